Context: an optimization exercise on an open-source flow, tuned for small area, a short achievable clock period and few clock cycles. The choices shown serve that exercise and are no tape-out recipe. At most, simulation tests tie the RTL to the original design; equivalence was not proved. Runs are listed by start time; runs that overlapped did not see each other's results, and the first one shown may already differ from the original design. Some runs may be left out. An edit can pass the tests and still lose a function that they never use. The RTL of run 2 was laid out without a check of its function. Power and IR drop assume default switching activity.

==> flow/design.v <==
module bcu (
    input  wire        clk,
    input  wire        rst,
    input  wire        cmd_valid,
    output wire        cmd_ready,
    input  wire [15:0] cmd_cw,
    input  wire [63:0] cmd_opnd,
    input  wire [7:0]  cmd_paylen,
    input  wire        pay_valid,
    output wire        pay_ready,
    input  wire [7:0]  pay_data,
    output reg         dout_valid,
    output reg  [7:0]  dout_data,
    output reg         rsp_valid,
    output reg  [2:0]  rsp_status,
    output reg  [63:0] rsp_res,
    output reg  [63:0] rsp_need,
    output reg  [63:0] rsp_have
);
    localparam integer BUFCAP = 64;
    localparam [2:0] ST_OK    = 3'd0;
    localparam [2:0] ST_INSUF = 3'd1;
    localparam [2:0] ST_MALF  = 3'd2;
    localparam [2:0] ST_INVAL = 3'd3;
    localparam [2:0] ST_CAP   = 3'd5;
    localparam [3:0] S_IDLE = 4'd0;
    localparam [3:0] S_EXEC = 4'd1;
    localparam [3:0] S_RD   = 4'd2;    
    localparam [3:0] S_WR   = 4'd3;    
    localparam [3:0] S_VRD  = 4'd4;    
    localparam [3:0] S_VWR  = 4'd5;    
    localparam [3:0] S_OUT  = 4'd6;    
    localparam [3:0] S_PAY  = 4'd7;    
    localparam [3:0] S_RDDN = 4'd8;    
    localparam [3:0] S_VRDN = 4'd9;    
    reg [3:0]  state;
    reg [7:0]  mem [0:BUFCAP-1];
    reg [6:0]  len;
    reg [6:0]  off;
    reg [15:0] cw;
    reg [63:0] opnd;
    reg [7:0]  paylen;
    reg [63:0] acc;
    reg [7:0]  cnt;
    reg [6:0]  ptr;
    reg        err;
    assign cmd_ready = (state == S_IDLE);
    assign pay_ready = (state == S_PAY);
    wire [7:0] low  = cw[7:0];
    wire       arg0 = (cw[15:8] == 8'd0);
    wire [3:0] typ  = cw[6:3];
    wire       le   = cw[2];
    wire       sgn  = cw[1];
    reg is_fget, is_fput, is_vget, is_vput;
    always @(*) begin
        is_fget = 1'b0;
        is_fput = 1'b0;
        is_vget = 1'b0;
        is_vput = 1'b0;
        if (arg0) begin
            case (low)
                8'h00, 8'h08,
                8'h10, 8'h12, 8'h14, 8'h16,
                8'h18, 8'h1C,
                8'h20, 8'h22, 8'h24, 8'h26,
                8'h28, 8'h2A, 8'h2C, 8'h2E,
                8'h30, 8'h34,
                8'h38, 8'h3C:                  is_fget = 1'b1;
                8'h80, 8'h88,
                8'h90, 8'h94, 8'h98, 8'h9C,
                8'hA0, 8'hA4, 8'hA8, 8'hAC,
                8'hB0, 8'hB4, 8'hB8, 8'hBC:    is_fput = 1'b1;
                8'h40, 8'h42, 8'h48, 8'h4A:    is_vget = 1'b1;
                8'hC0, 8'hC2, 8'hC8, 8'hCA:    is_vput = 1'b1;
                default: ;
            endcase
        end
    end
    wire is_getraw    = (cw == 16'h0050);
    wire is_putraw    = (cw == 16'h00D0);
    wire is_getrem    = (cw == 16'h0058);
    wire is_construct = (cw == 16'h0078);
    wire is_rewind    = (cw == 16'h0079);
    wire is_setoff    = (cw == 16'h007A);
    wire is_getoff    = (cw == 16'h007B);
    wire is_getbuf    = (cw == 16'h007C);
    wire is_feof      = (cw == 16'h007D);
    reg [3:0] nbytes;
    always @(*) begin
        case (typ)
            4'd0, 4'd1: nbytes = 4'd1;
            4'd2:       nbytes = 4'd2;
            4'd3:       nbytes = 4'd3;
            4'd4, 4'd6: nbytes = 4'd4;
            default:    nbytes = 4'd8;
        endcase
    end
    wire        is_bool = (typ == 4'd1);
    wire        w64     = (typ == 4'd9);       
    wire [6:0]  rem     = len - off;
    wire [63:0] put_val = is_bool ? {63'd0, (opnd != 64'd0)} : opnd;
    wire [63:0] vu32 = sgn ? {32'd0, (opnd[31:0] << 1) ^ {32{opnd[31]}}} : {32'd0, opnd[31:0]};
    wire [63:0] vu64 = sgn ? ((opnd << 1) ^ {64{opnd[63]}}) : opnd;
    wire [63:0] vput = w64 ? vu64 : vu32;
    reg [3:0] vlen;
    integer k;
    always @(*) begin
        vlen = 4'd1;
        for (k = 1; k < 10; k = k + 1)
            if ((vput >> (7 * k)) != 64'd0)
                vlen = k + 1;
    end
    wire [7:0] rbyte = mem[ptr[5:0]];
    reg [63:0] fget_res;
    always @(*) begin
        case (nbytes)
            4'd1: fget_res = is_bool ? {63'd0, (acc[7:0] != 8'd0)} : {56'd0, acc[7:0]};
            4'd2: fget_res = sgn ? {{48{acc[15]}}, acc[15:0]} : {48'd0, acc[15:0]};
            4'd3: fget_res = {40'd0, acc[23:0]};
            4'd4: fget_res = sgn ? {{32{acc[31]}}, acc[31:0]} : {32'd0, acc[31:0]};
            default: fget_res = acc;
        endcase
    end
    wire [31:0] vz32 = (acc[31:0] >> 1) ^ {32{acc[0]}};
    wire [63:0] vz64 = (acc >> 1) ^ {64{acc[0]}};
    wire [63:0] vget_res = w64 ? (sgn ? vz64 : acc)
                               : (sgn ? {{32{vz32[31]}}, vz32} : {32'd0, acc[31:0]});
    task automatic respond(input [2:0] st, input [63:0] res,
                           input [63:0] need, input [63:0] have);
        begin
            rsp_valid  <= 1'b1;
            rsp_status <= st;
            rsp_res    <= res;
            rsp_need   <= need;
            rsp_have   <= have;
            state      <= S_IDLE;
        end
    endtask
    always @(posedge clk) begin
        if (rst) begin
            state      <= S_IDLE;
            len        <= 7'd0;
            off        <= 7'd0;
            rsp_valid  <= 1'b0;
            rsp_status <= ST_OK;
            rsp_res    <= 64'd0;
            rsp_need   <= 64'd0;
            rsp_have   <= 64'd0;
            dout_valid <= 1'b0;
            dout_data  <= 8'd0;
            cw         <= 16'd0;
            opnd       <= 64'd0;
            paylen     <= 8'd0;
            acc        <= 64'd0;
            cnt        <= 8'd0;
            ptr        <= 7'd0;
            err        <= 1'b0;
        end else begin
            rsp_valid  <= 1'b0;
            dout_valid <= 1'b0;
            case (state)
            S_IDLE: begin
                if (cmd_valid) begin
                    cw     <= cmd_cw;
                    opnd   <= cmd_opnd;
                    paylen <= cmd_paylen;
                    state  <= S_EXEC;
                end
            end
            S_EXEC: begin
                acc <= 64'd0;
                cnt <= 8'd0;
                if (is_fget) begin
                    if ({3'd0, rem} < {6'd0, nbytes})
                        respond(ST_INSUF, 64'd0, {60'd0, nbytes}, {57'd0, rem});
                    else begin
                        ptr   <= off;
                        state <= S_RD;
                    end
                end else if (is_fput) begin
                    if ({1'b0, len} + {4'd0, nbytes} > BUFCAP)
                        respond(ST_CAP, 64'd0, 64'd0, 64'd0);
                    else begin
                        acc   <= le ? put_val : (put_val << (64 - 8 * nbytes));
                        state <= S_WR;
                    end
                end else if (is_vget) begin
                    ptr   <= off;
                    state <= S_VRD;
                end else if (is_vput) begin
                    if ({1'b0, len} + {4'd0, vlen} > BUFCAP)
                        respond(ST_CAP, 64'd0, 64'd0, 64'd0);
                    else begin
                        acc   <= vput;
                        state <= S_VWR;
                    end
                end else if (is_getraw) begin
                    if (opnd[63])
                        respond(ST_INVAL, 64'd0, 64'd0, 64'd0);
                    else if (opnd == 64'd0)
                        respond(ST_OK, 64'd0, 64'd0, 64'd0);
                    else if (opnd > {57'd0, rem})
                        respond(ST_INSUF, 64'd0, opnd, {57'd0, rem});
                    else begin
                        ptr   <= off;
                        cnt   <= opnd[7:0];
                        state <= S_OUT;
                    end
                end else if (is_getrem) begin
                    if (rem == 7'd0)
                        respond(ST_INSUF, 64'd0, 64'd1, 64'd0);
                    else begin
                        ptr   <= off;
                        cnt   <= {1'b0, rem};
                        opnd  <= {57'd0, rem};
                        state <= S_OUT;
                    end
                end else if (is_getbuf) begin
                    if (len == 7'd0)
                        respond(ST_OK, 64'd0, 64'd0, 64'd0);
                    else begin
                        ptr   <= 7'd0;
                        cnt   <= {1'b0, len};
                        opnd  <= {57'd0, len};
                        state <= S_OUT;
                    end
                end else if (is_putraw) begin
                    err <= ({2'd0, len} + {1'b0, paylen} > BUFCAP);
                    ptr <= len;
                    if (paylen == 8'd0)
                        respond(ST_OK, 64'd0, 64'd0, 64'd0);
                    else
                        state <= S_PAY;
                end else if (is_construct) begin
                    err <= (opnd > {56'd0, paylen}) || (paylen > BUFCAP);
                    ptr <= 7'd0;
                    if (paylen == 8'd0) begin
                        if (opnd != 64'd0)
                            respond(ST_INVAL, 64'd0, 64'd0, 64'd0);
                        else begin
                            len <= 7'd0;
                            off <= 7'd0;
                            respond(ST_OK, 64'd0, 64'd0, 64'd0);
                        end
                    end else
                        state <= S_PAY;
                end else if (is_rewind) begin
                    off <= 7'd0;
                    respond(ST_OK, 64'd0, 64'd0, 64'd0);
                end else if (is_setoff) begin
                    if (opnd > {57'd0, len})
                        respond(ST_INVAL, 64'd0, 64'd0, 64'd0);
                    else begin
                        off <= opnd[6:0];
                        respond(ST_OK, 64'd0, 64'd0, 64'd0);
                    end
                end else if (is_getoff) begin
                    respond(ST_OK, {57'd0, off}, 64'd0, 64'd0);
                end else if (is_feof) begin
                    respond(ST_OK, {63'd0, (off >= len)}, 64'd0, 64'd0);
                end else begin
                    respond(ST_INVAL, 64'd0, 64'd0, 64'd0);
                end
            end
            S_RD: begin
                if (le)
                    acc <= acc | ({56'd0, rbyte} << (8 * cnt));
                else
                    acc <= {acc[55:0], rbyte};
                ptr <= ptr + 7'd1;
                cnt <= cnt + 8'd1;
                if (cnt == {4'd0, nbytes} - 8'd1)
                    state <= S_RDDN;
            end
            S_RDDN: begin
                off <= ptr;
                respond(ST_OK, fget_res, 64'd0, 64'd0);
            end
            S_WR: begin
                if (le) begin
                    mem[len[5:0]] <= acc[7:0];
                    acc <= acc >> 8;
                end else begin
                    mem[len[5:0]] <= acc[63:56];
                    acc <= acc << 8;
                end
                len <= len + 7'd1;
                cnt <= cnt + 8'd1;
                if (cnt == {4'd0, nbytes} - 8'd1)
                    respond(ST_OK, {60'd0, nbytes}, 64'd0, 64'd0);
            end
            S_VRD: begin
                if (ptr >= len)
                    respond(ST_MALF, 64'd0, 64'd0, 64'd0);
                else begin
                    acc <= acc | ({57'd0, rbyte[6:0]} << (7 * cnt));
                    ptr <= ptr + 7'd1;
                    cnt <= cnt + 8'd1;
                    if (!rbyte[7])
                        state <= S_VRDN;
                    else if (cnt == (w64 ? 8'd9 : 8'd4))
                        respond(ST_MALF, 64'd0, 64'd0, 64'd0);
                end
            end
            S_VRDN: begin
                off <= ptr;
                respond(ST_OK, vget_res, 64'd0, 64'd0);
            end
            S_VWR: begin
                if (acc < 64'd128) begin
                    mem[len[5:0]] <= {1'b0, acc[6:0]};
                    respond(ST_OK, {56'd0, cnt + 8'd1}, 64'd0, 64'd0);
                end else
                    mem[len[5:0]] <= {1'b1, acc[6:0]};
                acc <= acc >> 7;
                len <= len + 7'd1;
                cnt <= cnt + 8'd1;
            end
            S_OUT: begin
                dout_valid <= 1'b1;
                dout_data  <= rbyte;
                ptr        <= ptr + 7'd1;
                cnt        <= cnt - 8'd1;
                if (cnt == 8'd1) begin
                    if (!is_getbuf)
                        off <= ptr + 7'd1;
                    respond(ST_OK, opnd, 64'd0, 64'd0);
                end
            end
            S_PAY: begin
                if (pay_valid) begin
                    if (!err) begin
                        mem[ptr[5:0]] <= pay_data;
                        ptr <= ptr + 7'd1;
                    end
                    cnt <= cnt + 8'd1;
                    if (cnt == paylen - 8'd1) begin
                        if (is_putraw) begin
                            if (err)
                                respond(ST_CAP, 64'd0, 64'd0, 64'd0);
                            else begin
                                len <= ptr + 7'd1;
                                respond(ST_OK, {56'd0, paylen}, 64'd0, 64'd0);
                            end
                        end else begin
                            if (opnd > {56'd0, paylen})
                                respond(ST_INVAL, 64'd0, 64'd0, 64'd0);
                            else if (err)
                                respond(ST_CAP, 64'd0, 64'd0, 64'd0);
                            else begin
                                len <= paylen[6:0];
                                off <= opnd[6:0];
                                respond(ST_OK, 64'd0, 64'd0, 64'd0);
                            end
                        end
                    end
                end
            end
            default: state <= S_IDLE;
            endcase
        end
    end
endmodule
==> flow/run.sh <==
#!/bin/bash
# synth_recipe.tcl (not shown) runs the flow's synth.tcl, then flattens the netlist and writes it again
# the make line also repeats each setting of config.mk as NAME=value (left out here)
make -C /OpenROAD-flow-scripts/flow DESIGN_CONFIG=/design/flow/config.mk WORK_HOME=/design/flow/orfs CLKGATE_MAP_FILE= SYNTH_SCRIPT=/design/flow/synth_recipe.tcl finish
==> flow/config.mk <==
export PLATFORM = sky130hd
export DESIGN_NAME = bcu
export DESIGN_NICKNAME = bcu
export VERILOG_FILES = /design/flow/design.v
export SDC_FILE = /design/flow/constraint.sdc
export NUM_CORES = 4
export LEC_CHECK = 0
export CAP_MARGIN = 20
export CORE_MARGIN = 2
export CORE_UTILIZATION = 40
export SLEW_MARGIN = 20
==> flow/constraint.sdc <==
create_clock -name core_clock -period 10.0 [get_ports {clk}]
set_input_delay 2.0000 -clock core_clock [delete_from_list [all_inputs] [get_ports {clk}]]
set_output_delay 2.0000 -clock core_clock [all_outputs]
set_load 0.01 [all_outputs]
==> results of run 1 <==
==> stage by stage <==
step	instances	setup slack, ns	total power (W)
floorplan	4839	3.74	0.00667
finish	6610	2.48	0.0118
global placement	6428	2.89	0.00805
detailed placement	6428	2.79	0.00806
global route	6608	2.12	0.0122
CTS	6608	2.77	0.0117
==> final timing paths <==
check                                 start           to  depth (start not counted)
worst max-delay path                  cw[6]  rsp_res[25]                         20
worst min-delay path            rsp_need[1]  rsp_need[1]                          2
worst max register to register        cw[6]  rsp_res[25]                         20
worst min register to register  rsp_need[1]  rsp_need[1]                          2
==> placed cells by master, fill, tap and decap left out, types with 42 or more instances in the layout <==
| cell | Yosys | layout |
|---|---|---|
| edfxtp_1 | 512 | 512 |
| nand2_1 | 493 | 491 |
| nor2_1 | 441 | 436 |
| dfxtp_1 | 397 | 391 |
| clkdlybuf4s50_1 | 0 | 305 |
| a21oi_1 | 307 | 299 |
| o21ai_0 | 272 | 271 |
| buf_4 | 28 | 150 |
| mux2i_1 | 136 | 135 |
| xnor2_1 | 133 | 133 |
| a22oi_1 | 125 | 125 |
| nand3_1 | 120 | 120 |
| mux4_2 | 110 | 110 |
| clkbuf_16 | 0 | 98 |
| nor3_1 | 92 | 86 |
| a22o_1 | 85 | 85 |
| and2_1 | 74 | 74 |
| ha_1 | 68 | 68 |
| inv_1 | 67 | 67 |
| a221oi_1 | 66 | 66 |
| a222oi_1 | 63 | 63 |
| o211ai_1 | 61 | 61 |
| a211oi_1 | 61 | 61 |
| nor4_1 | 42 | 42 |
==> power by group <==
group	leakage, nW	switching (W)	internal [W]
sequential	7.94	0.000513	0.00423
combinational	8.77	0.00237	0.00107
clock	1.56	0.00162	0.00203
==> flip-flops by register name, indices dropped and copies added, names as in the netlist, 16 cells and up, named ones only <==
signal	cells
opnd	64
rsp_res	64
cw	16
mem	512
rsp_have	64
rsp_need	64
acc	64
==> area by class of cell <==
| cell class | count | area, sq um | share of cell area, % |
|---|---|---|---|
| Clock inverter | 54 | 589 | 1.05 |
| Clock buffer | 126 | 2630 | 4.67 |
| Inverter | 72 | 270 | 0.481 |
| Sequential cell | 909 | 23300 | 41.5 |
| Antenna cell | 2 | 5.00 | 0.00890 |
| Tap cell | 1612 | 2020 | 3.59 |
| Timing Repair Buffer | 458 | 4230 | 7.53 |
| Multi-Input combinational cell | 3377 | 23100 | 41.1 |
==> logic make-up (layout without fill, tap and decap cells) <==
logic type / after synthesis / count (layout)
AOI/OAI and AO/OA: 1347 / 1347
and+or+nand+nor: 1523 / 1523
muxes: 275 / 275
xor gates and xnor gates: 159 / 159
adders and majority gates: 73 / 73
buffers and inverters: 553 / 710
other: 0 / 2
DFF: 909 / 909
==> worst max-delay path: stages (launching register included) <==
cell and delay [ns]:
dfxtp_1 0.70, nor4bb_4 0.38, buf_4 0.55, mux2i_4 0.47, buf_4 0.53, xnor2_1 0.12
mux2i_1 0.36, nand3_1 0.18, o21ai_0 0.19, a32oi_1 0.15, ha_1 0.29, fa_1 0.44
xor2_1 0.15, or3_1 0.32, o41ai_2 0.57, a32oi_1 0.17, o221ai_2 0.19, o31a_2 0.71
buf_12 0.43, nand2_1 0.11, o21ai_0 0.10
==> metal layers <==
| metal | global-route usage (%) | vias up |
|---|---|---|
| li1 | - | 18300 |
| met1 | 43.5 | 21100 |
| met2 | 46.6 | 2855 |
| met3 | 10.2 | 630 |
| met4 | 13.9 | 14 |
| met5 | 0 | - |
==> impl_metrics.tcl, run 1 <==
set metrics [dict create \
    synth_top_cell_by_area "edfxtp_1" \
    crit_type "flop to flop" \
    cts_setup_buffers 0 \
    rows 127 \
    required_ns 10.60 \
    hpwl_um 140000 \
    synth_area_leaders "edfxtp_1, dfxtp_1, mux4_2" \
    core_sq_mm 0.120 \
    worst_slew_pin_slew_ns 1.17 \
    drive_gt1_share_pct 10.7 \
    p_leak_nw 18.3 \
    initial_core_util_pct 40.4 \
    wl_met3_um 27200 \
    synth-xor-area-share_pct 2.86 \
    ant_nets 0 \
    area_growth_pct 15.6 \
    skew_ns 0.0618 \
    n_fill_cell 11200 \
    fin_tns_setup_ns 0 \
    rsz0062_at_grt "false" \
    die_h_um 353 \
    nets 5088 \
    synth_top_area_share_pct 31.6 \
    fmax_mhz 133 \
    outcome "finished clean" \
    highest_layer "met5" \
    dpl-instance-area_sq_mm 0.0530 \
    clk_latency_ns 0.73 \
    cp-end-kind "flop" \
    drc_errors 0 \
    final_util_pct 46.7 \
    synth-compound-area-share_pct 18.9 \
    avgSynthCellArea_sq_um 10.1 \
    grt_pass1_wl_um 294000 \
    die_w_um 353 \
    wl_per_cell_um 31.2 \
    setup_violations 0 \
    h-tree-depth 3 \
    cts.hold.buffers_added 0 \
    cp-start-kind "flop" \
    globalplace.congestion 1.05 \
    cts_tree "done" \
    viasPerCell 6.49 \
    numCtsBuffers 98 \
    regToRegSetupSlack_ns 2.48 \
    synthCells 4839 \
    async_flop_share_pct 0 \
    clk_pin_slew_ns 0.06 \
    drv_slew 0 \
    ctsResizeCount 0 \
    ys_warn_count 1 \
    wl_met1_um 82200 \
    dieArea_sq_mm 0.124 \
    ys_top_cells_by_count "edfxtp_1, nand2_1, nor2_1" \
    cap_violations 0 \
    min_period_over_period_pct 75.2 \
    grt_usage_pct 32.0 \
    synth_comb_area_leader "compound AO/OA/AOI/OAI gates" \
    cts-root-buf "clkbuf_16" \
    wl_met2_um 87000 \
    yosysSeqAreaShare_pct 47.9 \
    fin_crit_ns 7.52 \
    hold_path_class "flop to flop" \
    yosysMostFrequentCell "edfxtp_1" \
    synth-edff-count 512 \
    cts_num_sinks 909 \
    grt_pass1_vias 39800 \
    whs_ns 0.437 \
    port_buffers 306 \
    wl_um 206000 \
    ys_types 96 \
    synthAdderAreaFrac_pct 1.93 \
    maxSlewHeadroom_pct 21.6 \
    ioPinCount 307 \
    stdcell_area_sq_mm 0.0562 \
    cp_max_fo 149 \
    power_density_mw_per_mm2 211 \
    first_iter_violations 6785 \
    synth_ff_type "edfxtp_1" \
    synth-seq-cells 909 \
    cts.path.max_buffers 3 \
    synth-simple-area-share_pct 14.6 \
    peakVddDrop_uv 195 \
    vias 42900 \
    hold_viol_final 0 \
    critPathArrivalTime_ns 8.12 \
    dr.pass1.iters 10 \
    overflow 0 \
    grt_max_degree 150 \
    synth_mux_area_share_pct 8.78 \
    antenna_found_initial 7 \
    synth_area_sq_mm 0.0486 \
]
Testbench counts, summed over its fixed seeds: cycles 111,686.
==> run 2, diff against run 1 <==
==> flow/design.v (replaced) <==
module bcu (
    input  wire        clk,
    input  wire        rst,
    input  wire        cmd_valid,
    output wire        cmd_ready,
    input  wire [15:0] cmd_cw,
    input  wire [63:0] cmd_opnd,
    input  wire [7:0]  cmd_paylen,
    input  wire        pay_valid,
    output wire        pay_ready,
    input  wire [7:0]  pay_data,
    output reg         dout_valid,
    output wire [7:0]  dout_data,
    output reg         rsp_valid,
    output reg  [2:0]  rsp_status,
    output wire [63:0] rsp_res,
    output wire [63:0] rsp_need,
    output wire [63:0] rsp_have
);
    localparam [2:0] ST_OK    = 3'd0;
    localparam [2:0] ST_INSUF = 3'd1;
    localparam [2:0] ST_MALF  = 3'd2;
    localparam [2:0] ST_INVAL = 3'd3;
    localparam [2:0] ST_CAP   = 3'd5;
    reg st_idle;     
    reg st_exec;     
    reg st_pay;      
    reg st_out;      
    reg st_vw;       
    reg st_v2;       
    reg st_p2;       
    reg [511:0] mb;              
    reg [6:0]   len;
    reg [6:0]   off;
    reg [7:0]   cw;              
    reg         cw_ok;           
    reg [7:0]   paylen;
    reg [63:0]  r;               
    reg [6:0]   ptr;             
    reg [8:0]   wp;              
    reg [7:0]   cnt;
    reg         werr;            
    reg [63:0]  win;             
    reg         nb;              
    reg [6:0]   have;
    assign cmd_ready = st_idle;
    assign pay_ready = st_pay;
    assign dout_data = win[7:0];
    assign rsp_res   = nb ? 64'd0 : r;
    assign rsp_need  = nb ? r : 64'd0;
    assign rsp_have  = {57'd0, have};
    wire take = st_idle & cmd_valid;
    wire [2:0] rrow = ptr[5:3];
    wire [2:0] rcol = ptr[2:0];
    reg  [63:0] bank_rd;
    integer b, q;
    always @(*) begin
        for (b = 0; b < 8; b = b + 1) begin : rd
            reg [2:0]  row;
            reg [63:0] col;
            row = rrow + ((b < rcol) ? 3'd1 : 3'd0);
            for (q = 0; q < 8; q = q + 1)
                col[8*q +: 8] = mb[8*(8*q + b) +: 8];
            bank_rd[8*b +: 8] = col[8*row +: 8];
        end
    end
    wire [127:0] bank_rd2 = {bank_rd, bank_rd};
    wire [63:0]  window   = bank_rd2[8*rcol +: 64];
    wire [3:0] typ = cw[6:3];
    wire       le  = cw[2];
    wire       sgn = cw[1];
    reg is_fget, is_fput, is_vget, is_vput;
    always @(*) begin
        is_fget = 1'b0;
        is_fput = 1'b0;
        is_vget = 1'b0;
        is_vput = 1'b0;
        if (cw_ok) begin
            case (cw)
                8'h00, 8'h08,
                8'h10, 8'h12, 8'h14, 8'h16,
                8'h18, 8'h1C,
                8'h20, 8'h22, 8'h24, 8'h26,
                8'h28, 8'h2A, 8'h2C, 8'h2E,
                8'h30, 8'h34,
                8'h38, 8'h3C:                  is_fget = 1'b1;
                8'h80, 8'h88,
                8'h90, 8'h94, 8'h98, 8'h9C,
                8'hA0, 8'hA4, 8'hA8, 8'hAC,
                8'hB0, 8'hB4, 8'hB8, 8'hBC:    is_fput = 1'b1;
                8'h40, 8'h42, 8'h48, 8'h4A:    is_vget = 1'b1;
                8'hC0, 8'hC2, 8'hC8, 8'hCA:    is_vput = 1'b1;
                default: ;
            endcase
        end
    end
    wire is_getraw    = cw_ok & (cw == 8'h50);
    wire is_putraw    = cw_ok & (cw == 8'hD0);
    wire is_getrem    = cw_ok & (cw == 8'h58);
    wire is_construct = cw_ok & (cw == 8'h78);
    wire is_rewind    = cw_ok & (cw == 8'h79);
    wire is_setoff    = cw_ok & (cw == 8'h7A);
    wire is_getoff    = cw_ok & (cw == 8'h7B);
    wire is_getbuf    = cw_ok & (cw == 8'h7C);
    wire is_feof      = cw_ok & (cw == 8'h7D);
    reg [3:0] nbytes;
    always @(*) begin
        case (typ)
            4'd0, 4'd1: nbytes = 4'd1;
            4'd2:       nbytes = 4'd2;
            4'd3:       nbytes = 4'd3;
            4'd4, 4'd6: nbytes = 4'd4;
            default:    nbytes = 4'd8;
        endcase
    end
    wire        is_bool = (typ == 4'd1);
    wire        w64     = cw[3];             
    wire [6:0]  rem     = len - off;
    wire [7:0] w0 = win[7:0],   w1 = win[15:8],  w2 = win[23:16], w3 = win[31:24];
    wire [7:0] w4 = win[39:32], w5 = win[47:40], w6 = win[55:48], w7 = win[63:56];
    reg [63:0] fget_res;
    always @(*) begin
        case (nbytes)
            4'd1: fget_res = is_bool ? {63'd0, (w0 != 8'd0)} : {56'd0, w0};
            4'd2: begin
                fget_res[15:0]  = le ? {w1, w0} : {w0, w1};
                fget_res[63:16] = {48{sgn & fget_res[15]}};
            end
            4'd3: fget_res = {40'd0, (le ? {w2, w1, w0} : {w0, w1, w2})};
            4'd4: begin
                fget_res[31:0]  = le ? {w3, w2, w1, w0} : {w0, w1, w2, w3};
                fget_res[63:32] = {32{sgn & fget_res[31]}};
            end
            default: fget_res = le ? win : {w0, w1, w2, w3, w4, w5, w6, w7};
        endcase
    end
    reg  [8:0]  pc;              
    reg  [7:0]  term;            
    reg  [55:0] vacc;
    integer i;
    always @(*) begin
        pc[0] = 1'b1;
        for (i = 0; i < 8; i = i + 1)
            pc[i+1] = pc[i] & win[8*i+7];
        for (i = 0; i < 8; i = i + 1) begin
            term[i] = pc[i] & ~win[8*i+7] & (rem > i);
            vacc[7*i +: 7] = pc[i] ? win[8*i +: 7] : 7'd0;
        end
    end
    wire       v_ok32  = |term[4:0];
    wire       v_ok64  = |term[7:0];
    wire       v_more  = pc[8] & (rem > 7'd8);           
    reg  [3:0] v_n;
    always @(*) begin
        v_n = 4'd0;
        for (i = 7; i >= 0; i = i - 1)
            if (term[i]) v_n = i + 1;
    end
    wire       t8      = ~w0[7];
    wire       t9      = w0[7] & ~w1[7] & (rem > 7'd9);
    wire [63:0] acc2   = {(t9 & w1[0]), w0[6:0], r[55:0]};
    wire [63:0] vsrc   = st_v2 ? acc2 : {8'd0, vacc};
    wire [31:0] vz32   = (vsrc[31:0] >> 1) ^ {32{vsrc[0]}};
    wire [63:0] vz64   = (vsrc >> 1) ^ {64{vsrc[0]}};
    wire [63:0] vget_res = w64 ? (sgn ? vz64 : vsrc)
                               : (sgn ? {{32{vz32[31]}}, vz32} : {32'd0, vsrc[31:0]});
    wire        zz    = sgn & ~st_p2;
    wire [63:0] vu32  = {32'd0, zz ? ((r[31:0] << 1) ^ {32{r[31]}}) : r[31:0]};
    wire [63:0] vu64  = zz ? ((r << 1) ^ {64{r[63]}}) : r;
    wire [63:0] vu    = (w64 | st_p2) ? vu64 : vu32;
    reg  [9:0]  nz;              
    reg  [63:0] venc;
    always @(*) begin
        nz[0] = 1'b1;
        for (i = 1; i < 10; i = i + 1)
            nz[i] = |(vu >> (7 * i));
        for (i = 0; i < 8; i = i + 1)
            venc[8*i +: 8] = {nz[i+1], vu[7*i +: 7]};
    end
    reg [3:0] vlen;
    always @(*) begin
        vlen = 4'd1;
        for (i = 1; i < 10; i = i + 1)
            if (nz[i]) vlen = i + 1;
    end
    wire [63:0] put_val = is_bool ? {63'd0, (r != 64'd0)} : r;
    wire        is_var  = is_vput | st_p2;
    wire [2:0] wcol = len[2:0];
    wire [2:0] wrow = len[5:3];
    reg  [63:0] put_bank;
    always @(*) begin
        for (b = 0; b < 8; b = b + 1) begin : wr
            reg [2:0] k;
            if (is_var || le)
                k = b[2:0] - wcol;
            else
                k = nbytes[2:0] - 3'd1 + wcol - b[2:0];
            put_bank[8*b +: 8] = is_var ? venc[8*k +: 8] : put_val[8*k +: 8];
        end
    end
    wire [5:0] wa   = st_pay ? wp[5:0] : len[5:0];
    wire       wact = st_pay ? (~werr & (wp[8:6] == 3'd0)) : ((st_exec | st_p2) & ~len[6]);
    reg  [63:0] wen;             
    always @(*) begin
        for (b = 0; b < 8; b = b + 1) begin : we
            reg [2:0] row;
            reg       wrap;
            row  = wa[5:3] + ((b < wa[2:0]) ? 3'd1 : 3'd0);
            wrap = (b < wa[2:0]) && (wa[5:3] == 3'd7);
            for (q = 0; q < 8; q = q + 1)
                wen[8*q + b] = wact && (row == q) &&
                               (st_pay ? (wa[2:0] == b) : !wrap);
        end
    end
    always @(posedge clk) begin
        for (b = 0; b < 8; b = b + 1)
            for (q = 0; q < 8; q = q + 1)
                if (wen[8*q + b])
                    mb[8*(8*q + b) +: 8] <= st_pay ? pay_data : put_bank[8*b +: 8];
    end
    task automatic respond(input [2:0] st, input [63:0] res);
        begin
            rsp_valid  <= 1'b1;
            rsp_status <= st;
            r          <= res;
            nb         <= 1'b0;
            have       <= 7'd0;
            st_idle    <= 1'b1;
        end
    endtask
    task automatic insuf(input [63:0] need);
        begin
            rsp_valid  <= 1'b1;
            rsp_status <= ST_INSUF;
            r          <= need;
            nb         <= 1'b1;
            have       <= rem;
            st_idle    <= 1'b1;
        end
    endtask
    always @(posedge clk) begin
        win <= window;
        if (rst) begin
            st_idle    <= 1'b1;
            st_exec    <= 1'b0;
            st_pay     <= 1'b0;
            st_out     <= 1'b0;
            st_vw      <= 1'b0;
            st_v2      <= 1'b0;
            st_p2      <= 1'b0;
            len        <= 7'd0;
            off        <= 7'd0;
            ptr        <= 7'd0;
            rsp_valid  <= 1'b0;
            dout_valid <= 1'b0;
        end else begin
            rsp_valid  <= 1'b0;
            dout_valid <= 1'b0;
            if (take) begin
                st_idle <= 1'b0;
                cw      <= cmd_cw[7:0];
                cw_ok   <= (cmd_cw[15:8] == 8'd0);
                r       <= cmd_opnd;
                paylen  <= cmd_paylen;
                cnt     <= cmd_paylen;
                wp      <= cmd_cw[3] ? 9'd0 : {2'd0, len};
                werr    <= cmd_cw[3] & ((|cmd_opnd[63:8]) || (cmd_opnd[7:0] > cmd_paylen) ||
                                        (cmd_paylen > 8'd64));
                if ((cmd_cw == 16'h00D0 || cmd_cw == 16'h0078) && cmd_paylen != 8'd0)
                    st_pay  <= 1'b1;
                else
                    st_exec <= 1'b1;
                if (cmd_cw[7:0] == 8'h7C)
                    ptr <= 7'd0;
            end
            if (st_exec) begin
                st_exec <= 1'b0;
                ptr     <= off;
                if (is_fget) begin
                    if (rem < {3'd0, nbytes})
                        insuf({60'd0, nbytes});
                    else begin
                        off <= off + {3'd0, nbytes};
                        ptr <= off + {3'd0, nbytes};
                        respond(ST_OK, fget_res);
                    end
                end else if (is_fput) begin
                    if ({1'b0, len} + {4'd0, nbytes} > 8'd64)
                        respond(ST_CAP, 64'd0);
                    else begin
                        len <= len + {3'd0, nbytes};
                        respond(ST_OK, {60'd0, nbytes});
                    end
                end else if (is_vget) begin
                    if (w64 ? v_ok64 : v_ok32) begin
                        off <= off + {3'd0, v_n};
                        ptr <= off + {3'd0, v_n};
                        respond(ST_OK, vget_res);
                    end else if (w64 && v_more) begin
                        r     <= {8'd0, vacc};
                        ptr   <= off + 7'd8;
                        st_vw <= 1'b1;
                    end else
                        respond(ST_MALF, 64'd0);
                end else if (is_vput) begin
                    if ({1'b0, len} + {4'd0, vlen} > 8'd64)
                        respond(ST_CAP, 64'd0);
                    else if (vlen > 4'd8) begin
                        len   <= len + 7'd8;
                        r     <= {8'd0, vu[63:56]};
                        cnt   <= {4'd0, vlen};
                        st_p2 <= 1'b1;
                    end else begin
                        len <= len + {3'd0, vlen};
                        respond(ST_OK, {60'd0, vlen});
                    end
                end else if (is_getraw) begin
                    if (r[63])
                        respond(ST_INVAL, 64'd0);
                    else if (r == 64'd0)
                        respond(ST_OK, 64'd0);
                    else if (r > {57'd0, rem})
                        insuf(r);
                    else begin
                        dout_valid <= 1'b1;
                        ptr        <= off + 7'd1;
                        cnt        <= r[7:0] - 8'd1;
                        rsp_status <= ST_OK;
                        nb         <= 1'b0;
                        have       <= 7'd0;
                        if (r[6:0] == 7'd1) begin
                            off       <= off + 7'd1;
                            rsp_valid <= 1'b1;
                            st_idle   <= 1'b1;
                        end else
                            st_out <= 1'b1;
                    end
                end else if (is_getrem) begin
                    if (rem == 7'd0)
                        insuf(64'd1);
                    else begin
                        dout_valid <= 1'b1;
                        ptr        <= off + 7'd1;
                        cnt        <= {1'b0, rem} - 8'd1;
                        r          <= {57'd0, rem};
                        nb         <= 1'b0;
                        have       <= 7'd0;
                        rsp_status <= ST_OK;
                        if (rem == 7'd1) begin
                            off       <= off + 7'd1;
                            rsp_valid <= 1'b1;
                            st_idle   <= 1'b1;
                        end else
                            st_out <= 1'b1;
                    end
                end else if (is_getbuf) begin
                    if (len == 7'd0)
                        respond(ST_OK, 64'd0);
                    else begin
                        dout_valid <= 1'b1;
                        ptr        <= 7'd1;
                        cnt        <= {1'b0, len} - 8'd1;
                        r          <= {57'd0, len};
                        nb         <= 1'b0;
                        have       <= 7'd0;
                        rsp_status <= ST_OK;
                        if (len == 7'd1) begin
                            ptr       <= off;
                            rsp_valid <= 1'b1;
                            st_idle   <= 1'b1;
                        end else
                            st_out <= 1'b1;
                    end
                end else if (is_putraw) begin
                    respond(ST_OK, 64'd0);                   
                end else if (is_construct) begin             
                    if (r != 64'd0)
                        respond(ST_INVAL, 64'd0);
                    else begin
                        len <= 7'd0;
                        off <= 7'd0;
                        ptr <= 7'd0;
                        respond(ST_OK, 64'd0);
                    end
                end else if (is_rewind) begin
                    off <= 7'd0;
                    ptr <= 7'd0;
                    respond(ST_OK, 64'd0);
                end else if (is_setoff) begin
                    if (r > {57'd0, len})
                        respond(ST_INVAL, 64'd0);
                    else begin
                        off <= r[6:0];
                        ptr <= r[6:0];
                        respond(ST_OK, 64'd0);
                    end
                end else if (is_getoff) begin
                    respond(ST_OK, {57'd0, off});
                end else if (is_feof) begin
                    respond(ST_OK, {63'd0, (off >= len)});
                end else begin
                    respond(ST_INVAL, 64'd0);
                end
            end
            if (st_out) begin
                dout_valid <= 1'b1;
                ptr        <= ptr + 7'd1;
                cnt        <= cnt - 8'd1;
                if (cnt == 8'd1) begin
                    st_out    <= 1'b0;
                    rsp_valid <= 1'b1;
                    st_idle   <= 1'b1;
                    if (is_getbuf)
                        ptr <= off;
                    else
                        off <= ptr + 7'd1;
                end
            end
            if (st_vw) begin
                st_vw <= 1'b0;
                st_v2 <= 1'b1;
            end
            if (st_v2) begin
                st_v2 <= 1'b0;
                if (t8 | t9) begin
                    off <= off + (t8 ? 7'd9 : 7'd10);
                    ptr <= off + (t8 ? 7'd9 : 7'd10);
                    respond(ST_OK, vget_res);
                end else begin
                    ptr <= off;
                    respond(ST_MALF, 64'd0);
                end
            end
            if (st_p2) begin
                st_p2 <= 1'b0;
                len   <= len + {3'd0, vlen};
                respond(ST_OK, {56'd0, cnt});
            end
            if (st_pay && pay_valid) begin
                wp  <= wp + 9'd1;
                cnt <= cnt - 8'd1;
                if (cnt == 8'd1) begin
                    st_pay <= 1'b0;
                    if (!cw[3]) begin                        
                        if ({2'd0, len} + {1'b0, paylen} > 9'd64)
                            respond(ST_CAP, 64'd0);
                        else begin
                            len <= len + paylen[6:0];
                            respond(ST_OK, {56'd0, paylen});
                        end
                    end else begin                           
                        if (r > {56'd0, paylen})
                            respond(ST_INVAL, 64'd0);
                        else if (paylen > 8'd64)
                            respond(ST_CAP, 64'd0);
                        else begin
                            len <= paylen[6:0];
                            off <= r[6:0];
                            ptr <= r[6:0];
                            respond(ST_OK, 64'd0);
                        end
                    end
                end
            end
        end
    end
endmodule
==> run 2 against run 1 <==
Compared with the run above:
- critical path type unchanged
- setup slack worse by 0.52 ns
- final area up 3.0%
- synthesized cell count up 8.6%
- flip-flop and latch count down 193
- critical path depth up 2
- wire length up 18%
- global-route usage up 4.1 points
- still clean
- combinational power down 11%
==> impl_metrics.tcl, run 2 <==
set metrics [dict create \
    cp-start-kind "flop" \
    ys_types 99 \
    dieArea_sq_mm 0.131 \
    cts-root-buf "clkbuf_16" \
    h-tree-depth 3 \
    die_w_um 361 \
    final_common_cell "edfxtp_1" \
    cp_slowest_cell "and4_1" \
    ctsResizeCount 0 \
    grt_max_degree 98 \
    port_buffers 249 \
    cts_setup_buffers 0 \
    rsz0062_at_grt "false" \
    fin_crit_ns 8.04 \
    clk_pin_slew_ns 0.07 \
    first_iter_violations 7723 \
    die_h_um 361 \
    worstPathCellList "buf_4, inv_1, a22o_1, a22oi_1, and4_1, nand3_1, o21ai_0, o211a_1, nor2_1, ha_1, fa_1, a21o_1, a21oi_1, xnor2_1, o41ai_1, nand3_1, nor2_1, nor2_1, nor3_1, nand2_1, a221oi_1, a21oi_1" \
    cts.path.max_buffers 3 \
    cp-end-kind "flop" \
    pwr-share-clk_pct 30.8 \
    ant_nets 0 \
    maxSlewHeadroom_pct 14.0 \
    critPathMostFrequentCell "nor2_1" \
    largest_reg_flops 512 \
    drv_slew 0 \
    drive_gt1_share_pct 12.8 \
    cts_tree "done" \
    crit_type "flop to flop" \
    power_frac_comb_pct 30.1 \
    cts.hold.buffers_added 0 \
    initial_core_util_pct 40.1 \
    p_leak_nw 20.1 \
    synth-edff-count 622 \
    sw_frac_of_total_pct 36.6 \
    wl_per_cell_um 34.7 \
    peakVddDrop_uv 159 \
    synth_area_leaders "edfxtp_1, mux4_2, a21oi_1" \
    synth_ff_type "edfxtp_1" \
    slowest_delay_ns 0.84 \
    ioPinCount 307 \
    ys_warn_count 1 \
    worstHoldStart "st_vw" \
    grt_usage_pct 36.1 \
    cap_violations 0 \
    nets 5523 \
    clk_latency_ns 0.74 \
    avgSynthCellArea_sq_um 9.72 \
    overflow 0 \
    globalplace.congestion 1.08 \
    async_flop_share_pct 0 \
    skew_ns 0.0469 \
    crit_start "cw[1]" \
    vias 47400 \
    power_density_mw_per_mm2 176 \
    synth_top_area_share_pct 36.6 \
    cp_max_fo 32 \
    rows 131 \
    hold_viol_final 0 \
    final_util_pct 45.5 \
    netSwitchingPower_w 0.00373 \
    antenna_found_initial 11 \
    area_growth_pct 13.4 \
    synth_top_cell_by_area "edfxtp_1" \
    hold_path_class "flop to flop" \
    yosysMostFrequentCell "edfxtp_1" \
    p_seq_share_pct 39.0 \
    ys_top_cells_by_count "edfxtp_1, a21oi_1, nand2_1" \
    r2r_start "cw[1]" \
    required_ns 10.45 \
    wl_um 244000 \
    yosysSeqAreaShare_pct 40.3 \
    fin_tns_setup_ns 0 \
    min_period_over_period_pct 80.4 \
    intPower_w 0.00645 \
    hpwl_um 179000 \
    drc_errors 0 \
    synthCells 5254 \
    viasPerCell 6.74 \
    numCtsBuffers 82 \
    core_sq_mm 0.127 \
    fmax_mhz 124 \
    final_cell_mix "edfxtp_1, a21oi_1, nand2_1" \
    setup_violations 0 \
    synth-seq-cells 716 \
    dr.pass1.iters 8 \
    cts_num_sinks 716 \
    critPathArrivalTime_ns 8.49 \
    outcome "finished clean" \
    grt_pass1_wl_um 336000 \
    grt_pass1_vias 42700 \
    worst_slew_pin_slew_ns 1.28 \
    top_regs "mb (512), r (64), win (64)" \
    synth_area_sq_mm 0.0511 \
]
run 2: cell types whose count changed after synthesis, sizes merged, moves of 39 or more:
cell / change
dfxtp: -303
a21oi: +237
edfxtp: +110
mux2i: +104
a22oi: -85
mux4: +75
a222oi: -61
a22o: -55
ha: +53
nor2b: +50
o22ai: +50
xor2: +44
a31oi: +43
o221ai: +39
run 2: logic make-up after synthesis:
kind of cell / Yosys count / share of synthesized area [%]
AOI/OAI and AO/OA: 1531 / 18.9
buffers and inverters: 633 / 5.32
other: 1 / 0.00734
and+or+nand+nor: 1568 / 14.6
DFF: 716 / 40.3
muxes: 492 / 14.5
xor gates and xnor gates: 184 / 3.17
adders and majority gates: 129 / 3.26
run 2: critical path: cells and delay by family, from the launching register on:
kind                       cells  cell delay (ns)
and+or+nand+nor                8             2.84
AOI/OAI and AO/OA              9             2.81
buffers and inverters          2             0.89
adders and majority gates      2             0.61
DFF                            1             0.38
xor gates and xnor gates       1             0.19
run 2: path summary, 6_finish.rpt:
| check | end | slack (ns) | depth (start not counted) |
|---|---|---|---|
| worst max-delay path | cnt[5] | 1.96 | 22 |
| worst min register to register | st_vw | 0.43 | 1 |
| worst min-delay path | st_vw | 0.43 | 1 |
| worst max register to register | cnt[5] | 1.96 | 22 |
run 2: metrics by stage:
step / setup WS (ns) / hold slack (ns) / power (W) / std cells / instance area, sq um
2_1_floorplan: 3.68 / 0.391 / 0.00558 / 5310 / 51300
3_3_place_gp: 2.38 / 0.403 / 0.00692 / 6869 / 55100
3_5_place_dp: 2.25 / 0.417 / 0.00695 / 6871 / 55100
4_1_cts: 2.26 / 0.426 / 0.0101 / 7022 / 57800
5_1_grt: 1.58 / 0.432 / 0.0104 / 7024 / 57900
6_report: 1.96 / 0.430 / 0.0102 / 7031 / 57900
run 2: layout make-up:
class	instances	area [sq um]
clock buffers	108	2200
flip-flops and latches	716	20600
clock inverters	43	542
well taps	1662	2080
repair buffers	430	3840
multi-input cells	3961	28200
inverters	104	393
fillers	11900	69300
diodes	7	17.5
run 2: layer usage:
layer  up-vias  track usage (%)  wire, um
met2      3380             52.4    102000
met3       758             10.9     29600
met4        16             21.4     17600
li1      19900                -         -
met1     23400             47.4     94500
met5         -                0       209
run 2: power by group through the flow:
stage	sequential (W)	clock (W)	combinational, W
2_1_floorplan	0.00371	0	0.00187
3_3_place_gp	0.00399	0	0.00293
3_5_place_dp	0.00400	0	0.00295
4_1_cts	0.00393	0.00316	0.00296
5_1_grt	0.00395	0.00327	0.00320
6_report	0.00398	0.00314	0.00307
==> run 3, diff against run 2 <==
==> flow/design.v (replaced) <==
module bcu (
    input  wire        clk,
    input  wire        rst,
    input  wire        cmd_valid,
    output wire        cmd_ready,
    input  wire [15:0] cmd_cw,
    input  wire [63:0] cmd_opnd,
    input  wire [7:0]  cmd_paylen,
    input  wire        pay_valid,
    output wire        pay_ready,
    input  wire [7:0]  pay_data,
    output reg         dout_valid,
    output wire [7:0]  dout_data,
    output reg         rsp_valid,
    output reg  [2:0]  rsp_status,
    output wire [63:0] rsp_res,
    output wire [63:0] rsp_need,
    output wire [63:0] rsp_have
);
    localparam [2:0] ST_OK    = 3'd0;
    localparam [2:0] ST_INSUF = 3'd1;
    localparam [2:0] ST_MALF  = 3'd2;
    localparam [2:0] ST_INVAL = 3'd3;
    localparam [2:0] ST_CAP   = 3'd5;
    reg st_idle;     
    reg st_exec;     
    reg st_pay;      
    reg st_out;      
    reg st_vw;       
    reg st_v2;       
    reg st_p1;       
    reg st_wr;       
    reg [511:0] mb;              
    reg [6:0]   len;
    reg [6:0]   off;
    reg [3:0]   x_typ;           
    reg         x_le, x_sgn;
    reg         x_fget, x_vget;  
    reg         x_raw, x_rem, x_buf;     
    reg         x_con;           
    reg         x_inv, x_cap;    
    reg [6:0]   x_len;           
    reg [63:0]  r;               
    reg [6:0]   ptr;             
    reg [8:0]   wa;              
    reg [63:0]  e;               
    reg [7:0]   hx;              
    reg [7:0]   cnt;
    reg         werr;            
    reg [63:0]  win;             
    reg         nb;              
    reg [6:0]   have;
    reg         ovl_o, ovl_b;    
    reg         stale;           
    assign cmd_ready = st_idle;
    assign pay_ready = st_pay;
    assign dout_data = win[7:0];
    assign rsp_res   = nb ? 64'd0 : r;
    assign rsp_need  = nb ? r : 64'd0;
    assign rsp_have  = {57'd0, have};
    wire [6:0] rem  = len - off;
    wire       take = st_idle & cmd_valid;
    wire [2:0] rrow = ptr[5:3];
    wire [2:0] rcol = ptr[2:0];
    reg  [63:0] bank_rd;
    integer b, q, i;
    always @(*) begin
        for (b = 0; b < 8; b = b + 1) begin : rd
            reg [2:0]  row;
            reg [63:0] col;
            row = rrow + ((b < rcol) ? 3'd1 : 3'd0);
            for (q = 0; q < 8; q = q + 1)
                col[8*q +: 8] = mb[8*(8*q + b) +: 8];
            bank_rd[8*b +: 8] = col[8*row +: 8];
        end
    end
    wire [127:0] bank_rd2 = {bank_rd, bank_rd};
    wire [63:0]  window   = bank_rd2[8*rcol +: 64];
    wire [7:0] c     = cmd_cw[7:0];
    wire       c_ok  = (cmd_cw[15:8] == 8'd0);
    wire [3:0] c_typ = c[6:3];
    wire       c_le  = c[2];
    wire       c_sgn = c[1];
    wire       c_w64 = c[3];
    reg c_fget, c_fput, c_vget, c_vput;
    always @(*) begin
        c_fget = 1'b0;
        c_fput = 1'b0;
        c_vget = 1'b0;
        c_vput = 1'b0;
        if (c_ok) begin
            case (c)
                8'h00, 8'h08,
                8'h10, 8'h12, 8'h14, 8'h16,
                8'h18, 8'h1C,
                8'h20, 8'h22, 8'h24, 8'h26,
                8'h28, 8'h2A, 8'h2C, 8'h2E,
                8'h30, 8'h34,
                8'h38, 8'h3C:                  c_fget = 1'b1;
                8'h80, 8'h88,
                8'h90, 8'h94, 8'h98, 8'h9C,
                8'hA0, 8'hA4, 8'hA8, 8'hAC,
                8'hB0, 8'hB4, 8'hB8, 8'hBC:    c_fput = 1'b1;
                8'h40, 8'h42, 8'h48, 8'h4A:    c_vget = 1'b1;
                8'hC0, 8'hC2, 8'hC8, 8'hCA:    c_vput = 1'b1;
                default: ;
            endcase
        end
    end
    wire c_getraw    = c_ok & (c == 8'h50);
    wire c_putraw    = c_ok & (c == 8'hD0);
    wire c_getrem    = c_ok & (c == 8'h58);
    wire c_construct = c_ok & (c == 8'h78);
    wire c_rewind    = c_ok & (c == 8'h79);
    wire c_setoff    = c_ok & (c == 8'h7A);
    wire c_getoff    = c_ok & (c == 8'h7B);
    wire c_getbuf    = c_ok & (c == 8'h7C);
    wire c_feof      = c_ok & (c == 8'h7D);
    function [3:0] width(input [3:0] t);
        case (t)
            4'd0, 4'd1: width = 4'd1;
            4'd2:       width = 4'd2;
            4'd3:       width = 4'd3;
            4'd4, 4'd6: width = 4'd4;
            default:    width = 4'd8;
        endcase
    endfunction
    wire [3:0] c_n = width(c_typ);
    wire [63:0] op = cmd_opnd;
    wire [63:0] u  = c_w64 ? (c_sgn ? ((op << 1) ^ {64{op[63]}}) : op)
                           : {32'd0, (c_sgn ? ((op[31:0] << 1) ^ {32{op[31]}}) : op[31:0])};
    reg  [9:0]  nz;              
    reg  [63:0] venc;
    reg  [3:0]  vlen;
    always @(*) begin
        nz[0] = 1'b1;
        for (i = 1; i < 10; i = i + 1)
            nz[i] = |(u >> (7 * i));
        for (i = 0; i < 8; i = i + 1)
            venc[8*i +: 8] = {nz[i+1], u[7*i +: 7]};
        vlen = 4'd1;
        for (i = 1; i < 10; i = i + 1)
            if (nz[i]) vlen = i + 1;
    end
    wire [63:0] v = (c_typ == 4'd1) ? {63'd0, (op != 64'd0)} : op;
    reg  [63:0] fenc;
    always @(*) begin
        for (i = 0; i < 8; i = i + 1) begin : fe
            reg [2:0] k;
            k = c_le ? i[2:0] : (c_n[2:0] - 3'd1 - i[2:0]);
            fenc[8*i +: 8] = v[8*k +: 8];
        end
    end
    reg [9:0] lge;               
    always @(*)
        for (i = 0; i < 10; i = i + 1)
            lge[i] = ({1'b0, len} >= 8'd64 - i);
    wire cap_f = ({1'b0, len} + {4'd0, c_n} > 8'd64);
    wire cap_v = |(nz & lge);
    wire [7:0] w0 = win[7:0],   w1 = win[15:8],  w2 = win[23:16], w3 = win[31:24];
    wire [7:0] w4 = win[39:32], w5 = win[47:40], w6 = win[55:48], w7 = win[63:56];
    wire [3:0] x_n = width(x_typ);
    reg [63:0] fget_res;
    always @(*) begin
        case (x_n)
            4'd1: fget_res = (x_typ == 4'd1) ? {63'd0, (w0 != 8'd0)} : {56'd0, w0};
            4'd2: begin
                fget_res[15:0]  = x_le ? {w1, w0} : {w0, w1};
                fget_res[63:16] = {48{x_sgn & fget_res[15]}};
            end
            4'd3: fget_res = {40'd0, (x_le ? {w2, w1, w0} : {w0, w1, w2})};
            4'd4: begin
                fget_res[31:0]  = x_le ? {w3, w2, w1, w0} : {w0, w1, w2, w3};
                fget_res[63:32] = {32{x_sgn & fget_res[31]}};
            end
            default: fget_res = x_le ? win : {w0, w1, w2, w3, w4, w5, w6, w7};
        endcase
    end
    wire       x_w64 = x_typ[0];     
    reg  [8:0] pc;                   
    reg  [7:0] term;                 
    reg [55:0] vacc;
    always @(*) begin
        pc[0] = 1'b1;
        for (i = 0; i < 8; i = i + 1)
            pc[i+1] = pc[i] & win[8*i+7];
        for (i = 0; i < 8; i = i + 1) begin
            term[i] = pc[i] & ~win[8*i+7] & (rem > i);
            vacc[7*i +: 7] = pc[i] ? win[8*i +: 7] : 7'd0;
        end
    end
    wire       v_ok   = x_w64 ? (|term[7:0]) : (|term[4:0]);
    wire       v_more = x_w64 & pc[8] & (rem > 7'd8);
    reg  [3:0] v_n;
    always @(*) begin
        v_n = 4'd0;
        for (i = 7; i >= 0; i = i - 1)
            if (term[i]) v_n = i + 1;
    end
    wire        t8     = ~w0[7];
    wire        t9     = w0[7] & ~w1[7] & (rem > 7'd9);
    wire [63:0] acc2   = {(t9 & w1[0]), w0[6:0], r[55:0]};
    wire [63:0] vsrc   = st_v2 ? acc2 : {8'd0, vacc};
    wire [31:0] vz32   = (vsrc[31:0] >> 1) ^ {32{vsrc[0]}};
    wire [63:0] vz64   = (vsrc >> 1) ^ {64{vsrc[0]}};
    wire [63:0] vget_res = x_w64 ? (x_sgn ? vz64 : vsrc)
                                 : (x_sgn ? {{32{vz32[31]}}, vz32} : {32'd0, vsrc[31:0]});
    reg [63:0] put_bank;         
    always @(*) begin
        for (b = 0; b < 8; b = b + 1) begin : wr
            reg [2:0] k;
            k = b[2:0] - wa[2:0];
            put_bank[8*b +: 8] = st_pay ? pay_data : e[8*k +: 8];
        end
    end
    wire wact = (wa[8:6] == 3'd0) & (st_pay ? ~werr : st_wr);
    reg  [63:0] wen;
    always @(*) begin
        for (b = 0; b < 8; b = b + 1) begin : we
            reg [2:0] row;
            reg       wrap;
            row  = wa[5:3] + ((b < wa[2:0]) ? 3'd1 : 3'd0);
            wrap = (b < wa[2:0]) && (wa[5:3] == 3'd7);
            for (q = 0; q < 8; q = q + 1)
                wen[8*q + b] = wact && (row == q) &&
                               (st_pay ? (wa[2:0] == b) : !wrap);
        end
    end
    always @(posedge clk) begin
        for (b = 0; b < 8; b = b + 1)
            for (q = 0; q < 8; q = q + 1)
                if (wen[8*q + b])
                    mb[8*(8*q + b) +: 8] <= put_bank[8*b +: 8];
    end
    wire fast_buf = take & c_getbuf & (len != 7'd0) & ~(st_wr & ovl_b);
    always @(posedge clk)
        win <= fast_buf ? mb[63:0] : window;
    task automatic respond(input [2:0] st, input [63:0] res);
        begin
            rsp_valid  <= 1'b1;
            rsp_status <= st;
            r          <= res;
            nb         <= 1'b0;
            have       <= 7'd0;
        end
    endtask
    task automatic insuf(input [63:0] need);
        begin
            rsp_valid  <= 1'b1;
            rsp_status <= ST_INSUF;
            r          <= need;
            nb         <= 1'b1;
            have       <= rem;
        end
    endtask
    task automatic stream(input [6:0] n, input [6:0] p1, input is_buf);
        begin
            dout_valid <= 1'b1;
            rsp_status <= ST_OK;
            nb         <= 1'b0;
            have       <= 7'd0;
            cnt        <= {1'b0, n} - 8'd1;
            x_buf      <= is_buf;
            ptr        <= p1;
            if (n == 7'd1) begin
                rsp_valid <= 1'b1;
                st_idle   <= 1'b1;
                if (is_buf)
                    ptr <= off;
                else
                    off <= p1;
            end else begin
                st_idle <= 1'b0;
                st_out  <= 1'b1;
            end
        end
    endtask
    always @(posedge clk) begin
        if (rst) begin
            st_idle    <= 1'b1;
            st_exec    <= 1'b0;
            st_pay     <= 1'b0;
            st_out     <= 1'b0;
            st_vw      <= 1'b0;
            st_v2      <= 1'b0;
            st_p1      <= 1'b0;
            st_wr      <= 1'b0;
            len        <= 7'd0;
            off        <= 7'd0;
            ptr        <= 7'd0;
            rsp_valid  <= 1'b0;
            dout_valid <= 1'b0;
        end else begin
            rsp_valid  <= 1'b0;
            dout_valid <= 1'b0;
            st_wr      <= 1'b0;
            if (take) begin
                x_typ  <= c_typ;
                x_le   <= c_le;
                x_sgn  <= c_sgn;
                x_fget <= c_fget;
                x_vget <= c_vget;
                x_raw  <= 1'b0;
                x_rem  <= 1'b0;
                x_buf  <= 1'b0;
                x_con  <= c[3];
                stale  <= st_wr & ovl_o & (c_fget | c_vget);
                if (c_fput || c_vput) begin
                    st_wr <= 1'b1;
                    wa    <= {2'd0, len};
                    e     <= c_vput ? venc : fenc;
                    hx    <= u[63:56];
                    ovl_o <= (rem < 7'd8);
                    ovl_b <= (len < 7'd8);
                    if (c_fput ? cap_f : cap_v)
                        respond(ST_CAP, 64'd0);
                    else if (c_fput) begin
                        len <= len + {3'd0, c_n};
                        respond(ST_OK, {60'd0, c_n});
                    end else begin
                        len <= len + {3'd0, vlen};
                        if (vlen > 4'd8) begin
                            rsp_status <= ST_OK;
                            r          <= {60'd0, vlen};
                            nb         <= 1'b0;
                            have       <= 7'd0;
                            st_idle    <= 1'b0;
                            st_p1      <= 1'b1;
                        end else
                            respond(ST_OK, {60'd0, vlen});
                    end
                end else if (c_fget || c_vget) begin
                    st_idle <= 1'b0;
                    st_exec <= 1'b1;
                end else if (c_getraw) begin
                    if (op[63])
                        respond(ST_INVAL, 64'd0);
                    else if (op == 64'd0)
                        respond(ST_OK, 64'd0);
                    else if (op > {57'd0, rem})
                        insuf(op);
                    else begin
                        r <= op;
                        if (st_wr & ovl_o) begin
                            x_raw   <= 1'b1;
                            st_idle <= 1'b0;
                            st_exec <= 1'b1;
                        end else
                            stream(op[6:0], off + 7'd1, 1'b0);
                    end
                end else if (c_getrem) begin
                    if (rem == 7'd0)
                        insuf(64'd1);
                    else begin
                        r <= {57'd0, rem};
                        if (st_wr & ovl_o) begin
                            x_rem   <= 1'b1;
                            st_idle <= 1'b0;
                            st_exec <= 1'b1;
                        end else
                            stream(rem, off + 7'd1, 1'b0);
                    end
                end else if (c_getbuf) begin
                    if (len == 7'd0)
                        respond(ST_OK, 64'd0);
                    else begin
                        r <= {57'd0, len};
                        if (st_wr & ovl_b) begin
                            x_buf   <= 1'b1;
                            ptr     <= 7'd0;
                            st_idle <= 1'b0;
                            st_exec <= 1'b1;
                        end else
                            stream(len, 7'd1, 1'b1);
                    end
                end else if ((c_putraw || c_construct) && cmd_paylen != 8'd0) begin
                    st_idle <= 1'b0;
                    st_pay  <= 1'b1;
                    cnt     <= cmd_paylen;
                    wa      <= c_construct ? 9'd0 : {2'd0, len};
                    r       <= c_construct ? op : {56'd0, cmd_paylen};
                    x_inv   <= (op > {56'd0, cmd_paylen});
                    x_cap   <= c_construct ? (cmd_paylen > 8'd64)
                                           : ({2'd0, len} + {1'b0, cmd_paylen} > 9'd64);
                    x_len   <= c_construct ? cmd_paylen[6:0] : (len + cmd_paylen[6:0]);
                    werr    <= c_construct & ((op > {56'd0, cmd_paylen}) || (cmd_paylen > 8'd64));
                end else if (c_putraw) begin
                    respond(ST_OK, 64'd0);                   
                end else if (c_construct) begin             
                    if (op != 64'd0)
                        respond(ST_INVAL, 64'd0);
                    else begin
                        len <= 7'd0;
                        off <= 7'd0;
                        ptr <= 7'd0;
                        respond(ST_OK, 64'd0);
                    end
                end else if (c_rewind) begin
                    off <= 7'd0;
                    ptr <= 7'd0;
                    respond(ST_OK, 64'd0);
                end else if (c_setoff) begin
                    if (op > {57'd0, len})
                        respond(ST_INVAL, 64'd0);
                    else begin
                        off <= op[6:0];
                        ptr <= op[6:0];
                        respond(ST_OK, 64'd0);
                    end
                end else if (c_getoff) begin
                    respond(ST_OK, {57'd0, off});
                end else if (c_feof) begin
                    respond(ST_OK, {63'd0, (rem == 7'd0)});
                end else begin
                    respond(ST_INVAL, 64'd0);
                end
            end
            if (st_exec) begin
                if (stale) begin
                    stale <= 1'b0;                           
                end else begin
                    st_exec <= 1'b0;
                    st_idle <= 1'b1;
                    if (x_fget) begin
                        if (rem < {3'd0, x_n})
                            insuf({60'd0, x_n});
                        else begin
                            off <= off + {3'd0, x_n};
                            ptr <= off + {3'd0, x_n};
                            respond(ST_OK, fget_res);
                        end
                    end else if (x_vget) begin
                        if (v_ok) begin
                            off <= off + {3'd0, v_n};
                            ptr <= off + {3'd0, v_n};
                            respond(ST_OK, vget_res);
                        end else if (v_more) begin
                            r       <= {8'd0, vacc};
                            ptr     <= off + 7'd8;
                            st_idle <= 1'b0;
                            st_vw   <= 1'b1;
                        end else
                            respond(ST_MALF, 64'd0);
                    end else if (x_raw) begin
                        stream(r[6:0], off + 7'd1, 1'b0);
                    end else if (x_rem) begin
                        stream(rem, off + 7'd1, 1'b0);
                    end else begin
                        stream(len, 7'd1, 1'b1);
                    end
                end
            end
            if (st_out) begin
                dout_valid <= 1'b1;
                ptr        <= ptr + 7'd1;
                cnt        <= cnt - 8'd1;
                if (cnt == 8'd1) begin
                    st_out    <= 1'b0;
                    st_idle   <= 1'b1;
                    rsp_valid <= 1'b1;
                    if (x_buf)
                        ptr <= off;
                    else
                        off <= ptr + 7'd1;
                end
            end
            if (st_vw) begin
                st_vw <= 1'b0;
                st_v2 <= 1'b1;
            end
            if (st_v2) begin
                st_v2   <= 1'b0;
                st_idle <= 1'b1;
                if (t8 | t9) begin
                    off <= off + (t8 ? 7'd9 : 7'd10);
                    ptr <= off + (t8 ? 7'd9 : 7'd10);
                    respond(ST_OK, vget_res);
                end else begin
                    ptr <= off;
                    respond(ST_MALF, 64'd0);
                end
            end
            if (st_p1) begin
                st_p1     <= 1'b0;
                st_wr     <= 1'b1;
                wa        <= wa + 9'd8;
                e         <= {48'd0, 7'd0, hx[7], hx[7], hx[6:0]};
                st_idle   <= 1'b1;
                rsp_valid <= 1'b1;
            end
            if (st_pay && pay_valid) begin
                wa  <= wa + 9'd1;
                cnt <= cnt - 8'd1;
                if (cnt == 8'd1) begin
                    st_pay  <= 1'b0;
                    st_idle <= 1'b1;
                    if (x_con ? x_inv : 1'b0)
                        respond(ST_INVAL, 64'd0);
                    else if (x_cap)
                        respond(ST_CAP, 64'd0);
                    else begin
                        len <= x_len;
                        if (x_con) begin
                            off <= r[6:0];
                            ptr <= r[6:0];
                            respond(ST_OK, 64'd0);
                        end else
                            respond(ST_OK, r);
                    end
                end
            end
        end
    end
endmodule
--- a/flow/config.mk
+++ b/flow/config.mk
@@ -8,4 +8,5 @@
 export CAP_MARGIN = 20
 export CORE_MARGIN = 2
 export CORE_UTILIZATION = 40
+export SETUP_SLACK_MARGIN = 5
 export SLEW_MARGIN = 20
==> run 3 against run 2 <==
Compared with the run above:
- sequential power down 8.0%
- via count up 13%
- synthesized cell count increased by 9.4%
- critical path type is now input pin to flop
- combinational power fell by 64%
- worst hold slack worse by 0.0077 ns
- flip-flop and latch count grew 79
- non-clock buffer count up 198
- global-route usage down 0.76 points
==> impl_metrics.tcl, run 3 <==
set metrics [dict create \
    outcome "finished clean" \
    synth_area_sq_mm 0.0564 \
    cp-end-kind "flop" \
    clk_pin_slew_ns 0.06 \
    cap_violations 0 \
    final_util_pct 48.0 \
    cts_num_sinks 795 \
    hold_path_class "flop to flop" \
    overflow 0 \
    ant_nets 0 \
    synthCells 5748 \
    ys_warn_count 1 \
    whs_path_depth 1 \
    cts-root-buf "clkbuf_16" \
    viasPerCell 6.78 \
    crit_type "input pin to flop" \
    ioPinCount 307 \
    yosysMostFrequentCell "edfxtp_1" \
    port_buffers 249 \
    rows 137 \
    power_density_mw_per_mm2 124 \
    grt_pass1_wl_um 363000 \
    cts.path.max_buffers 3 \
    worst_slew_pin_slew_ns 1.28 \
    stdcell_area_sq_mm 0.0670 \
    worstPathCellList "clkdlybuf4s50_1, buf_8, clkinvlp_4, ha_1, nand2_1, nor3_1, a21oi_2, a2111oi_4, buf_4, o2111ai_4, a21oi_2, o221ai_2, a211o_1, a221o_1, o2bb2ai_1" \
    critPathMostFrequentCell "a21oi_2" \
    final_common_cell "edfxtp_1" \
    drc_errors 0 \
    skew_ns 0.0492 \
    h-tree-depth 3 \
    wl_per_cell_um 33.7 \
    hpwl_um 191000 \
    critPathArrivalTime_ns 5.66 \
    grt_max_degree 115 \
    cp-start-kind "input pin" \
    grt_pass1_vias 48000 \
    drv_slew 0 \
    required_ns 10.60 \
    vias 53600 \
    clk_latency_ns 0.74 \
    min_period_over_period_pct 50.6 \
    synth_top_cell_by_area "edfxtp_1" \
    ff2ff_path_depth 20 \
    cts_tree "done" \
    n_fill_cell 12900 \
    fin_crit_ns 5.06 \
    yosysSeqAreaShare_pct 40.7 \
    cp_slowest_cell "clkdlybuf4s50_1" \
    wl_um 266000 \
    fin_tns_setup_ns 0 \
    synth-seq-cells 795 \
    dieArea_sq_mm 0.144 \
    nets 6172 \
    slowest_delay_ns 0.49 \
    initial_core_util_pct 40.4 \
    dpl-instance-area_sq_mm 0.0608 \
    die_w_um 379 \
    peakVddDrop_uv 147 \
    antenna_found_initial 16 \
    ys_types 109 \
    setup_violations 0 \
    rsz0062_at_grt "true" \
    ys_top_cells_by_count "edfxtp_1, nand2_1, a21oi_1" \
    synth_area_leaders "edfxtp_1, mux4_2, a21oi_1" \
    first_iter_violations 10000 \
    grt_usage_pct 35.3 \
    synth_top_area_share_pct 37.3 \
    largest_reg_flops 512 \
    dr.pass1.iters 9 \
    maxSlewHeadroom_pct 14.7 \
    numCtsBuffers 90 \
    multi_input_area_sq_mm 0.0322 \
    fmax_mhz 198 \
    async_flop_share_pct 0 \
    globalplace.congestion 1.09 \
    synth-edff-count 700 \
    cp_max_fo 10 \
    p_leak_nw 23.4 \
    seq_area_sq_mm 0.0229 \
    core_sq_mm 0.140 \
    area_growth_pct 18.9 \
    die_h_um 379 \
    drive_gt1_share_pct 18.7 \
    hold_viol_final 0 \
    final_cell_mix "edfxtp_1, nand2_1, a21oi_1" \
    synth_ff_type "edfxtp_1" \
    avgSynthCellArea_sq_um 9.81 \
]
==> run 3: changes by cell type in the layout (fill, tap and decap cells not counted), sizes merged, moves of 42 or more <==
cell	delta
nand2	+107
a21oi	-61
clkdlybuf4s50	-42
nor2b	+52
a22oi	+101
mux4	+48
o21ai	+87
edfxtp	+78
buf	+191
a211oi	+76
==> run 3: area by class of cell <==
cell class / count / area share (%)
Sequential cell: 795 / 34.2
Multi-Input combinational cell: 4332 / 48.0
Clock buffer: 110 / 3.59
Timing Repair Buffer: 628 / 8.94
Clock inverter: 55 / 1.10
Tap cell: 1876 / 3.50
Inverter: 99 / 0.608
Antenna cell: 11 / 0.0411
==> run 3: worst paths after layout <==
kind              slack, ns   startpoint     end
setup / recovery       4.94  cmd_opnd[0]  off[5]
hold / removal         0.42        st_vw   st_vw
setup reg to reg       5.05       len[1]  off[4]
hold reg to reg        0.42        st_vw   st_vw
==> run 3: kinds of logic after synthesis <==
group | share of synthesized area [%]
AND/OR/NAND/NOR | 14.9
AO/OA/AOI/OAI | 18.9
flip-flops | 40.7
buffers and inverters | 5.19
multiplexers | 14.8
XOR/XNOR | 2.69
adder cells (fa/ha/maj) | 2.89
other | 0.00665
==> run 3: layer usage <==
layer | share of wire, % | global-route usage, % | vias to the layer above | wire length, um
li1 | - | - | 22100 | -
met1 | 39 | 48.8 | 26200 | 103000
met2 | 40 | 49.4 | 4458 | 107000
met3 | 16 | 12.4 | 828 | 41700
met4 | 5.6 | 16.0 | 8 | 15000
met5 | 0.019 | 0 | - | 51
==> run 3: repair_timing <==
action | in CTS | in global routing
endpoints found under the setup margin | 358 | 152
setup buffers | 54 | 94
hold buffers | 0 | 0
resized for setup | 175 | 228
pin swaps | 30 | 81
gates cloned | 3 | 11
==> run 3: per-stage QoR <==
| step | hold WS (ns) | worst slack (ns) | power [W] | cells |
|---|---|---|---|---|
| 2_1_floorplan | 0.390 | 4.66 | 0.00426 | 5804 |
| 3_3_place_gp | 0.400 | 2.82 | 0.00466 | 7566 |
| 3_5_place_dp | 0.412 | 2.85 | 0.00466 | 7566 |
| 4_1_cts | 0.421 | 4.89 | 0.00822 | 7788 |
| 5_1_grt | 0.437 | 4.94 | 0.00852 | 7895 |
| 6_report | 0.423 | 4.94 | 0.00833 | 7906 |
==> run 3: power breakdown <==
part	total, W	internal [W]	leakage (nW)	switching, W
combinational	0.00111	0.000418	14.7	0.000689
clock	0.00357	0.00205	1.52	0.00152
sequential	0.00366	0.00361	7.21	0.0000506
total	0.00833	0.00608	23.4	0.00226
==> run 3: worst max-delay path: cells and delay by family <==
kind,cells,cell delay (ns)
adder cells (fa/ha/maj),1,0.34
AO/OA/AOI/OAI,8,1.89
AND/OR/NAND/NOR,2,0.24
buffers and inverters,4,1.15
Testbench counts for the RTL of run 3, summed over its fixed seeds: cycles 63,520.
==> run 4, diff against run 3 <==
--- a/flow/design.v
+++ b/flow/design.v
@@ -29,29 +29,25 @@
     reg st_vw;       
     reg st_v2;       
     reg st_p1;       
-    reg st_wr;       
     reg [511:0] mb;              
     reg [6:0]   len;
     reg [6:0]   off;
     reg [3:0]   x_typ;           
     reg         x_le, x_sgn;
     reg         x_fget, x_vget;  
-    reg         x_raw, x_rem, x_buf;     
+    reg         x_buf;           
     reg         x_con;           
     reg         x_inv, x_cap;    
     reg [6:0]   x_len;           
     reg [63:0]  r;               
     reg [6:0]   ptr;             
-    reg [8:0]   wa;              
-    reg [63:0]  e;               
+    reg [8:0]   wp;              
     reg [7:0]   hx;              
     reg [7:0]   cnt;
     reg         werr;            
     reg [63:0]  win;             
     reg         nb;              
     reg [6:0]   have;
-    reg         ovl_o, ovl_b;    
-    reg         stale;           
     assign cmd_ready = st_idle;
     assign pay_ready = st_pay;
     assign dout_data = win[7:0];
@@ -143,14 +139,6 @@
             if (nz[i]) vlen = i + 1;
     end
     wire [63:0] v = (c_typ == 4'd1) ? {63'd0, (op != 64'd0)} : op;
-    reg  [63:0] fenc;
-    always @(*) begin
-        for (i = 0; i < 8; i = i + 1) begin : fe
-            reg [2:0] k;
-            k = c_le ? i[2:0] : (c_n[2:0] - 3'd1 - i[2:0]);
-            fenc[8*i +: 8] = v[8*k +: 8];
-        end
-    end
     reg [9:0] lge;               
     always @(*)
         for (i = 0; i < 10; i = i + 1)
@@ -205,15 +193,24 @@
     wire [63:0] vz64   = (vsrc >> 1) ^ {64{vsrc[0]}};
     wire [63:0] vget_res = x_w64 ? (x_sgn ? vz64 : vsrc)
                                  : (x_sgn ? {{32{vz32[31]}}, vz32} : {32'd0, vsrc[31:0]});
-    reg [63:0] put_bank;         
+    wire [63:0] wsrc = st_p1 ? {48'd0, 7'd0, hx[7], hx[7], hx[6:0]}
+                             : (c_vput ? venc : v);
+    wire [5:0]  wa   = (st_pay | st_p1) ? wp[5:0] : len[5:0];
+    wire        w_be = ~st_p1 & ~c_vput & ~c_le;
+    wire [2:0]  w_nm1 = c_n[2:0] - 3'd1;
+    reg [63:0] put_bank;
     always @(*) begin
         for (b = 0; b < 8; b = b + 1) begin : wr
             reg [2:0] k;
-            k = b[2:0] - wa[2:0];
-            put_bank[8*b +: 8] = st_pay ? pay_data : e[8*k +: 8];
+            if (w_be)
+                k = w_nm1 + wa[2:0] - b[2:0];
+            else
+                k = b[2:0] - wa[2:0];
+            put_bank[8*b +: 8] = st_pay ? pay_data : wsrc[8*k +: 8];
         end
     end
-    wire wact = (wa[8:6] == 3'd0) & (st_pay ? ~werr : st_wr);
+    wire wact = (st_pay | st_p1) ? (~(werr & st_pay) & (wp[8:6] == 3'd0))
+                                 : (take & (c_fput | c_vput) & ~len[6]);
     reg  [63:0] wen;
     always @(*) begin
         for (b = 0; b < 8; b = b + 1) begin : we
@@ -232,7 +229,7 @@
                 if (wen[8*q + b])
                     mb[8*(8*q + b) +: 8] <= put_bank[8*b +: 8];
     end
-    wire fast_buf = take & c_getbuf & (len != 7'd0) & ~(st_wr & ovl_b);
+    wire fast_buf = take & c_getbuf & (len != 7'd0);
     always @(posedge clk)
         win <= fast_buf ? mb[63:0] : window;
     task automatic respond(input [2:0] st, input [63:0] res);
@@ -284,7 +281,6 @@
             st_vw      <= 1'b0;
             st_v2      <= 1'b0;
             st_p1      <= 1'b0;
-            st_wr      <= 1'b0;
             len        <= 7'd0;
             off        <= 7'd0;
             ptr        <= 7'd0;
@@ -293,25 +289,17 @@
         end else begin
             rsp_valid  <= 1'b0;
             dout_valid <= 1'b0;
-            st_wr      <= 1'b0;
             if (take) begin
                 x_typ  <= c_typ;
                 x_le   <= c_le;
                 x_sgn  <= c_sgn;
                 x_fget <= c_fget;
                 x_vget <= c_vget;
-                x_raw  <= 1'b0;
-                x_rem  <= 1'b0;
                 x_buf  <= 1'b0;
                 x_con  <= c[3];
-                stale  <= st_wr & ovl_o & (c_fget | c_vget);
                 if (c_fput || c_vput) begin
-                    st_wr <= 1'b1;
-                    wa    <= {2'd0, len};
-                    e     <= c_vput ? venc : fenc;
+                    wp    <= {2'd0, len} + 9'd8;
                     hx    <= u[63:56];
-                    ovl_o <= (rem < 7'd8);
-                    ovl_b <= (len < 7'd8);
                     if (c_fput ? cap_f : cap_v)
                         respond(ST_CAP, 64'd0);
                     else if (c_fput) begin
@@ -341,43 +329,27 @@
                         insuf(op);
                     else begin
                         r <= op;
-                        if (st_wr & ovl_o) begin
-                            x_raw   <= 1'b1;
-                            st_idle <= 1'b0;
-                            st_exec <= 1'b1;
-                        end else
-                            stream(op[6:0], off + 7'd1, 1'b0);
+                        stream(op[6:0], off + 7'd1, 1'b0);
                     end
                 end else if (c_getrem) begin
                     if (rem == 7'd0)
                         insuf(64'd1);
                     else begin
                         r <= {57'd0, rem};
-                        if (st_wr & ovl_o) begin
-                            x_rem   <= 1'b1;
-                            st_idle <= 1'b0;
-                            st_exec <= 1'b1;
-                        end else
-                            stream(rem, off + 7'd1, 1'b0);
+                        stream(rem, off + 7'd1, 1'b0);
                     end
                 end else if (c_getbuf) begin
                     if (len == 7'd0)
                         respond(ST_OK, 64'd0);
                     else begin
                         r <= {57'd0, len};
-                        if (st_wr & ovl_b) begin
-                            x_buf   <= 1'b1;
-                            ptr     <= 7'd0;
-                            st_idle <= 1'b0;
-                            st_exec <= 1'b1;
-                        end else
-                            stream(len, 7'd1, 1'b1);
+                        stream(len, 7'd1, 1'b1);
                     end
                 end else if ((c_putraw || c_construct) && cmd_paylen != 8'd0) begin
                     st_idle <= 1'b0;
                     st_pay  <= 1'b1;
                     cnt     <= cmd_paylen;
-                    wa      <= c_construct ? 9'd0 : {2'd0, len};
+                    wp      <= c_construct ? 9'd0 : {2'd0, len};
                     r       <= c_construct ? op : {56'd0, cmd_paylen};
                     x_inv   <= (op > {56'd0, cmd_paylen});
                     x_cap   <= c_construct ? (cmd_paylen > 8'd64)
@@ -416,9 +388,7 @@
                 end
             end
             if (st_exec) begin
-                if (stale) begin
-                    stale <= 1'b0;                           
-                end else begin
+                begin
                     st_exec <= 1'b0;
                     st_idle <= 1'b1;
                     if (x_fget) begin
@@ -441,12 +411,6 @@
                             st_vw   <= 1'b1;
                         end else
                             respond(ST_MALF, 64'd0);
-                    end else if (x_raw) begin
-                        stream(r[6:0], off + 7'd1, 1'b0);
-                    end else if (x_rem) begin
-                        stream(rem, off + 7'd1, 1'b0);
-                    end else begin
-                        stream(len, 7'd1, 1'b1);
                     end
                 end
             end
@@ -482,14 +446,11 @@
             end
             if (st_p1) begin
                 st_p1     <= 1'b0;
-                st_wr     <= 1'b1;
-                wa        <= wa + 9'd8;
-                e         <= {48'd0, 7'd0, hx[7], hx[7], hx[6:0]};
                 st_idle   <= 1'b1;
                 rsp_valid <= 1'b1;
             end
             if (st_pay && pay_valid) begin
-                wa  <= wa + 9'd1;
+                wp  <= wp + 9'd1;
                 cnt <= cnt - 8'd1;
                 if (cnt == 8'd1) begin
                     st_pay  <= 1'b0;
--- a/flow/config.mk
+++ b/flow/config.mk
@@ -7,6 +7,6 @@
 export LEC_CHECK = 0
 export CAP_MARGIN = 20
 export CORE_MARGIN = 2
-export CORE_UTILIZATION = 40
+export CORE_UTILIZATION = 60
 export SETUP_SLACK_MARGIN = 5
 export SLEW_MARGIN = 20
==> run 4 against run 3 <==
Compared with the run above:
- still clean on timing, DRC and antenna
- utilization rose by 24 points
- setup slack got worse by 0.19 ns
- total power fell by 1.6%
- non-clock buffer count fell by 61
- flip-flop and latch count fell by 70
- area after synthesis fell by 9.2%
- synthesized cell count fell by 10%
- highest routed layer unchanged
==> impl_metrics.tcl, run 4 <==
set metrics [dict create \
    outcome "finished clean" \
    peakVddDrop_uv 180 \
    clk_pin_slew_ns 0.07 \
    nets 5588 \
    clk_latency_ns 0.68 \
    port_buffers 249 \
    required_ns 10.54 \
    initial_core_util_pct 60.3 \
    cts-root-buf "clkbuf_16" \
    cts.hold.buffers_added 0 \
    die_w_um 296 \
    synth_area_sq_mm 0.0512 \
    final_cell_mix "edfxtp_1, nand2_1, o21ai_0" \
    hold_viol_final 0 \
    rsz0062_at_grt "true" \
    wl_um 229000 \
    rows 107 \
    fmax_mhz 190 \
    top_regs "mb (512), r (64), win (64)" \
    numCtsBuffers 77 \
    grt_max_degree 130 \
    cts_num_sinks 725 \
    dp_slack_ns 2.59 \
    yosysSeqAreaShare_pct 40.7 \
    cts.path.max_buffers 3 \
    first_iter_violations 9062 \
    antenna_found_initial 20 \
    globalplace.congestion 1.11 \
    viasPerCell 7.47 \
    whs_ns 0.419 \
    h-tree-depth 3 \
    power_density_mw_per_mm2 134 \
    overflow 0 \
    worst_slack_ns 4.75 \
    synth_area_leaders "edfxtp_1, mux4_2, mux2i_1" \
    drv_slew 0 \
    critPathArrivalTime_ns 5.79 \
    hpwl_um 153000 \
    avgSynthCellArea_sq_um 9.94 \
    async_flop_share_pct 0 \
    yosysMostFrequentCell "edfxtp_1" \
    core_sq_mm 0.0849 \
    ant_nets 0 \
    wl_per_cell_um 34.8 \
    vias 49100 \
    synth_top_cell_by_area "edfxtp_1" \
    cap_violations 0 \
    area_growth_pct 19.5 \
    cp-start-kind "input pin" \
    drc_errors 0 \
    synth-seq-cells 725 \
    ys_types 117 \
    ioPinCount 307 \
    min_period_over_period_pct 52.5 \
    synth_top_area_share_pct 37.0 \
    dr.pass1.iters 13 \
    dieArea_sq_mm 0.0877 \
    synth_ff_type "edfxtp_1" \
    crit_type "input pin to flop" \
    drive_gt1_share_pct 21.4 \
    grt_pass1_wl_um 318000 \
    die_h_um 296 \
    cp_max_fo 8 \
    worst_slew_pin_slew_ns 1.27 \
    fin_crit_ns 5.25 \
    hold_path_class "flop to flop" \
    cp-end-kind "flop" \
    grt_pass1_vias 44700 \
    skew_ns 0.0566 \
    setup_violations 0 \
    p_leak_nw 21.4 \
    synthCells 5153 \
    maxSlewHeadroom_pct 14.3 \
    fin_tns_setup_ns 0 \
    cts_tree "done" \
    ys_top_cells_by_count "edfxtp_1, nand2_1, o21ai_0" \
    ys_warn_count 1 \
    final_common_cell "edfxtp_1" \
    grt_usage_pct 50.5 \
    largest_reg_flops 512 \
    synth-edff-count 631 \
]
==> run 4: cell count changes after synthesis, moves of 60 or more <==
cell / before / now
a21oi_1: 482 / 291
nor2_1: 459 / 339
clkbuf_1: 397 / 301
a22oi_1: 141 / 70
nand2_1: 601 / 541
edfxtp_1: 700 / 631
nand3_1: 86 / 147
==> run 4: through the flow <==
| step | util [%] | cells | total power [W] | area (sq um) |
|---|---|---|---|---|
| 3_5_place_dp | 64.0 | 6220 | 0.00487 | 54300 |
| 4_1_cts | 70.1 | 6464 | 0.00794 | 59500 |
| 2_1_floorplan | - | 5209 | 0.00434 | 51700 |
| 5_1_grt | 72.1 | 6566 | 0.00833 | 61200 |
| 3_3_place_gp | 64.0 | 6220 | 0.00485 | 54300 |
| 6_report | 72.1 | 6575 | 0.00820 | 61200 |
==> run 4: cell families after synthesis <==
family,synth area share [%]
xor gates and xnor gates,3.18
buffers and inverters,5.17
AOI/OAI and AO/OA,18.5
other,0.00732
adders and majority gates,3.32
muxes,13.9
DFF,40.7
and+or+nand+nor,15.2
==> run 4: metal layers <==
| metal | global-route usage [%] | part of all wire, % |
|---|---|---|
| met3 | 19.8 | 16 |
| met2 | 70.7 | 40 |
| met4 | 42.7 | 11 |
| met5 | 0 | 0.12 |
| met1 | 61.1 | 32 |
==> run 4: layout make-up <==
class,count,area [sq um]
Tap cell,1144,1430
Sequential cell,725,20900
Clock inverter,47,627
Multi-Input combinational cell,3881,30100
Inverter,105,420
Antenna cell,9,22.5
Timing Repair inverter,1,5.00
Fill cell,6106,23700
Timing Repair Buffer,567,5700
Clock buffer,96,2030
==> run 4: power breakdown <==
group / switching, W / total [W] / internal, W
combinational: 0.00105 / 0.00165 / 0.000600
sequential: 0.000102 / 0.00353 / 0.00342
clock: 0.00133 / 0.00302 / 0.00169
==> run 4: path summary, 6_finish.rpt <==
check	to	startpoint	slack, ns	cells after the start
max	len[6]	cmd_opnd[56]	4.75	20
max reg2reg	r[0]	len[0]	4.91	18
min	st_vw	st_vw	0.42	1
min reg2reg	st_vw	st_vw	0.42	1
==> run 4: worst max-delay path, cell delays in order <==
cell,delay [ns]
dlygate4sd2_1,0.73
and4_1,0.30
nor3_1,0.07
a211oi_4,0.26
o211ai_4,0.11
or3_4,0.40
o21ai_2,0.13
a22o_1,0.17
ha_2,0.20
buf_6,0.10
inv_4,0.02
fa_2,0.33
nor2b_1,0.13
o21ai_1,0.08
nand2b_1,0.12
nand3_2,0.09
o31ai_1,0.24
nand4_1,0.10
o21ai_1,0.12
nor3_1,0.07
==> run 4: timing repair <==
item	4_1_cts	5_1_grt
endpoints found under the setup margin	1220	996
endpoints found under the hold margin	0	0
cloned	11	8
setup buffers	90	92
gates resized for setup	475	202
pin swaps	67	82
Testbench counts for the RTL of run 4, summed over its fixed seeds: cycles 63,484.
==> run 5, diff against run 4 <==
--- a/flow/design.v
+++ b/flow/design.v
@@ -23,18 +23,14 @@
     localparam [2:0] ST_INVAL = 3'd3;
     localparam [2:0] ST_CAP   = 3'd5;
     reg st_idle;     
-    reg st_exec;     
     reg st_pay;      
     reg st_out;      
-    reg st_vw;       
     reg st_v2;       
     reg st_p1;       
     reg [511:0] mb;              
     reg [6:0]   len;
     reg [6:0]   off;
-    reg [3:0]   x_typ;           
-    reg         x_le, x_sgn;
-    reg         x_fget, x_vget;  
+    reg         x_sgn;           
     reg         x_buf;           
     reg         x_con;           
     reg         x_inv, x_cap;    
@@ -45,12 +41,12 @@
     reg [7:0]   hx;              
     reg [7:0]   cnt;
     reg         werr;            
-    reg [63:0]  win;             
+    reg [7:0]   dq;              
     reg         nb;              
     reg [6:0]   have;
     assign cmd_ready = st_idle;
     assign pay_ready = st_pay;
-    assign dout_data = win[7:0];
+    assign dout_data = dq;
     assign rsp_res   = nb ? 64'd0 : r;
     assign rsp_need  = nb ? r : 64'd0;
     assign rsp_have  = {57'd0, have};
@@ -84,7 +80,7 @@
         c_fput = 1'b0;
         c_vget = 1'b0;
         c_vput = 1'b0;
-        if (c_ok) begin
+        begin
             case (c)
                 8'h00, 8'h08,
                 8'h10, 8'h12, 8'h14, 8'h16,
@@ -103,15 +99,15 @@
             endcase
         end
     end
-    wire c_getraw    = c_ok & (c == 8'h50);
-    wire c_putraw    = c_ok & (c == 8'hD0);
-    wire c_getrem    = c_ok & (c == 8'h58);
-    wire c_construct = c_ok & (c == 8'h78);
-    wire c_rewind    = c_ok & (c == 8'h79);
-    wire c_setoff    = c_ok & (c == 8'h7A);
-    wire c_getoff    = c_ok & (c == 8'h7B);
-    wire c_getbuf    = c_ok & (c == 8'h7C);
-    wire c_feof      = c_ok & (c == 8'h7D);
+    wire c_getraw    = (c == 8'h50);
+    wire c_putraw    = (c == 8'hD0);
+    wire c_getrem    = (c == 8'h58);
+    wire c_construct = (c == 8'h78);
+    wire c_rewind    = (c == 8'h79);
+    wire c_setoff    = (c == 8'h7A);
+    wire c_getoff    = (c == 8'h7B);
+    wire c_getbuf    = (c == 8'h7C);
+    wire c_feof      = (c == 8'h7D);
     function [3:0] width(input [3:0] t);
         case (t)
             4'd0, 4'd1: width = 4'd1;
@@ -145,26 +141,27 @@
             lge[i] = ({1'b0, len} >= 8'd64 - i);
     wire cap_f = ({1'b0, len} + {4'd0, c_n} > 8'd64);
     wire cap_v = |(nz & lge);
+    wire [63:0] win = window;
     wire [7:0] w0 = win[7:0],   w1 = win[15:8],  w2 = win[23:16], w3 = win[31:24];
     wire [7:0] w4 = win[39:32], w5 = win[47:40], w6 = win[55:48], w7 = win[63:56];
-    wire [3:0] x_n = width(x_typ);
     reg [63:0] fget_res;
     always @(*) begin
-        case (x_n)
-            4'd1: fget_res = (x_typ == 4'd1) ? {63'd0, (w0 != 8'd0)} : {56'd0, w0};
+        case (c_n)
+            4'd1: fget_res = (c_typ == 4'd1) ? {63'd0, (w0 != 8'd0)} : {56'd0, w0};
             4'd2: begin
-                fget_res[15:0]  = x_le ? {w1, w0} : {w0, w1};
-                fget_res[63:16] = {48{x_sgn & fget_res[15]}};
+                fget_res[15:0]  = c_le ? {w1, w0} : {w0, w1};
+                fget_res[63:16] = {48{c_sgn & fget_res[15]}};
             end
-            4'd3: fget_res = {40'd0, (x_le ? {w2, w1, w0} : {w0, w1, w2})};
+            4'd3: fget_res = {40'd0, (c_le ? {w2, w1, w0} : {w0, w1, w2})};
             4'd4: begin
-                fget_res[31:0]  = x_le ? {w3, w2, w1, w0} : {w0, w1, w2, w3};
-                fget_res[63:32] = {32{x_sgn & fget_res[31]}};
+                fget_res[31:0]  = c_le ? {w3, w2, w1, w0} : {w0, w1, w2, w3};
+                fget_res[63:32] = {32{c_sgn & fget_res[31]}};
             end
-            default: fget_res = x_le ? win : {w0, w1, w2, w3, w4, w5, w6, w7};
+            default: fget_res = c_le ? win : {w0, w1, w2, w3, w4, w5, w6, w7};
         endcase
     end
-    wire       x_w64 = x_typ[0];     
+    wire       x_w64 = st_v2 | c_w64;    
+    wire       v_sgn = st_v2 ? x_sgn : c_sgn;
     reg  [8:0] pc;                   
     reg  [7:0] term;                 
     reg [55:0] vacc;
@@ -179,11 +176,11 @@
     end
     wire       v_ok   = x_w64 ? (|term[7:0]) : (|term[4:0]);
     wire       v_more = x_w64 & pc[8] & (rem > 7'd8);
-    reg  [3:0] v_n;
+    reg  [6:0] v_off;
     always @(*) begin
-        v_n = 4'd0;
-        for (i = 7; i >= 0; i = i - 1)
-            if (term[i]) v_n = i + 1;
+        v_off = 7'd0;
+        for (i = 0; i < 8; i = i + 1)
+            v_off = v_off | ({7{term[i]}} & (off + i + 1));
     end
     wire        t8     = ~w0[7];
     wire        t9     = w0[7] & ~w1[7] & (rem > 7'd9);
@@ -191,8 +188,8 @@
     wire [63:0] vsrc   = st_v2 ? acc2 : {8'd0, vacc};
     wire [31:0] vz32   = (vsrc[31:0] >> 1) ^ {32{vsrc[0]}};
     wire [63:0] vz64   = (vsrc >> 1) ^ {64{vsrc[0]}};
-    wire [63:0] vget_res = x_w64 ? (x_sgn ? vz64 : vsrc)
-                                 : (x_sgn ? {{32{vz32[31]}}, vz32} : {32'd0, vsrc[31:0]});
+    wire [63:0] vget_res = x_w64 ? (v_sgn ? vz64 : vsrc)
+                                 : (v_sgn ? {{32{vz32[31]}}, vz32} : {32'd0, vsrc[31:0]});
     wire [63:0] wsrc = st_p1 ? {48'd0, 7'd0, hx[7], hx[7], hx[6:0]}
                              : (c_vput ? venc : v);
     wire [5:0]  wa   = (st_pay | st_p1) ? wp[5:0] : len[5:0];
@@ -231,7 +228,7 @@
     end
     wire fast_buf = take & c_getbuf & (len != 7'd0);
     always @(posedge clk)
-        win <= fast_buf ? mb[63:0] : window;
+        dq <= fast_buf ? mb[7:0] : window[7:0];
     task automatic respond(input [2:0] st, input [63:0] res);
         begin
             rsp_valid  <= 1'b1;
@@ -275,10 +272,8 @@
     always @(posedge clk) begin
         if (rst) begin
             st_idle    <= 1'b1;
-            st_exec    <= 1'b0;
             st_pay     <= 1'b0;
             st_out     <= 1'b0;
-            st_vw      <= 1'b0;
             st_v2      <= 1'b0;
             st_p1      <= 1'b0;
             len        <= 7'd0;
@@ -290,14 +285,12 @@
             rsp_valid  <= 1'b0;
             dout_valid <= 1'b0;
             if (take) begin
-                x_typ  <= c_typ;
-                x_le   <= c_le;
                 x_sgn  <= c_sgn;
-                x_fget <= c_fget;
-                x_vget <= c_vget;
                 x_buf  <= 1'b0;
                 x_con  <= c[3];
-                if (c_fput || c_vput) begin
+                if (!c_ok) begin
+                    respond(ST_INVAL, 64'd0);
+                end else if (c_fput || c_vput) begin
                     wp    <= {2'd0, len} + 9'd8;
                     hx    <= u[63:56];
                     if (c_fput ? cap_f : cap_v)
@@ -317,9 +310,26 @@
                         end else
                             respond(ST_OK, {60'd0, vlen});
                     end
-                end else if (c_fget || c_vget) begin
-                    st_idle <= 1'b0;
-                    st_exec <= 1'b1;
+                end else if (c_fget) begin
+                    if (rem < {3'd0, c_n})
+                        insuf({60'd0, c_n});
+                    else begin
+                        off <= off + {3'd0, c_n};
+                        ptr <= off + {3'd0, c_n};
+                        respond(ST_OK, fget_res);
+                    end
+                end else if (c_vget) begin
+                    if (v_ok) begin
+                        off <= v_off;
+                        ptr <= v_off;
+                        respond(ST_OK, vget_res);
+                    end else if (v_more) begin
+                        r       <= {8'd0, vacc};
+                        ptr     <= off + 7'd8;
+                        st_idle <= 1'b0;
+                        st_v2   <= 1'b1;
+                    end else
+                        respond(ST_MALF, 64'd0);
                 end else if (c_getraw) begin
                     if (op[63])
                         respond(ST_INVAL, 64'd0);
@@ -387,33 +397,6 @@
                     respond(ST_INVAL, 64'd0);
                 end
             end
-            if (st_exec) begin
-                begin
-                    st_exec <= 1'b0;
-                    st_idle <= 1'b1;
-                    if (x_fget) begin
-                        if (rem < {3'd0, x_n})
-                            insuf({60'd0, x_n});
-                        else begin
-                            off <= off + {3'd0, x_n};
-                            ptr <= off + {3'd0, x_n};
-                            respond(ST_OK, fget_res);
-                        end
-                    end else if (x_vget) begin
-                        if (v_ok) begin
-                            off <= off + {3'd0, v_n};
-                            ptr <= off + {3'd0, v_n};
-                            respond(ST_OK, vget_res);
-                        end else if (v_more) begin
-                            r       <= {8'd0, vacc};
-                            ptr     <= off + 7'd8;
-                            st_idle <= 1'b0;
-                            st_vw   <= 1'b1;
-                        end else
-                            respond(ST_MALF, 64'd0);
-                    end
-                end
-            end
             if (st_out) begin
                 dout_valid <= 1'b1;
                 ptr        <= ptr + 7'd1;
@@ -428,10 +411,6 @@
                         off <= ptr + 7'd1;
                 end
             end
-            if (st_vw) begin
-                st_vw <= 1'b0;
-                st_v2 <= 1'b1;
-            end
             if (st_v2) begin
                 st_v2   <= 1'b0;
                 st_idle <= 1'b1;
==> run 5 against run 4 <==
Compared with the run above:
- the layout now fails its checks (capacitance limit, slew limit)
- register-to-register slack got worse by 0.42 ns
- final cell count shrank 2.5%
- clock power shrank 8.6%
- flip-flop and latch count is 64 lower
- clock skew grew 0.058 ns
- utilization is 2.2 points higher
- critical endpoint is now mb[329]
==> impl_metrics.tcl, run 5 <==
set metrics [dict create \
    outcome "finished with violations" \
    so_faults "capacitance limit, slew limit" \
    min_period_over_period_pct 55.1 \
    area_growth_pct 22.9 \
    skew_ns 0.114 \
    highest_layer "met5" \
    fin_crit_ns 5.51 \
    clk_latency_ns 0.74 \
    required_ns 10.26 \
    overflow 0 \
    nets 5515 \
    slowest_delay_ns 1.04 \
    avgSynthCellArea_sq_um 9.77 \
    vias 50100 \
    cap_violations 1 \
    top_regs "mb (512), r (64), wp (9)" \
    cts.path.max_buffers 3 \
    r2r-end "mb[329]" \
    cts_num_sinks 661 \
    dp_slack_ns 2.58 \
    grt_pass1_wl_um 319000 \
    grt_pass1_vias 44500 \
    p_leak_nw 21.3 \
    final_cell_mix "edfxtp_1, nor2_1, a21oi_1" \
    critPathArrivalTime_ns 5.77 \
    power_density_mw_per_mm2 122 \
    worst_slew_pin_slew_ns 1.64 \
    wl_um 242000 \
    maxSlewHeadroom_pct -9.89 \
    synth_area_leaders "edfxtp_1, mux4_2, mux2i_1" \
    numCtsBuffers 70 \
    fin_tns_setup_ns 0 \
    synth_ff_type "edfxtp_1" \
    cts_tree "done" \
    drive_gt1_share_pct 23.5 \
    h-tree-depth 3 \
    yosysSeqAreaShare_pct 40.2 \
    die_w_um 288 \
    final_util_pct 74.2 \
    antenna_found_initial 20 \
    critPathMostFrequentCell "nor2_1" \
    worst_slack_ns 4.49 \
    cts-root-buf "clkbuf_16" \
    ff2ff_path_depth 8 \
    stdcell_area_sq_mm 0.0596 \
    hold_path_class "flop to flop" \
    clk_pin_slew_ns 0.06 \
    port_buffers 249 \
    async_flop_share_pct 0 \
    hold_viol_final 0 \
    worstHoldStart "x_len[3]" \
    wl_met1_um 74300 \
    cp_slowest_cell "o21ai_0" \
    worstPathCellList "nor2_1, mux2i_1, nor2_1, nand2_1, nor2_1, o21ai_0, nand2_1, nor2_1" \
    globalplace.congestion 1.12 \
    wl_met2_um 94700 \
    rows 104 \
    crit_type "flop to flop" \
    synth_area_sq_mm 0.0485 \
    rsz0062_at_grt "true" \
    ant_nets 0 \
    dr.pass1.iters 14 \
    dpl-instance-area_sq_mm 0.0522 \
    drc_errors 0 \
    setup_violations 0 \
    final_common_cell "edfxtp_1" \
    core_sq_mm 0.0803 \
    die_h_um 288 \
    r2r_start "st_pay" \
    synth_top_area_share_pct 38.7 \
    whs_path_depth 2 \
    viasPerCell 7.82 \
    ioPinCount 307 \
    wl_per_cell_um 37.7 \
    grt_max_degree 130 \
    first_iter_violations 10800 \
    synth_top_cell_by_area "edfxtp_1" \
    initial_core_util_pct 60.4 \
    regToRegSetupSlack_ns 4.49 \
    total_power_w 0.00728 \
    ys_warn_count 1 \
    synthCells 4964 \
    hpwl_um 151000 \
    cp-start-kind "flop" \
    cp_max_fo 8 \
    peakVddDrop_uv 213 \
    yosysMostFrequentCell "edfxtp_1" \
    dieArea_sq_mm 0.0832 \
    wl_met3_um 43800 \
    drv_slew 9 \
    synth-edff-count 625 \
    n_fill_cell 5289 \
    fmax_mhz 182 \
    grt_usage_pct 53.3 \
    ys_top_cells_by_count "edfxtp_1, nor2_1, a21oi_1" \
    cp-end-kind "flop" \
    hold_path_end "len[3]" \
    synth-seq-cells 661 \
    largest_reg_flops 512 \
    ys_types 105 \
]
[run 5: cell types whose count changed after synthesis, moves of 57 or more]
cell     before  now
a21oi_1     291  465
dfxtp_1      94   36
mux2i_1     204  278
mux4_2      192  135
nand2_1     541  342
nand3_1     147   80
nor2_1      339  548
o21ai_0     348  288
[run 5: how the worst max path moves through the flow]
stage / from / end / depth (start not counted)
floorplan: cmd_opnd[14] / len[5] / 17
global placement: cmd_opnd[31] / r[2] / 15
detailed placement: cmd_opnd[31] / r[2] / 15
CTS: cmd_cw[4] / r[1] / 17
global route: cmd_opnd[22] / len[3] / 18
finish: st_pay / mb[329] / 8
[run 5: logic make-up (layout without fill, tap and decap cells)]
family / count (synthesis) / after routing / share of synthesized area [%]
fa+ha+maj: 134 / 134 / 3.54
mux: 513 / 513 / 14.3
buf+inv: 559 / 873 / 4.95
compound gates: 1427 / 1427 / 19.1
simple gates: 1473 / 1475 / 14.2
other cells: 1 / 72 / 0.00773
xor+xnor: 196 / 197 / 3.74
flops: 661 / 661 / 40.2
[run 5: timing repair]
action	CTS	global route
endpoints found under the hold margin	0	0
setup endpoints to repair	1155	1036
setup buffers	109	117
gates cloned	12	11
hold buffers	0	0
pin swaps	49	67
gates resized for setup	493	253
[run 5: through the flow]
step	hold slack, ns	cells
finish	0.492	6412
floorplan	0.471	5020
global route	0.526	6403
detailed placement	0.501	6016
global placement	0.492	6016
CTS	0.513	6264
[run 5: power breakdown]
group | switching, W | internal, W | total (W) | leakage (nW)
Sequential | 0.0000283 | 0.00316 | 0.00319 | 6.04
Combinational | 0.000878 | 0.000459 | 0.00134 | 14.1
Clock | 0.00130 | 0.00146 | 0.00276 | 1.09
[run 5: layer usage]
metal | vias up | global-route usage [%]
met2 | 5705 | 74.2
met5 | - | 1.53
met4 | 34 | 42.3
met3 | 1969 | 24.2
met1 | 23100 | 63.8
li1 | 19400 | -
[run 5: area by class of cell]
class / count / area, sq um / share of cell area (%)
antenna: 15 / 37.5 / 0.0630
clock buffer: 86 / 1830 / 3.08
clock inverter: 41 / 439 / 0.737
inverter: 102 / 444 / 0.745
multi-input combinational: 3803 / 29500 / 49.5
sequential: 661 / 19500 / 32.7
tap: 1060 / 1330 / 2.23
timing repair buffer: 644 / 6490 / 10.9
[run 5: worst max-delay path, delay by kind of cell (launching register included)]
kind / cells / cell delay [ns]
AO/OA/AOI/OAI: 1 / 1.04
flip-flops: 1 / 0.31
multiplexers: 1 / 0.92
AND/OR/NAND/NOR: 6 / 2.80
Testbench counts for the RTL of run 5, summed over its fixed seeds: cycles 57,881.
==> run 6, diff against run 5 <==
--- a/flow/design.v
+++ b/flow/design.v
@@ -191,9 +191,9 @@
     wire [63:0] vget_res = x_w64 ? (v_sgn ? vz64 : vsrc)
                                  : (v_sgn ? {{32{vz32[31]}}, vz32} : {32'd0, vsrc[31:0]});
     wire [63:0] wsrc = st_p1 ? {48'd0, 7'd0, hx[7], hx[7], hx[6:0]}
-                             : (c_vput ? venc : v);
+                             : (c[6] ? venc : v);
     wire [5:0]  wa   = (st_pay | st_p1) ? wp[5:0] : len[5:0];
-    wire        w_be = ~st_p1 & ~c_vput & ~c_le;
+    wire        w_be = ~st_p1 & ~c[6] & ~c_le;
     wire [2:0]  w_nm1 = c_n[2:0] - 3'd1;
     reg [63:0] put_bank;
     always @(*) begin
@@ -207,7 +207,7 @@
         end
     end
     wire wact = (st_pay | st_p1) ? (~(werr & st_pay) & (wp[8:6] == 3'd0))
-                                 : (take & (c_fput | c_vput) & ~len[6]);
+                                 : (take & c[7] & ~len[6]);
     reg  [63:0] wen;
     always @(*) begin
         for (b = 0; b < 8; b = b + 1) begin : we
@@ -290,12 +290,17 @@
                 x_con  <= c[3];
                 if (!c_ok) begin
                     respond(ST_INVAL, 64'd0);
-                end else if (c_fput || c_vput) begin
+                end else case (c)
+                8'h80, 8'h88,
+                8'h90, 8'h94, 8'h98, 8'h9C,
+                8'hA0, 8'hA4, 8'hA8, 8'hAC,
+                8'hB0, 8'hB4, 8'hB8, 8'hBC,
+                8'hC0, 8'hC2, 8'hC8, 8'hCA: begin
                     wp    <= {2'd0, len} + 9'd8;
                     hx    <= u[63:56];
-                    if (c_fput ? cap_f : cap_v)
+                    if (c[6] ? cap_v : cap_f)
                         respond(ST_CAP, 64'd0);
-                    else if (c_fput) begin
+                    else if (!c[6]) begin
                         len <= len + {3'd0, c_n};
                         respond(ST_OK, {60'd0, c_n});
                     end else begin
@@ -310,7 +315,14 @@
                         end else
                             respond(ST_OK, {60'd0, vlen});
                     end
-                end else if (c_fget) begin
+                end
+                8'h00, 8'h08,
+                8'h10, 8'h12, 8'h14, 8'h16,
+                8'h18, 8'h1C,
+                8'h20, 8'h22, 8'h24, 8'h26,
+                8'h28, 8'h2A, 8'h2C, 8'h2E,
+                8'h30, 8'h34,
+                8'h38, 8'h3C: begin
                     if (rem < {3'd0, c_n})
                         insuf({60'd0, c_n});
                     else begin
@@ -318,7 +330,8 @@
                         ptr <= off + {3'd0, c_n};
                         respond(ST_OK, fget_res);
                     end
-                end else if (c_vget) begin
+                end
+                8'h40, 8'h42, 8'h48, 8'h4A: begin
                     if (v_ok) begin
                         off <= v_off;
                         ptr <= v_off;
@@ -330,7 +343,8 @@
                         st_v2   <= 1'b1;
                     end else
                         respond(ST_MALF, 64'd0);
-                end else if (c_getraw) begin
+                end
+                8'h50: begin                                 
                     if (op[63])
                         respond(ST_INVAL, 64'd0);
                     else if (op == 64'd0)
@@ -341,47 +355,52 @@
                         r <= op;
                         stream(op[6:0], off + 7'd1, 1'b0);
                     end
-                end else if (c_getrem) begin
+                end
+                8'h58: begin                                 
                     if (rem == 7'd0)
                         insuf(64'd1);
                     else begin
                         r <= {57'd0, rem};
                         stream(rem, off + 7'd1, 1'b0);
                     end
-                end else if (c_getbuf) begin
+                end
+                8'h7C: begin                                 
                     if (len == 7'd0)
                         respond(ST_OK, 64'd0);
                     else begin
                         r <= {57'd0, len};
                         stream(len, 7'd1, 1'b1);
                     end
-                end else if ((c_putraw || c_construct) && cmd_paylen != 8'd0) begin
-                    st_idle <= 1'b0;
-                    st_pay  <= 1'b1;
-                    cnt     <= cmd_paylen;
-                    wp      <= c_construct ? 9'd0 : {2'd0, len};
-                    r       <= c_construct ? op : {56'd0, cmd_paylen};
-                    x_inv   <= (op > {56'd0, cmd_paylen});
-                    x_cap   <= c_construct ? (cmd_paylen > 8'd64)
-                                           : ({2'd0, len} + {1'b0, cmd_paylen} > 9'd64);
-                    x_len   <= c_construct ? cmd_paylen[6:0] : (len + cmd_paylen[6:0]);
-                    werr    <= c_construct & ((op > {56'd0, cmd_paylen}) || (cmd_paylen > 8'd64));
-                end else if (c_putraw) begin
-                    respond(ST_OK, 64'd0);                   
-                end else if (c_construct) begin             
-                    if (op != 64'd0)
-                        respond(ST_INVAL, 64'd0);
-                    else begin
+                end
+                8'hD0, 8'h78: begin                          
+                    if (cmd_paylen != 8'd0) begin
+                        st_idle <= 1'b0;
+                        st_pay  <= 1'b1;
+                        cnt     <= cmd_paylen;
+                        wp      <= c[3] ? 9'd0 : {2'd0, len};
+                        r       <= c[3] ? op : {56'd0, cmd_paylen};
+                        x_inv   <= (op > {56'd0, cmd_paylen});
+                        x_cap   <= c[3] ? (cmd_paylen > 8'd64)
+                                        : ({2'd0, len} + {1'b0, cmd_paylen} > 9'd64);
+                        x_len   <= c[3] ? cmd_paylen[6:0] : (len + cmd_paylen[6:0]);
+                        werr    <= c[3] & ((op > {56'd0, cmd_paylen}) || (cmd_paylen > 8'd64));
+                    end else if (!c[3]) begin
+                        respond(ST_OK, 64'd0);               
+                    end else if (op != 64'd0) begin
+                        respond(ST_INVAL, 64'd0);            
+                    end else begin
                         len <= 7'd0;
                         off <= 7'd0;
                         ptr <= 7'd0;
                         respond(ST_OK, 64'd0);
                     end
-                end else if (c_rewind) begin
+                end
+                8'h79: begin                                 
                     off <= 7'd0;
                     ptr <= 7'd0;
                     respond(ST_OK, 64'd0);
-                end else if (c_setoff) begin
+                end
+                8'h7A: begin                                 
                     if (op > {57'd0, len})
                         respond(ST_INVAL, 64'd0);
                     else begin
@@ -389,13 +408,11 @@
                         ptr <= op[6:0];
                         respond(ST_OK, 64'd0);
                     end
-                end else if (c_getoff) begin
-                    respond(ST_OK, {57'd0, off});
-                end else if (c_feof) begin
-                    respond(ST_OK, {63'd0, (rem == 7'd0)});
-                end else begin
-                    respond(ST_INVAL, 64'd0);
                 end
+                8'h7B: respond(ST_OK, {57'd0, off});         
+                8'h7D: respond(ST_OK, {63'd0, (rem == 7'd0)});   
+                default: respond(ST_INVAL, 64'd0);
+                endcase
             end
             if (st_out) begin
                 dout_valid <= 1'b1;
--- a/flow/config.mk
+++ b/flow/config.mk
@@ -5,8 +5,8 @@
 export SDC_FILE = /design/flow/constraint.sdc
 export NUM_CORES = 4
 export LEC_CHECK = 0
-export CAP_MARGIN = 20
+export CAP_MARGIN = 35
 export CORE_MARGIN = 2
 export CORE_UTILIZATION = 60
 export SETUP_SLACK_MARGIN = 5
-export SLEW_MARGIN = 20
+export SLEW_MARGIN = 35
==> run 6 against run 5 <==
Compared with the run above:
- the flow now stops in 5_1_grt
- area after synthesis is 0.59% lower
- synthesized cell count is 4.3% lower
==> impl_metrics.tcl, run 6 <==
set metrics [dict create \
    numCtsBuffers 70 \
    ys_types 121 \
    synth_area_leaders "edfxtp_1, mux4_2, mux2i_1" \
    synth_top_cell_by_area "edfxtp_1" \
    async_flop_share_pct 0 \
    outcome "stopped before the end" \
    cts.path.max_buffers 3 \
    globalplace.congestion 1.09 \
    ioPinCount 307 \
    h-tree-depth 3 \
    place_inst 5814 \
    cts.hold.buffers_added 0 \
    haltStage "5_1_grt" \
    synth_area_sq_mm 0.0482 \
    initial_core_util_pct 60.9 \
    cts_num_sinks 661 \
    cts-root-buf "clkbuf_16" \
    overflow 187 \
    port_buffers 249 \
    worst_path_end_type "register data pin" \
    postGrtWorstEndpoint "len[6]$_SDFF_PP0_/D" \
    synth_top_area_share_pct 38.9 \
    yosysSeqAreaShare_pct 40.4 \
    synth_ff_type "edfxtp_1" \
    ys_top_cells_by_count "edfxtp_1, nand2_1, nor2_1" \
    synthCells 4750 \
    synth-edff-count 625 \
    synth-seq-cells 661 \
    yosysMostFrequentCell "edfxtp_1" \
    hpwl_um 157000 \
    error_line "[ERROR GRT-0232] Routing congestion too high. Check the congestion heatmap in the GUI." \
    ys_warn_count 1 \
    grt_usage_pct 77.9 \
    grt_max_degree 126 \
    die_h_um 288 \
    avgSynthCellArea_sq_um 10.2 \
    die_w_um 288 \
    rows 103 \
]
## run 6: timing repair
item | CTS
pin swaps | 53
setup buffers | 122
resized for setup | 462
gates cloned | 18
setup endpoints to repair | 969
## run 6: power by group through the flow
stage	Sequential, W	Clock [W]	Combinational, W
after global placement	0.00325	0	0.00120
after CTS	0.00319	0.00281	0.00133
after detailed placement	0.00325	0	0.00123
after floorplan	0.00324	0	0.000742
## run 6: kinds of logic after synthesis
logic type / after synthesis / share of synthesized area [%]
compound gates: 1336 / 18.6
simple gates: 1387 / 13.6
buf+inv: 520 / 4.83
fa+ha+maj: 133 / 3.54
xor+xnor: 189 / 3.68
flops: 661 / 40.4
mux: 523 / 15.3
other cells: 1 / 0.00777
## run 6: stage by stage
stage / area (sq um) / worst slack [ns]
4_1_cts: 57200 / 4.93
3_5_place_dp: 52000 / 2.38
3_3_place_gp: 51800 / 2.40
2_1_floorplan: 49100 / 4.65
## run 6: routing by layer
layer,overflow,global-route usage [%]
met1,6,78.8
met2,93,91.0
met3,1,66.7
met4,87,74.4
met5,0,38.3
## run 6: worst max-delay path by stage
stage | slack, ns | cells past startpoint | startpoint | end
after floorplan | 4.65 | 17 | cmd_cw[3] | len[6]
after global placement | 2.40 | 12 | cmd_cw[5] | r[7]
after detailed placement | 2.38 | 12 | cmd_cw[5] | r[7]
after CTS | 4.93 | 14 | ptr[3] | r[16]
Testbench counts for the RTL of run 6, summed over its fixed seeds: cycles 57,881.
==> run 7, diff against run 6 <==
==> flow/flow/run.sh (new file) <==
#!/bin/bash
# Layout flow: the standard flow (standard.sh: the standard synthesis, floorplan,
# placement, CTS, routing and finish, with flow/config.mk's settings), except that
# buffer_ports gives every input and output port a sky130_fd_sc_hd__buf_2 buffer instead
# of the default buffer cell. make's full output goes to flow_make.log in this folder;
# ORFS keeps each step's own log under orfs/logs/.
set -euo pipefail
bash standard.sh "BUFFER_PORTS_ARGS=-buffer_cell sky130_fd_sc_hd__buf_2" finish > flow_make.log 2>&1
==> flow/standard.sh (new file) <==
#!/bin/bash
# synth_recipe.tcl (not shown) runs the flow's synth.tcl, then flattens the netlist and writes it again
# the make line also repeats each setting of config.mk as NAME=value (left out here)
make -C /OpenROAD-flow-scripts/flow DESIGN_CONFIG=/design/flow/config.mk WORK_HOME=/design/flow/orfs CLKGATE_MAP_FILE= SYNTH_SCRIPT=/design/flow/synth_recipe.tcl "${@:-finish}"
removed: flow/run.sh
==> run 7 against run 6 <==
Compared with the run above:
- synthesized cell count unchanged
- area after synthesis unchanged
- now fails the layout checks on capacitance limit, slew limit
==> impl_metrics.tcl, run 7 <==
set metrics [dict create \
    outcome "finished with violations" \
    so_faults "capacitance limit, slew limit" \
    p_seq_share_pct 43.5 \
    top_regs "mb (512), r (64), wp (9)" \
    power_density_mw_per_mm2 128 \
    final_common_cell "edfxtp_1" \
    async_flop_share_pct 0 \
    seq_area_sq_mm 0.0195 \
    ys_top_cells_by_count "edfxtp_1, nand2_1, nor2_1" \
    synth_top_area_share_pct 38.9 \
    skew_ns 0.0705 \
    intPower_w 0.00508 \
    yosysSeqAreaShare_pct 40.4 \
    cts_num_sinks 661 \
    fin_crit_ns 5.50 \
    synth_ff_type "edfxtp_1" \
    fin_tns_setup_ns 0 \
    synth_top_cell_by_area "edfxtp_1" \
    min_period_over_period_pct 55.0 \
    drc_errors 0 \
    area_growth_pct 18.9 \
    cap_violations 2 \
    final_cell_mix "edfxtp_1, nand2_1, nor2_1" \
    viasPerCell 7.78 \
    fmax_mhz 182 \
    cts_tree "done" \
    dieArea_sq_mm 0.0827 \
    peakVddDrop_uv 185 \
    die_h_um 288 \
    rows 103 \
    wl_per_cell_um 37.1 \
    cp-end-kind "flop" \
    h-tree-depth 3 \
    pwr-share-clk_pct 36.8 \
    synth-edff-count 625 \
    globalplace.congestion 1.13 \
    netSwitchingPower_w 0.00227 \
    p_leak_nw 21.0 \
    yosysMostFrequentCell "edfxtp_1" \
    rsz0062_at_grt "true" \
    avgSynthCellArea_sq_um 10.2 \
    cts.hold.buffers_added 0 \
    initial_core_util_pct 60.9 \
    ys_warn_count 1 \
    overflow 0 \
    grt_max_degree 130 \
    required_ns 10.40 \
    core_sq_mm 0.0793 \
    drv_slew 5 \
    multi_input_area_sq_mm 0.0289 \
    die_w_um 288 \
    synth_area_sq_mm 0.0482 \
    nets 5295 \
    cts.path.max_buffers 3 \
    hold_viol_final 0 \
    grt_pass1_wl_um 309000 \
    port_buffers 249 \
    critPathArrivalTime_ns 5.91 \
    numCtsBuffers 69 \
    ioPinCount 307 \
    first_iter_violations 10300 \
    wl_um 229000 \
    grt_usage_pct 51.9 \
    drive_gt1_share_pct 26.6 \
    cp_max_fo 20 \
    maxSlewHeadroom_pct -23.6 \
    n_fill_cell 5449 \
    synth-seq-cells 661 \
    ant_nets 0 \
    antenna_found_initial 15 \
    clk_pin_slew_ns 0.07 \
    largest_reg_flops 512 \
    dr.pass1.iters 13 \
    setup_violations 0 \
    sw_frac_of_total_pct 30.9 \
    final_util_pct 72.3 \
    worst_slew_pin_slew_ns 1.80 \
    ys_types 121 \
    cp-start-kind "flop" \
    cts-root-buf "clkbuf_16" \
    synth_area_leaders "edfxtp_1, mux4_2, mux2i_1" \
    clk_latency_ns 0.69 \
    vias 48100 \
    hpwl_um 149000 \
    hold_path_class "flop to flop" \
    grt_pass1_vias 43100 \
    power_frac_comb_pct 19.7 \
    crit_type "flop to flop" \
    synthCells 4750 \
]
==> run 7: cell counts after synthesis <==
Identical to the previous run, type by type.
==> run 7: power by group through the flow <==
stage	Sequential [W]	Clock, W	Combinational [W]
2_1_floorplan	0.00324	0	0.000742
3_3_place_gp	0.00325	0	0.00114
3_5_place_dp	0.00325	0	0.00116
4_1_cts	0.00319	0.00265	0.00125
5_1_grt	0.00320	0.00276	0.00146
6_report	0.00319	0.00271	0.00145
==> run 7: metrics by stage <==
stage / std cells / hold slack, ns / total power [W] / instance area (sq um) / setup WS, ns
2_1_floorplan: 4806 / 0.439 / 0.00398 / 49100 / 4.65
3_3_place_gp: 5819 / 0.490 / 0.00439 / 50600 / 2.81
6_report: 6178 / 0.534 / 0.00735 / 57300 / 4.50
3_5_place_dp: 5821 / 0.501 / 0.00442 / 50700 / 2.78
4_1_cts: 6080 / 0.525 / 0.00709 / 55600 / 4.79
5_1_grt: 6168 / 0.543 / 0.00741 / 57300 / 4.75
==> run 7: timing repair <==
| item | 4_1_cts | 5_1_grt |
|---|---|---|
| endpoints found under the hold margin | 0 | 0 |
| cloned | 17 | 10 |
| pin swaps | 41 | 46 |
| setup endpoints to repair | 652 | 590 |
| resized for setup | 261 | 189 |
| setup buffers | 116 | 75 |
==> run 7: per-layer routing <==
layer	vias up	GRT usage (%)	wire (um)	share of wire, %
met4	10	42.3	26400	12
met5	-	0	84	0.037
met2	5105	73.8	91700	40
met3	1578	20.6	39100	17
li1	18800	-	-	-
met1	22600	62.2	72100	31
==> run 7: final timing paths <==
check / start / to / slack, ns / cells after the start
setup / recovery: ptr[4] / r[43] / 4.50 / 12
hold / removal: mb[4] / dq[4] / 0.53 / 1
setup reg to reg: ptr[4] / r[43] / 4.50 / 12
hold reg to reg: mb[4] / dq[4] / 0.53 / 1
==> run 7: area by class of cell <==
type / count / area share (%)
Antenna cell: 11 / 0.0480
Multi-Input combinational cell: 3633 / 50.4
Timing Repair Buffer: 604 / 8.60
Tap cell: 1050 / 2.29
Clock inverter: 45 / 0.836
Clock buffer: 81 / 3.09
Sequential cell: 661 / 34.0
Inverter: 93 / 0.742
==> run 7: logic make-up after synthesis <==
family | count (synthesis) | synth area share (%)
simple gates | 1387 | 13.6
compound gates | 1336 | 18.6
flops | 661 | 40.4
mux | 523 | 15.3
buf+inv | 520 | 4.83
xor+xnor | 189 | 3.68
fa+ha+maj | 133 | 3.54
other cells | 1 | 0.00777
==> run 7: worst max-delay path, cell delays in order (launching register included) <==
cell      delay, ns
dfxtp_2        0.57
buf_4          0.42
mux4_2         0.37
mux2i_1        1.14
mux2i_1        0.41
mux4_2         0.68
mux2i_4        0.23
buf_12         0.24
nand2b_4       0.22
nor2_4         0.12
a211oi_2       0.30
o311ai_1       0.12
a221o_1        0.34
==> run 8, diff against run 7 <==
==> flow/run.sh (new file) <==
#!/bin/bash
# synth_recipe.tcl (not shown) runs the flow's synth.tcl, then flattens the netlist and writes it again
# the make line also repeats each setting of config.mk as NAME=value (left out here)
make -C /OpenROAD-flow-scripts/flow DESIGN_CONFIG=/design/flow/config.mk WORK_HOME=/design/flow/orfs CLKGATE_MAP_FILE= SYNTH_SCRIPT=/design/flow/synth_recipe.tcl finish
--- a/flow/config.mk
+++ b/flow/config.mk
@@ -7,6 +7,6 @@
 export LEC_CHECK = 0
 export CAP_MARGIN = 35
 export CORE_MARGIN = 2
-export CORE_UTILIZATION = 60
+export CORE_UTILIZATION = 50
 export SETUP_SLACK_MARGIN = 5
 export SLEW_MARGIN = 35
removed: flow/flow/run.sh
removed: flow/standard.sh
==> run 8 against run 7 <==
Compared with the run above:
- now clean on timing, DRC and antenna
- via count is 5.1% lower
- area after synthesis is the same
- die area rose by 20%
- clock-buffer cell count is 7 higher
- final cell count rose by 4.1%
- maximum frequency grew 6.7%
- sequential power about the same
- utilization fell by 10 points
- largest cell class unchanged
- largest power group unchanged
==> impl_metrics.tcl, run 8 <==
set metrics [dict create \
    outcome "finished clean" \
    largest_reg_flops 512 \
    critPathMostFrequentCell "o211ai_1" \
    cp_slowest_cell "o311ai_0" \
    cts.hold.buffers_added 0 \
    yosysSeqAreaShare_pct 40.4 \
    grt_max_degree 117 \
    hold_viol_final 0 \
    ff2ff_path_depth 14 \
    port_buffers 249 \
    dr.pass1.iters 14 \
    die_w_um 315 \
    critPathTopFamily "compound AO/OA/AOI/OAI gates" \
    rsz0062_at_grt "true" \
    vias 45600 \
    min_period_over_period_pct 51.6 \
    required_ns 10.56 \
    peakVddDrop_uv 187 \
    ioPinCount 307 \
    clk_pin_slew_ns 0.06 \
    hpwl_um 154000 \
    cp-start-kind "input pin" \
    fmax_mhz 194 \
    maxSlewHeadroom_pct 28.7 \
    h-tree-depth 3 \
    fin_crit_ns 5.16 \
    grt_usage_pct 43.0 \
    drc_errors 0 \
    overflow 0 \
    ant_nets 0 \
    globalplace.congestion 1.10 \
    hold_path_class "flop to flop" \
    hold_path_end "len[6]" \
    ys_types 121 \
    p_leak_nw 21.1 \
    grt_pass1_wl_um 305000 \
    final_cell_count_no_fill 6434 \
    highest_layer "met5" \
    cts_tree "done" \
    rows 113 \
    cts.path.max_buffers 3 \
    cp.buffers_inverters 1 \
    r2r_start "ptr[2]" \
    synth_ff_type "edfxtp_1" \
    synthCells 4750 \
    synth_top_area_share_pct 38.9 \
    synth_top_cell_by_area "edfxtp_1" \
    viasPerCell 7.09 \
    first_iter_violations 7862 \
    ys_top_cells_by_count "edfxtp_1, nand2_1, nor2_1" \
    die_h_um 315 \
    initial_core_util_pct 50.6 \
    avgSynthCellArea_sq_um 10.2 \
    setup_violations 0 \
    fin_tns_setup_ns 0 \
    r2r-end "r[7]" \
    worst_slew_pin_slew_ns 1.07 \
    grt_pass1_vias 41400 \
    worstPathCellList "clkdlybuf4s15_1, o311ai_0, nand3_2, nor4_4, o21ai_1, o211ai_1, o211ai_1, ha_2, fa_2, a21o_1, a21oi_2, nor4_2, mux2i_1, o221ai_2, o211a_1" \
    cap_violations 0 \
    power_density_mw_per_mm2 125 \
    cts_num_sinks 661 \
    drive_gt1_share_pct 23.7 \
    whs_path_depth 1 \
    dieArea_sq_mm 0.0990 \
    cp-end-kind "flop" \
    core_sq_mm 0.0953 \
    place_inst 6032 \
    clk_latency_ns 0.70 \
    wl_met1_um 78600 \
    wl_met3_um 31100 \
    nets 5332 \
    yosysMostFrequentCell "edfxtp_1" \
    antenna_found_initial 24 \
    async_flop_share_pct 0 \
    top_regs "mb (512), r (64), wp (9)" \
    wl_met2_um 91000 \
    numCtsBuffers 74 \
    slowest_delay_ns 0.59 \
    skew_ns 0.0549 \
    wl_um 222000 \
    ys_warn_count 1 \
    synth-seq-cells 661 \
    synth-edff-count 625 \
    final_cell_mix "edfxtp_1, nand2_1, nor2_1" \
    synth_area_leaders "edfxtp_1, mux4_2, mux2i_1" \
    regToRegSetupSlack_ns 4.89 \
    cp_max_fo 9 \
    drv_slew 0 \
    area_growth_pct 23.2 \
    critPathArrivalTime_ns 5.72 \
    worstHoldStart "x_len[6]" \
    synth_area_sq_mm 0.0482 \
    crit_type "input pin to flop" \
    wl_per_cell_um 34.5 \
    final_common_cell "edfxtp_1" \
    cts-root-buf "clkbuf_16" \
]
## run 8: final cells by class
type	instances	area (sq um)
sequential	661	19500
inverter	93	435
tap	1265	1580
fill	7900	35900
timing repair buffer	638	6330
multi-input combinational	3631	29100
antenna	10	25.0
clock buffer	88	1900
clock inverter	48	579
## run 8: repair_timing
action / 4_1_cts / 5_1_grt
hold endpoints to repair: 0 / 0
pin swaps: 54 / 62
gates cloned: 14 / 11
setup buffers: 136 / 94
endpoints found under the setup margin: 928 / 700
gates resized for setup: 404 / 235
## run 8: cell families after synthesis
kind of cell    count (synthesis)  share of synthesized area (%)
compound gates               1336                           18.6
xor+xnor                      189                           3.68
fa+ha+maj                     133                           3.54
buf+inv                       520                           4.83
flops                         661                           40.4
mux                           523                           15.3
other cells                     1                        0.00777
simple gates                 1387                           13.6
## run 8: worst max path at each step
stage / slack (ns) / cells past startpoint / to / startpoint
floorplan: 4.65 / 17 / len[6] / cmd_cw[3]
global placement: 2.39 / 14 / r[7] / cmd_cw[6]
detailed placement: 2.37 / 14 / r[7] / cmd_cw[6]
CTS: 5.00 / 20 / len[6] / cmd_cw[6]
global route: 4.86 / 15 / len[6] / cmd_opnd[47]
finish: 4.84 / 15 / len[6] / cmd_opnd[47]
## run 8: report_power, final
| group | leakage (nW) | internal (W) | total, W | switching, W |
|---|---|---|---|---|
| Sequential | 6.08 | 0.00316 | 0.00319 | 0.0000311 |
| Clock | 1.21 | 0.00160 | 0.00282 | 0.00122 |
| Combinational | 13.9 | 0.000488 | 0.00144 | 0.000955 |
| Total | 21.1 | 0.00525 | 0.00745 | 0.00221 |
## run 8: routing by layer
layer	global-route usage, %	vias to the layer above
met5	0.290	-
met4	28.9	38
met3	16.3	1052
met1	53.8	21900
met2	61.7	3715
li1	-	18900
## run 8: stage by stage
step / hold slack, ns / instance area [sq um] / power [W] / utilization, % / worst slack [ns]
floorplan: 0.439 / 49100 / 0.00398 / - / 4.65
global placement: 0.485 / 52100 / 0.00448 / 54.7 / 2.39
detailed placement: 0.484 / 52300 / 0.00449 / 54.9 / 2.37
CTS: 0.498 / 57500 / 0.00736 / 60.4 / 5.00
global route: 0.523 / 59400 / 0.00762 / 62.4 / 4.86
finish: 0.503 / 59400 / 0.00745 / 62.4 / 4.84
==> run 9, diff against run 8 <==
==> flow/config.mk (replaced) <==
export PLATFORM = sky130hd
export DESIGN_NAME = bcu
export DESIGN_NICKNAME = bcu
export VERILOG_FILES = /design/flow/design.v
export SDC_FILE = /design/flow/constraint.sdc
export NUM_CORES = 4
export LEC_CHECK = 0
export CAP_MARGIN = 50
export CORE_MARGIN = 2
export CORE_UTILIZATION = 40
export SETUP_SLACK_MARGIN = 5
export SLEW_MARGIN = 50
==> run 9 against run 8 <==
Compared with the run above:
- first-iteration DRC count shrank 9.8%
- utilization down 12 points
- maximum frequency grew 0.99%
- synthesized cell count stayed put
- highest routed layer unchanged
==> impl_metrics.tcl, run 9 <==
set metrics [dict create \
    overflow 0 \
    min_period_over_period_pct 51.1 \
    yosysSeqAreaShare_pct 40.4 \
    worstPathCellList "dlygate4sd2_1, or3_4, a21boi_4, a41oi_4, nor4_4, o21ai_1, o211ai_1, o211ai_1, ha_2, fa_2, a21o_1, a21oi_2, buf_4, nor2_2, o21ai_1, a21oi_1, nor3_1" \
    required_ns 10.60 \
    critPathTopFamily "compound AO/OA/AOI/OAI gates" \
    dieArea_sq_mm 0.123 \
    avgSynthCellArea_sq_um 10.2 \
    wl_um 224000 \
    n_fill_cell 10900 \
    grt_usage_pct 35.2 \
    largest_reg_flops 512 \
    grt_max_degree 129 \
    synth_mux_area_share_pct 15.3 \
    final_cell_count_no_fill 6791 \
    clk_latency_ns 0.71 \
    cts.path.max_buffers 3 \
    grt_pass1_wl_um 311000 \
    synthAdderAreaFrac_pct 3.54 \
    dr.pass1.iters 9 \
    hold_path_class "flop to flop" \
    grt_pass1_vias 41400 \
    top_regs "mb (512), r (64), wp (9)" \
    maxSlewHeadroom_pct 43.7 \
    port_buffers 249 \
    yosysMostFrequentCell "edfxtp_1" \
    final_cell_mix "edfxtp_1, nand2_1, nor2_1" \
    rsz0062_at_grt "true" \
    outcome "finished clean" \
    cap_violations 0 \
    slowest_delay_ns 0.53 \
    viasPerCell 6.68 \
    area_growth_pct 24.7 \
    setup_violations 0 \
    cts_tree "done" \
    rows 127 \
    synth-seq-cells 661 \
    synth_area_sq_mm 0.0482 \
    ant_nets 0 \
    synth-compound-area-share_pct 18.6 \
    hpwl_um 159000 \
    crit_type "input pin to flop" \
    fmax_mhz 196 \
    p_leak_nw 21.2 \
    ys_warn_count 1 \
    cp-end-kind "flop" \
    power_density_mw_per_mm2 124 \
    first_iter_violations 7095 \
    synth-simple-area-share_pct 13.6 \
    antenna_found_initial 25 \
    synth-edff-count 625 \
    globalplace.congestion 1.14 \
    synthCells 4750 \
    wl_per_cell_um 33.0 \
    die_w_um 351 \
    cp-start-kind "input pin" \
    place_inst 6392 \
    drv_slew 0 \
    clk_pin_slew_ns 0.05 \
    async_flop_share_pct 0 \
    skew_ns 0.0561 \
    stdcell_area_sq_mm 0.0601 \
    critPathArrivalTime_ns 5.71 \
    peakVddDrop_uv 133 \
    drc_errors 0 \
    ys_types 121 \
    cp_max_fo 6 \
    ys_top_cells_by_count "edfxtp_1, nand2_1, nor2_1" \
    drive_gt1_share_pct 24.9 \
    hold_viol_final 0 \
    dpl-instance-area_sq_mm 0.0532 \
    core_sq_mm 0.120 \
    fin_crit_ns 5.11 \
    vias 45400 \
    ioPinCount 307 \
    numCtsBuffers 74 \
    synth-xor-area-share_pct 3.68 \
    synth_comb_area_leader "compound AO/OA/AOI/OAI gates" \
    synth_top_cell_by_area "edfxtp_1" \
    fin_tns_setup_ns 0 \
    initial_core_util_pct 40.3 \
    cts_num_sinks 661 \
    nets 5342 \
    h-tree-depth 3 \
    die_h_um 351 \
    synth_top_area_share_pct 38.9 \
    cp_slowest_cell "or3_4" \
    synth_ff_type "edfxtp_1" \
    final_common_cell "edfxtp_1" \
    synth_area_leaders "edfxtp_1, mux4_2, mux2i_1" \
    total_power_w 0.00746 \
    final_util_pct 50.2 \
    worst_slew_pin_slew_ns 0.845 \
    cts-root-buf "clkbuf_16" \
    cp.buffers_inverters 2 \
]
-- run 9: cell counts after synthesis --
No cell type changed its count.
-- run 9: area by class of cell --
type,count,area [sq um],share of cell area [%]
inverter,93,442,0.734
multi-input combinational,3631,29200,48.5
sequential,661,19500,32.4
timing repair buffer,648,6510,10.8
tap,1612,2020,3.35
clock buffer,92,1970,3.28
clock inverter,41,494,0.822
antenna,13,32.5,0.0541
-- run 9: routing by layer --
| metal | vias to the layer above | GRT usage, % | routed length (um) |
|---|---|---|---|
| li1 | 18900 | - | - |
| met1 | 21900 | 44.0 | 80500 |
| met2 | 3518 | 50.6 | 92000 |
| met3 | 949 | 12.6 | 31100 |
| met4 | 26 | 24.3 | 20400 |
| met5 | - | 0 | 349 |
-- run 9: final timing paths --
path / from / end / slack (ns) / depth (start not counted)
max: cmd_opnd[50] / len[4] / 4.89 / 17
min: x_len[6] / len[6] / 0.51 / 1
max reg2reg: ptr[1] / r[40] / 4.93 / 18
min reg2reg: x_len[6] / len[6] / 0.51 / 1
-- run 9: power by group --
group	internal (W)	switching, W	total, W
sequential	0.00316	0.0000310	0.00319
combinational	0.000498	0.000950	0.00145
clock	0.00162	0.00120	0.00282
-- run 9: through the flow --
step	setup WS, ns	hold slack (ns)
after global routing	4.84	0.520
after floorplan	4.65	0.439
after global placement	2.83	0.505
after CTS	4.96	0.512
after detailed placement	2.88	0.503
final	4.89	0.511
-- run 9: timing repair --
item / in CTS / in global routing
setup endpoints to repair: 680 / 586
pin swaps: 57 / 56
setup buffers: 153 / 76
gates cloned: 19 / 5
hold buffers: 0 / 0
gates resized for setup: 402 / 173
-- run 9: cell families after synthesis --
group | Yosys count
other | 1
adders and majority gates | 133
buffers and inverters | 520
muxes | 523
xor gates and xnor gates | 189
and+or+nand+nor | 1387
AOI/OAI and AO/OA | 1336
DFF | 661
==> run 10, diff against run 9 <==
==> flow/flow/run.sh (new file) <==
#!/bin/bash
# Layout flow: the standard flow (standard.sh: the standard synthesis, floorplan,
# placement, CTS, routing and finish, with flow/config.mk's settings), except that
# buffer_ports gives every input and output port a sky130_fd_sc_hd__buf_2 buffer instead
# of the default buffer cell. make's full output goes to flow_make.log in this folder;
# ORFS keeps each step's own log under orfs/logs/.
set -euo pipefail
bash standard.sh "BUFFER_PORTS_ARGS=-buffer_cell sky130_fd_sc_hd__buf_2" finish > flow_make.log 2>&1
==> flow/standard.sh (new file) <==
#!/bin/bash
# synth_recipe.tcl (not shown) runs the flow's synth.tcl, then flattens the netlist and writes it again
# the make line also repeats each setting of config.mk as NAME=value (left out here)
make -C /OpenROAD-flow-scripts/flow DESIGN_CONFIG=/design/flow/config.mk WORK_HOME=/design/flow/orfs CLKGATE_MAP_FILE= SYNTH_SCRIPT=/design/flow/synth_recipe.tcl "${@:-finish}"
==> flow/config.mk (replaced) <==
export PLATFORM = sky130hd
export DESIGN_NAME = bcu
export DESIGN_NICKNAME = bcu
export VERILOG_FILES = /design/flow/design.v
export SDC_FILE = /design/flow/constraint.sdc
export NUM_CORES = 4
export LEC_CHECK = 0
export CAP_MARGIN = 35
export CORE_MARGIN = 2
export CORE_UTILIZATION = 50
export SETUP_SLACK_MARGIN = 5
export SLEW_MARGIN = 35
removed: flow/run.sh
==> run 10 against run 9 <==
Compared with the run above:
- first-iteration DRC count increased by 5.7%
- final area down 3.7%
- global-route usage rose by 7.5 points
- non-clock buffer count shrank 19
- via count is 0.76% lower
- total power fell by 2.6%
- wire length is 2.4% lower
- critical path depth is 4 lower
- critical endpoint is now r[0]
- now fails the layout checks on capacitance limit, slew limit
- combinational power shrank 6%
==> impl_metrics.tcl, run 10 <==
set metrics [dict create \
    outcome "finished with violations" \
    so_faults "capacitance limit, slew limit" \
    grt_pass1_wl_um 302000 \
    min_period_over_period_pct 52.5 \
    regToRegSetupSlack_ns 4.95 \
    grt_max_degree 88 \
    core_sq_mm 0.0953 \
    vias 45000 \
    worst_slack_ns 4.75 \
    clk_latency_ns 0.69 \
    cts_tree "done" \
    synth-edff-count 625 \
    grt_usage_pct 42.7 \
    rsz0062_at_grt "true" \
    cts.hold.buffers_added 0 \
    yosysSeqAreaShare_pct 40.4 \
    cap_violations 1 \
    hpwl_um 156000 \
    synth_top_area_share_pct 38.9 \
    first_iter_violations 7498 \
    power_density_mw_per_mm2 125 \
    avgSynthCellArea_sq_um 10.2 \
    ioPinCount 307 \
    ant_nets 0 \
    r2r_start "off[0]" \
    h-tree-depth 3 \
    maxSlewHeadroom_pct -6.68 \
    cp_max_fo 8 \
    hold_path_end "len[6]" \
    viasPerCell 7.00 \
    final_cell_mix "edfxtp_1, nand2_1, nor2_1" \
    worstHoldStart "x_len[6]" \
    synth_top_cell_by_area "edfxtp_1" \
    dpl-instance-area_sq_mm 0.0510 \
    final_util_pct 60.8 \
    antenna_found_initial 25 \
    cts.path.max_buffers 3 \
    async_flop_share_pct 0 \
    skew_ns 0.0492 \
    whs_path_depth 1 \
    synth_area_sq_mm 0.0482 \
    ys_types 121 \
    die_h_um 315 \
    port_buffers 249 \
    fin_crit_ns 5.25 \
    dr.pass1.iters 10 \
    synth_ff_type "edfxtp_1" \
    p_leak_nw 21.1 \
    synth_area_leaders "edfxtp_1, mux4_2, mux2i_1" \
    fmax_mhz 191 \
    hold_path_class "flop to flop" \
    fin_tns_setup_ns 0 \
    synthCells 4750 \
    numCtsBuffers 74 \
    wl_um 219000 \
    ff2ff_path_depth 14 \
    grt_pass1_vias 40500 \
    peakVddDrop_uv 196 \
    die_w_um 315 \
    initial_core_util_pct 50.6 \
    drv_slew 2 \
    final_common_cell "edfxtp_1" \
    globalplace.congestion 1.09 \
    largest_reg_flops 512 \
    ys_warn_count 1 \
    nets 5322 \
    overflow 0 \
    drive_gt1_share_pct 26.9 \
    cts_num_sinks 661 \
    ys_top_cells_by_count "edfxtp_1, nand2_1, nor2_1" \
    wl_per_cell_um 34.1 \
    area_growth_pct 20.1 \
    clk_pin_slew_ns 0.06 \
    required_ns 10.42 \
    dp_slack_ns 2.79 \
    cp-end-kind "flop" \
    hold_viol_final 0 \
    cts-root-buf "clkbuf_16" \
    top_regs "mb (512), r (64), wp (9)" \
    stdcell_area_sq_mm 0.0579 \
    crit_type "input pin to flop" \
    dieArea_sq_mm 0.0990 \
    yosysMostFrequentCell "edfxtp_1" \
    worst_slew_pin_slew_ns 1.58 \
    cp-start-kind "input pin" \
    r2r-end "r[0]" \
    critPathArrivalTime_ns 5.67 \
    synth-seq-cells 661 \
    rows 113 \
    setup_violations 0 \
    drc_errors 0 \
]
## run 10: cell counts after synthesis
No cell type changed its count.
## run 10: timing repair
action | in CTS | in global routing
setup endpoints to repair | 628 | 638
setup buffers | 117 | 112
resized for setup | 222 | 189
pin swaps | 35 | 60
cloned | 13 | 12
## run 10: layout make-up
type | instances | area (sq um)
clock buffer | 87 | 1920
clock inverter | 46 | 430
inverter | 93 | 403
fill | 7972 | 37400
tap | 1265 | 1580
timing repair buffer | 629 | 5220
antenna | 15 | 37.5
multi-input combinational | 3630 | 28800
sequential | 661 | 19500
## run 10: how the worst max path moves through the flow
stage            startpoint  endpoint  slack, ns
6_report       cmd_opnd[26]      r[0]       4.75
5_1_grt        cmd_opnd[63]      r[0]       4.69
4_1_cts           cmd_cw[3]   mb[104]       4.88
3_5_place_dp         ptr[2]      r[9]       2.79
3_3_place_gp         ptr[2]      r[7]       2.85
2_1_floorplan     cmd_cw[3]    len[6]       4.65
## run 10: worst max-delay path: stages
cell	delay (ns)
buf_2	0.22
or4_4	0.58
or4_4	0.47
nor4_4	0.14
buf_4	0.19
nand4_1	0.12
buf_4	0.20
nand3_4	0.12
nand2_8	0.15
a21oi_1	0.23
o21ai_0	0.58
a2111oi_4	0.50
a21oi_1	0.11
## run 10: report_power, final
group	switching [W]	total, W	internal (W)
Combinational	0.000932	0.00137	0.000436
Clock	0.00118	0.00270	0.00152
Sequential	0.0000313	0.00319	0.00316
## run 10: stage by stage
| stage | power (W) | cells | hold WS (ns) |
|---|---|---|---|
| after floorplan | 0.00398 | 4806 | 0.439 |
| after global placement | 0.00442 | 6019 | 0.509 |
| after detailed placement | 0.00444 | 6023 | 0.501 |
| after CTS | 0.00717 | 6286 | 0.521 |
| after global routing | 0.00744 | 6416 | 0.541 |
| final | 0.00726 | 6426 | 0.519 |
## run 10: per-layer routing
layer | GRT usage, % | vias to the layer above | share of wire, %
li1 | - | 18900 | -
met1 | 54.6 | 21700 | 37
met2 | 60.5 | 3483 | 41
met3 | 14.8 | 969 | 13
met4 | 29.6 | 14 | 9.3
met5 | 0 | - | 0.042
## run 10: cell families after synthesis
logic type	synth area share [%]
xor gates and xnor gates	3.68
DFF	40.4
AOI/OAI and AO/OA	18.6
and+or+nand+nor	13.6
adders and majority gates	3.54
other	0.00777
muxes	15.3
buffers and inverters	4.83
==> run 11, diff against run 10 <==
==> flow/run.sh (new file) <==
#!/bin/bash
# synth_recipe.tcl (not shown) runs the flow's synth.tcl, then flattens the netlist and writes it again
# the make line also repeats each setting of config.mk as NAME=value (left out here)
make -C /OpenROAD-flow-scripts/flow DESIGN_CONFIG=/design/flow/config.mk WORK_HOME=/design/flow/orfs CLKGATE_MAP_FILE= SYNTH_SCRIPT=/design/flow/synth_recipe.tcl finish
==> flow/config.mk (replaced) <==
export PLATFORM = sky130hd
export DESIGN_NAME = bcu
export DESIGN_NICKNAME = bcu
export VERILOG_FILES = /design/flow/design.v
export SDC_FILE = /design/flow/constraint.sdc
export NUM_CORES = 4
export LEC_CHECK = 0
export CAP_MARGIN = 50
export CORE_MARGIN = 2
export CORE_UTILIZATION = 40
export PLACE_DENSITY = 0.7
export SETUP_SLACK_MARGIN = 5
export SLEW_MARGIN = 50
removed: flow/flow/run.sh
removed: flow/standard.sh
==> run 11 against run 10 <==
Compared with the run above:
- the run now finishes clean
- first-iteration DRC count is 11% higher
- combinational power is 5% higher
- clock power is 3% higher
- final area is 2.8% higher
- critical path depth is 2 higher
- sequential share of layout area is 0.91 points lower
- total power is 2.1% higher
- sequential power hardly changed
- synthesized cell count stayed put
- clock-buffer cell count is 9 lower
- maximum frequency is 1.5% lower
- largest cell class unchanged
==> impl_metrics.tcl, run 11 <==
set metrics [dict create \
    dp_slack_ns 2.77 \
    clk_pin_slew_ns 0.06 \
    synth_top_cell_by_area "edfxtp_1" \
    nets 5289 \
    whs_ns 0.507 \
    fmax_mhz 188 \
    cp_max_fo 8 \
    initial_core_util_pct 40.3 \
    synthAdderAreaFrac_pct 3.54 \
    synth_top_area_share_pct 38.9 \
    synth-simple-area-share_pct 13.6 \
    rsz0062_at_grt "true" \
    highest_layer "met5" \
    synth-xor-area-share_pct 3.68 \
    area_growth_pct 23.4 \
    grt_usage_pct 34.0 \
    ioPinCount 307 \
    drv_slew 0 \
    ys_top_cells_by_count "edfxtp_1, nand2_1, nor2_1" \
    globalplace.congestion 1.15 \
    fin_tns_setup_ns 0 \
    skew_ns 0.0376 \
    top_regs "mb (512), r (64), wp (9)" \
    setup_violations 0 \
    dieArea_sq_mm 0.123 \
    power_density_mw_per_mm2 125 \
    cap_violations 0 \
    wl_um 220000 \
    cts_tree "done" \
    p_leak_nw 20.8 \
    ys_warn_count 1 \
    wl_met2_um 88400 \
    hpwl_um 153000 \
    drc_errors 0 \
    synth-edff-count 625 \
    largest_reg_flops 512 \
    cts_num_sinks 661 \
    grt_pass1_wl_um 303000 \
    synthCells 4750 \
    avgSynthCellArea_sq_um 10.2 \
    grt_max_degree 129 \
    peakVddDrop_uv 158 \
    core_sq_mm 0.120 \
    synth_area_leaders "edfxtp_1, mux4_2, mux2i_1" \
    first_iter_violations 8317 \
    critPathArrivalTime_ns 5.88 \
    numCtsBuffers 71 \
    final_common_cell "edfxtp_1" \
    synth_mux_area_share_pct 15.3 \
    crit_type "input pin to flop" \
    required_ns 10.55 \
    final_cell_mix "edfxtp_1, nand2_1, nor2_1" \
    grt_pass1_vias 42100 \
    ant_nets 0 \
    overflow 0 \
    synth-compound-area-share_pct 18.6 \
    cts-root-buf "clkbuf_16" \
    async_flop_share_pct 0 \
    synth_area_sq_mm 0.0482 \
    wl_per_cell_um 32.7 \
    yosysMostFrequentCell "edfxtp_1" \
    viasPerCell 6.86 \
    synth_ff_type "edfxtp_1" \
    maxSlewHeadroom_pct 38.5 \
    rows 127 \
    port_buffers 249 \
    wl_met3_um 35900 \
    min_period_over_period_pct 53.3 \
    antenna_found_initial 26 \
    worst_slew_pin_slew_ns 0.897 \
    hold_path_class "flop to flop" \
    yosysSeqAreaShare_pct 40.4 \
    synth-seq-cells 661 \
    cts.hold.buffers_added 0 \
    die_w_um 351 \
    cp-start-kind "input pin" \
    vias 46200 \
    clk_latency_ns 0.68 \
    ys_types 121 \
    h-tree-depth 3 \
    wl_met1_um 74700 \
    final_util_pct 49.7 \
    hold_viol_final 0 \
    dr.pass1.iters 15 \
    drive_gt1_share_pct 24.2 \
    die_h_um 351 \
    outcome "finished clean" \
    synth_comb_area_leader "compound AO/OA/AOI/OAI gates" \
    cp-end-kind "flop" \
    worst_slack_ns 4.67 \
    cts.path.max_buffers 3 \
    fin_crit_ns 5.33 \
]
## run 11: final cells by class
| cell class | count | area, sq um |
|---|---|---|
| diodes | 16 | 40.0 |
| clock buffers | 78 | 1850 |
| clock inverters | 51 | 594 |
| fillers | 10500 | 60300 |
| inverters | 93 | 408 |
| multi-input cells | 3629 | 29100 |
| flip-flops and latches | 661 | 19500 |
| well taps | 1612 | 2020 |
| repair buffers | 600 | 5980 |
## run 11: power by group
group	leakage (nW)	switching [W]	internal [W]	total (W)
registers	6.08	0.0000317	0.00316	0.00319
logic	13.6	0.000951	0.000493	0.00144
clock network	1.19	0.00119	0.00159	0.00278
## run 11: critical path: stages
cell             delay, ns
clkdlybuf4s15_1       0.59
o211ai_1              0.61
nand3_2               0.29
nor4_4                0.36
o21ai_1               0.13
o211ai_1              0.10
o211ai_1              0.24
ha_2                  0.29
fa_2                  0.35
a21o_1                0.18
a21oi_2               0.16
nor4_2                0.07
mux2i_1               0.17
o221ai_1              0.13
o211a_1               0.18
## run 11: path summary, 6_finish.rpt
kind                                    from     end  slack (ns)  cells past startpoint
worst min-delay path                   mb[1]   dq[1]        0.51                      1
worst max register to register        ptr[0]    r[8]        4.96                     16
worst max-delay path            cmd_opnd[46]  len[6]        4.67                     15
worst min register to register         mb[1]   dq[1]        0.51                      1
## run 11: cells by family after synthesis
family          count (synthesis)
compound gates               1336
xor+xnor                      189
fa+ha+maj                     133
buf+inv                       520
flops                         661
mux                           523
other cells                     1
simple gates                 1387
## run 11: routing by layer
| layer | vias to the layer above | GRT usage, % |
|---|---|---|
| met5 | - | 0 |
| met4 | 28 | 23.1 |
| met3 | 1232 | 14.8 |
| met2 | 4282 | 48.5 |
| met1 | 21900 | 41.2 |
| li1 | 18800 | - |
## run 11: per-stage QoR
| step | total power (W) | cell area, sq um | instances |
|---|---|---|---|
| floorplan | 0.00398 | 49100 | 4806 |
| global placement | 0.00444 | 52500 | 6372 |
| detailed placement | 0.00448 | 53100 | 6381 |
| CTS | 0.00729 | 57700 | 6628 |
| global route | 0.00757 | 59500 | 6729 |
| finish | 0.00742 | 59500 | 6740 |
## run 11: what timing repair did
action                                  CTS  global route
endpoints found under the setup margin  623           666
setup buffers                           109            83
pin swaps                                53            61
cloned                                    9            11
gates resized for setup                 343           186
==> run 12, diff against run 11 <==
==> flow/design.v: back to that of run 5 <==
--- a/flow/config.mk
+++ b/flow/config.mk
@@ -8,6 +8,5 @@
 export CAP_MARGIN = 50
 export CORE_MARGIN = 2
 export CORE_UTILIZATION = 40
-export PLACE_DENSITY = 0.7
 export SETUP_SLACK_MARGIN = 5
 export SLEW_MARGIN = 50
==> run 12 against run 11 <==
Compared with the run above:
- still clean on timing, DRC and antenna
- maximum frequency up 2.7%
- synthesized cell count grew 4.5%
- sequential share of layout area is 0.79 points lower
==> impl_metrics.tcl, run 12 <==
set metrics [dict create \
    outcome "finished clean" \
    slowest_delay_ns 0.35 \
    cp_max_fo 22 \
    n_fill_cell 10800 \
    synth-edff-count 625 \
    regToRegSetupSlack_ns 4.99 \
    hold_path_class "flop to flop" \
    cts_tree "done" \
    ant_nets 0 \
    final_cell_count_no_fill 6957 \
    maxSlewHeadroom_pct 39.6 \
    initial_core_util_pct 40.4 \
    synth-simple-area-share_pct 14.2 \
    avgSynthCellArea_sq_um 9.77 \
    die_h_um 352 \
    synth_ff_type "edfxtp_1" \
    yosysMostFrequentCell "edfxtp_1" \
    core_sq_mm 0.120 \
    globalplace.congestion 1.06 \
    ff2ff_path_depth 22 \
    cts-root-buf "clkbuf_16" \
    viasPerCell 6.69 \
    hold_viol_final 0 \
    first_iter_violations 8228 \
    nets 5516 \
    synthCells 4964 \
    whs_path_depth 1 \
    wl_um 234000 \
    overflow 0 \
    cap_violations 0 \
    synth_top_cell_by_area "edfxtp_1" \
    dieArea_sq_mm 0.124 \
    hold_path_end "dq[1]" \
    cts_num_sinks 661 \
    grt_usage_pct 35.6 \
    synth_mux_area_share_pct 14.3 \
    clk_latency_ns 0.69 \
    synth_area_leaders "edfxtp_1, mux4_2, mux2i_1" \
    drc_errors 0 \
    synth_top_area_share_pct 38.7 \
    cp-start-kind "input pin" \
    drive_gt1_share_pct 26.0 \
    top_regs "mb (512), r (64), wp (9)" \
    grt_pass1_wl_um 320000 \
    largest_reg_flops 512 \
    grt_max_degree 129 \
    cp-end-kind "flop" \
    synth-xor-area-share_pct 3.74 \
    ys_warn_count 1 \
    min_period_over_period_pct 51.9 \
    grt_pass1_vias 42100 \
    wl_met3_um 32200 \
    clk_pin_slew_ns 0.06 \
    synth-compound-area-share_pct 19.1 \
    synth_comb_area_leader "compound AO/OA/AOI/OAI gates" \
    worst_slew_pin_slew_ns 0.900 \
    drv_slew 0 \
    p_leak_nw 21.4 \
    ioPinCount 307 \
    power_density_mw_per_mm2 118 \
    required_ns 10.55 \
    skew_ns 0.0420 \
    ys_types 105 \
    synth_area_sq_mm 0.0485 \
    synthAdderAreaFrac_pct 3.54 \
    h-tree-depth 3 \
    final_util_pct 50.8 \
    fin_tns_setup_ns 0 \
    worstHoldStart "mb[1]" \
    peakVddDrop_uv 123 \
    antenna_found_initial 16 \
    final_common_cell "edfxtp_1" \
    worstPathCellList "buf_16, buf_16, nor3b_2, o21ai_0, a222oi_1, buf_4, o2111ai_4, nor4_4, buf_4, nand2b_4, a31oi_2, o31ai_4, ha_2, inv_2, fa_2, nor2b_1, o21a_1, o21a_1, a21oi_1, nor4_1, nor4_1" \
    total_power_w 0.00722 \
    rows 127 \
    rsz0062_at_grt "true" \
    r2r-end "r[7]" \
    wl_met2_um 97200 \
    wl_per_cell_um 33.6 \
    async_flop_share_pct 0 \
    setup_violations 0 \
    port_buffers 249 \
    die_w_um 352 \
    synth-seq-cells 661 \
    area_growth_pct 25.7 \
    highest_layer "met5" \
    dr.pass1.iters 11 \
    final_cell_mix "edfxtp_1, nor2_1, a21oi_1" \
    r2r_start "ptr[2]" \
    crit_type "input pin to flop" \
    fmax_mhz 193 \
    numCtsBuffers 74 \
    place_inst 6585 \
    critPathArrivalTime_ns 5.74 \
    wl_met1_um 86800 \
    cts.path.max_buffers 3 \
    vias 46600 \
    fin_crit_ns 5.19 \
    hpwl_um 165000 \
    ys_top_cells_by_count "edfxtp_1, nor2_1, a21oi_1" \
    yosysSeqAreaShare_pct 40.2 \
    cp_slowest_cell "o31ai_4" \
]
-- run 12: cell types whose count changed in the layout (fill, tap and decap cells not counted), moves of 30 or more --
cell	change
mux2_2	+30
nor2_1	+112
o21ai_2	-45
nand2_1	-76
a21oi_1	+63
a21oi_2	+56
mux2i_1	-37
-- run 12: cells by family (layout without fill, tap and decap cells) --
group,Yosys count,count (layout)
and+or+nand+nor,1473,1475
AOI/OAI and AO/OA,1427,1427
DFF,661,661
buffers and inverters,559,878
muxes,513,513
xor gates and xnor gates,196,196
adders and majority gates,134,134
other,1,61
-- run 12: worst max-delay path, delay by kind of cell --
kind,cells,cell delay [ns]
compound gates,8,1.58
fa+ha+maj,2,0.60
buf+inv,5,0.72
simple gates,6,0.79
-- run 12: through the flow --
stage / cell area (sq um) / worst slack, ns / hold slack, ns
after global placement: 53000 / 2.65 / 0.519
after floorplan: 49400 / 4.40 / 0.471
after CTS: 58800 / 4.89 / 0.538
after detailed placement: 53700 / 2.70 / 0.520
after global routing: 61000 / 4.78 / 0.558
final: 61000 / 4.81 / 0.537
-- run 12: metal layers --
layer	vias to the layer above	GRT usage, %
li1	19400	-
met1	22500	46.6
met2	3764	51.9
met3	899	11.2
met4	14	20.2
met5	-	0.308
-- run 12: worst max path at each step --
| stage | from | endpoint | slack (ns) | depth (start not counted) |
|---|---|---|---|---|
| after floorplan | cmd_opnd[14] | len[5] | 4.40 | 17 |
| after global placement | cmd_opnd[31] | r[51] | 2.65 | 16 |
| after detailed placement | cmd_opnd[62] | len[5] | 2.70 | 20 |
| after CTS | cmd_cw[7] | mb[360] | 4.89 | 10 |
| after global routing | cmd_opnd[14] | len[5] | 4.78 | 19 |
| final | cmd_cw[1] | len[6] | 4.81 | 21 |
-- run 12: timing repair --
| action | in CTS | in global routing |
|---|---|---|
| gates resized for setup | 479 | 288 |
| setup endpoints to repair | 1153 | 806 |
| pin swaps | 64 | 84 |
| setup buffers | 119 | 95 |
| hold buffers | 0 | 0 |
| cloned | 9 | 10 |
-- run 12: final cells by class --
type / instances / area, sq um / area share [%]
sequential: 661 / 19500 / 32.0
antenna: 4 / 10.0 / 0.0164
tap: 1612 / 2020 / 3.31
clock buffer: 97 / 2010 / 3.30
clock inverter: 37 / 360 / 0.591
inverter: 102 / 459 / 0.753
multi-input combinational: 3802 / 30200 / 49.4
timing repair buffer: 642 / 6460 / 10.6
-- run 12: power breakdown --
part / leakage (nW) / switching [W] / internal [W]
sequential: 6.04 / 0.0000287 / 0.00316
combinational: 14.2 / 0.000821 / 0.000459
clock: 1.15 / 0.00122 / 0.00153
Testbench counts for the RTL of run 12, summed over its fixed seeds: cycles 57,881.

afterwards: timing with drivers on the ports:
No port has a modelled driver above. Below, the same layouts with a new extraction and two added sets of constraints. Step 1: set_driving_cell puts a clkbuf_16 on clk and a buf_2 on each other input, an assumption about the parent block. Step 2 adds t to the input delays and takes it off the output delays; t is the mean of the earliest and latest rising clock arrival at the registers after step 1. Input paths then give back, and output paths get back, about the clock's delay inside the block. Three values: ideal, step 1, step 2; two values: the first two.
run | shift t [ns] | slack for setup (ns) | hold WS [ns] | worst register clock-pin slew, ns
run 1 | 0.768 | 2.481 / 2.481 / 2.481 | 0.437 / 0.437 / 0.437 | 0.07 / 0.07
run 2 | 0.790 | 1.960 / 1.960 / 1.960 | 0.430 / 0.430 / 0.430 | 0.07 / 0.07
run 3 | 0.794 | 4.937 / 4.922 / 4.128 | 0.423 / 0.423 / 0.423 | 0.07 / 0.07
run 4 | 0.728 | 4.746 / 4.661 / 3.933 | 0.419 / 0.419 / 0.419 | 0.07 / 0.07
run 5 | 0.765 | 4.492 / 4.492 / 3.787 | 0.492 / 0.492 / 0.492 | 0.10 / 0.10
run 7 | 0.732 | 4.497 / 4.497 / 3.970 | 0.534 / 0.534 / 0.534 | 0.08 / 0.08
run 8 | 0.750 | 4.843 / 4.811 / 4.062 | 0.503 / 0.503 / 0.503 | 0.07 / 0.07
run 9 | 0.752 | 4.894 / 4.855 / 4.103 | 0.511 / 0.511 / 0.511 | 0.07 / 0.07
run 10 | 0.742 | 4.751 / 4.705 / 3.962 | 0.519 / 0.519 / 0.519 | 0.07 / 0.07
run 11 | 0.732 | 4.669 / 4.639 / 3.908 | 0.507 / 0.507 / 0.507 | 0.07 / 0.07
run 12 | 0.744 | 4.810 / 4.626 / 3.883 | 0.537 / 0.537 / 0.537 | 0.07 / 0.07
The setup slack of run 12, which loses most, moves by -0.184 ns with the drivers and by -0.927 ns with both steps.
